This design comes from an exercise in tuning for small area, a short achievable clock period and few clock cycles on the open sky130 flow, not from production work.
At most, simulation tests tie the RTL to the original design; equivalence was not proved.
The runs stand in the order in which they began. Some may have run side by side, so a run need not build on the results above it, and the first need not be the original design.
Some runs may be left out. An edit can pass the tests and still lose a function that they never use.
For runs 2, 4, 5 and 8 to 14, only the layout was checked, not whether the RTL still works.
Power figures rest on the tool's default switching activity, not on a simulated workload.

[flow/design.v]
module fsc_fp (
    input  wire        clk,
    input  wire        rst,           
    input  wire        in_valid,
    input  wire [7:0]  in_data,
    output wire        in_ready,
    input  wire        fp_reset,
    input  wire        set_intron,
    input  wire [31:0] intron_in,     
    output wire        ev_valid,
    input  wire        ev_ready,
    output wire [2:0]  ev_code,
    output wire [63:0] ev_data,
    input  wire        ans_valid,
    input  wire [7:0]  ans_data       
);
    localparam [2:0] EV_RESET_FRAME = 3'd1,
                     EV_BEGIN       = 3'd2,
                     EV_BODY        = 3'd3,
                     EV_COMPLETE    = 3'd4,
                     EV_TYPE        = 3'd5,
                     EV_INVALID     = 3'd6;
    localparam [2:0] ST_INTRON   = 3'd0,
                     ST_HEADER   = 3'd1,
                     ST_WAIT_ANS = 3'd2,
                     ST_DATA     = 3'd3,
                     ST_THROW    = 3'd4,
                     ST_TYPE     = 3'd5;
    localparam [31:0] INTRON_RESET = 32'h3CC35AA5;    
    function [15:0] mod65535;
        input [16:0] x;
        begin
            if (x >= 17'd65535)
                mod65535 = x - 17'd65535;
            else
                mod65535 = x[15:0];
        end
    endfunction
    reg [2:0]  st;
    reg [1:0]  mpos;
    reg [15:0] cnt;
    reg [31:0] intron;
    reg [63:0] scratch;
    reg        valid;
    reg [15:0] c0, c1;
    reg        pend_v;
    reg [7:0]  pend_b;
    reg        ev_valid_q;
    reg [2:0]  ev_code_q;
    reg [63:0] ev_data_q;
    assign ev_valid = ev_valid_q;
    assign ev_code  = ev_code_q;
    assign ev_data  = ev_data_q;
    wire ev_free = !ev_valid_q || ev_ready;
    wire [7:0]  hdr_type = scratch[7:0];
    wire [15:0] hdr_blen = scratch[31:16];
    wire [31:0] hdr_ck   = scratch[63:32];
    wire body_done = (cnt == hdr_blen);
    assign in_ready = (st == ST_INTRON) ? ev_free :
                      (st == ST_HEADER) ? ev_free :
                      (st == ST_DATA)   ? (ev_free && !body_done) :
                      (st == ST_THROW)  ? !body_done :
                      1'b0;
    wire take = in_valid && in_ready;
    wire [7:0] intron_byte = intron[mpos*8 +: 8];
    wire [15:0] word   = {in_data, pend_b};
    wire [15:0] c0_add = mod65535({1'b0, c0} + {1'b0, word});
    wire [15:0] c1_add = mod65535({1'b0, c1} + {1'b0, c0_add});
    wire [15:0] t0 = pend_v ? mod65535({1'b0, c0} + {9'd0, pend_b}) : c0;
    wire [15:0] t1 = pend_v ? mod65535({1'b0, c1} + {1'b0, t0})     : c1;
    wire        ck_ok = ({t1, t0} == hdr_ck);
    wire type_ok = (hdr_type >= 8'd1) && (hdr_type <= 8'd4);
    wire len_ok  = (hdr_blen <= 16'd32);
    always @(posedge clk) begin
        if (rst || fp_reset || set_intron) begin
            st         <= ST_INTRON;
            mpos       <= 2'd0;
            cnt        <= 16'd0;
            scratch    <= 64'd0;
            valid      <= 1'b0;
            c0         <= 16'd0;
            c1         <= 16'd0;
            pend_v     <= 1'b0;
            pend_b     <= 8'd0;
            ev_valid_q <= 1'b0;
            ev_code_q  <= 3'd0;
            ev_data_q  <= 64'd0;
            if (rst)
                intron <= INTRON_RESET;
            else if (set_intron)
                intron <= intron_in;
        end else begin
            if (ev_valid_q && ev_ready)
                ev_valid_q <= 1'b0;
            case (st)
                ST_INTRON: begin
                    if (take) begin
                        if (in_data == intron_byte) begin
                            if (mpos == 2'd3) begin
                                mpos       <= 2'd0;
                                scratch    <= 64'd0;
                                cnt        <= 16'd0;
                                c0         <= 16'd0;
                                c1         <= 16'd0;
                                pend_v     <= 1'b0;
                                pend_b     <= 8'd0;
                                ev_valid_q <= 1'b1;
                                ev_code_q  <= EV_RESET_FRAME;
                                ev_data_q  <= 64'd0;
                                st         <= ST_HEADER;
                            end else begin
                                mpos <= mpos + 2'd1;
                            end
                        end else if (mpos != 2'd0) begin
                            mpos <= (in_data == intron[7:0]) ? 2'd1 : 2'd0;
                        end
                    end
                end
                ST_HEADER: begin
                    if (take) begin
                        scratch[cnt[2:0]*8 +: 8] <= in_data;
                        if (cnt < 16'd4) begin
                            if (pend_v) begin
                                c0     <= c0_add;
                                c1     <= c1_add;
                                pend_v <= 1'b0;
                                pend_b <= 8'd0;
                            end else begin
                                pend_v <= 1'b1;
                                pend_b <= in_data;
                            end
                        end
                        if (cnt == 16'd7) begin
                            cnt        <= 16'd0;
                            ev_valid_q <= 1'b1;
                            ev_code_q  <= EV_BEGIN;
                            ev_data_q  <= {in_data, scratch[55:0]};
                            st         <= ST_WAIT_ANS;
                        end else begin
                            cnt <= cnt + 16'd1;
                        end
                    end
                end
                ST_WAIT_ANS: begin
                    if (ans_valid) begin
                        if (ans_data == 8'h01 && type_ok && len_ok)
                            st <= ST_DATA;
                        else
                            st <= ST_THROW;
                    end
                end
                ST_DATA: begin
                    if (body_done) begin
                        if (ev_free) begin
                            valid      <= ck_ok;
                            ev_valid_q <= 1'b1;
                            ev_code_q  <= EV_COMPLETE;
                            ev_data_q  <= {63'd0, ck_ok};
                            st         <= ST_TYPE;
                        end
                    end else if (take) begin
                        if (pend_v) begin
                            c0     <= c0_add;
                            c1     <= c1_add;
                            pend_v <= 1'b0;
                            pend_b <= 8'd0;
                        end else begin
                            pend_v <= 1'b1;
                            pend_b <= in_data;
                        end
                        cnt        <= cnt + 16'd1;
                        ev_valid_q <= 1'b1;
                        ev_code_q  <= EV_BODY;
                        ev_data_q  <= {56'd0, in_data};
                    end
                end
                ST_TYPE: begin
                    if (ev_free) begin
                        cnt        <= 16'd0;
                        ev_valid_q <= 1'b1;
                        ev_code_q  <= EV_TYPE;
                        ev_data_q  <= {55'd0, valid, hdr_type};
                        st         <= ST_INTRON;
                    end
                end
                ST_THROW: begin
                    if (body_done) begin
                        if (ev_free) begin
                            cnt        <= 16'd0;
                            ev_valid_q <= 1'b1;
                            ev_code_q  <= EV_INVALID;
                            ev_data_q  <= 64'd0;
                            st         <= ST_INTRON;
                        end
                    end else if (take) begin
                        cnt <= cnt + 16'd1;
                    end
                end
                default: st <= ST_INTRON;
            endcase
        end
    end
endmodule
[flow/run.sh]
#!/bin/bash
# synth_recipe.tcl (not shown) runs the flow's synth.tcl, then flattens the netlist and writes it again
# the make line also repeats each setting of config.mk as NAME=value (left out here)
make -C /OpenROAD-flow-scripts/flow DESIGN_CONFIG=/design/flow/config.mk WORK_HOME=/design/flow/orfs CLKGATE_MAP_FILE= SYNTH_SCRIPT=/design/flow/synth_recipe.tcl finish
[flow/config.mk]
export PLATFORM = sky130hd
export DESIGN_NAME = fsc_fp
export DESIGN_NICKNAME = fsc_fp
export VERILOG_FILES = /design/flow/design.v
export SDC_FILE = /design/flow/constraint.sdc
export NUM_CORES = 4
export LEC_CHECK = 0
export CAP_MARGIN = 20
export CORE_MARGIN = 2
export CORE_UTILIZATION = 40
export SLEW_MARGIN = 20
[flow/constraint.sdc]
create_clock -name core_clock -period 9.0 [get_ports {clk}]
set_input_delay 1.8000 -clock core_clock [delete_from_list [all_inputs] [get_ports {clk}]]
set_output_delay 1.8000 -clock core_clock [all_outputs]
set_load 0.01 [all_outputs]
==> run summary, run 1 <==
Synth Area per Inst 7.955 um2; top_reg_cell synth dfxtp_1; routability cong. just over 0.9; #FFs+latches synth approximately 230; largest net degree at the start of global routing 97; CP max FO 8; Req. time, crit path between 9 and 10 ns; clock tree from TritonCTS done; critical path class flop to flop; yosys warns 1; Seq/Total Area, Yosys 0.3125; Worst-path clk slew around 0.06 ns; final instance area between 0.015 and 0.02 mm2; LEAKAGE roughly 6.2 nW; Antenna Diode Count 0; Power Dens Cells 126.9 mW/mm2; # DRC 0; Crit path largest cell delay ~0.6 ns; Sum Neg Setup Slack 0 ns; placed cells approximately 2,500; DRT Pass-1 Iters 5; Starting Density 0.4038; setup slack, reg-to-reg between 0.8 and 0.9 ns; startpoint class of the critical path flop; std cell rows 72; Tot GR Track Use 0.2458; Ports 124; Vias 15,100; FF+latch area around 0.0049 mm2; Nets 2,139; Core ar. approximately 0.039 mm2; Post-synth EDFFs 32; Post-Synthesis Cells between 1,500 and 2,000; Hold Path Class flop to flop; Slowest cell on crit path fa_1; share of cells above drive strength 1 0.08178; fin cells 2,560; first-pass GRT wire length around 80,000 um; fmax 122.8 MHz; dpl hpwl around 37,000 um; Area Overhead vs Synth 15.96%; commonest non-fill, non-tap cell in the layout nand2_1; Via density ~6; die height between 200 and 250 um; most frequent cells in the layout nand2_1 (216), dfxtp_1 (194), nor2_1 (188), a21oi_1 (157), clkdlybuf4s50_1 (123); number of max-cap violations 0; full die area between 0.04 and 0.05 mm2; Post-Syn Nets around 2,100; setup violators final 0; Clock H-tree levels 1; max-slew violation count 0; worst slew pin tran 1.068 ns; post-route antenna net violation count 0; grt total ovfl 0; fillers about 3,900; Rel. slew slack 0.2877; vias in the first global route 14,310; area of the multi-input gates between 0.01 and 0.015 mm2; crit-path leading delay family simple AND/OR/NAND/NOR gates; PortBufs 123; RSZ-0062 raised after global routing no; most used cell, CP ha_1; cts bufs inserted 27; Resize count post-CTS 0; Netlist cell types about 110; sink count of the clock tree around 230; ys async rst share 0; Root Buffer clkbuf_16; Die X approximately 200 um; postcts setup bufs 0; DR WL/cell between 20 and 25 um; DRT iter0 DRCs about 1,400; CTS Hold Bufs 0; Mapped Area around 0.016 mm2; clk_skew between 0.01 and 0.015 ns; min cycle time layout approximately 8.1 ns; Clock Latency Late Sink roughly 0.55 ns; initial antenna violation count 0; DP Area roughly 0.017 mm2; buffer and inverter count on the worst path 1; Fin. Hold Viols 0; Tcrit/Tclk final 0.9047; CTS max path bufs 3; routed wire length between 50,000 and 60,000 um; CP arrival approximately 8.6 ns; CP endpoint kind flop; status no timing/DRC/antenna violations; VDD IR max 0.0001235 V
-- worst reg2reg max path, delay by kind of cell, from the launching register on --
family | cells | cell delay, ns
multiplexers | 1 | 0.31
buffers and inverters | 1 | 0.08
AO/OA/AOI/OAI | 7 | 1.79
flip-flops | 1 | 0.42
XOR/XNOR | 2 | 0.26
AND/OR/NAND/NOR | 12 | 3.47
adder cells (fa/ha/maj) | 5 | 1.73
-- state kept, by name (all words and copies together), names as in the netlist --
name        count
ev_data_q      64
scratch        64
intron         32
c0             16
c1             16
cnt            16
pend_b          8
ev_code_q       3
st              3
mpos            2
ev_valid_q      1
pend_v          1
valid           1
-- power breakdown --
part           leakage [nW]  total [mW]  internal (mW)  switching, mW
logic                  3.85       0.111         0.0493         0.0615
registers              1.89        1.05           1.04        0.00484
clock network         0.447        1.13          0.683          0.450
-- metrics by stage --
stage | utilization | hold WS [ns] | power (mW) | setup WS (ns)
CTS | 0.4679 | 0.4526 | 2.309 | 0.9287
global route | 0.4682 | 0.4711 | 2.358 | 0.01921
global placement | 0.4442 | 0.4409 | 1.178 | 0.5950
finish | 0.4682 | 0.4507 | 2.290 | 0.8576
detailed placement | 0.4442 | 0.4459 | 1.180 | 0.3733
floorplan | - | 0.4285 | 1.127 | 1.446
-- metal layers --
| layer | vias to the layer above | GRT usage | wire [um] |
|---|---|---|---|
| met4 | 0 | 0.07274 | 1392 |
| met5 | - | 0 | 0 |
| li1 | 7294 | - | - |
| met2 | 465 | 0.4111 | 24110 |
| met3 | 76 | 0.03839 | 3135 |
| met1 | 7261 | 0.3274 | 22610 |
-- path summary, 6_finish.rpt --
check | start | to | depth (start not counted)
max | c0[0] | ev_data_q[0] | 28
min | ev_data_q[31] | ev_data_q[31] | 2
max reg2reg | c0[0] | ev_data_q[0] | 28
min reg2reg | ev_data_q[31] | ev_data_q[31] | 2
-- kinds of logic after synthesis --
family | Yosys count | share of synthesized area
flops | 227 | 0.3125
mux | 27 | 0.02427
compound gates | 552 | 0.2373
simple gates | 796 | 0.2535
xor+xnor | 128 | 0.07346
fa+ha+maj | 63 | 0.05208
buf+inv | 164 | 0.04694
-- final cells by class --
type | count | area share
clock inverter | 16 | 0.01060
tap | 518 | 0.03590
timing repair buffer | 150 | 0.07964
multi-input combinational | 1566 | 0.5541
clock buffer | 34 | 0.03999
sequential | 227 | 0.2695
inverter | 49 | 0.01019
-- synthesized netlist by cell type, types with 6 or more instances --
| library cell | count | share of area |
|---|---|---|
| o31ai_1 | 9 | 0.0043 |
| a211o_1 | 8 | 0.0045 |
| buf_2 | 8 | 0.0026 |
| o21ai_1 | 6 | 0.0019 |
| a22o_1 | 11 | 0.0062 |
| or3_1 | 14 | 0.0056 |
| o21ai_0 | 98 | 0.032 |
| nor2_1 | 189 | 0.046 |
| a211oi_1 | 20 | 0.0096 |
| dfxtp_1 | 195 | 0.25 |
| a22oi_1 | 74 | 0.036 |
| nand2_1 | 216 | 0.052 |
| nor2b_1 | 28 | 0.011 |
| o2111ai_1 | 7 | 0.0039 |
| a2111oi_0 | 6 | 0.0034 |
| inv_1 | 49 | 0.012 |
| nor3_1 | 40 | 0.013 |
| a311oi_1 | 6 | 0.0034 |
| nor4_1 | 20 | 0.0080 |
| and2_1 | 12 | 0.0048 |
| xor2_1 | 44 | 0.025 |
| clkbuf_8 | 10 | 0.0088 |
| o211ai_1 | 12 | 0.0058 |
| nand3_1 | 119 | 0.038 |
| clkbuf_1 | 93 | 0.022 |
| o21a_1 | 10 | 0.0048 |
| mux2i_1 | 13 | 0.0084 |
| nand2b_1 | 26 | 0.010 |
| a31o_2 | 7 | 0.0039 |
| a21oi_1 | 157 | 0.050 |
| nor3b_1 | 8 | 0.0039 |
| a31oi_1 | 28 | 0.011 |
| ha_1 | 60 | 0.048 |
| mux4_2 | 8 | 0.012 |
| nand4_1 | 21 | 0.0084 |
| a21o_1 | 17 | 0.0082 |
| edfxtp_1 | 32 | 0.062 |
| and3_1 | 27 | 0.011 |
| nand3b_1 | 6 | 0.0029 |
| mux2_2 | 6 | 0.0043 |
| or2_2 | 26 | 0.010 |
| xnor2_1 | 81 | 0.046 |
Testbench counts, summed over its fixed seeds: cycles 16,783.
==> run 2, diff against run 1 <==
==> flow/design.v (replaced) <==
module fsc_fp (
    input  wire        clk,
    input  wire        rst,           
    input  wire        in_valid,
    input  wire [7:0]  in_data,
    output wire        in_ready,
    input  wire        fp_reset,
    input  wire        set_intron,
    input  wire [31:0] intron_in,     
    output wire        ev_valid,
    input  wire        ev_ready,
    output wire [2:0]  ev_code,
    output wire [63:0] ev_data,
    input  wire        ans_valid,
    input  wire [7:0]  ans_data       
);
    localparam [31:0] INTRON_RESET = 32'h3CC35AA5;    
    localparam [2:0] S_SRCH  = 3'd0,
                     S_HDR   = 3'd1,
                     S_WAIT  = 3'd2,
                     S_BODY  = 3'd3,
                     S_THROW = 3'd4;
    function [15:0] add1c;
        input [15:0] a;
        input [15:0] b;
        reg   [16:0] s;
        begin
            s     = {1'b0, a} + {1'b0, b};
            add1c = s[15:0] + {15'd0, s[16]};
        end
    endfunction
    function eq1c;
        input [15:0] x;
        input [15:0] y;
        begin
            eq1c = ((x == y) && (y != 16'hFFFF)) ||
                   ((x == 16'hFFFF) && (y == 16'h0000));
        end
    endfunction
    wire clr = rst || fp_reset || set_intron;
    reg [31:0] intron;
    reg [2:0]  st;
    reg [1:0]  mpos;
    reg [2:0]  hcnt;
    reg [63:0] hdr;           
    reg [2:0]  type_q;
    reg        rdy;
    reg [7:0]  fa, fb;
    reg        fa_v, fb_v;
    reg        p_rf, p_beg, p_comp, p_type, p_inv;
    reg        v_lat;
    reg        cs_v, cs_hi, cs_last, par;
    reg [7:0]  cs_b;
    reg [15:0] c0, c1;
    reg        wd, fold, fin1, fin2;
    assign in_ready = rdy;
    wire take = in_valid && rdy;
    wire [15:0] blen = hdr[31:16];
    wire        len1 = (blen == 16'd1);
    wire        len0 = (blen == 16'd0);
    wire type_ok = (hdr[7:3] == 5'd0) && (hdr[2:0] != 3'd0) &&
                   (hdr[2:0] <= 3'd4);
    wire len_ok  = (blen <= 16'd32);
    wire sel_body = fa_v;
    wire sel_comp = !fa_v && p_comp;
    wire sel_type = !fa_v && !p_comp && p_type;
    wire sel_inv  = !fa_v && !p_comp && !p_type && p_inv;
    wire sel_rf   = !fa_v && !p_comp && !p_type && !p_inv && p_rf;
    wire sel_beg  = !fa_v && !p_comp && !p_type && !p_inv && !p_rf && p_beg;
    assign ev_valid = fa_v | p_comp | p_type | p_inv | p_rf | p_beg;
    assign ev_code  = sel_body ? 3'd3 :
                      sel_comp ? 3'd4 :
                      sel_type ? 3'd5 :
                      sel_inv  ? 3'd6 :
                      sel_rf   ? 3'd1 : 3'd2;
    assign ev_data[7:0]  = sel_body ? fa :
                           sel_type ? {5'd0, type_q} :
                           sel_comp ? {7'd0, v_lat} :
                           sel_beg  ? hdr[7:0] : 8'd0;
    assign ev_data[8]    = sel_type ? v_lat : (sel_beg & hdr[8]);
    assign ev_data[63:9] = sel_beg ? hdr[63:9] : 55'd0;
    wire fire     = ev_valid && ev_ready;
    wire pop      = fire && sel_body;
    wire [7:0] ib = intron[mpos*8 +: 8];
    wire m_cur = (in_data == ib);
    wire m_0   = (in_data == intron[7:0]);
    wire t_srch = take && (st == S_SRCH);
    wire t_hdr  = take && (st == S_HDR);
    wire t_body = take && (st == S_BODY);
    wire t_thr  = take && (st == S_THROW);
    wire rf_hit = t_srch && m_cur && (mpos == 2'd3);
    wire acc    = (ans_data == 8'h01) && type_ok && len_ok;
    reg [2:0] st_n;
    always @(*) begin
        st_n = st;
        case (st)
            S_SRCH:  if (rf_hit) st_n = S_HDR;
            S_HDR:   if (t_hdr && hcnt == 3'd7) st_n = S_WAIT;
            S_WAIT:  if (ans_valid) st_n = len0 ? S_SRCH : (acc ? S_BODY : S_THROW);
            S_BODY:  if (t_body && len1) st_n = S_SRCH;
            S_THROW: if (t_thr && len1) st_n = S_SRCH;
            default: st_n = S_SRCH;
        endcase
    end
    wire push   = t_body;
    wire fa_ld  = !fa_v || pop;
    wire fa_v_n = fb_v || (fa_v && !pop) || push;
    wire fb_v_n = (fb_v && !pop) || (push && fa_v && !pop) || (push && fb_v);
    wire cs_in = (t_hdr && !hcnt[2]) || t_body;
    always @(posedge clk) begin
        cs_b <= in_data;
        if (fa_ld) fa <= fb_v ? fb : in_data;
        if (push && !fa_ld || push && fb_v) fb <= in_data;
        if (clr) begin
            st      <= S_SRCH;
            mpos    <= 2'd0;
            rdy     <= 1'b1;
            fa_v    <= 1'b0;
            fb_v    <= 1'b0;
            p_rf    <= 1'b0;
            p_beg   <= 1'b0;
            p_comp  <= 1'b0;
            p_type  <= 1'b0;
            p_inv   <= 1'b0;
            cs_v    <= 1'b0;
            wd      <= 1'b0;
            fold    <= 1'b0;
            fin1    <= 1'b0;
            fin2    <= 1'b0;
            if (rst)
                intron <= INTRON_RESET;
            else if (set_intron)
                intron <= intron_in;
        end else begin
            st   <= st_n;
            fa_v <= fa_v_n;
            fb_v <= fb_v_n;
            rdy  <= (st_n == S_SRCH) || (st_n == S_HDR) || (st_n == S_THROW) ||
                    ((st_n == S_BODY) && !fb_v_n);
            if (t_srch) begin
                if (m_cur)
                    mpos <= mpos + 2'd1;
                else if (mpos != 2'd0)
                    mpos <= m_0 ? 2'd1 : 2'd0;
            end
            if (rf_hit) begin
                hcnt <= 3'd0;
                par  <= 1'b0;
            end
            if (t_hdr) begin
                hdr  <= {in_data, hdr[63:8]};
                hcnt <= hcnt + 3'd1;
            end
            if (st == S_WAIT && ans_valid)
                type_q <= hdr[2:0];
            if (t_body || t_thr)
                hdr[31:16] <= blen - 16'd1;
            cs_v    <= cs_in;
            cs_hi   <= par;
            cs_last <= t_body && len1;
            if (cs_in) par <= !par;
            if (st == S_HDR && hcnt == 3'd0)
                c0 <= 16'd0;
            else if (cs_v)
                c0 <= add1c(c0, cs_hi ? {cs_b, 8'd0} : {8'd0, cs_b});
            wd   <= cs_v && cs_hi;
            fold <= cs_v && !cs_hi && cs_last;
            fin1 <= cs_v && cs_last;
            if (st == S_HDR && hcnt == 3'd0)
                c1 <= 16'd0;
            else if (wd || fold)
                c1 <= add1c(c1, c0);
            fin2 <= fin1;
            if (rf_hit) p_rf <= 1'b1;
            else if (fire && sel_rf) p_rf <= 1'b0;
            if (t_hdr && hcnt == 3'd7) p_beg <= 1'b1;
            else if (fire && sel_beg) p_beg <= 1'b0;
            if (fin2 || (st == S_WAIT && ans_valid && acc && len0)) begin
                p_comp <= 1'b1;
                p_type <= 1'b1;
                v_lat  <= eq1c(c0, hdr[47:32]) && eq1c(c1, hdr[63:48]);
            end else begin
                if (fire && sel_comp) p_comp <= 1'b0;
                if (fire && sel_type) p_type <= 1'b0;
            end
            if ((st == S_WAIT && ans_valid && !acc && len0) || (t_thr && len1))
                p_inv <= 1'b1;
            else if (fire && sel_inv)
                p_inv <= 1'b0;
        end
    end
endmodule
==> run summary, run 2 <==
status no timing/DRC/antenna violations; vias in the first global route 7,742; Req. time, crit path between 7 and 8 ns; setup slack, reg-to-reg around 4.6 ns; Clock Latency Late Sink approximately 0.42 ns; Worst-path clk slew around 0.070 ns; Simple-Gate Fraction of Synth Area 0.2184; Area Overhead vs Synth 20.19%; Power Dens Cells roughly 140 mW/mm2; startpoint class of the critical path flop; sink count of the clock tree 180; fillers about 2,400; Sum Neg Setup Slack 0 ns; Largest Register hdr; #FFs+latches synth between 150 and 200; cell taking the most area after synthesis edfxtp_1; critical path class flop to output port; dpl hpwl 20,100 um; full die area roughly 0.028 mm2; commonest non-fill, non-tap cell in the layout edfxtp_1; Resize count post-CTS 0; Post-synth EDFFs between 150 and 200; yosys warns 1; Die X around 170 um; Hold Path Class flop to flop; Tcrit/Tclk final 0.5427; Root Buffer clkbuf_16; top cells by area, synth edfxtp_1 (44%), ha_1 (5.2%), dfxtp_1 (4.9%), xor2_1 (4.1%), and3_1 (3.8%); CTS max path bufs 2; fin cells roughly 1,500; min cycle time layout between 4 and 5 ns; post-synthesis adder-cell area fraction 0.05575; total internal power approximately 1.4 mW; LEAKAGE 4.638 nW; Psw roughly 400 uW; most used cell, CP nor2_1; combinational family with the most area after synthesis simple AND/OR/NAND/NOR gates; Crit path largest cell delay approximately 0.57 ns; Sw Share 0.2260; first-pass GRT wire length ~42,000 um; std cell rows just under 60; CTS Hold Bufs 0; Clock H-tree levels 4; routed wire length about 27,000 um; Slowest cell on crit path clkdlybuf4s50_1; cts bufs inserted 17; CP arrival about 3 ns; clk_skew about 0.012 ns; Netlist cell types 76; Clock power frac 0.420; DRT iter0 DRCs about 640; max reg flops between 60 and 70; initial antenna violation count 0; routability cong. a little under 0.9; mux cell area share after synthesis 0.02752; worst slew pin tran 0.8465 ns; post-synthesis compound-gate area fraction 0.1076; Post-Synthesis Cells 1,001; post-route antenna net violation count 0; Starting Density 0.4065; Core ar. 0.02606 mm2; postcts setup bufs 0; Reg power frac 0.523; die height between 150 and 200 um; CP max FO 58; most frequent cells after synthesis edfxtp_1 (154), nor2_1 (99), and3_1 (65), a21oi_1 (51), xor2_1 (50); PortBufs roughly 120; fmax ~200 MHz; Rel. slew slack 0.4339; max-slew violation count 0; share of cells above drive strength 1 0.08929; XOR/XNOR share of the synthesized area 0.07772; CP Cell Sequence nor2_1 > nand2_1 > nor3_2 > buf_4 > and2_1 > a22oi_1 > nor2_1 > a21oi_1 > o21ai_0 > clkdlybuf4s50_1; Synth Area per Inst roughly 11 um2; Mapped Area between 0.01 and 0.015 mm2; Tot GR Track Use 0.1929; WHS Path Cells 1; placed cells about 1,400; VDD IR max approximately 0.00013 V; Via density approximately 5.5; Vias ~8,000; Combinational Power Share 0.056; most frequent cells in the layout edfxtp_1 (154), clkdlybuf4s50_1 (123), nor2_1 (96), and3_1 (65), a21oi_1 (51); # DRC 0; DRT Pass-1 Iters 5; number of max-cap violations 0; Nets between 1,000 and 1,500; leading cell type by number of instances after synthesis edfxtp_1; area of the multi-input gates between 0.005 and 0.006 mm2; RSZ-0062 raised after global routing no; setup violators final 0; clock tree from TritonCTS done; Fin. Hold Viols 0; grt total ovfl 0; share of the synthesized area in the top cell type 0.4366; largest net degree at the start of global routing between 50 and 60; Post-Syn Nets around 1,100; Antenna Diode Count 0; Ports about 120; DR WL/cell 18.49 um; Reg2Reg Depth 16; Seq/Total Area, Yosys 0.4857; FF+latch area around 0.0051 mm2; top_reg_cell synth edfxtp_1; CP endpoint kind output port; ys async rst share 0; Largest regs hdr x64, intron x32
-- run 2: changes by cell type after synthesis, sizes merged, moves of 17 or more --
cell    delta
nand2    -170
dfxtp    -169
edfxtp   +122
nand3    -107
a21oi    -106
nor2      -91
o21ai     -80
a22oi     -70
clkbuf    -67
xnor2     -37
and3      +35
a31oi     -20
nand2b    -20
inv       -17
-- run 2: power by group through the flow --
| stage | logic, mW | registers (mW) | clock network (mW) |
|---|---|---|---|
| global route | 0.109 | 0.925 | 0.785 |
| floorplan | 0.0585 | 0.939 | 0 |
| CTS | 0.0999 | 0.923 | 0.755 |
| detailed placement | 0.0995 | 0.942 | 0 |
| global placement | 0.0986 | 0.941 | 0 |
| finish | 0.0993 | 0.923 | 0.742 |
-- run 2: cell families after synthesis --
family	Yosys count
flip-flops	180
XOR/XNOR	94
adder cells (fa/ha/maj)	46
multiplexers	18
AO/OA/AOI/OAI	168
buffers and inverters	74
AND/OR/NAND/NOR	421
-- run 2: final cells by class --
class                           count  area share
Inverter                           32    0.009435
Sequential cell                   180      0.4041
Clock inverter                     14     0.01258
Clock buffer                       18     0.03371
Tap cell                          335     0.03292
Multi-Input combinational cell    747      0.4070
Timing Repair Buffer              129      0.1002
-- run 2: final timing paths --
path	from	endpoint
min reg2reg	fin1	fin2
max	p_comp	ev_data[0]
max reg2reg	cs_hi	c0[12]
min	fin1	fin2
-- run 2: layer usage --
metal	wire [um]	vias to the layer above	share of wire	global-route usage
li1	-	3940	-	-
met1	12950	3816	0.48	0.2770
met2	12320	229	0.46	0.3088
met3	1419	15	0.053	0.03517
met4	221	0	0.0082	0.03561
met5	0	-	0	0
-- run 2: per-stage QoR --
| step | total power, mW | setup slack [ns] | hold WS, ns | cell area, um2 | util |
|---|---|---|---|---|---|
| floorplan | 0.9974 | 3.952 | 0.4057 | 10590 | - |
| global placement | 1.040 | 4.079 | 0.4156 | 12130 | 0.4656 |
| detailed placement | 1.041 | 4.031 | 0.4342 | 12140 | 0.4658 |
| CTS | 1.778 | 4.069 | 0.4593 | 12730 | 0.4885 |
| global route | 1.819 | 3.840 | 0.4710 | 12730 | 0.4885 |
| finish | 1.764 | 4.116 | 0.4558 | 12730 | 0.4885 |
-- run 2: critical path: cells and delay by family (launching register included) --
family | cells | cell delay [ns]
simple gates | 5 | 0.92
buf+inv | 2 | 1.01
compound gates | 3 | 0.33
flops | 1 | 0.40
==> run 3, diff against run 2 <==
==> flow/design.v (replaced) <==
module fsc_fp (
    input  wire        clk,
    input  wire        rst,           
    input  wire        in_valid,
    input  wire [7:0]  in_data,
    output wire        in_ready,
    input  wire        fp_reset,
    input  wire        set_intron,
    input  wire [31:0] intron_in,     
    output wire        ev_valid,
    input  wire        ev_ready,
    output wire [2:0]  ev_code,
    output wire [63:0] ev_data,
    input  wire        ans_valid,
    input  wire [7:0]  ans_data       
);
    localparam [31:0] INTRON_RESET = 32'h3CC35AA5;    
    localparam [2:0] S_SRCH  = 3'd0,
                     S_HDR   = 3'd1,
                     S_WAIT  = 3'd2,
                     S_BODY  = 3'd3,
                     S_THROW = 3'd4;
    function eq1c;
        input [15:0] x;
        input [15:0] y;
        begin
            eq1c = ((x == y) && (y != 16'hFFFF)) ||
                   ((x == 16'hFFFF) && (y == 16'h0000));
        end
    endfunction
    wire clr = rst || fp_reset || set_intron;
    reg [31:0] intron;
    reg [2:0]  st;
    reg [1:0]  mpos;
    reg [2:0]  hcnt;
    reg [63:0] hdr;           
    reg [2:0]  type_q;
    reg        rdy;
    reg [7:0]  fa, fb;
    reg        fa_v, fb_v;
    reg        p_rf, p_beg, p_comp, p_type, p_inv, vw;
    reg        v_lat;
    reg        ev_v, s_comp, s_type, s_inv, s_beg;
    reg [2:0]  ev_c;
    reg        cs_v, cs_hi, cs_last, par;
    reg [7:0]  cs_b;
    reg [15:0] c0, c1;
    reg        k0, k1;
    reg        wd, fold, fold2, fin1, fin2, fin3, fin4;
    assign in_ready = rdy;
    wire take = in_valid && rdy;
    wire [15:0] blen = hdr[31:16];
    wire        len1 = (blen == 16'd1);
    wire        len0 = (blen == 16'd0);
    wire type_ok = (hdr[7:3] == 5'd0) && (hdr[2:0] != 3'd0) &&
                   (hdr[2:0] <= 3'd4);
    wire len_ok  = (blen <= 16'd32);
    assign ev_valid = ev_v;
    assign ev_code  = ev_c;
    assign ev_data[7:0]  = ({8{fa_v}}   & fa) |
                           ({8{s_type}} & {5'd0, type_q}) |
                           ({8{s_comp}} & {7'd0, v_lat}) |
                           ({8{s_beg}}  & hdr[7:0]);
    assign ev_data[8]    = (s_type & v_lat) | (s_beg & hdr[8]);
    assign ev_data[63:9] = {55{s_beg}} & hdr[63:9];
    wire fire = ev_v && ev_ready;
    wire pop  = fire && fa_v;
    wire s_rf = (ev_c == 3'd1);
    wire [7:0] ib = intron[mpos*8 +: 8];
    wire m_cur = (in_data == ib);
    wire m_0   = (in_data == intron[7:0]);
    wire t_srch = take && (st == S_SRCH);
    wire t_hdr  = take && (st == S_HDR);
    wire t_body = take && (st == S_BODY);
    wire t_thr  = take && (st == S_THROW);
    wire rf_hit = t_srch && m_cur && (mpos == 2'd3);
    wire ans    = (st == S_WAIT) && ans_valid;
    wire acc    = (ans_data == 8'h01) && type_ok && len_ok;
    reg [2:0] st_n;
    always @(*) begin
        st_n = st;
        case (st)
            S_SRCH:  if (rf_hit) st_n = S_HDR;
            S_HDR:   if (t_hdr && hcnt == 3'd7) st_n = S_WAIT;
            S_WAIT:  if (ans_valid) st_n = len0 ? S_SRCH : (acc ? S_BODY : S_THROW);
            S_BODY:  if (t_body && len1) st_n = S_SRCH;
            S_THROW: if (t_thr && len1) st_n = S_SRCH;
            default: st_n = S_SRCH;
        endcase
    end
    wire push   = t_body;
    wire fa_ld  = !fa_v || pop;
    wire fa_v_n = fb_v || (fa_v && !pop) || push;
    wire fb_v_n = (fb_v && !pop) || (push && fa_v && !pop) || (push && fb_v);
    wire end_acc  = (t_body && len1) || (ans && acc && len0);
    wire fin_v    = fin4 || (ans && acc && len0);
    wire p_rf_n   = rf_hit || (p_rf && !(fire && s_rf));
    wire p_beg_n  = (t_hdr && hcnt == 3'd7) || (p_beg && !(fire && s_beg));
    wire p_comp_n = end_acc || (p_comp && !(fire && s_comp));
    wire p_type_n = end_acc || (p_type && !(fire && s_type));
    wire p_inv_n  = (ans && !acc && len0) || (t_thr && len1) ||
                    (p_inv && !(fire && s_inv));
    wire vw_n     = (t_body && len1) || (vw && !fin4);
    wire cs_in = (t_hdr && !hcnt[2]) || t_body;
    wire clr_cs = (st == S_HDR) && (hcnt == 3'd0);
    wire [15:0] op0 = cs_v ? (cs_hi ? {cs_b, 8'd0} : {8'd0, cs_b}) : 16'd0;
    wire [15:0] s0, s1;
    wire        co0, co1;
    wire        upd = wd || fold2;
    wire [15:0] op1 = upd ? c0 : 16'd0;
    fsc_fp_add16 u_add0 (.a(c0), .b(op0), .ci(k0), .s(s0), .co(co0));
    fsc_fp_add16 u_add1 (.a(c1), .b(op1), .ci(upd ? k0 : k1), .s(s1), .co(co1));
    genvar gi;
    wire [15:0] bdec;
    wire [16:0] bb;
    assign bb[0] = 1'b1;
    generate
        for (gi = 0; gi < 16; gi = gi + 1) begin : g_dec
            assign bdec[gi]  = blen[gi] ^ bb[gi];
            assign bb[gi+1]  = bb[gi] & !blen[gi];
        end
    endgenerate
    always @(posedge clk) begin
        cs_b <= in_data;
        if (fa_ld) fa <= fb_v ? fb : in_data;
        if ((push && !fa_ld) || (push && fb_v)) fb <= in_data;
        if (t_hdr) begin
            hdr  <= {in_data, hdr[63:8]};
            hcnt <= hcnt + 3'd1;
        end
        if (ans)
            type_q <= hdr[2:0];
        if (t_body || t_thr)
            hdr[31:16] <= bdec;
        cs_v    <= cs_in;
        cs_hi   <= par;
        cs_last <= t_body && len1;
        if (cs_in) par <= !par;
        if (clr_cs) begin
            c0 <= 16'd0;
            k0 <= 1'b0;
        end else if (cs_v) begin
            c0 <= s0;
            k0 <= co0;
        end else begin
            c0 <= {s0[15:1], s0[0] | co0};
            k0 <= 1'b0;
        end
        wd    <= cs_v && cs_hi;
        fold  <= cs_v && !cs_hi && cs_last;
        fold2 <= fold;
        fin1  <= cs_v && cs_last;
        fin2  <= fin1;
        fin3  <= fin2;
        fin4  <= fin3;
        if (clr_cs) begin
            c1 <= 16'd0;
            k1 <= 1'b0;
        end else if (upd) begin
            c1 <= s1;
            k1 <= co1;
        end else begin
            c1 <= {s1[15:1], s1[0] | co1};
            k1 <= 1'b0;
        end
        if (clr) begin
            st      <= S_SRCH;
            mpos    <= 2'd0;
            rdy     <= 1'b1;
            fa_v    <= 1'b0;
            fb_v    <= 1'b0;
            p_rf    <= 1'b0;
            p_beg   <= 1'b0;
            p_comp  <= 1'b0;
            p_type  <= 1'b0;
            p_inv   <= 1'b0;
            vw      <= 1'b0;
            ev_v    <= 1'b0;
            s_comp  <= 1'b0;
            s_type  <= 1'b0;
            s_inv   <= 1'b0;
            s_beg   <= 1'b0;
            ev_c    <= 3'd0;
            cs_v    <= 1'b0;
            wd      <= 1'b0;
            fold    <= 1'b0;
            fold2   <= 1'b0;
            fin1    <= 1'b0;
            fin2    <= 1'b0;
            fin3    <= 1'b0;
            fin4    <= 1'b0;
            if (rst)
                intron <= INTRON_RESET;
            else if (set_intron)
                intron <= intron_in;
        end else begin
            st   <= st_n;
            fa_v <= fa_v_n;
            fb_v <= fb_v_n;
            rdy  <= (st_n == S_SRCH) || (st_n == S_HDR) || (st_n == S_THROW) ||
                    ((st_n == S_BODY) && !fb_v_n);
            if (t_srch) begin
                if (m_cur)
                    mpos <= mpos + 2'd1;
                else if (mpos != 2'd0)
                    mpos <= m_0 ? 2'd1 : 2'd0;
            end
            if (rf_hit) begin
                hcnt <= 3'd0;
                par  <= 1'b0;
            end
            p_rf   <= p_rf_n;
            p_beg  <= p_beg_n;
            p_comp <= p_comp_n;
            p_type <= p_type_n;
            p_inv  <= p_inv_n;
            vw     <= vw_n;
            if (fin_v) v_lat <= eq1c(c0, hdr[47:32]) && eq1c(c1, hdr[63:48]);
            ev_v   <= fa_v_n || (p_comp_n ? !vw_n :
                                 (p_type_n || p_inv_n || p_rf_n || p_beg_n));
            s_comp <= !fa_v_n && p_comp_n && !vw_n;
            s_type <= !fa_v_n && !p_comp_n && p_type_n;
            s_inv  <= !fa_v_n && !p_comp_n && !p_type_n && p_inv_n;
            s_beg  <= !fa_v_n && !p_comp_n && !p_type_n && !p_inv_n && !p_rf_n && p_beg_n;
            ev_c   <= fa_v_n ? 3'd3 : p_comp_n ? 3'd4 : p_type_n ? 3'd5 :
                      p_inv_n ? 3'd6 : p_rf_n ? 3'd1 : p_beg_n ? 3'd2 : 3'd0;
        end
    end
endmodule
module fsc_fp_add16(input [15:0] a, input [15:0] b, input ci, output [15:0] s, output co);
  wire [15:0] p = a ^ b;
  wire [15:0] g0 = a & b;
  wire gc0 = g0[0] | (p[0] & ci);
  wire G1 = g0[1] | (p[1] & gc0);
  wire P1 = p[1] & 1'b0;
  wire G2 = g0[3] | (p[3] & g0[2]);
  wire P2 = p[3] & p[2];
  wire G3 = g0[5] | (p[5] & g0[4]);
  wire P3 = p[5] & p[4];
  wire G4 = g0[7] | (p[7] & g0[6]);
  wire P4 = p[7] & p[6];
  wire G5 = g0[9] | (p[9] & g0[8]);
  wire P5 = p[9] & p[8];
  wire G6 = g0[11] | (p[11] & g0[10]);
  wire P6 = p[11] & p[10];
  wire G7 = g0[13] | (p[13] & g0[12]);
  wire P7 = p[13] & p[12];
  wire G8 = g0[15] | (p[15] & g0[14]);
  wire P8 = p[15] & p[14];
  wire G9 = G2 | (P2 & G1);
  wire P9 = P2 & P1;
  wire G10 = G4 | (P4 & G3);
  wire P10 = P4 & P3;
  wire G11 = G6 | (P6 & G5);
  wire P11 = P6 & P5;
  wire G12 = G8 | (P8 & G7);
  wire P12 = P8 & P7;
  wire G13 = G10 | (P10 & G9);
  wire P13 = P10 & P9;
  wire G14 = G12 | (P12 & G11);
  wire P14 = P12 & P11;
  wire G15 = G14 | (P14 & G13);
  wire P15 = P14 & P13;
  wire G16 = G11 | (P11 & G13);
  wire P16 = P11 & P13;
  wire G17 = G3 | (P3 & G9);
  wire P17 = P3 & P9;
  wire G18 = G5 | (P5 & G13);
  wire P18 = P5 & P13;
  wire G19 = G7 | (P7 & G16);
  wire P19 = P7 & P16;
  wire G20 = g0[2] | (p[2] & G1);
  wire P20 = p[2] & P1;
  wire G21 = g0[4] | (p[4] & G9);
  wire P21 = p[4] & P9;
  wire G22 = g0[6] | (p[6] & G17);
  wire P22 = p[6] & P17;
  wire G23 = g0[8] | (p[8] & G13);
  wire P23 = p[8] & P13;
  wire G24 = g0[10] | (p[10] & G18);
  wire P24 = p[10] & P18;
  wire G25 = g0[12] | (p[12] & G16);
  wire P25 = p[12] & P16;
  wire G26 = g0[14] | (p[14] & G19);
  wire P26 = p[14] & P19;
  assign s[0] = p[0] ^ ci;
  assign s[1] = p[1] ^ gc0;
  assign s[2] = p[2] ^ G1;
  assign s[3] = p[3] ^ G20;
  assign s[4] = p[4] ^ G9;
  assign s[5] = p[5] ^ G21;
  assign s[6] = p[6] ^ G17;
  assign s[7] = p[7] ^ G22;
  assign s[8] = p[8] ^ G13;
  assign s[9] = p[9] ^ G23;
  assign s[10] = p[10] ^ G18;
  assign s[11] = p[11] ^ G24;
  assign s[12] = p[12] ^ G16;
  assign s[13] = p[13] ^ G25;
  assign s[14] = p[14] ^ G19;
  assign s[15] = p[15] ^ G26;
  assign co = G15;
endmodule
==> flow/flow/run.sh (new file) <==
#!/bin/bash
# Standard ORFS layout, with plain buffers on the ports instead of the
# default delay-cell port buffers, and timing repair aimed at a shorter
# period than the design's.
export BUFFER_PORTS_ARGS="-buffer_cell sky130_fd_sc_hd__buf_1"
export SETUP_SLACK_MARGIN=5.6
bash standard.sh > standard.log 2>&1
==> flow/standard.sh (new file) <==
#!/bin/bash
# synth_recipe.tcl (not shown) runs the flow's synth.tcl, then flattens the netlist and writes it again
# the make line also repeats each setting of config.mk as NAME=value (left out here)
make -C /OpenROAD-flow-scripts/flow DESIGN_CONFIG=/design/flow/config.mk WORK_HOME=/design/flow/orfs CLKGATE_MAP_FILE= SYNTH_SCRIPT=/design/flow/synth_recipe.tcl "${@:-finish}"
removed: flow/run.sh
==> run summary, run 3 <==
status no timing/DRC/antenna violations; Nets around 1,100; Starting Density 0.4054; Combinational Power Share 0.026; top_reg_cell synth edfxtp_1; Largest regs hdr x64, intron x32; Via density roughly 5; number of max-cap violations 0; ys async rst share 0; Tcrit/Tclk final 0.3776; RSZ-0062 raised after global routing yes; clock tree from TritonCTS done; Clock Latency Late Sink about 0.44 ns; Fin. Hold Viols 0; Critical R2R Launch wd; CP endpoint kind flop; Hold Path Class flop to flop; vias in the first global route around 6,600; max-slew violation count 0; DR WL/cell roughly 17 um; initial antenna violation count 0; Seq/Total Area, Yosys 0.5147; Rel. slew slack 0.2761; dpl hpwl between 15,000 and 20,000 um; startpoint class of the critical path flop; Hold Path Origin par; share of the synthesized area in the top cell type 0.3554; Clock power frac 0.467; Synth Area per Inst 11.23 um2; post-route antenna net violation count 0; Reg2Reg Depth 21; Mapped Area slightly below 0.01 mm2; Antenna Diode Count 0; CP arrival 3.77 ns; Root Buffer clkbuf_16; Psw 400.4 uW; Tot GR Track Use 0.1832; Reg power frac 0.507; worst r2r dst c1[6]; Post-Syn Nets between 900 and 1,000; WHS Path Cells 0; routed wire length ~23,000 um; die height roughly 160 um; Post-synth EDFFs about 120; most frequent cells in the layout buf_1 (122), edfxtp_1 (116), dfxtp_1 (74), and2_1 (71), nand2_1 (57); # DRC 0; hold worst-path end cs_hi; max reg flops 64; CP max FO 5; Vias between 6,000 and 7,000; fmax between 200 and 300 MHz; LEAKAGE between 4 and 5 nW; critical path class flop to flop; DRT Pass-1 Iters 6; Core ar. 0.02418 mm2; DRT iter0 DRCs around 390; Sw Share 0.2118; sink count of the clock tree ~190; PortBufs about 120; commonest non-fill, non-tap cell in the layout buf_1; total internal power about 1.5 mW; Clock H-tree levels 4; Netlist cell types a little over 60; min cycle time layout 3.399 ns; cts bufs inserted 17; most frequent cells after synthesis edfxtp_1 (116), dfxtp_1 (78), and2_1 (72), nand2_1 (58), nor2_1 (49); full die area 0.02577 mm2; cell taking the most area after synthesis edfxtp_1; top cells by area, synth edfxtp_1 (36%), dfxtp_1 (16%), ha_1 (6.1%), and2_1 (4.6%), xnor2_1 (4.1%); Worst-path clk slew ~0.080 ns; yosys warns 1; std cell rows 57; Req. time, crit path about 9.4 ns; DP Area approximately 0.011 mm2; worst slew pin tran about 1.1 ns; setup violators final 0; leading cell type by number of instances after synthesis edfxtp_1; largest net degree at the start of global routing 66; #FFs+latches synth just under 200; Largest Register hdr; share of cells above drive strength 1 0.1398; Ports 124; first-pass GRT wire length approximately 37,000 um; clk_skew ~0.018 ns; Sum Neg Setup Slack 0 ns; VDD IR max around 0.00014 V; setup slack, reg-to-reg between 5 and 6 ns; final instance area roughly 0.012 mm2; Post-Synthesis Cells ~870; Area Overhead vs Synth 18.72%; grt total ovfl 0; Power Dens Cells between 150 and 200 mW/mm2; routability cong. between 0.8 and 0.9; Die X roughly 160 um; CTS max path bufs 2
run 3: worst max-delay path by stage:
stage	depth (start not counted)	startpoint	slack, ns	to
floorplan	6	ans_data[3]	5.65	ev_v
global route	20	fold2	5.46	c1[6]
detailed placement	5	rst	4.48	s_beg
CTS	22	wd	5.52	c1[7]
finish	21	wd	5.60	c1[6]
global placement	5	rst	4.55	s_beg
run 3: repair_timing:
item,in CTS,in global routing
endpoints found under the setup margin,49,14
setup buffers,15,4
pin swaps,9,17
hold buffers,0,0
gates cloned,1,1
gates resized for setup,29,32
run 3: critical path, cell delays in order (launching register included):
cell	delay, ns
dfxtp_2	0.36
nor2_4	0.04
buf_6	0.13
nand2_2	0.07
o21ai_2	0.06
fa_2	0.34
fa_2	0.36
a211oi_2	0.23
buf_4	0.15
buf_6	0.08
buf_6	0.08
buf_6	0.08
buf_6	0.08
buf_6	0.08
buf_6	0.08
buf_6	0.08
buf_6	0.09
nor2_4	0.03
o21ai_2	0.13
nand2b_1	0.09
fa_2	0.56
nor2b_4	0.12
run 3: final cells by class:
type | count | area [um2]
clock buffer | 17 | 425.4
timing repair buffer | 147 | 693.2
multi-input combinational | 607 | 4619
fill | 2199 | 12540
inverter | 43 | 161.4
tap | 324 | 405.4
clock inverter | 15 | 280.3
sequential | 194 | 5050
run 3: power by group through the flow:
stage	logic (mW)	clock network (mW)	registers, mW
floorplan	0.0285	0	0.977
global placement	0.0484	0	0.979
detailed placement	0.0488	0	0.980
CTS	0.0499	0.901	0.959
global route	0.0551	0.939	0.961
finish	0.0493	0.882	0.959
run 3: per-stage QoR:
step / utilization / worst slack, ns / cells / hold slack (ns) / power, mW
2_1_floorplan: - / 5.649 / 873 / 0.3501 / 1.005
3_3_place_gp: 0.4380 / 4.553 / 1294 / 0.3680 / 1.028
3_5_place_dp: 0.4380 / 4.483 / 1294 / 0.3586 / 1.029
4_1_cts: 0.4749 / 5.523 / 1342 / 0.3725 / 1.910
5_1_grt: 0.4812 / 5.461 / 1347 / 0.3721 / 1.956
6_report: 0.4812 / 5.601 / 1347 / 0.3625 / 1.891
run 3: metal layers:
layer,vias to the layer above,part of all wire,wire [um],track usage
li1,3382,-,-,-
met1,3266,0.48,11060,0.2656
met2,247,0.44,10280,0.2815
met3,23,0.065,1494,0.03822
met4,0,0.012,278,0.04464
met5,-,0,0,0
run 3: cells by family after synthesis:
kind of cell / Yosys count / share of synthesized area
compound gates: 95 / 0.06473
flops: 194 / 0.5147
fa+ha+maj: 66 / 0.09805
mux: 16 / 0.02758
buf+inv: 73 / 0.02898
simple gates: 364 / 0.2078
xor+xnor: 65 / 0.05809
Testbench counts for the RTL of run 3, summed over its fixed seeds: cycles 15,963.
==> run 4, diff against run 3 <==
--- a/flow/design.v
+++ b/flow/design.v
@@ -34,5 +34,6 @@
     reg [1:0]  mpos;
     reg [2:0]  hcnt;
-    reg [63:0] hdr;           
+    reg [63:0] hdr_n;         
+    wire [63:0] hdr = ~hdr_n;
     reg [2:0]  type_q;
     reg        rdy;
@@ -47,5 +48,5 @@
     reg [15:0] c0, c1;
     reg        k0, k1;
-    reg        wd, fold, fold2, fin1, fin2, fin3, fin4;
+    reg        upd, fold, fin1, fin2, fin3, fin4;
     assign in_ready = rdy;
     wire take = in_valid && rdy;
@@ -107,5 +108,4 @@
     wire [15:0] s0, s1;
     wire        co0, co1;
-    wire        upd = wd || fold2;
     wire [15:0] op1 = upd ? c0 : 16'd0;
     fsc_fp_add16 u_add0 (.a(c0), .b(op0), .ci(k0), .s(s0), .co(co0));
@@ -126,5 +126,5 @@
         if ((push && !fa_ld) || (push && fb_v)) fb <= in_data;
         if (t_hdr) begin
-            hdr  <= {in_data, hdr[63:8]};
+            hdr_n <= ~{in_data, hdr[63:8]};
             hcnt <= hcnt + 3'd1;
         end
@@ -132,5 +132,5 @@
             type_q <= hdr[2:0];
         if (t_body || t_thr)
-            hdr[31:16] <= bdec;
+            hdr_n[31:16] <= ~bdec;
         cs_v    <= cs_in;
         cs_hi   <= par;
@@ -147,7 +147,6 @@
             k0 <= 1'b0;
         end
-        wd    <= cs_v && cs_hi;
+        upd   <= (cs_v && cs_hi) || fold;    
         fold  <= cs_v && !cs_hi && cs_last;
-        fold2 <= fold;
         fin1  <= cs_v && cs_last;
         fin2  <= fin1;
@@ -183,7 +182,6 @@
             ev_c    <= 3'd0;
             cs_v    <= 1'b0;
-            wd      <= 1'b0;
+            upd     <= 1'b0;
             fold    <= 1'b0;
-            fold2   <= 1'b0;
             fin1    <= 1'b0;
             fin2    <= 1'b0;
==> flow/flow/run.sh (replaced) <==
#!/bin/bash
# Standard ORFS layout, with plain buffers on the ports instead of the
# default delay-cell port buffers, timing repair aimed at a shorter
# period than the design's, and a clock tree of smaller buffers.
export BUFFER_PORTS_ARGS="-buffer_cell sky130_fd_sc_hd__buf_1"
export SETUP_SLACK_MARGIN=5.6
export CTS_ARGS="-sink_clustering_enable -repair_clock_nets -dont_use_dummy_load -buf_list {sky130_fd_sc_hd__clkbuf_4 sky130_fd_sc_hd__clkbuf_8}"
bash standard.sh > standard.log 2>&1
==> run summary, run 4 <==
share of the synthesized area in the top cell type 0.3656; commonest non-fill, non-tap cell in the layout buf_1; startpoint class of the critical path flop; clk_skew between 0.03 and 0.04 ns; Worst-path clk slew between 0.1 and 0.15 ns; CTS max path bufs 2; Core ar. approximately 0.023 mm2; RSZ-0062 raised after global routing yes; status no timing/DRC/antenna violations; CP max FO 3; Tot GR Track Use 0.1783; Clock Latency Late Sink approximately 0.46 ns; fillers about 2,200; initial antenna violation count 0; DRT iter0 DRCs between 400 and 500; post-route antenna net violation count 0; top cells by area, synth edfxtp_1 (37%), dfxtp_1 (16%), ha_1 (6.3%), nor2_1 (4.3%), fa_1 (3.8%); top_reg_cell synth edfxtp_1; yosys warns 1; die height around 160 um; critical path class flop to flop; ys async rst share 0; PortBufs between 100 and 150; most frequent cells in the layout buf_1 (122), edfxtp_1 (116), nor2_1 (105), dfxtp_1 (72), nand2_1 (50); Netlist cell types 63; routed wire length about 22,000 um; Post-Syn Nets slightly below 1,000; pre-CTS WS 4.725 ns; Root Buffer clkbuf_8; routability cong. between 0.8 and 0.9; Largest Register hdr_n; fmax between 200 and 300 MHz; Starting Density 0.4071; CP arrival around 3.8 ns; Vias between 6,000 and 7,000; Die X around 160 um; Req. time, crit path around 9.4 ns; max reg flops 64; grt total ovfl 0; Clock H-tree levels 4; DP Area between 0.01 and 0.015 mm2; std cell rows 56; setup violators final 0; sink count of the clock tree 193; hold slack final 0.3971 ns; CP endpoint kind flop; LEAKAGE 4.069 nW; cell taking the most area after synthesis edfxtp_1; share of cells above drive strength 1 0.1218; clock tree from TritonCTS done; number of max-cap violations 0; Post-synth EDFFs about 120; Post-Synthesis Cells between 800 and 900; most frequent cells after synthesis edfxtp_1 (116), nor2_1 (108), dfxtp_1 (77), nand2_1 (53), ha_1 (48); max-slew violation count 0; Hold Path Class flop to flop; final instance area approximately 0.011 mm2; DR WL/cell 17.07 um; Power Dens Cells approximately 130 mW/mm2; full die area roughly 0.025 mm2; Rel. slew slack 0.5244; vias in the first global route around 6,300; DRT Pass-1 Iters 5; # DRC 0; Ports roughly 120; Tcrit/Tclk final 0.3772; fin util 0.4650; Sum Neg Setup Slack 0 ns; Largest regs hdr_n x64, intron x32; CTS Hold Bufs 0; Synth Area per Inst around 11 um2; largest net degree at the start of global routing 65; VDD IR max between 0.00006 and 0.00007 V; #FFs+latches synth just under 200; dpl hpwl between 15,000 and 20,000 um; min cycle time layout around 3.4 ns; worst slew pin tran ~0.7 ns; Via density between 5 and 6; cts bufs inserted 17; Mapped Area roughly 0.0095 mm2; Antenna Diode Count 0; Seq/Total Area, Yosys 0.5274; fin worst setup slack 5.605 ns; Area Overhead vs Synth 14.21%; Nets roughly 1,100; Fin. Hold Viols 0; first-pass GRT wire length approximately 34,000 um; leading cell type by number of instances after synthesis edfxtp_1
## run 4: cell count changes after synthesis, sizes merged, moves of 5 or more
cell	before	now
a21oi	16	21
a22o	7	1
and2	74	33
inv	43	32
mux2	8	14
nand2	58	53
nand2b	2	8
nand3	15	7
nor2	50	109
nor2b	48	33
nor3	14	3
xnor2	46	40
xor2	19	26
## run 4: cells by family after synthesis
group,share of synthesized area
simple gates,0.1825
flops,0.5274
compound gates,0.06684
xor+xnor,0.06067
fa+ha+maj,0.1009
buf+inv,0.02416
mux,0.03756
## run 4: layout make-up
type                       count  area [um2]  share of cell area
multi-input combinational    590        4497              0.4132
timing repair buffer         136       570.5             0.05243
tap                          319       399.1             0.03668
sequential                   193        5036              0.4628
clock buffer                  17       234.0             0.02150
inverter                      32       136.4             0.01253
timing repair inverter         1       8.758           0.0008049
## run 4: worst max-delay path: stages, from the launching register on
cell and delay, ns:
dfxtp_4 0.35, mux2_4 0.30, fa_2 0.35, fa_2 0.38, a21o_1 0.16, a21o_1 0.19, a21o_1 0.17, a221o_2 0.35
o31a_4 0.31, buf_4 0.15, fa_2 0.52, nor2b_1 0.11
## run 4: final timing paths
kind	startpoint	to	slack, ns	depth (start not counted)
setup / recovery	upd	c1[12]	5.61	11
hold / removal	par	cs_hi	0.40	0
setup reg to reg	upd	c1[12]	5.61	11
hold reg to reg	par	cs_hi	0.40	0
## run 4: what timing repair did
action	CTS	global route
gates cloned	0	1
resized for setup	20	24
setup endpoints to repair	111	13
setup buffers	6	5
pin swaps	4	7
## run 4: stage by stage
stage	power, mW	cells
floorplan	0.9991	842
global placement	1.019	1259
detailed placement	1.020	1259
CTS	1.442	1282
global route	1.478	1288
finish	1.427	1288
## run 4: power by group
group          leakage (nW)  internal (mW)  switching [mW]
Sequential             1.72          0.948         0.00627
Clock                 0.122          0.168           0.260
Combinational          2.23         0.0216          0.0241
Total                  4.07           1.14           0.290
## run 4: layer usage
| metal | share of wire | global-route usage | up-vias |
|---|---|---|---|
| met2 | 0.45 | 0.2787 | 254 |
| met3 | 0.062 | 0.02967 | 30 |
| met1 | 0.47 | 0.2555 | 3130 |
| met4 | 0.017 | 0.05320 | 0 |
| li1 | - | - | 3232 |
| met5 | 0 | 0 | - |
==> run 5, diff against run 4 <==
==> flow/flow/run.sh (replaced) <==
#!/bin/bash
# Standard ORFS layout, with plain buffers on the ports instead of the
# default delay-cell port buffers, and timing repair aimed at a shorter
# period than the design's.
export BUFFER_PORTS_ARGS="-buffer_cell sky130_fd_sc_hd__buf_1"
export SETUP_SLACK_MARGIN=5.6
bash standard.sh > standard.log 2>&1
==> run summary, run 5 <==
largest net degree at the start of global routing 65; Combinational Power Share 0.027; CP Cell Sequence mux2_4 > fa_2 > fa_2 > a21o_1 > a21o_1 > a21o_1 > a221o_2 > o31a_4 > nand2_2 > nand2_2 > fa_2 > nor2b_4; Crit path largest cell delay 0.53 ns; cell taking the most area after synthesis edfxtp_1; buffer and inverter count on the worst path 0; first-pass GRT wire length between 30,000 and 40,000 um; Tot GR Track Use 0.1812; Largest regs hdr_n x64, intron x32; Post-Synthesis Cells 842; vias in the first global route 6,354; setup violators final 0; #FFs+latches synth slightly below 200; die height around 160 um; Fin. Hold Viols 0; number of max-cap violations 0; Vias between 6,000 and 7,000; routability cong. between 0.8 and 0.9; std cell rows between 50 and 60; hold slack final around 0.37 ns; Power Dens Cells roughly 150 mW/mm2; startpoint class of the critical path flop; Req. time, crit path between 9 and 10 ns; placed cells around 1,300; Root Buffer clkbuf_16; CP max FO 3; Tcrit/Tclk final 0.3786; max-slew violation count 0; Starting Density 0.4071; ys async rst share 0; DR WL/cell between 15 and 20 um; VDD IR max around 0.0001 V; Reg power frac 0.557; fillers 2,166; sink count of the clock tree between 150 and 200; share of cells above drive strength 1 0.1350; Ports approximately 120; cts bufs inserted 17; Largest Register hdr_n; CP endpoint kind flop; DP Area about 0.010 mm2; Mapped Area roughly 0.0095 mm2; full die area around 0.025 mm2; DRT iter0 DRCs roughly 440; Core ar. about 0.023 mm2; most frequent cells in the layout buf_1 (122), edfxtp_1 (116), nor2_1 (105), dfxtp_1 (74), nand2_1 (50); Slowest cell on crit path fa_2; min cycle time layout between 3 and 4 ns; fin cells about 1,300; PortBufs approximately 120; leading cell type by number of instances after synthesis edfxtp_1; Clock Latency Late Sink approximately 0.44 ns; Sw Share 0.2196; post-route antenna net violation count 0; Post-synth EDFFs ~120; grt total ovfl 0; top cells by area, synth edfxtp_1 (37%), dfxtp_1 (16%), ha_1 (6.3%), nor2_1 (4.3%), fa_1 (3.8%); DRT Pass-1 Iters 4; critical path class flop to flop; Post-Syn Nets about 960; Psw 376.4 uW; commonest non-fill, non-tap cell in the layout buf_1; Clock H-tree levels 4; clock tree from TritonCTS done; Via density between 5 and 6; worst slew pin tran just over 0.7 ns; status no timing/DRC/antenna violations; most frequent cells after synthesis edfxtp_1 (116), nor2_1 (108), dfxtp_1 (77), nand2_1 (53), ha_1 (48); Clock power frac 0.416; total internal power between 1 and 1.5 mW; Synth Area per Inst 11.32 um2; fmax a little under 300 MHz; CTS max path bufs 2; final instance area approximately 0.011 mm2; Sum Neg Setup Slack 0 ns; Nets between 1,000 and 1,500; Seq/Total Area, Yosys 0.5274; Rel. slew slack 0.5253; CP arrival between 3 and 4 ns; share of the synthesized area in the top cell type 0.3656; crit-path leading delay family adder cells; Die X between 150 and 200 um; LEAKAGE 4.207 nW; clk_skew approximately 0.014 ns; Worst-path clk slew roughly 0.080 ns; # DRC 0; initial antenna violation count 0; top_reg_cell synth edfxtp_1; routed wire length approximately 22,000 um; Antenna Diode Count 0; Area Overhead vs Synth 17.74%; max reg flops 64; yosys warns 1; dpl hpwl between 15,000 and 20,000 um; Netlist cell types between 60 and 70; RSZ-0062 raised after global routing yes; Hold Path Class flop to flop
run 5: path summary, 6_finish.rpt:
check,cells after the start,end,slack (ns),from
worst max-delay path,12,c1[14],5.59,upd
worst min-delay path,0,cs_hi,0.37,par
worst max register to register,12,c1[14],5.59,upd
worst min register to register,0,cs_hi,0.37,par
run 5: cell type report:
cell class | instances | area [um2] | share of cell area
sequential | 193 | 5031 | 0.4485
multi-input combinational | 590 | 4526 | 0.4034
timing repair buffer | 138 | 589.3 | 0.05253
clock buffer | 20 | 446.7 | 0.03982
tap | 319 | 399.1 | 0.03558
inverter | 32 | 127.6 | 0.01138
clock inverter | 12 | 98.84 | 0.008811
run 5: power by group through the flow:
stage                     sequential (mW)  combinational (mW)  clock (mW)
after floorplan                     0.972              0.0271           0
after global placement              0.975              0.0446           0
after detailed placement            0.975              0.0452           0
after CTS                           0.955              0.0460       0.724
after global routing                0.956              0.0508       0.761
final                               0.954              0.0460       0.713
run 5: cells by family (layout without fill, tap and decap cells):
family / count (synthesis) / after routing / share of synthesized area
AND/OR/NAND/NOR: 339 / 339 / 0.1825
buffers and inverters: 59 / 202 / 0.02416
XOR/XNOR: 66 / 66 / 0.06067
flip-flops: 193 / 193 / 0.5274
adder cells (fa/ha/maj): 66 / 66 / 0.1009
multiplexers: 24 / 24 / 0.03756
AO/OA/AOI/OAI: 95 / 95 / 0.06684
run 5: stage by stage:
step	total power, mW	setup slack, ns	util
final	1.714	5.592	0.4794
after CTS	1.725	5.404	0.4709
after global routing	1.768	5.492	0.4794
after detailed placement	1.020	4.725	0.4432
after global placement	1.019	4.819	0.4432
after floorplan	0.9991	5.031	-
run 5: layer usage:
layer / global-route usage / routed length [um] / vias up
met5: 0 / 0 / -
met4: 0.05920 / 361 / 0
met3: 0.03348 / 1096 / 26
met2: 0.2783 / 9901 / 223
met1: 0.2597 / 10730 / 3178
li1: - / - / 3243
run 5: what timing repair did:
item	4_1_cts	5_1_grt
setup buffers	6	7
endpoints found under the hold margin	0	0
hold buffers	0	0
endpoints found under the setup margin	110	51
pin swaps	4	9
gates resized for setup	18	25
run 5: worst reg2reg max path: stages, from the launching register on:
cell and delay (ns):
dfxtp_4 0.35, mux2_4 0.30, fa_2 0.35, fa_2 0.37, a21o_1 0.16, a21o_1 0.19, a21o_1 0.17, a221o_2 0.38
o31a_4 0.31, nand2_2 0.07, nand2_2 0.05, fa_2 0.53, nor2b_4 0.12
==> run 6, diff against run 5 <==
--- a/flow/design.v
+++ b/flow/design.v
@@ -246,56 +246,68 @@
   wire G8 = g0[15] | (p[15] & g0[14]);
   wire P8 = p[15] & p[14];
-  wire G9 = G2 | (P2 & G1);
-  wire P9 = P2 & P1;
-  wire G10 = G4 | (P4 & G3);
-  wire P10 = P4 & P3;
-  wire G11 = G6 | (P6 & G5);
-  wire P11 = P6 & P5;
-  wire G12 = G8 | (P8 & G7);
-  wire P12 = P8 & P7;
-  wire G13 = G10 | (P10 & G9);
-  wire P13 = P10 & P9;
-  wire G14 = G12 | (P12 & G11);
-  wire P14 = P12 & P11;
-  wire G15 = G14 | (P14 & G13);
-  wire P15 = P14 & P13;
-  wire G16 = G11 | (P11 & G13);
-  wire P16 = P11 & P13;
-  wire G17 = G3 | (P3 & G9);
-  wire P17 = P3 & P9;
-  wire G18 = G5 | (P5 & G13);
-  wire P18 = P5 & P13;
-  wire G19 = G7 | (P7 & G16);
-  wire P19 = P7 & P16;
-  wire G20 = g0[2] | (p[2] & G1);
-  wire P20 = p[2] & P1;
-  wire G21 = g0[4] | (p[4] & G9);
-  wire P21 = p[4] & P9;
-  wire G22 = g0[6] | (p[6] & G17);
-  wire P22 = p[6] & P17;
-  wire G23 = g0[8] | (p[8] & G13);
-  wire P23 = p[8] & P13;
-  wire G24 = g0[10] | (p[10] & G18);
-  wire P24 = p[10] & P18;
-  wire G25 = g0[12] | (p[12] & G16);
-  wire P25 = p[12] & P16;
-  wire G26 = g0[14] | (p[14] & G19);
-  wire P26 = p[14] & P19;
+  wire G9 = g0[2] | (p[2] & G1);
+  wire P9 = p[2] & P1;
+  wire G10 = G2 | (P2 & G1);
+  wire P10 = P2 & P1;
+  wire G11 = g0[6] | (p[6] & G3);
+  wire P11 = p[6] & P3;
+  wire G12 = G4 | (P4 & G3);
+  wire P12 = P4 & P3;
+  wire G13 = g0[10] | (p[10] & G5);
+  wire P13 = p[10] & P5;
+  wire G14 = G6 | (P6 & G5);
+  wire P14 = P6 & P5;
+  wire G15 = g0[14] | (p[14] & G7);
+  wire P15 = p[14] & P7;
+  wire G16 = G8 | (P8 & G7);
+  wire P16 = P8 & P7;
+  wire G17 = g0[4] | (p[4] & G10);
+  wire P17 = p[4] & P10;
+  wire G18 = G3 | (P3 & G10);
+  wire P18 = P3 & P10;
+  wire G19 = G11 | (P11 & G10);
+  wire P19 = P11 & P10;
+  wire G20 = G12 | (P12 & G10);
+  wire P20 = P12 & P10;
+  wire G21 = g0[12] | (p[12] & G14);
+  wire P21 = p[12] & P14;
+  wire G22 = G7 | (P7 & G14);
+  wire P22 = P7 & P14;
+  wire G23 = G15 | (P15 & G14);
+  wire P23 = P15 & P14;
+  wire G24 = G16 | (P16 & G14);
+  wire P24 = P16 & P14;
+  wire G25 = g0[8] | (p[8] & G20);
+  wire P25 = p[8] & P20;
+  wire G26 = G5 | (P5 & G20);
+  wire P26 = P5 & P20;
+  wire G27 = G13 | (P13 & G20);
+  wire P27 = P13 & P20;
+  wire G28 = G14 | (P14 & G20);
+  wire P28 = P14 & P20;
+  wire G29 = G21 | (P21 & G20);
+  wire P29 = P21 & P20;
+  wire G30 = G22 | (P22 & G20);
+  wire P30 = P22 & P20;
+  wire G31 = G23 | (P23 & G20);
+  wire P31 = P23 & P20;
+  wire G32 = G24 | (P24 & G20);
+  wire P32 = P24 & P20;
   assign s[0] = p[0] ^ ci;
   assign s[1] = p[1] ^ gc0;
   assign s[2] = p[2] ^ G1;
-  assign s[3] = p[3] ^ G20;
-  assign s[4] = p[4] ^ G9;
-  assign s[5] = p[5] ^ G21;
-  assign s[6] = p[6] ^ G17;
-  assign s[7] = p[7] ^ G22;
-  assign s[8] = p[8] ^ G13;
-  assign s[9] = p[9] ^ G23;
-  assign s[10] = p[10] ^ G18;
-  assign s[11] = p[11] ^ G24;
-  assign s[12] = p[12] ^ G16;
-  assign s[13] = p[13] ^ G25;
-  assign s[14] = p[14] ^ G19;
-  assign s[15] = p[15] ^ G26;
-  assign co = G15;
+  assign s[3] = p[3] ^ G9;
+  assign s[4] = p[4] ^ G10;
+  assign s[5] = p[5] ^ G17;
+  assign s[6] = p[6] ^ G18;
+  assign s[7] = p[7] ^ G19;
+  assign s[8] = p[8] ^ G20;
+  assign s[9] = p[9] ^ G25;
+  assign s[10] = p[10] ^ G26;
+  assign s[11] = p[11] ^ G27;
+  assign s[12] = p[12] ^ G28;
+  assign s[13] = p[13] ^ G29;
+  assign s[14] = p[14] ^ G30;
+  assign s[15] = p[15] ^ G31;
+  assign co = G32;
 endmodule
==> flow/flow/run.sh (replaced) <==
#!/bin/bash
# Standard ORFS layout, with plain buffers on the ports instead of the
# default delay-cell port buffers, timing repair aimed at a shorter
# period than the design's, and a clock tree of smaller buffers.
export BUFFER_PORTS_ARGS="-buffer_cell sky130_fd_sc_hd__buf_1"
export SETUP_SLACK_MARGIN=6.0
export CTS_ARGS="-sink_clustering_enable -repair_clock_nets -dont_use_dummy_load -buf_list {sky130_fd_sc_hd__clkbuf_4 sky130_fd_sc_hd__clkbuf_8}"
bash standard.sh > standard.log 2>&1
==> run summary, run 6 <==
status no timing/DRC/antenna violations; std cell rows 56; DRT iter0 DRCs approximately 430; placed cells about 1,300; Root Buffer clkbuf_8; Antenna Diode Count 0; Largest Register hdr_n; initial antenna violation count 1; clock tree from TritonCTS done; top_reg_cell synth edfxtp_1; CTS max path bufs 2; largest net degree at the start of global routing 54; RSZ-0062 raised after global routing yes; cell taking the most area after synthesis edfxtp_1; Mapped Area 0.009539 mm2; final instance area about 0.012 mm2; Rel. slew slack 0.5448; Req. time, crit path just over 7 ns; Synth Area per Inst about 11 um2; Nets around 1,100; setup slack, reg-to-reg slightly below 6 ns; worst r2r dst hdr_n[30]; min cycle time layout ~3.3 ns; CP arrival approximately 1.5 ns; Netlist cell types 66; fin worst setup slack around 5.7 ns; DP Area 0.01054 mm2; cts bufs inserted 17; sink count of the clock tree roughly 190; routed wire length ~24,000 um; Post-Syn Nets 967; LEAKAGE ~4.4 nW; Tot GR Track Use 0.1915; max reg flops 64; critical path class flop to output port; share of cells above drive strength 1 0.2618; DRT Pass-1 Iters 5; ys async rst share 0; worst slew pin tran about 0.68 ns; max-slew violation count 0; routability cong. between 0.8 and 0.9; yosys warns 1; commonest non-fill, non-tap cell in the layout edfxtp_1; Die X 158.4 um; Clock Latency Late Sink 0.46 ns; share of the synthesized area in the top cell type 0.3652; CP max FO 16; Sum Neg Setup Slack 0 ns; most frequent cells in the layout edfxtp_1 (116), dfxtp_1 (71), buf_1 (58), buf_2 (53), xnor2_1 (51); Via density 5.245; Reg2Reg Depth 15; startpoint class of the critical path flop; CTS Hold Bufs 0; post-route antenna net violation count 0; clk_skew approximately 0.035 ns; Worst-path clk slew approximately 0.1 ns; crit path launch s_beg; met3 Use GR 0.03919; # DRC 0; Tcrit/Tclk final 0.3611; grt total ovfl 0; first-pass GRT wire length 36,400 um; Starting Density 0.4064; leading cell type by number of instances after synthesis edfxtp_1; fillers roughly 2,100; Fin. Hold Viols 0; Vias approximately 6,900; full die area about 0.025 mm2; dpl hpwl approximately 17,000 um; setup violators final 0; Post-synth EDFFs between 100 and 150; die height roughly 160 um; fin cells 1,316; Power Dens Cells between 100 and 150 mW/mm2; CP endpoint kind output port; Clock H-tree levels 4; Hold Path Class flop to flop; Largest regs hdr_n x64, intron x32; global route hottest layer met2; Seq/Total Area, Yosys 0.5268; VDD IR max 0.00006700 V; Ports ~120; crit path to ev_data[25]; fin util 0.4953; met1 Track Usage GR 0.2641; most frequent cells after synthesis edfxtp_1 (116), nor2_1 (100), dfxtp_1 (77), xnor2_1 (52), ha_1 (48); number of max-cap violations 0; Core ar. about 0.023 mm2; Area Overhead vs Synth 21.87%; pre-CTS WS 4.882 ns; met2 usage 0.3066; Critical R2R Launch hdr_n[16]; fmax between 300 and 400 MHz; Post-Synthesis Cells 854; #FFs+latches synth between 150 and 200; DR WL/cell between 15 and 20 um; PortBufs about 120; top cells by area, synth edfxtp_1 (37%), dfxtp_1 (16%), ha_1 (6.3%), xnor2_1 (4.8%), nor2_1 (3.9%); vias in the first global route 6,577
-- run 6: kinds of logic after synthesis --
family | synth area share
AND/OR/NAND/NOR | 0.1910
flip-flops | 0.5268
AO/OA/AOI/OAI | 0.07595
XOR/XNOR | 0.05968
adder cells (fa/ha/maj) | 0.08395
buffers and inverters | 0.02256
multiplexers | 0.04014
-- run 6: area by class of cell --
type | instances | area [um2] | share of cell area
inverter | 28 | 121.4 | 0.01044
clock buffer | 17 | 234.0 | 0.02013
sequential | 193 | 5042 | 0.4338
tap | 319 | 399.1 | 0.03433
timing repair buffer | 149 | 875.8 | 0.07534
multi-input combinational | 607 | 4892 | 0.4208
timing repair inverter | 3 | 60.06 | 0.005166
-- run 6: worst max-delay path: stages, from the launching register on --
cell	delay, ns
dfxtp_4	0.44
buf_12	0.20
inv_16	0.08
nor2_2	0.11
buf_2	0.14
-- run 6: power breakdown --
| group | total (mW) | internal (mW) | switching (mW) |
|---|---|---|---|
| Sequential | 0.954 | 0.947 | 0.00702 |
| Combinational | 0.0490 | 0.0224 | 0.0265 |
| Clock | 0.429 | 0.168 | 0.261 |
-- run 6: timing repair --
item                       4_1_cts  5_1_grt
setup endpoints to repair      161      109
setup buffers                   13       10
gates resized for setup        142       79
gates cloned                     4        0
pin swaps                       11       13
-- run 6: through the flow --
| step | hold WS [ns] | total power, mW |
|---|---|---|
| floorplan | 0.3489 | 1.001 |
| CTS | 0.3717 | 1.446 |
| global route | 0.3917 | 1.484 |
| global placement | 0.3638 | 1.022 |
| detailed placement | 0.3562 | 1.024 |
| finish | 0.3770 | 1.432 |
-- run 6: worst min-delay path by stage --
stage / startpoint / endpoint / slack, ns / cells after the start
floorplan: par / cs_hi / 0.35 / 0
global placement: par / cs_hi / 0.36 / 0
detailed placement: par / cs_hi / 0.36 / 0
CTS: par / cs_hi / 0.37 / 0
global route: par / cs_hi / 0.39 / 0
finish: par / cs_hi / 0.38 / 0
-- run 6: per-layer routing --
layer / up-vias / share of wire
li1: 3357 / -
met1: 3283 / 0.47
met2: 238 / 0.46
met3: 24 / 0.051
met4: 0 / 0.013
met5: - / 0
Testbench counts for the RTL of run 6, summed over its fixed seeds: cycles 15,963.
==> run 7, diff against run 6 <==
--- a/flow/flow/run.sh
+++ b/flow/flow/run.sh
@@ -4,5 +4,5 @@
 # period than the design's, and a clock tree of smaller buffers.
 export BUFFER_PORTS_ARGS="-buffer_cell sky130_fd_sc_hd__buf_1"
-export SETUP_SLACK_MARGIN=6.0
+export SETUP_SLACK_MARGIN=5.6
 export CTS_ARGS="-sink_clustering_enable -repair_clock_nets -dont_use_dummy_load -buf_list {sky130_fd_sc_hd__clkbuf_4 sky130_fd_sc_hd__clkbuf_8}"
 bash standard.sh > standard.log 2>&1
==> run summary, run 7 <==
Power Dens Cells 133.2 mW/mm2; CTS max path bufs 2; Via density about 5.2; Antenna Diode Count 0; share of the synthesized area in the top cell type 0.3652; Tot GR Track Use 0.1816; critical path class flop to flop; die height roughly 160 um; combinational family with the most area after synthesis simple AND/OR/NAND/NOR gates; DRT Pass-1 Iters 5; CP max FO 2; crit path to hdr_n[30]; Largest Register hdr_n; post-synthesis adder-cell area fraction 0.08395; Hold Path Class flop to flop; worst r2r dst hdr_n[30]; Sum Neg Setup Slack 0 ns; post-synthesis compound-gate area fraction 0.07594; CP arrival 3.51 ns; Simple-Gate Fraction of Synth Area 0.1910; dpl hpwl roughly 17,000 um; ys async rst share 0; routability cong. approximately 0.83; clock tree from TritonCTS done; Vias a little under 7,000; Largest regs hdr_n x64, intron x32; routed wire length ~23,000 um; DRT iter0 DRCs 483; post-route antenna net violation count 0; setup violators final 0; std cell rows 56; largest net degree at the start of global routing 65; hold slack final between 0.3 and 0.4 ns; max-slew violation count 0; Clock H-tree levels 4; Reg2Reg Depth 15; FF+latch area between 0.005 and 0.006 mm2; met3 wire len 1203 um; Mapped Area ~0.0095 mm2; top layer in use met4; startpoint class of the critical path flop; LEAKAGE around 3.9 nW; Req. time, crit path about 9.2 ns; commonest non-fill, non-tap cell in the layout buf_1; number of max-cap violations 0; grt total ovfl 0; yosys warns 1; XOR/XNOR share of the synthesized area 0.05968; sink count of the clock tree between 150 and 200; most frequent cells after synthesis edfxtp_1 (116), nor2_1 (100), dfxtp_1 (77), xnor2_1 (52), ha_1 (48); area of the multi-input gates about 0.0044 mm2; Nets roughly 1,100; top cells by area, synth edfxtp_1 (37%), dfxtp_1 (16%), ha_1 (6.3%), xnor2_1 (4.8%), nor2_1 (3.9%); initial antenna violation count 0; Seq/Total Area, Yosys 0.5268; crit path launch hdr_n[16]; Clock Latency Late Sink roughly 0.46 ns; mux cell area share after synthesis 0.04014; #FFs+latches synth between 150 and 200; CTS Hold Bufs 0; setup slack, reg-to-reg roughly 5.7 ns; worst slew pin tran approximately 0.71 ns; Critical R2R Launch hdr_n[16]; PortBufs 123; Root Buffer clkbuf_8; fillers about 2,200; Post-Syn Nets between 900 and 1,000; CP endpoint kind flop; DR WL/cell about 18 um; Core ar. between 0.02 and 0.025 mm2; Die X roughly 160 um; leading cell type by number of instances after synthesis edfxtp_1; Netlist cell types 66; Starting Density 0.4064; Fin. Hold Viols 0; Post-Route M1 WL approximately 11,000 um; top_reg_cell synth edfxtp_1; # DRC 0; Tcrit/Tclk final 0.3681; max reg flops between 60 and 70; vias in the first global route 6,432; Worst-path clk slew roughly 0.10 ns; cell taking the most area after synthesis edfxtp_1; most frequent cells in the layout buf_1 (122), edfxtp_1 (116), nor2_1 (98), dfxtp_1 (73), xnor2_1 (52); min cycle time layout between 3 and 4 ns; share of cells above drive strength 1 0.1026; full die area about 0.025 mm2; Ports approximately 120; Post-Synthesis Cells approximately 850; status no timing/DRC/antenna violations; clk_skew roughly 0.033 ns; Area Overhead vs Synth 12.71%; Routed met2 length just over 10,000 um; cts bufs inserted 17; Post-synth EDFFs approximately 120; fmax just over 300 MHz; Synth Area per Inst approximately 11 um2; RSZ-0062 raised after global routing yes; Rel. slew slack 0.5272; VDD IR max 0.00007025 V; first-pass GRT wire length ~35,000 um
run 7: cell counts after synthesis:
Identical to the previous run, type by type.
run 7: kinds of logic after synthesis:
| family | Yosys count |
|---|---|
| AO/OA/AOI/OAI | 109 |
| adder cells (fa/ha/maj) | 58 |
| multiplexers | 26 |
| flip-flops | 193 |
| AND/OR/NAND/NOR | 348 |
| XOR/XNOR | 65 |
| buffers and inverters | 55 |
run 7: worst min path at each step:
| stage | slack, ns | depth (start not counted) | end | start |
|---|---|---|---|---|
| finish | 0.35 | 0 | cs_hi | par |
| global route | 0.37 | 0 | cs_hi | par |
| CTS | 0.35 | 0 | cs_hi | par |
| detailed placement | 0.36 | 0 | cs_hi | par |
| global placement | 0.36 | 0 | cs_hi | par |
| floorplan | 0.35 | 0 | cs_hi | par |
run 7: per-layer routing:
| metal | vias to the layer above | track usage |
|---|---|---|
| li1 | 3315 | - |
| met1 | 3201 | 0.2590 |
| met2 | 225 | 0.2867 |
| met3 | 19 | 0.03375 |
| met4 | 0 | 0.04419 |
| met5 | - | 0 |
run 7: layout make-up:
cell class	count	share of cell area
timing repair buffer	130	0.04853
inverter	28	0.01129
sequential	193	0.4683
tap	319	0.03712
multi-input combinational	606	0.4122
timing repair inverter	1	0.0008146
clock buffer	17	0.02176
run 7: timing repair:
item | CTS | global route
setup endpoints to repair | 94 | 65
pin swaps | 1 | 1
gates resized for setup | 14 | 20
setup buffers | 3 | 1
cloned | 0 | 1
run 7: per-stage QoR:
step	util	worst slack [ns]	power, mW	cells	area (um2)
4_1_cts	0.4541	5.388	1.448	1292	10660
3_5_place_dp	0.4414	4.629	1.023	1272	10360
2_1_floorplan	-	5.049	1.001	854	9587
5_1_grt	0.4580	5.596	1.484	1294	10750
3_3_place_gp	0.4414	4.795	1.022	1272	10360
6_report	0.4580	5.687	1.432	1294	10750
run 7: where the power goes:
group	total, mW	switching [mW]	internal [mW]	leakage (nW)
clock network	0.430	0.262	0.168	0.122
registers	0.954	0.00678	0.948	1.72
logic	0.0482	0.0261	0.0221	2.07
total	1.43	0.295	1.14	3.91
run 7: worst max-delay path: stages, from the launching register on:
cell      delay (ns)
edfxtp_1        0.46
ha_4            0.20
ha_2            0.16
ha_2            0.16
ha_2            0.16
ha_1            0.17
ha_2            0.18
ha_4            0.16
ha_2            0.16
ha_2            0.16
ha_2            0.16
ha_2            0.16
ha_2            0.18
ha_4            0.16
ha_4            0.19
mux2_2          0.25
==> run 8, diff against run 7 <==
--- a/flow/design.v
+++ b/flow/design.v
@@ -16,9 +16,4 @@
 );
     localparam [31:0] INTRON_RESET = 32'h3CC35AA5;    
-    localparam [2:0] S_SRCH  = 3'd0,
-                     S_HDR   = 3'd1,
-                     S_WAIT  = 3'd2,
-                     S_BODY  = 3'd3,
-                     S_THROW = 3'd4;
     function eq1c;
         input [15:0] x;
@@ -31,9 +26,10 @@
     wire clr = rst || fp_reset || set_intron;
     reg [31:0] intron;
-    reg [2:0]  st;
+    reg        q_srch, q_hdr, q_wait, q_body, q_thr;
     reg [1:0]  mpos;
     reg [2:0]  hcnt;
     reg [63:0] hdr_n;         
     wire [63:0] hdr = ~hdr_n;
+    reg        hok, hlen0;    
     reg [2:0]  type_q;
     reg        rdy;
@@ -42,5 +38,5 @@
     reg        p_rf, p_beg, p_comp, p_type, p_inv, vw;
     reg        v_lat;
-    reg        ev_v, s_comp, s_type, s_inv, s_beg;
+    reg        ev_v, s_comp, s_type, s_inv, s_rf, s_beg;
     reg [2:0]  ev_c;
     reg        cs_v, cs_hi, cs_last, par;
@@ -53,8 +49,4 @@
     wire [15:0] blen = hdr[31:16];
     wire        len1 = (blen == 16'd1);
-    wire        len0 = (blen == 16'd0);
-    wire type_ok = (hdr[7:3] == 5'd0) && (hdr[2:0] != 3'd0) &&
-                   (hdr[2:0] <= 3'd4);
-    wire len_ok  = (blen <= 16'd32);
     assign ev_valid = ev_v;
     assign ev_code  = ev_c;
@@ -67,42 +59,32 @@
     wire fire = ev_v && ev_ready;
     wire pop  = fire && fa_v;
-    wire s_rf = (ev_c == 3'd1);
     wire [7:0] ib = intron[mpos*8 +: 8];
     wire m_cur = (in_data == ib);
     wire m_0   = (in_data == intron[7:0]);
-    wire t_srch = take && (st == S_SRCH);
-    wire t_hdr  = take && (st == S_HDR);
-    wire t_body = take && (st == S_BODY);
-    wire t_thr  = take && (st == S_THROW);
-    wire rf_hit = t_srch && m_cur && (mpos == 2'd3);
-    wire ans    = (st == S_WAIT) && ans_valid;
-    wire acc    = (ans_data == 8'h01) && type_ok && len_ok;
-    reg [2:0] st_n;
-    always @(*) begin
-        st_n = st;
-        case (st)
-            S_SRCH:  if (rf_hit) st_n = S_HDR;
-            S_HDR:   if (t_hdr && hcnt == 3'd7) st_n = S_WAIT;
-            S_WAIT:  if (ans_valid) st_n = len0 ? S_SRCH : (acc ? S_BODY : S_THROW);
-            S_BODY:  if (t_body && len1) st_n = S_SRCH;
-            S_THROW: if (t_thr && len1) st_n = S_SRCH;
-            default: st_n = S_SRCH;
-        endcase
-    end
-    wire push   = t_body;
+    wire h7     = q_hdr && (hcnt == 3'd7);
+    wire rf_hit = take && q_srch && m_cur && (mpos == 2'd3);
+    wire t_h7   = take && h7;
+    wire t_last = take && (q_body || q_thr) && len1;
+    wire ans    = q_wait && ans_valid;
+    wire acc    = (ans_data == 8'h01) && hok;
+    wire n_srch = (q_srch && !rf_hit) || (ans && hlen0) || t_last;
+    wire n_hdr  = (q_hdr && !t_h7) || rf_hit;
+    wire n_wait = (q_wait && !ans_valid) || t_h7;
+    wire n_body = (q_body && !t_last) || (ans && !hlen0 && acc);
+    wire n_thr  = (q_thr && !t_last) || (ans && !hlen0 && !acc);
+    wire push   = take && q_body;
     wire fa_ld  = !fa_v || pop;
-    wire fa_v_n = fb_v || (fa_v && !pop) || push;
-    wire fb_v_n = (fb_v && !pop) || (push && fa_v && !pop) || (push && fb_v);
-    wire end_acc  = (t_body && len1) || (ans && acc && len0);
-    wire fin_v    = fin4 || (ans && acc && len0);
+    wire fa_v_n = fa_v ? (!pop || fb_v || push) : push;
+    wire fb_v_n = fb_v ? (!pop || push) : (push && fa_v && !pop);
+    wire end_acc  = (push && len1) || (ans && acc && hlen0);
     wire p_rf_n   = rf_hit || (p_rf && !(fire && s_rf));
-    wire p_beg_n  = (t_hdr && hcnt == 3'd7) || (p_beg && !(fire && s_beg));
+    wire p_beg_n  = t_h7 || (p_beg && !(fire && s_beg));
     wire p_comp_n = end_acc || (p_comp && !(fire && s_comp));
     wire p_type_n = end_acc || (p_type && !(fire && s_type));
-    wire p_inv_n  = (ans && !acc && len0) || (t_thr && len1) ||
+    wire p_inv_n  = (ans && !acc && hlen0) || (take && q_thr && len1) ||
                     (p_inv && !(fire && s_inv));
-    wire vw_n     = (t_body && len1) || (vw && !fin4);
-    wire cs_in = (t_hdr && !hcnt[2]) || t_body;
-    wire clr_cs = (st == S_HDR) && (hcnt == 3'd0);
+    wire vw_n     = (push && len1) || (vw && !fin4);
+    wire cs_in  = take && ((q_hdr && !hcnt[2]) || q_body);
+    wire clr_cs = q_hdr && (hcnt == 3'd0);
     wire [15:0] op0 = cs_v ? (cs_hi ? {cs_b, 8'd0} : {8'd0, cs_b}) : 16'd0;
     wire [15:0] s0, s1;
@@ -111,12 +93,13 @@
     fsc_fp_add16 u_add0 (.a(c0), .b(op0), .ci(k0), .s(s0), .co(co0));
     fsc_fp_add16 u_add1 (.a(c1), .b(op1), .ci(upd ? k0 : k1), .s(s1), .co(co1));
-    genvar gi;
     wire [15:0] bdec;
-    wire [16:0] bb;
-    assign bb[0] = 1'b1;
+    genvar gi;
     generate
         for (gi = 0; gi < 16; gi = gi + 1) begin : g_dec
-            assign bdec[gi]  = blen[gi] ^ bb[gi];
-            assign bb[gi+1]  = bb[gi] & !blen[gi];
+            if (gi == 0) begin : g0
+                assign bdec[gi] = !blen[gi];
+            end else begin : gn
+                assign bdec[gi] = blen[gi] ^ !(|blen[gi-1:0]);
+            end
         end
     endgenerate
@@ -124,16 +107,20 @@
         cs_b <= in_data;
         if (fa_ld) fa <= fb_v ? fb : in_data;
-        if ((push && !fa_ld) || (push && fb_v)) fb <= in_data;
-        if (t_hdr) begin
-            hdr_n <= ~{in_data, hdr[63:8]};
-            hcnt <= hcnt + 3'd1;
+        if (push && (fb_v || !fa_ld)) fb <= in_data;
+        if (take && q_hdr) begin
+            hdr_n[63:32] <= ~{in_data, hdr[63:40]};
+            hdr_n[15:0]  <= ~hdr[23:8];
+            hcnt         <= hcnt + 3'd1;
         end
-        if (ans)
+        if (take && (q_hdr || q_body || q_thr))
+            hdr_n[31:16] <= q_hdr ? ~hdr[39:24] : ~bdec;
+        hok   <= (hdr[7:3] == 5'd0) && (hdr[2:0] != 3'd0) && (hdr[2:0] <= 3'd4) &&
+                 (blen <= 16'd32);
+        hlen0 <= (blen == 16'd0);
+        if (q_wait && !p_type)
             type_q <= hdr[2:0];
-        if (t_body || t_thr)
-            hdr_n[31:16] <= ~bdec;
         cs_v    <= cs_in;
         cs_hi   <= par;
-        cs_last <= t_body && len1;
+        cs_last <= push && len1;
         if (cs_in) par <= !par;
         if (clr_cs) begin
@@ -163,6 +150,12 @@
             k1 <= 1'b0;
         end
+        if (fin4 || (q_wait && !p_type))
+            v_lat <= eq1c(c0, hdr[47:32]) && eq1c(c1, hdr[63:48]);
         if (clr) begin
-            st      <= S_SRCH;
+            q_srch  <= 1'b1;
+            q_hdr   <= 1'b0;
+            q_wait  <= 1'b0;
+            q_body  <= 1'b0;
+            q_thr   <= 1'b0;
             mpos    <= 2'd0;
             rdy     <= 1'b1;
@@ -179,4 +172,5 @@
             s_type  <= 1'b0;
             s_inv   <= 1'b0;
+            s_rf    <= 1'b0;
             s_beg   <= 1'b0;
             ev_c    <= 3'd0;
@@ -193,10 +187,13 @@
                 intron <= intron_in;
         end else begin
-            st   <= st_n;
-            fa_v <= fa_v_n;
-            fb_v <= fb_v_n;
-            rdy  <= (st_n == S_SRCH) || (st_n == S_HDR) || (st_n == S_THROW) ||
-                    ((st_n == S_BODY) && !fb_v_n);
-            if (t_srch) begin
+            q_srch <= n_srch;
+            q_hdr  <= n_hdr;
+            q_wait <= n_wait;
+            q_body <= n_body;
+            q_thr  <= n_thr;
+            fa_v   <= fa_v_n;
+            fb_v   <= fb_v_n;
+            rdy    <= !((q_wait && !ans_valid) || t_h7 || (q_body && fb_v_n));
+            if (take && q_srch) begin
                 if (m_cur)
                     mpos <= mpos + 2'd1;
@@ -214,5 +211,4 @@
             p_inv  <= p_inv_n;
             vw     <= vw_n;
-            if (fin_v) v_lat <= eq1c(c0, hdr[47:32]) && eq1c(c1, hdr[63:48]);
             ev_v   <= fa_v_n || (p_comp_n ? !vw_n :
                                  (p_type_n || p_inv_n || p_rf_n || p_beg_n));
@@ -220,4 +216,5 @@
             s_type <= !fa_v_n && !p_comp_n && p_type_n;
             s_inv  <= !fa_v_n && !p_comp_n && !p_type_n && p_inv_n;
+            s_rf   <= !fa_v_n && !p_comp_n && !p_type_n && !p_inv_n && p_rf_n;
             s_beg  <= !fa_v_n && !p_comp_n && !p_type_n && !p_inv_n && !p_rf_n && p_beg_n;
             ev_c   <= fa_v_n ? 3'd3 : p_comp_n ? 3'd4 : p_type_n ? 3'd5 :
==> run summary, run 8 <==
Fin. Hold Viols 0; max reg flops between 60 and 70; hold slack final 0.3759 ns; share of cells above drive strength 1 0.07016; crit-path leading delay family flip-flops; #FFs+latches synth about 200; Clock H-tree levels 4; DP Area about 0.010 mm2; Die X 159.3 um; largest net degree at the start of global routing 65; DRT iter0 DRCs 540; WP depth 4; ys async rst share 0; Tcrit/Tclk final 0.3633; worst r2r dst c1[9]; Synth Area per Inst 10.73 um2; crit path launch s_beg; share of the synthesized area in the top cell type 0.3612; routability cong. between 0.8 and 0.9; pre-CTS WS between 4 and 5 ns; Antenna Diode Count 0; Req. time, crit path about 7 ns; LEAKAGE 3.820 nW; final instance area between 0.01 and 0.015 mm2; Post-Syn Nets approximately 1,000; DRT Pass-1 Iters 5; Power Dens Cells around 140 mW/mm2; critical path class flop to output port; Starting Density 0.4097; vias in the first global route about 6,600; Post-Synthesis Cells ~900; # DRC 0; Crit path largest cell delay approximately 0.41 ns; Via density around 5.2; top_reg_cell synth edfxtp_1; worst slew pin tran 1.045 ns; dpl hpwl between 15,000 and 20,000 um; Worst-path clk slew 0.10 ns; setup slack, reg-to-reg 5.81 ns; CTS max path bufs 2; Seq/Total Area, Yosys 0.5314; startpoint class of the critical path flop; Clock Latency Late Sink about 0.47 ns; Tot GR Track Use 0.1823; Area Overhead vs Synth 11.12%; clk_skew about 0.048 ns; Critical R2R Launch upd; yosys warns 1; first-pass GRT wire length approximately 37,000 um; DR WL/cell 17.29 um; Largest regs hdr_n x64, intron x32; Nets 1,117; full die area about 0.025 mm2; Largest Register hdr_n; min cycle time layout 3.270 ns; top cells by area, synth edfxtp_1 (36%), dfxtp_1 (17%), ha_1 (4.9%), xnor2_1 (4.4%), nor2_1 (4.0%); cell taking the most area after synthesis edfxtp_1; clock tree from TritonCTS done; Vias approximately 7,000; max-slew violation count 0; buffer and inverter count on the worst path 2; commonest non-fill, non-tap cell in the layout buf_1; CTS Hold Bufs 0; PortBufs around 120; setup violators final 0; Hold Path Class flop to flop; Mapped Area 0.009644 mm2; die height about 160 um; most frequent cells in the layout buf_1 (122), edfxtp_1 (116), nor2_1 (100), dfxtp_1 (78), nand2_1 (62); routed wire length approximately 23,000 um; Ports about 120; Sum Neg Setup Slack 0 ns; VDD IR max between 0.00006 and 0.00007 V; leading cell type by number of instances after synthesis edfxtp_1; initial antenna violation count 0; CP Cell Sequence inv_16 > o21ai_0 > a221o_1 > buf_1; Post-synth EDFFs 116; number of max-cap violations 0; fin worst setup slack between 5 and 6 ns; Netlist cell types 58; Core ar. around 0.024 mm2; CP arrival roughly 1.5 ns; post-route antenna net violation count 0; Rel. slew slack 0.3027; most frequent cells after synthesis edfxtp_1 (116), nor2_1 (102), dfxtp_1 (82), nand2_1 (62), xnor2_1 (48); RSZ-0062 raised after global routing yes; std cell rows 56; CP endpoint kind output port; status no timing/DRC/antenna violations; cts bufs inserted 17; fmax roughly 310 MHz; Root Buffer clkbuf_8; Reg2Reg Depth 10; Slowest cell on crit path dfxtp_4; crit path to ev_data[0]; grt total ovfl 0; sink count of the clock tree slightly below 200; CP max FO 32
==> run 8: cell count changes in the layout (fill, tap and decap cells not counted), moves of 5 or more <==
cell      previous run  this run
nor3_1              17        26
nand2_1             42        62
mux2_2              15         5
inv_1               27        36
nand2b_1             9         3
dfxtp_1             73        78
buf_4                7         2
ha_2                 9         0
o21ai_0             30        46
and3_1              10        17
xor2_1              13        23
and2_1              39        33
nand3_1             17        12
==> run 8: worst reg2reg max path, cell delays in order (launching register included) <==
cell	delay (ns)
dfxtp_4	0.45
mux2_2	0.37
fa_1	0.41
fa_1	0.44
a211oi_2	0.25
o21ai_1	0.16
a31oi_1	0.26
inv_1	0.09
fa_1	0.41
xnor2_1	0.14
nor2_1	0.05
==> run 8: final cells by class <==
| type | count | area, um2 |
|---|---|---|
| repair buffers | 126 | 504.2 |
| fillers | 2304 | 12830 |
| repair inverters | 1 | 8.758 |
| well taps | 319 | 399.1 |
| flip-flops and latches | 198 | 5135 |
| clock buffers | 17 | 234.0 |
| multi-input cells | 632 | 4277 |
| inverters | 38 | 158.9 |
==> run 8: power breakdown <==
| group | internal, mW | switching (mW) | total, mW |
|---|---|---|---|
| logic | 0.0214 | 0.0246 | 0.0460 |
| registers | 0.970 | 0.00605 | 0.976 |
| clock network | 0.168 | 0.270 | 0.437 |
==> run 8: cell families after synthesis <==
logic type,after synthesis,synth area share
simple gates,369,0.1962
flops,198,0.5314
compound gates,127,0.08096
xor+xnor,71,0.06448
buf+inv,69,0.02789
fa+ha+maj,48,0.07006
mux,17,0.02906
==> run 8: repair_timing <==
item / 4_1_cts / 5_1_grt
setup buffers: 0 / 1
gates cloned: 0 / 1
gates resized for setup: 7 / 17
hold endpoints to repair: 0 / 0
endpoints found under the setup margin: 84 / 22
==> run 8: worst min path at each step <==
stage               start  endpoint  slack, ns  cells after the start
global route          par     cs_hi       0.39                      0
CTS                   par     cs_hi       0.37                      0
global placement      par     cs_hi       0.36                      0
finish                par     cs_hi       0.38                      0
detailed placement    par     cs_hi       0.36                      0
floorplan             par     cs_hi       0.35                      0
==> run 8: routing by layer <==
metal,vias to the layer above,share of wire,track usage
met5,-,0,0
li1,3426,-,-
met1,3254,0.47,0.2639
met3,20,0.070,0.03777
met4,0,0.012,0.04298
met2,281,0.45,0.2814
==> run 8: per-stage QoR <==
stage | cells | total power, mW | utilization
global route | 1331 | 1.518 | 0.4552
finish | 1331 | 1.459 | 0.4552
detailed placement | 1312 | 1.044 | 0.4415
CTS | 1329 | 1.476 | 0.4523
floorplan | 899 | 1.023 | -
global placement | 1312 | 1.042 | 0.4415
==> run 9, diff against run 8 <==
==> flow/flow/run.sh (replaced) <==
#!/bin/bash
# The standard ORFS layout (standard.sh) with these changes:
#  - synthesis maps logic with flow/abc_area.script (see synth_prefix.tcl)
#  - plain buf_1 port buffers instead of the default delay cells
#  - timing repair aimed at a shorter period than the design's
#  - a clock tree of smaller buffers, without dummy loads
set -e
here=$(pwd)
sed "s#@ABC_SCRIPT@#$here/flow/abc_area.script#" flow/synth_prefix.tcl > my_synth.tcl
cat synth_recipe.tcl >> my_synth.tcl
sed "s#SYNTH_SCRIPT=[^ ]*#SYNTH_SCRIPT=$here/my_synth.tcl#" standard.sh > my_standard.sh
export BUFFER_PORTS_ARGS="-buffer_cell sky130_fd_sc_hd__buf_1"
export SETUP_SLACK_MARGIN=5.6
export CTS_ARGS="-sink_clustering_enable -repair_clock_nets -dont_use_dummy_load -buf_list {sky130_fd_sc_hd__clkbuf_4 sky130_fd_sc_hd__clkbuf_8}"
bash my_standard.sh > standard.log 2>&1
==> flow/flow/abc_area.script (new file) <==
strash
&get -n
&st
&dch
&nf -R 1000
&put
==> flow/flow/synth_prefix.tcl (new file) <==
set my_abc_script @ABC_SCRIPT@
proc fix_abc {args} {
  global abc_args my_abc_script
  if {[lindex $abc_args 0] eq "-script" && [lindex $abc_args 1] ne $my_abc_script} {
    set abc_args [lreplace $abc_args 1 1 $my_abc_script]
  }
}
trace add variable ::abc_args write fix_abc
==> run summary, run 9 <==
VDD IR max around 0.00007 V; Sum Neg Setup Slack 0 ns; Area Overhead vs Synth 13.10%; Worst-path clk slew 0.10 ns; Req. time, crit path ~7.2 ns; leading cell type by number of instances after synthesis nor2_1; Antenna Diode Count 0; first-pass GRT wire length ~34,000 um; Hold Path Class flop to flop; most frequent cells in the layout nor2_1 (133), buf_1 (122), edfxtp_1 (116), nand2_1 (86), dfxtp_1 (77); status no timing/DRC/antenna violations; Slowest cell on crit path dfxtp_4; CP Cell Sequence clkinv_8 > nor2_1 > buf_1; full die area 0.02415 mm2; share of the synthesized area in the top cell type 0.3799; CP max FO 32; Die X ~160 um; top_reg_cell synth edfxtp_1; Via density 5.271; share of cells above drive strength 1 0.05015; post-synthesis adder-cell area fraction 0.07369; grt total ovfl 0; Root Buffer clkbuf_8; Core ar. ~0.023 mm2; Mapped Area 0.009169 mm2; Vias 6,757; min cycle time layout 3.291 ns; CTS Hold Bufs 0; fin util 0.4594; DRT Pass-1 Iters 6; DRT iter0 DRCs around 440; cell taking the most area after synthesis edfxtp_1; cts bufs inserted 17; XOR/XNOR share of the synthesized area 0.04203; combinational family with the most area after synthesis simple AND/OR/NAND/NOR gates; routed wire length 21,870 um; Tcrit/Tclk final 0.3657; setup violators final 0; std cell rows 55; most frequent cells after synthesis nor2_1 (133), edfxtp_1 (116), nand2_1 (86), dfxtp_1 (82), o21ai_0 (49); worst slew pin tran roughly 1 ns; initial antenna violation count 0; Netlist cell types 44; # DRC 0; Fin. Hold Viols 0; fillers between 2,000 and 2,500; routability cong. just over 0.9; vias in the first global route around 6,200; Rel. slew slack 0.3213; Post-synth EDFFs approximately 120; top cells by area, synth edfxtp_1 (38%), dfxtp_1 (18%), nor2_1 (5.4%), ha_1 (5.2%), nand2_1 (3.5%); sink count of the clock tree between 150 and 200; CP arrival ~1.5 ns; #FFs+latches synth between 150 and 200; CTS max path bufs 2; mux cell area share after synthesis 0.02334; dpl hpwl ~16,000 um; Seq/Total Area, Yosys 0.5590; critical path class flop to output port; Nets about 1,100; max reg flops 64; Largest regs hdr_n x64, intron x32; Simple-Gate Fraction of Synth Area 0.2025; fmax 303.8 MHz; ys async rst share 0; yosys warns 1; RSZ-0062 raised after global routing yes; die height approximately 160 um; Largest Register hdr_n; CP endpoint kind output port; Clock H-tree levels 4; buffer and inverter count on the worst path 2; number of max-cap violations 0; Critical R2R Launch cs_v; post-synthesis compound-gate area fraction 0.08515; startpoint class of the critical path flop; FF+latch area roughly 0.005 mm2; largest net degree at the start of global routing 52; DR WL/cell around 17 um; area of the multi-input gates 0.003969 mm2; Power Dens Cells 140.2 mW/mm2; PortBufs ~120; Starting Density 0.4062; Power Total approximately 1.5 mW; Post-Syn Nets around 950; Synth Area per Inst about 11 um2; clock tree from TritonCTS done; post-route antenna net violation count 0; max-slew violation count 0; LEAKAGE 3.607 nW; commonest non-fill, non-tap cell in the layout nor2_1; Tot GR Track Use 0.1823; Crit path largest cell delay about 0.46 ns; Ports about 120; clk_skew between 0.03 and 0.04 ns; Hold Path Origin par; crit-path leading delay family flip-flops; Post-Synthesis Cells approximately 850; Clock Latency Late Sink about 0.46 ns; crit path launch s_beg
[run 9: changes by cell type in the layout (fill, tap and decap cells not counted), moves of 6 or more]
cell,previous run,this run
or2_2,20,0
and2_0,1,27
o21a_1,6,0
clkinv_1,0,33
or2_0,0,17
nor4_1,26,13
xnor2_1,48,22
a21oi_1,27,33
and2_1,33,0
nor3_1,26,9
nand2_1,62,86
inv_1,36,0
nor2_1,100,133
[run 9: worst paths after layout]
check,to,slack [ns],cells past startpoint
max,ev_data[57],5.71,3
min,cs_hi,0.37,0
max reg2reg,c0[15],5.84,19
min reg2reg,cs_hi,0.37,0
[run 9: timing repair]
| action | 4_1_cts | 5_1_grt |
|---|---|---|
| resized for setup | 11 | 23 |
| gates cloned | 1 | 0 |
| setup buffers | 1 | 2 |
| setup endpoints to repair | 76 | 62 |
| pin swaps | 1 | 2 |
[run 9: routing by layer]
layer,wire (um),global-route usage
met2,9701,0.2809
met4,282,0.04893
met3,1320,0.04150
met5,0,0
met1,10570,0.2600
[run 9: cells by family (layout without fill, tap and decap cells)]
family / Yosys count / in the layout
fa+ha+maj: 48 / 48
mux: 11 / 11
xor+xnor: 44 / 44
flops: 198 / 198
buf+inv: 35 / 181
simple gates: 385 / 385
compound gates: 130 / 130
[run 9: power breakdown]
part / switching (mW) / internal, mW
sequential: 0.00728 / 0.970
clock: 0.265 / 0.168
combinational: 0.0233 / 0.0205
[run 9: worst reg2reg max path, delay by kind of cell (launching register included)]
kind                     cells  cell delay, ns
buffers and inverters        1            0.09
XOR/XNOR                     1            0.17
AND/OR/NAND/NOR             12            1.48
AO/OA/AOI/OAI                3            0.36
adder cells (fa/ha/maj)      2            0.53
flip-flops                   1            0.38
[run 9: final cells by class]
class / count / share of cell area
multi-input combinational: 618 / 0.3827
timing repair inverter: 1 / 0.001086
inverter: 35 / 0.01520
timing repair buffer: 128 / 0.04826
tap: 285 / 0.03439
clock buffer: 17 / 0.02256
sequential: 198 / 0.4958
[run 9: stage by stage]
step,area (um2),cells,setup slack [ns],hold slack (ns)
after floorplan,9175,851,5.643,0.3489
after CTS,10290,1280,5.566,0.3722
final,10370,1282,5.709,0.3706
after detailed placement,10010,1261,5.171,0.3705
after global routing,10370,1282,5.543,0.3761
after global placement,10010,1261,5.163,0.3705
==> run 10, diff against run 9 <==
==> flow/flow/run.sh (replaced) <==
#!/bin/bash
# Standard ORFS layout (standard.sh) with plain buf_1 port buffers, timing
# repair aimed at a shorter period than the design's, and a clock tree of
# clkbuf_8 buffers without dummy loads.
export BUFFER_PORTS_ARGS="-buffer_cell sky130_fd_sc_hd__buf_1"
export SETUP_SLACK_MARGIN=5.6
export CTS_ARGS="-sink_clustering_enable -repair_clock_nets -dont_use_dummy_load -buf_list {sky130_fd_sc_hd__clkbuf_8}"
bash standard.sh > standard.log 2>&1
--- a/flow/config.mk
+++ b/flow/config.mk
@@ -8,4 +8,4 @@
 export CAP_MARGIN = 20
 export CORE_MARGIN = 2
-export CORE_UTILIZATION = 40
+export CORE_UTILIZATION = 65
 export SLEW_MARGIN = 20
removed: flow/flow/abc_area.script
removed: flow/flow/synth_prefix.tcl
==> run summary, run 10 <==
vias in the first global route approximately 7,300; setup violators final 0; Sum Neg Setup Slack 0 ns; LEAKAGE approximately 3.8 nW; CP max FO 32; Mapped Area between 0.009 and 0.01 mm2; fillers between 1,000 and 1,500; crit path launch s_beg; most frequent cells in the layout buf_1 (122), edfxtp_1 (116), nor2_1 (100), dfxtp_1 (78), nand2_1 (62); Power Total between 1 and 1.5 mW; VDD IR max ~0.00016 V; Fin. Hold Viols 0; Vias ~7,300; Rel. slew slack 0.3243; PortBufs between 100 and 150; Root Buffer clkbuf_8; leading cell type by number of instances after synthesis edfxtp_1; DR WL/cell between 15 and 20 um; most frequent cells after synthesis edfxtp_1 (116), nor2_1 (102), dfxtp_1 (82), nand2_1 (62), xnor2_1 (48); Antenna Diode Count 0; routability cong. ~0.91; dpl hpwl 16,600 um; cell taking the most area after synthesis edfxtp_1; commonest non-fill, non-tap cell in the layout buf_1; Starting Density 0.6636; Tot GR Track Use 0.2953; max-slew violation count 0; largest net degree at the start of global routing 37; number of max-cap violations 0; first-pass GRT wire length ~37,000 um; full die area between 0.015 and 0.02 mm2; min cycle time layout between 3 and 4 ns; top_reg_cell synth edfxtp_1; CTS max path bufs 2; # DRC 0; #FFs+latches synth between 150 and 200; startpoint class of the critical path flop; initial antenna violation count 1; Area Overhead vs Synth 9.393%; Hold Path Class flop to flop; Req. time, crit path roughly 7 ns; Clock Latency Late Sink around 0.46 ns; top layer in use met5; status no timing/DRC/antenna violations; ys async rst share 0; die height 125.8 um; routed wire length 22,680 um; RSZ-0062 raised after global routing no; Largest Register hdr_n; std cell rows between 40 and 50; hold slack final about 0.39 ns; Netlist cell types 58; Tcrit/Tclk final 0.3674; clock tree from TritonCTS done; DRT iter0 DRCs roughly 700; Power Dens Cells between 100 and 150 mW/mm2; Post-Synthesis Cells about 900; post-route antenna net violation count 0; cts bufs inserted 17; met3 wire len 1789 um; Via density between 6 and 7; Critical R2R Launch upd; Seq/Total Area, Yosys 0.5314; Post-synth EDFFs 116; Routed met2 length 11,050 um; Post-Syn Nets 1,002; Largest regs hdr_n x64, intron x32; grt total ovfl 0; Hold Path Origin par; Clock H-tree levels 4; Post-Route M1 WL just over 9000 um; Synth Area per Inst between 10 and 15 um2; Nets ~1,100; CP endpoint kind output port; share of the synthesized area in the top cell type 0.3612; CTS Hold Bufs 0; Core ar. 0.01453 mm2; Ports around 120; Worst-path clk slew 0.10 ns; Die X 125.8 um; fmax 302.4 MHz; share of cells above drive strength 1 0.07199; critical path class flop to output port; clk_skew approximately 0.03 ns; top cells by area, synth edfxtp_1 (36%), dfxtp_1 (17%), ha_1 (4.9%), xnor2_1 (4.4%), nor2_1 (4.0%); DRT Pass-1 Iters 5; yosys warns 1; CP arrival 1.51 ns; worst slew pin tran just over 1 ns; sink count of the clock tree slightly below 200; max reg flops 64
[run 10: cell types whose count changed after synthesis, sizes merged, moves of 6 or more]
cell    change
nor2       -30
nand2      -24
clkinv     -35
nor3       +18
o21a        +6
and2        +6
clkbuf     +27
xnor2      +26
inv        +38
a21oi       -8
nor4       +15
[run 10: logic make-up after synthesis]
kind of cell | after synthesis | synth area share
flip-flops | 198 | 0.5314
XOR/XNOR | 71 | 0.06448
AND/OR/NAND/NOR | 369 | 0.1962
adder cells (fa/ha/maj) | 48 | 0.07006
AO/OA/AOI/OAI | 127 | 0.08096
buffers and inverters | 69 | 0.02789
multiplexers | 17 | 0.02906
[run 10: metrics by stage]
step           cells  instance area (um2)  setup WS (ns)    util
2_1_floorplan    899                 9646          5.636       -
3_3_place_gp    1178                10230          4.821  0.7041
3_5_place_dp    1178                10230          4.610  0.7041
4_1_cts         1197                10510          5.625  0.7233
5_1_grt         1198                10550          5.606  0.7259
6_report        1198                10550          5.694  0.7259
[run 10: routing by layer]
layer	vias up	GRT usage
met2	369	0.4948
met1	3477	0.3818
met5	-	0
met3	50	0.06075
li1	3416	-
met4	2	0.1144
[run 10: report_power, final]
group / internal [mW] / switching, mW
logic: 0.0213 / 0.0247
clock network: 0.168 / 0.265
registers: 0.970 / 0.00603
total: 1.16 / 0.296
[run 10: worst max-delay path, stage by stage (launching register included)]
cell and delay [ns]:
dfxtp_4 0.41, inv_16 0.12, o21ai_0 0.10, a221o_1 0.28, buf_1 0.13
[run 10: worst paths after layout]
| check | endpoint | slack [ns] | cells past startpoint |
|---|---|---|---|
| worst max-delay path | ev_data[0] | 5.69 | 4 |
| worst min-delay path | cs_hi | 0.39 | 0 |
| worst max register to register | c1[9] | 5.79 | 10 |
| worst min register to register | cs_hi | 0.39 | 0 |
[run 10: repair_timing]
item | CTS | global route
setup endpoints to repair | 85 | 12
pin swaps | 1 | 1
setup buffers | 0 | 1
cloned | 2 | 0
gates resized for setup | 13 | 6
[run 10: final cells by class]
type	count	area, um2	share of cell area
inverters	38	158.9	0.01506
flip-flops and latches	198	5135	0.4867
repair inverters	1	8.758	0.0008302
multi-input cells	633	4278	0.4055
well taps	184	230.2	0.02182
clock buffers	17	234.0	0.02218
repair buffers	127	505.5	0.04791
==> run 11, diff against run 10 <==
==> flow/flow/run.sh (replaced) <==
#!/bin/bash
# The standard ORFS layout (standard.sh) with these changes:
#  - synthesis maps logic with flow/abc_area.script (see synth_prefix.tcl)
#  - plain buf_1 port buffers instead of the default delay cells
#  - timing repair aimed at a shorter period than the design's
#  - a clock tree of smaller buffers, without dummy loads
set -e
here=$(pwd)
sed "s#@ABC_SCRIPT@#$here/flow/abc_area.script#" flow/synth_prefix.tcl > my_synth.tcl
cat synth_recipe.tcl >> my_synth.tcl
sed "s#SYNTH_SCRIPT=[^ ]*#SYNTH_SCRIPT=$here/my_synth.tcl#" standard.sh > my_standard.sh
export BUFFER_PORTS_ARGS="-buffer_cell sky130_fd_sc_hd__buf_1"
export SETUP_SLACK_MARGIN=5.6
export CTS_ARGS="-sink_clustering_enable -repair_clock_nets -dont_use_dummy_load -buf_list {sky130_fd_sc_hd__clkbuf_8}"
bash my_standard.sh > standard.log 2>&1
==> flow/flow/abc_area.script (new file) <==
strash
&get -n
&st
&dch
&nf -R 1000
&put
==> flow/flow/synth_prefix.tcl (new file) <==
set my_abc_script @ABC_SCRIPT@
proc fix_abc {args} {
  global abc_args my_abc_script
  if {[lindex $abc_args 0] eq "-script" && [lindex $abc_args 1] ne $my_abc_script} {
    set abc_args [lreplace $abc_args 1 1 $my_abc_script]
  }
}
trace add variable ::abc_args write fix_abc
==> run summary, run 11 <==
max-slew violation count 0; grt total ovfl 0; Antenna Diode Count 0; Critical R2R Launch cs_v; Clock Latency Late Sink 0.47 ns; yosys warns 1; fin worst setup slack between 5 and 6 ns; WHS Path Cells 0; startpoint class of the critical path flop; Clock H-tree levels 4; ys async rst share 0; CTS max path bufs 2; LEAKAGE approximately 3.6 nW; share of cells above drive strength 1 0.05115; Hold Path Origin par; Clock power frac 0.298; fmax ~300 MHz; setup slack, reg-to-reg 5.80 ns; Largest regs hdr_n x64, intron x32; #FFs+latches synth between 150 and 200; DRT iter0 DRCs between 700 and 800; Rel. slew slack 0.2897; worst slew pin tran ~1.1 ns; die height 122.8 um; Hold Path Class flop to flop; Reg2Reg Depth 19; clk_skew about 0.034 ns; commonest non-fill, non-tap cell in the layout nor2_1; Power Total 1.454 mW; Vias slightly above 7,000; pre-CTS WS between 4 and 5 ns; Nets 1,102; # DRC 0; Combinational Power Share 0.030; fillers between 1,000 and 1,500; Req. time, crit path a little over 7 ns; final instance area between 0.01 and 0.015 mm2; post-route antenna net violation count 0; cts bufs inserted 17; DRT Pass-1 Iters 6; min cycle time layout 3.341 ns; top cells by area, synth edfxtp_1 (38%), dfxtp_1 (18%), nor2_1 (5.4%), ha_1 (5.2%), nand2_1 (3.5%); max reg flops between 60 and 70; PortBufs around 120; first-pass GRT wire length around 33,000 um; DP Area ~0.0099 mm2; Worst-path clk slew approximately 0.10 ns; Psw 296.3 uW; Die X ~120 um; Power Dens Cells roughly 140 mW/mm2; Tcrit/Tclk final 0.3712; total internal power approximately 1.2 mW; initial antenna violation count 0; Area Overhead vs Synth 11.50%; CP max FO 32; Sum Neg Setup Slack 0 ns; Seq/Total Area, Yosys 0.5590; status no timing/DRC/antenna violations; Reg power frac 0.672; dpl hpwl between 15,000 and 20,000 um; Sw Share 0.2037; Post-Synthesis Cells ~850; routability cong. 0.8766; Core ar. around 0.014 mm2; routed wire length between 20,000 and 25,000 um; std cell rows 43; Synth Area per Inst between 10 and 15 um2; Ports about 120; Post-synth EDFFs between 100 and 150; worst r2r dst c0[13]; most frequent cells in the layout nor2_1 (132), buf_1 (121), edfxtp_1 (116), nand2_1 (85), dfxtp_1 (77); full die area 0.01507 mm2; most frequent cells after synthesis nor2_1 (133), edfxtp_1 (116), nand2_1 (86), dfxtp_1 (82), o21ai_0 (49); Post-Syn Nets ~950; top_reg_cell synth edfxtp_1; RSZ-0062 raised after global routing no; vias in the first global route ~6,700; Root Buffer clkbuf_8; Starting Density 0.6631; sink count of the clock tree between 150 and 200; Netlist cell types 44; number of max-cap violations 0; leading cell type by number of instances after synthesis nor2_1; Mapped Area approximately 0.009 mm2; DR WL/cell 18.54 um; Fin. Hold Viols 0; clock tree from TritonCTS done; Largest Register hdr_n; VDD IR max 0.0001690 V; critical path class flop to output port; setup violators final 0; Tot GR Track Use 0.2954; hold worst-path end cs_hi; Via density roughly 6.1; CP endpoint kind output port; largest net degree at the start of global routing 52; CP arrival between 1.5 and 2 ns; share of the synthesized area in the top cell type 0.3799; cell taking the most area after synthesis edfxtp_1
[run 11: cell types whose count changed in the layout (fill, tap and decap cells not counted), moves of 6 or more]
| cell | previous run | this run |
|---|---|---|
| xnor2_1 | 48 | 22 |
| nand2_1 | 62 | 85 |
| nor2_1 | 100 | 132 |
| a21oi_1 | 27 | 34 |
| or2_0 | 0 | 17 |
| clkinv_1 | 0 | 33 |
| and2_0 | 1 | 26 |
| and2_1 | 33 | 1 |
| nor3_1 | 26 | 9 |
| or2_2 | 21 | 0 |
| nor4_1 | 26 | 13 |
| o21a_1 | 6 | 0 |
| inv_1 | 36 | 0 |
[run 11: worst max path at each step]
stage / start / endpoint / slack, ns / cells past startpoint
after floorplan: in_valid / ev_c[1] / 5.64 / 6
after global placement: rst / s_beg / 5.08 / 6
after detailed placement: rst / s_beg / 4.96 / 6
after CTS: fa_v / ev_data[0] / 5.60 / 3
after global routing: cs_v / c0[14] / 5.59 / 19
final: s_beg / ev_data[7] / 5.66 / 3
[run 11: layer usage]
layer,global-route usage,routed length (um),vias to the layer above
met5,0,0,-
met4,0.1264,637,0
met3,0.06552,1769,56
met2,0.4789,10480,361
met1,0.3840,8943,3385
li1,-,-,3336
[run 11: timing repair]
item / CTS / global route
endpoints found under the setup margin: 80 / 17
cloned: 1 / 0
setup buffers: 0 / 3
resized for setup: 14 / 17
hold buffers: 0 / 0
pin swaps: 1 / 3
[run 11: worst max-delay path, stage by stage, from the launching register on]
cell,delay [ns]
dfxtp_4,0.45
clkinv_8,0.16
o21ai_0,0.27
buf_1,0.19
[run 11: power groups by stage]
stage               Combinational, mW  Clock [mW]  Sequential [mW]
floorplan                      0.0246           0            0.996
detailed placement             0.0435           0            0.999
global route                   0.0480       0.464            0.979
CTS                            0.0437       0.436            0.978
finish                         0.0433       0.434            0.977
global placement               0.0414           0            0.998
[run 11: layout make-up]
class,instances,area (um2),area share
clock buffer,17,234.0,0.02289
inverter,35,157.7,0.01542
multi-input combinational,618,3958,0.3871
sequential,198,5139,0.5026
tap,180,225.2,0.02203
timing repair buffer,128,501.7,0.04908
timing repair inverter,1,8.758,0.0008567
[run 11: metrics by stage]
step | hold slack [ns] | utilization | std cells
floorplan | 0.3489 | - | 851
global placement | 0.3915 | 0.7143 | 1156
detailed placement | 0.3918 | 0.7143 | 1156
CTS | 0.4187 | 0.7348 | 1174
global route | 0.4214 | 0.7394 | 1177
finish | 0.4064 | 0.7394 | 1177
[run 11: cells by family (layout without fill, tap and decap cells)]
| kind of cell | Yosys count | in the layout | share of synthesized area |
|---|---|---|---|
| flops | 198 | 198 | 0.5590 |
| simple gates | 385 | 385 | 0.2025 |
| fa+ha+maj | 48 | 48 | 0.07369 |
| buf+inv | 35 | 181 | 0.01433 |
| mux | 11 | 11 | 0.02333 |
| compound gates | 130 | 130 | 0.08516 |
| xor+xnor | 44 | 44 | 0.04203 |
==> run 12, diff against run 11 <==
--- a/flow/flow/run.sh
+++ b/flow/flow/run.sh
@@ -12,4 +12,4 @@
 export BUFFER_PORTS_ARGS="-buffer_cell sky130_fd_sc_hd__buf_1"
 export SETUP_SLACK_MARGIN=5.6
-export CTS_ARGS="-sink_clustering_enable -repair_clock_nets -dont_use_dummy_load -buf_list {sky130_fd_sc_hd__clkbuf_8}"
+export CTS_ARGS="-sink_clustering_enable -repair_clock_nets -dont_use_dummy_load -buf_list {sky130_fd_sc_hd__clkbuf_8} -sink_clustering_size 40 -sink_clustering_max_diameter 100"
 bash my_standard.sh > standard.log 2>&1
--- a/flow/config.mk
+++ b/flow/config.mk
@@ -8,4 +8,4 @@
 export CAP_MARGIN = 20
 export CORE_MARGIN = 2
-export CORE_UTILIZATION = 65
+export CORE_UTILIZATION = 40
 export SLEW_MARGIN = 20
==> run summary, run 12 <==
Post-Syn Nets roughly 950; leading cell type by number of instances after synthesis nor2_1; Starting Density 0.4062; Largest regs hdr_n x64, intron x32; Req. time, crit path 7.20 ns; Post-synth EDFFs 116; setup violators final 0; Clock Latency Late Sink ~0.46 ns; Hold Path Class flop to flop; share of the synthesized area in the top cell type 0.3799; fillers ~2,200; yosys warns 1; Post-Synthesis Cells roughly 850; Worst-path clk slew roughly 0.1 ns; buffer and inverter count on the worst path 2; Core ar. roughly 0.023 mm2; top_reg_cell synth edfxtp_1; cts bufs inserted 17; fmax 303.8 MHz; post-route antenna net violation count 0; Rel. slew slack 0.3213; initial antenna violation count 0; Fin. Hold Viols 0; Netlist cell types 44; ys async rst share 0; cell taking the most area after synthesis edfxtp_1; min cycle time layout roughly 3.3 ns; DRT Pass-1 Iters 6; commonest non-fill, non-tap cell in the layout nor2_1; largest net degree at the start of global routing 52; Antenna Diode Count 0; top cells by area, synth edfxtp_1 (38%), dfxtp_1 (18%), nor2_1 (5.4%), ha_1 (5.2%), nand2_1 (3.5%); Area Overhead vs Synth 13.10%; Clock H-tree levels 4; RSZ-0062 raised after global routing yes; #FFs+latches synth ~200; Hold Path Origin par; Slowest cell on crit path dfxtp_4; Power Dens Cells between 100 and 150 mW/mm2; Via density approximately 5.3; Die X ~160 um; Seq/Total Area, Yosys 0.5590; CP Cell Sequence clkinv_8 > nor2_1 > buf_1; routed wire length approximately 22,000 um; CP arrival about 1.5 ns; first-pass GRT wire length about 34,000 um; sink count of the clock tree 198; grt total ovfl 0; Mapped Area ~0.009 mm2; Vias 6,757; number of max-cap violations 0; LEAKAGE 3.607 nW; max reg flops 64; Root Buffer clkbuf_8; crit-path leading delay family flip-flops; # DRC 0; startpoint class of the critical path flop; Sum Neg Setup Slack 0 ns; critical path class flop to output port; Critical R2R Launch cs_v; most frequent cells after synthesis nor2_1 (133), edfxtp_1 (116), nand2_1 (86), dfxtp_1 (82), o21ai_0 (49); die height around 160 um; CP max FO 32; clk_skew 0.03440 ns; Ports around 120; PortBufs about 120; vias in the first global route a little over 6,000; Synth Area per Inst between 10 and 15 um2; status no timing/DRC/antenna violations; DR WL/cell 17.06 um; final instance area between 0.01 and 0.015 mm2; max-slew violation count 0; Nets around 1,100; Crit path largest cell delay 0.46 ns; crit path launch s_beg; Tcrit/Tclk final 0.3657; worst slew pin tran between 1 and 1.5 ns; Largest Register hdr_n; DP Area 0.01001 mm2; Tot GR Track Use 0.1823; dpl hpwl around 16,000 um; std cell rows 55; CP endpoint kind output port; VDD IR max 0.00006977 V; routability cong. about 0.9; clock tree from TritonCTS done; most frequent cells in the layout nor2_1 (133), buf_1 (122), edfxtp_1 (116), nand2_1 (86), dfxtp_1 (77); CTS max path bufs 2; full die area around 0.024 mm2; DRT iter0 DRCs between 400 and 500; share of cells above drive strength 1 0.05015
==> run 12: power by group <==
| group | internal (mW) | switching (mW) |
|---|---|---|
| registers | 0.970 | 0.00728 |
| clock network | 0.168 | 0.265 |
| logic | 0.0205 | 0.0233 |
| total | 1.16 | 0.296 |
==> run 12: layout make-up <==
class,count,area [um2],area share
Inverter,35,157.7,0.01520
Clock buffer,17,234.0,0.02256
Multi-Input combinational cell,618,3969,0.3827
Timing Repair Buffer,128,500.5,0.04826
Tap cell,285,356.6,0.03439
Sequential cell,198,5141,0.4958
Timing Repair inverter,1,11.26,0.001086
==> run 12: worst register-to-register path: stages, from the launching register on <==
cell,delay (ns)
dfxtp_4,0.38
nor2b_4,0.15
nand2_1,0.08
fa_1,0.17
clkinv_1,0.09
fa_2,0.36
nand3_1,0.07
nand2_1,0.09
nand3_1,0.09
nand2_1,0.06
and2_0,0.19
or3_1,0.33
o21ai_2,0.10
o21ai_2,0.09
nand3_1,0.09
nand2_1,0.09
and2_4,0.19
a31oi_2,0.17
xor2_1,0.17
nor2_1,0.05
==> run 12: kinds of logic (layout without fill, tap and decap cells) <==
group | count (synthesis) | after routing | synth area share
fa+ha+maj | 48 | 48 | 0.07369
xor+xnor | 44 | 44 | 0.04203
simple gates | 385 | 385 | 0.2025
mux | 11 | 11 | 0.02333
compound gates | 130 | 130 | 0.08516
buf+inv | 35 | 181 | 0.01433
flops | 198 | 198 | 0.5590
==> run 12: path summary, 6_finish.rpt <==
| path | slack, ns | end | cells past startpoint |
|---|---|---|---|
| worst min register to register | 0.37 | cs_hi | 0 |
| worst max register to register | 5.84 | c0[15] | 19 |
| worst max-delay path | 5.71 | ev_data[57] | 3 |
| worst min-delay path | 0.37 | cs_hi | 0 |
==> run 12: repair_timing <==
item,in CTS,in global routing
endpoints found under the setup margin,76,62
cloned,1,0
pin swaps,1,2
setup buffers,1,2
endpoints found under the hold margin,0,0
hold buffers,0,0
resized for setup,11,23
==> run 12: routing by layer <==
metal	vias to the layer above	share of wire	GRT usage
li1	3339	-	-
met1	3166	0.48	0.2600
met2	230	0.44	0.2809
met3	22	0.060	0.04150
met4	0	0.013	0.04893
met5	-	0	0
==> run 12: through the flow <==
| stage | hold slack (ns) | power, mW | worst slack, ns | utilization | cells |
|---|---|---|---|---|---|
| after CTS | 0.3722 | 1.470 | 5.566 | 0.4558 | 1280 |
| after floorplan | 0.3489 | 1.021 | 5.643 | - | 851 |
| after global placement | 0.3705 | 1.042 | 5.163 | 0.4434 | 1261 |
| after detailed placement | 0.3705 | 1.044 | 5.171 | 0.4434 | 1261 |
| final | 0.3706 | 1.454 | 5.709 | 0.4594 | 1282 |
| after global routing | 0.3761 | 1.508 | 5.543 | 0.4594 | 1282 |
==> run 13, diff against run 12 <==
--- a/flow/design.v
+++ b/flow/design.v
@@ -38,5 +38,6 @@
     reg        p_rf, p_beg, p_comp, p_type, p_inv, vw;
     reg        v_lat;
-    reg        ev_v, s_comp, s_type, s_inv, s_rf, s_beg;
+    reg        ev_v, s_comp, s_type, s_inv, s_rf;
+    wire       s_beg = p_beg;    
     reg [2:0]  ev_c;
     reg        cs_v, cs_hi, cs_last, par;
@@ -79,5 +80,5 @@
     wire end_acc  = (push && len1) || (ans && acc && hlen0);
     wire p_rf_n   = rf_hit || (p_rf && !(fire && s_rf));
-    wire p_beg_n  = t_h7 || (p_beg && !(fire && s_beg));
+    wire p_beg_n  = t_h7 || (p_beg && !fire);
     wire p_comp_n = end_acc || (p_comp && !(fire && s_comp));
     wire p_type_n = end_acc || (p_type && !(fire && s_type));
@@ -173,5 +174,4 @@
             s_inv   <= 1'b0;
             s_rf    <= 1'b0;
-            s_beg   <= 1'b0;
             ev_c    <= 3'd0;
             cs_v    <= 1'b0;
@@ -194,5 +194,7 @@
             fa_v   <= fa_v_n;
             fb_v   <= fb_v_n;
-            rdy    <= !((q_wait && !ans_valid) || t_h7 || (q_body && fb_v_n));
+            rdy    <= !((q_wait && !ans_valid) || t_h7 || (q_body && fb_v_n) ||
+                        (q_hdr && ((hcnt == 3'd6 && take) || hcnt == 3'd7) &&
+                         (fa_v || p_comp || p_type || p_inv || p_rf)));
             if (take && q_srch) begin
                 if (m_cur)
@@ -211,11 +213,9 @@
             p_inv  <= p_inv_n;
             vw     <= vw_n;
-            ev_v   <= fa_v_n || (p_comp_n ? !vw_n :
-                                 (p_type_n || p_inv_n || p_rf_n || p_beg_n));
+            ev_v   <= fa_v_n || (p_comp_n ? !vw_n : (p_type_n || p_inv_n || p_rf_n)) || p_beg_n;
             s_comp <= !fa_v_n && p_comp_n && !vw_n;
             s_type <= !fa_v_n && !p_comp_n && p_type_n;
             s_inv  <= !fa_v_n && !p_comp_n && !p_type_n && p_inv_n;
             s_rf   <= !fa_v_n && !p_comp_n && !p_type_n && !p_inv_n && p_rf_n;
-            s_beg  <= !fa_v_n && !p_comp_n && !p_type_n && !p_inv_n && !p_rf_n && p_beg_n;
             ev_c   <= fa_v_n ? 3'd3 : p_comp_n ? 3'd4 : p_type_n ? 3'd5 :
                       p_inv_n ? 3'd6 : p_rf_n ? 3'd1 : p_beg_n ? 3'd2 : 3'd0;
--- a/flow/flow/run.sh
+++ b/flow/flow/run.sh
@@ -12,4 +12,4 @@
 export BUFFER_PORTS_ARGS="-buffer_cell sky130_fd_sc_hd__buf_1"
 export SETUP_SLACK_MARGIN=5.6
-export CTS_ARGS="-sink_clustering_enable -repair_clock_nets -dont_use_dummy_load -buf_list {sky130_fd_sc_hd__clkbuf_8} -sink_clustering_size 40 -sink_clustering_max_diameter 100"
+export CTS_ARGS="-sink_clustering_enable -repair_clock_nets -dont_use_dummy_load -buf_list {sky130_fd_sc_hd__clkbuf_4 sky130_fd_sc_hd__clkbuf_8}"
 bash my_standard.sh > standard.log 2>&1
==> run summary, run 13 <==
status no timing/DRC/antenna violations; top cells by area, synth edfxtp_1 (38%), dfxtp_1 (18%), ha_1 (5.3%), nor2_1 (5.3%), nand2_1 (3.0%); DR WL/cell roughly 17 um; top_reg_cell synth edfxtp_1; Slowest cell on crit path dfxtp_4; cts bufs inserted 17; Via density 5.298; Synth Area per Inst roughly 11 um2; setup violators final 0; std cell rows 55; cell taking the most area after synthesis edfxtp_1; Tot GR Track Use 0.1866; pre-CTS WS 4.753 ns; Nets ~1,100; Largest regs hdr_n x64, intron x32; Post-synth EDFFs approximately 120; area of the multi-input gates about 0.0040 mm2; routed wire length roughly 22,000 um; Power Dens Cells between 100 and 150 mW/mm2; Combinational Power Share 0.031; Hold Path Origin par; commonest non-fill, non-tap cell in the layout nor2_1; Reg power frac 0.669; worst r2r dst c1[15]; fin util 0.4603; CTS Hold Bufs 0; Clock power frac 0.301; max-slew violation count 0; PortBufs 123; Sum Neg Setup Slack 0 ns; CP Cell Sequence clkinv_8 > o21ai_0 > buf_1; Mapped Area 0.009140 mm2; min cycle time layout ~3.3 ns; largest net degree at the start of global routing 52; share of cells above drive strength 1 0.06471; crit path launch p_beg; RSZ-0062 raised after global routing yes; total internal power about 1.2 mW; DRT iter0 DRCs between 500 and 600; clk_skew between 0.04 and 0.05 ns; fin cells between 1,000 and 1,500; most frequent cells in the layout nor2_1 (128), edfxtp_1 (116), buf_1 (114), dfxtp_1 (75), nand2_1 (70); Rel. slew slack 0.3996; hold worst-path end cs_hi; die height between 150 and 200 um; CTS max path bufs 2; WHS Path Cells 0; Antenna Diode Count 0; fmax approximately 300 MHz; FF+latch area between 0.005 and 0.006 mm2; Starting Density 0.4062; setup slack, reg-to-reg between 5 and 6 ns; routability cong. approximately 0.85; fillers ~2,200; Seq/Total Area, Yosys 0.5585; Psw 299.9 uW; fin worst setup slack approximately 5.7 ns; Post-Synthesis Cells around 840; Core ar. approximately 0.023 mm2; CP endpoint kind output port; Post-Syn Nets around 950; CP arrival around 1.5 ns; sink count of the clock tree roughly 200; Fin. Hold Viols 0; share of the synthesized area in the top cell type 0.3811; Critical R2R Launch upd; #FFs+latches synth between 150 and 200; full die area 0.02407 mm2; Worst-path clk slew roughly 0.11 ns; Sw Share 0.2063; Hold Path Class flop to flop; leading cell type by number of instances after synthesis nor2_1; DRT Pass-1 Iters 5; yosys warns 1; Clock Latency Late Sink roughly 0.47 ns; Crit path largest cell delay ~0.47 ns; Req. time, crit path ~7.2 ns; Ports roughly 120; post-route antenna net violation count 0; Root Buffer clkbuf_8; Die X about 160 um; initial antenna violation count 0; Reg2Reg Depth 18; CP max FO 32; VDD IR max 0.00007046 V; placed cells 1,251; dpl hpwl 16,130 um; startpoint class of the critical path flop; vias in the first global route 6,274; clock tree from TritonCTS done; LEAKAGE about 3.6 nW; most frequent cells after synthesis nor2_1 (129), edfxtp_1 (116), dfxtp_1 (81), nand2_1 (72), o21ai_0 (43); Vias just under 7,000; Tcrit/Tclk final 0.3673; Area Overhead vs Synth 13.32%; # DRC 0; worst slew pin tran between 0.8 and 0.9 ns; ys async rst share 0; critical path class flop to output port; max reg flops between 60 and 70; Netlist cell types 45; Largest Register hdr_n; number of max-cap violations 0; grt total ovfl 0; first-pass GRT wire length approximately 35,000 um; Clock H-tree levels 4
run 13: changes by cell type in the layout (fill, tap and decap cells not counted), moves of 3 or more:
| cell | delta |
|---|---|
| a21oi_1 | +4 |
| clkbuf_2 | +8 |
| nor4_1 | +3 |
| nor2_1 | -5 |
| o22ai_1 | +4 |
| o2111ai_1 | +3 |
| buf_1 | -8 |
| o21ai_0 | -4 |
| nand2_1 | -16 |
run 13: layout make-up:
| type | count | share of cell area |
|---|---|---|
| inverter | 35 | 0.01522 |
| tap | 285 | 0.03443 |
| clock buffer | 17 | 0.02259 |
| sequential | 197 | 0.4946 |
| multi-input combinational | 609 | 0.3814 |
| timing repair buffer | 130 | 0.05074 |
| timing repair inverter | 1 | 0.001087 |
run 13: worst max-delay path by stage:
stage            endpoint  slack [ns]  cells after the start
5_1_grt        ev_data[8]        5.58                      3
3_3_place_gp      ev_c[1]        4.79                      8
4_1_cts            c1[15]        5.61                     18
3_5_place_dp      ev_c[1]        4.75                      8
6_report       ev_data[1]        5.69                      3
2_1_floorplan     ev_c[1]        5.44                      7
run 13: power groups by stage:
stage | logic, mW | registers, mW | clock network [mW]
finish | 0.0444 | 0.973 | 0.437
global route | 0.0498 | 0.974 | 0.477
floorplan | 0.0247 | 0.991 | 0
CTS | 0.0445 | 0.974 | 0.447
global placement | 0.0438 | 0.994 | 0
detailed placement | 0.0443 | 0.995 | 0
run 13: critical path, delay by kind of cell, from the launching register on:
kind,cells,cell delay (ns)
flip-flops,1,0.47
AO/OA/AOI/OAI,1,0.22
buffers and inverters,2,0.34
run 13: metal layers:
layer	GRT usage	vias up	routed length (um)	part of all wire
li1	-	3323	-	-
met1	0.2730	3180	10790	0.49
met2	0.2855	226	9782	0.44
met3	0.03120	21	1263	0.057
met4	0.05511	0	332	0.015
met5	0	-	0	0
run 13: kinds of logic after synthesis:
group | share of synthesized area
adders and majority gates | 0.07529
buffers and inverters | 0.01437
DFF | 0.5585
xor gates and xnor gates | 0.04120
AOI/OAI and AO/OA | 0.09104
and+or+nand+nor | 0.1962
muxes | 0.02341
run 13: timing repair:
action / in CTS / in global routing
cloned: 1 / 0
gates resized for setup: 17 / 26
pin swaps: 1 / 2
endpoints found under the setup margin: 90 / 21
setup buffers: 0 / 5
run 13: through the flow:
stage / power, mW / instance area (um2) / hold WS (ns)
global route: 1.501 / 10360 / 0.3943
CTS: 1.465 / 10260 / 0.3819
floorplan: 1.016 / 9143 / 0.3489
global placement: 1.038 / 9976 / 0.3733
detailed placement: 1.039 / 9976 / 0.3686
finish: 1.454 / 10360 / 0.3780
==> run 14, diff against run 13 <==
--- a/flow/flow/run.sh
+++ b/flow/flow/run.sh
@@ -11,5 +11,5 @@
 sed "s#SYNTH_SCRIPT=[^ ]*#SYNTH_SCRIPT=$here/my_synth.tcl#" standard.sh > my_standard.sh
 export BUFFER_PORTS_ARGS="-buffer_cell sky130_fd_sc_hd__buf_1"
-export SETUP_SLACK_MARGIN=5.6
+export SETUP_SLACK_MARGIN=5.8
 export CTS_ARGS="-sink_clustering_enable -repair_clock_nets -dont_use_dummy_load -buf_list {sky130_fd_sc_hd__clkbuf_4 sky130_fd_sc_hd__clkbuf_8}"
 bash my_standard.sh > standard.log 2>&1
==> run summary, run 14 <==
Post-synth EDFFs about 120; Tcrit/Tclk final 0.3678; Synth Area per Inst between 10 and 15 um2; status no timing/DRC/antenna violations; Largest regs hdr_n x64, intron x32; cell taking the most area after synthesis edfxtp_1; setup violators final 0; #FFs+latches synth 197; Rel. slew slack 0.5470; ys async rst share 0; die height 155.2 um; Seq/Total Area, Yosys 0.5585; DRT Pass-1 Iters 7; PortBufs 123; Core ar. 0.02250 mm2; Power Dens Cells 127.0 mW/mm2; Hold Path Class flop to flop; Netlist cell types 45; Fin. Hold Viols 0; std cell rows 55; Root Buffer clkbuf_8; Starting Density 0.4062; critical path class flop to output port; Mapped Area between 0.009 and 0.01 mm2; Clock H-tree levels 4; share of cells above drive strength 1 0.2147; crit-path leading delay family buffers and inverters; Die X about 160 um; Sw Share 0.2046; Nets 1,112; CP endpoint kind output port; clock tree from TritonCTS done; Reg power frac 0.671; Antenna Diode Count 0; sink count of the clock tree 197; most frequent cells after synthesis nor2_1 (129), edfxtp_1 (116), dfxtp_1 (81), nand2_1 (72), o21ai_0 (43); routed wire length between 20,000 and 25,000 um; CP Cell Sequence buf_12 > clkinv_8 > nor2_1 > buf_2; fin util 0.5076; WHS Path Cells 0; post-route antenna net violation count 0; Req. time, crit path ~7 ns; number of max-cap violations 0; min cycle time layout 3.311 ns; Post-Synthesis Cells about 840; top_reg_cell synth edfxtp_1; Vias roughly 7,000; LEAKAGE about 4.1 nW; most frequent cells in the layout edfxtp_1 (116), dfxtp_1 (76), nor2_1 (75), nand2_1 (66), buf_1 (50); DR WL/cell approximately 19 um; CTS max path bufs 2; leading cell type by number of instances after synthesis nor2_1; routability cong. between 0.8 and 0.9; Reg2Reg Depth 17; RSZ-0062 raised after global routing yes; worst r2r dst c0[0]; grt total ovfl 0; CTS Hold Bufs 0; WP depth 4; initial antenna violation count 0; Tot GR Track Use 0.1953; max reg flops 64; Psw between 200 and 300 uW; max-slew violation count 0; clk_skew approximately 0.03 ns; top cells by area, synth edfxtp_1 (38%), dfxtp_1 (18%), ha_1 (5.3%), nor2_1 (5.3%), nand2_1 (3.0%); vias in the first global route 6,410; fin worst setup slack 5.689 ns; buffer and inverter count on the worst path 3; dpl hpwl around 16,000 um; first-pass GRT wire length between 30,000 and 40,000 um; yosys warns 1; Via density roughly 5.4; startpoint class of the critical path flop; Slowest cell on crit path dfxtp_4; CP arrival around 1.5 ns; CP max FO 8; setup slack, reg-to-reg 5.95 ns; VDD IR max 0.00007711 V; pre-CTS WS between 4 and 5 ns; total internal power ~1.2 mW; Clock power frac 0.298; largest net degree at the start of global routing 52; full die area 0.02407 mm2; fillers 2,008; DRT iter0 DRCs between 500 and 600; cts bufs inserted 17; share of the synthesized area in the top cell type 0.3811; Post-Syn Nets approximately 950; Largest Register hdr_n; Combinational Power Share 0.031; fmax ~300 MHz; Area Overhead vs Synth 24.97%; Crit path largest cell delay roughly 0.44 ns; Critical R2R Launch cs_v; Clock Latency Late Sink around 0.47 ns; Sum Neg Setup Slack 0 ns; # DRC 0; commonest non-fill, non-tap cell in the layout edfxtp_1; Ports 124; worst slew pin tran ~0.68 ns; crit path to ev_data[37]; crit path launch p_beg; Worst-path clk slew 0.09 ns
-- run 14: cell count changes in the layout (fill, tap and decap cells not counted), moves of 6 or more --
cell / delta
buf_6: +48
o21ai_2: +7
nor2_2: +6
buf_1: -64
buf_2: +26
nor2_1: -53
buf_4: +6
nor2_4: +47
clkbuf_2: -9
o21ai_0: -8
-- run 14: per-layer routing --
layer / GRT usage / wire, um / share of wire
met1: 0.2823 / 10960 / 0.46
met2: 0.3016 / 11230 / 0.47
met3: 0.03510 / 1345 / 0.056
met4: 0.05732 / 402 / 0.017
met5: 0 / 0 / 0
-- run 14: logic make-up after synthesis --
| group | Yosys count | share of synthesized area |
|---|---|---|
| AOI/OAI and AO/OA | 137 | 0.09104 |
| and+or+nand+nor | 369 | 0.1962 |
| xor gates and xnor gates | 43 | 0.04120 |
| buffers and inverters | 35 | 0.01437 |
| adders and majority gates | 49 | 0.07529 |
| muxes | 11 | 0.02341 |
| DFF | 197 | 0.5585 |
-- run 14: power by group through the flow --
stage	logic, mW	registers [mW]	clock network [mW]
after floorplan	0.0247	0.991	0
after global placement	0.0431	0.994	0
after detailed placement	0.0443	0.995	0
after CTS	0.0454	0.973	0.445
after global routing	0.0503	0.974	0.475
final	0.0453	0.973	0.433
-- run 14: timing repair --
| item | 4_1_cts | 5_1_grt |
|---|---|---|
| resized for setup | 149 | 146 |
| gates cloned | 7 | 1 |
| endpoints found under the setup margin | 134 | 101 |
| pin swaps | 21 | 34 |
| setup buffers | 10 | 5 |
-- run 14: how the worst min path moves through the flow --
stage               startpoint    end  slack [ns]
floorplan                  par  cs_hi        0.35
global placement           par  cs_hi        0.37
detailed placement         par  cs_hi        0.36
CTS                        par  cs_hi        0.37
global route               par  cs_hi        0.38
finish                     par  cs_hi        0.37
-- run 14: through the flow --
stage,cells,hold slack (ns),total power [mW],instance area (um2)
6_report,1291,0.3712,1.451,11420
5_1_grt,1291,0.3797,1.499,11420
3_3_place_gp,1251,0.3689,1.037,9982
3_5_place_dp,1251,0.3600,1.039,9982
2_1_floorplan,841,0.3489,1.016,9149
4_1_cts,1285,0.3734,1.463,10730
-- run 14: cell type report --
| cell class | count | area (um2) | share of cell area |
|---|---|---|---|
| flip-flops and latches | 197 | 5124 | 0.4486 |
| repair buffers | 140 | 1002 | 0.08774 |
| repair inverters | 7 | 145.1 | 0.01271 |
| multi-input cells | 610 | 4404 | 0.3856 |
| clock buffers | 17 | 234.0 | 0.02048 |
| inverters | 35 | 156.4 | 0.01369 |
| well taps | 285 | 356.6 | 0.03122 |
==> run 15, diff against run 14 <==
--- a/flow/design.v
+++ b/flow/design.v
@@ -40,4 +40,5 @@
     reg        ev_v, s_comp, s_type, s_inv, s_rf;
     wire       s_beg = p_beg;    
+    reg        nbeg;             
     reg [2:0]  ev_c;
     reg        cs_v, cs_hi, cs_last, par;
@@ -55,7 +56,7 @@
                            ({8{s_type}} & {5'd0, type_q}) |
                            ({8{s_comp}} & {7'd0, v_lat}) |
-                           ({8{s_beg}}  & hdr[7:0]);
-    assign ev_data[8]    = (s_type & v_lat) | (s_beg & hdr[8]);
-    assign ev_data[63:9] = {55{s_beg}} & hdr[63:9];
+                           ({8{!nbeg}}  & hdr[7:0]);
+    assign ev_data[8]    = (s_type & v_lat) | (!nbeg & hdr[8]);
+    assign ev_data[63:9] = {55{!nbeg}} & hdr[63:9];
     wire fire = ev_v && ev_ready;
     wire pop  = fire && fa_v;
@@ -165,4 +166,5 @@
             p_rf    <= 1'b0;
             p_beg   <= 1'b0;
+            nbeg    <= 1'b1;
             p_comp  <= 1'b0;
             p_type  <= 1'b0;
@@ -209,4 +211,5 @@
             p_rf   <= p_rf_n;
             p_beg  <= p_beg_n;
+            nbeg   <= !p_beg_n;
             p_comp <= p_comp_n;
             p_type <= p_type_n;
--- a/flow/flow/run.sh
+++ b/flow/flow/run.sh
@@ -11,5 +11,5 @@
 sed "s#SYNTH_SCRIPT=[^ ]*#SYNTH_SCRIPT=$here/my_synth.tcl#" standard.sh > my_standard.sh
 export BUFFER_PORTS_ARGS="-buffer_cell sky130_fd_sc_hd__buf_1"
-export SETUP_SLACK_MARGIN=5.8
+export SETUP_SLACK_MARGIN=5.6
 export CTS_ARGS="-sink_clustering_enable -repair_clock_nets -dont_use_dummy_load -buf_list {sky130_fd_sc_hd__clkbuf_4 sky130_fd_sc_hd__clkbuf_8}"
 bash my_standard.sh > standard.log 2>&1
==> run summary, run 15 <==
status no timing/DRC/antenna violations; DRT iter0 DRCs 492; placed cells between 1,000 and 1,500; Sw Share 0.2025; Fin. Hold Viols 0; Psw 294.1 uW; Die X 155.3 um; CP endpoint kind output port; Clock Latency Late Sink 0.47 ns; min cycle time layout ~3.3 ns; Starting Density 0.4058; clock tree from TritonCTS done; share of cells above drive strength 1 0.06357; Post-synth EDFFs between 100 and 150; startpoint class of the critical path flop; share of the synthesized area in the top cell type 0.3803; Hold Path Class flop to flop; commonest non-fill, non-tap cell in the layout nor2_1; routed wire length 22,280 um; CP arrival approximately 1.5 ns; full die area 0.02413 mm2; DR WL/cell 17.46 um; initial antenna violation count 0; Seq/Total Area, Yosys 0.5595; critical path class flop to output port; routability cong. between 0.9 and 1; VDD IR max approximately 0.000098 V; max reg flops 64; worst slew pin tran between 0.9 and 1 ns; die height roughly 160 um; hold slack final 0.3714 ns; Via density around 5.4; Netlist cell types 40; Reg power frac 0.673; Core ar. ~0.023 mm2; top cells by area, synth edfxtp_1 (38%), dfxtp_1 (18%), nor2_1 (5.4%), ha_1 (5.3%), nand2_1 (3.0%); Synth Area per Inst 10.85 um2; cell taking the most area after synthesis edfxtp_1; Post-Synthesis Cells 844; clk_skew 0.04227 ns; dpl hpwl roughly 16,000 um; RSZ-0062 raised after global routing yes; CTS max path bufs 2; Tot GR Track Use 0.1839; DRT Pass-1 Iters 6; Combinational Power Share 0.030; PortBufs 123; largest net degree at the start of global routing 52; Root Buffer clkbuf_8; cts bufs inserted 17; FF+latch area roughly 0.0051 mm2; grt total ovfl 0; #FFs+latches synth about 200; sink count of the clock tree between 150 and 200; Post-Syn Nets about 950; total internal power between 1 and 1.5 mW; area of the multi-input gates 0.003955 mm2; Antenna Diode Count 0; fin cells 1,276; setup violators final 0; Largest regs hdr_n x64, intron x32; Nets about 1,100; ys async rst share 0; LEAKAGE approximately 3.6 nW; yosys warns 1; Sum Neg Setup Slack 0 ns; most frequent cells in the layout nor2_1 (129), edfxtp_1 (116), buf_1 (114), dfxtp_1 (77), nand2_1 (70); std cell rows 55; number of max-cap violations 0; Vias roughly 6,900; Req. time, crit path roughly 7 ns; most frequent cells after synthesis nor2_1 (132), edfxtp_1 (116), dfxtp_1 (82), nand2_1 (73); leading cell type by number of instances after synthesis nor2_1; Rel. slew slack 0.3596; vias in the first global route about 6,400; fmax roughly 300 MHz; CTS Hold Bufs 0; Area Overhead vs Synth 13.35%; fillers 2,192; Ports between 100 and 150; max-slew violation count 0; Mapped Area between 0.009 and 0.01 mm2; Clock power frac 0.297; Clock H-tree levels 4; first-pass GRT wire length around 34,000 um; Largest Register hdr_n; # DRC 0; post-route antenna net violation count 0; Worst-path clk slew approximately 0.090 ns; top_reg_cell synth edfxtp_1; Power Total 1.453 mW; Power Dens Cells around 140 mW/mm2; Tcrit/Tclk final 0.3652; CP max FO 13
==> run 15: final timing paths <==
kind                                    to  slack (ns)  cells past startpoint  from
worst max-delay path            ev_data[0]        5.71                      3  fa_v
worst min-delay path                 cs_hi        0.37                      0   par
worst max register to register      c1[15]        5.84                     18   upd
worst min register to register       cs_hi        0.37                      0   par
==> run 15: logic make-up after synthesis <==
family	count (synthesis)	share of synthesized area
adders and majority gates	49	0.07513
and+or+nand+nor	374	0.1977
muxes	11	0.02336
xor gates and xnor gates	44	0.04207
buffers and inverters	35	0.01434
AOI/OAI and AO/OA	133	0.08797
DFF	198	0.5595
==> run 15: power by group through the flow <==
stage                     combinational (mW)  clock (mW)  sequential (mW)
after CTS                             0.0439       0.445            0.978
after global routing                  0.0493       0.479            0.979
after global placement                0.0429           0            0.999
after floorplan                       0.0247           0            0.996
final                                 0.0436       0.432            0.977
after detailed placement              0.0437           0            0.999
==> run 15: routing by layer <==
metal	track usage	up-vias	wire (um)	share of wire
met5	0	-	0	0
met4	0.05024	0	306	0.014
met3	0.03788	30	1261	0.057
met2	0.2815	256	9964	0.45
met1	0.2661	3259	10750	0.48
li1	-	3339	-	-
==> run 15: through the flow <==
step | worst slack, ns | util | area (um2)
final | 5.713 | 0.4600 | 10380
after detailed placement | 4.786 | 0.4432 | 10000
after CTS | 5.609 | 0.4564 | 10300
after floorplan | 5.409 | - | 9163
after global routing | 5.561 | 0.4600 | 10380
after global placement | 4.850 | 0.4432 | 10000
==> run 15: worst max-delay path, stage by stage (launching register included) <==
cell and delay [ns]:
dfxtp_2 0.40, a222oi_1 0.33, o21ai_0 0.15, buf_1 0.15
==> run 15: area by class of cell <==
class	instances	share of cell area
Timing Repair Buffer	130	0.05327
Inverter	35	0.01398
Multi-Input combinational cell	611	0.3809
Clock buffer	17	0.02254
Sequential cell	198	0.4949
Tap cell	285	0.03435
==> run 15: what timing repair did <==
item                                    4_1_cts  5_1_grt
gates cloned                                  0        0
setup buffers                                 2        2
resized for setup                            13       28
pin swaps                                     1        2
endpoints found under the setup margin       91       25
Testbench counts for the RTL of run 15, summed over its fixed seeds: cycles 15,963.
==> run 16, diff against run 15 <==
--- a/flow/design.v
+++ b/flow/design.v
@@ -37,8 +37,9 @@
     reg        fa_v, fb_v;
     reg        p_rf, p_beg, p_comp, p_type, p_inv, vw;
+    reg        rf_q;             
     reg        v_lat;
     reg        ev_v, s_comp, s_type, s_inv, s_rf;
     wire       s_beg = p_beg;    
-    reg        nbeg;             
+    reg  [3:0] nbeg;
     reg [2:0]  ev_c;
     reg        cs_v, cs_hi, cs_last, par;
@@ -56,7 +57,10 @@
                            ({8{s_type}} & {5'd0, type_q}) |
                            ({8{s_comp}} & {7'd0, v_lat}) |
-                           ({8{!nbeg}}  & hdr[7:0]);
-    assign ev_data[8]    = (s_type & v_lat) | (!nbeg & hdr[8]);
-    assign ev_data[63:9] = {55{!nbeg}} & hdr[63:9];
+                           ({8{!nbeg[0]}} & hdr[7:0]);
+    assign ev_data[8]     = (s_type & v_lat) | (!nbeg[0] & hdr[8]);
+    assign ev_data[23:9]  = {15{!nbeg[0]}} & hdr[23:9];
+    assign ev_data[37:24] = {14{!nbeg[1]}} & hdr[37:24];
+    assign ev_data[50:38] = {13{!nbeg[2]}} & hdr[50:38];
+    assign ev_data[63:51] = {13{!nbeg[3]}} & hdr[63:51];
     wire fire = ev_v && ev_ready;
     wire pop  = fire && fa_v;
@@ -80,5 +84,5 @@
     wire fb_v_n = fb_v ? (!pop || push) : (push && fa_v && !pop);
     wire end_acc  = (push && len1) || (ans && acc && hlen0);
-    wire p_rf_n   = rf_hit || (p_rf && !(fire && s_rf));
+    wire p_rf_n   = rf_q || (p_rf && !(fire && s_rf));
     wire p_beg_n  = t_h7 || (p_beg && !fire);
     wire p_comp_n = end_acc || (p_comp && !(fire && s_comp));
@@ -165,6 +169,7 @@
             fb_v    <= 1'b0;
             p_rf    <= 1'b0;
+            rf_q    <= 1'b0;
             p_beg   <= 1'b0;
-            nbeg    <= 1'b1;
+            nbeg    <= 4'hF;
             p_comp  <= 1'b0;
             p_type  <= 1'b0;
@@ -210,6 +215,10 @@
             end
             p_rf   <= p_rf_n;
+            rf_q   <= rf_hit;
             p_beg  <= p_beg_n;
-            nbeg   <= !p_beg_n;
+            nbeg[0] <= !p_beg_n;
+            nbeg[1] <= !t_h7 && !(p_beg && !fire);
+            nbeg[2] <= !(t_h7 || p_beg) || (!t_h7 && fire);
+            nbeg[3] <= t_h7 ? 1'b0 : (!p_beg || fire);
             p_comp <= p_comp_n;
             p_type <= p_type_n;
==> run summary, run 16 <==
DRT iter0 DRCs 527; Tcrit/Tclk final 0.3640; most frequent cells in the layout nor2_1 (126), buf_1 (121), edfxtp_1 (116), nand2_1 (86), dfxtp_1 (80); CP max FO 16; LEAKAGE roughly 3.6 nW; Netlist cell types 45; commonest non-fill, non-tap cell in the layout nor2_1; Power Total around 1.5 mW; sink count of the clock tree 200; Area Overhead vs Synth 12.82%; CP Cell Sequence buf_1 > and2_0 > nand2_1 > nand3_1; Largest Register hdr_n; Power Dens Cells ~140 mW/mm2; leading cell type by number of instances after synthesis nor2_1; Die X about 160 um; DRT Pass-1 Iters 5; Core ar. roughly 0.023 mm2; yosys warns 1; fillers 2,146; first-pass GRT wire length about 35,000 um; dpl hpwl between 15,000 and 20,000 um; Fin. Hold Viols 0; #FFs+latches synth 200; pre-CTS WS about 4.6 ns; Req. time, crit path 8.94 ns; Post-Syn Nets 953; largest net degree at the start of global routing 51; Vias between 6,000 and 7,000; routed wire length approximately 23,000 um; CP endpoint kind flop; RSZ-0062 raised after global routing yes; Rel. slew slack 0.4044; share of the synthesized area in the top cell type 0.3790; number of max-cap violations 0; min cycle time layout between 3 and 4 ns; Root Buffer clkbuf_8; Antenna Diode Count 0; fin worst setup slack 5.724 ns; Largest regs hdr_n x64, intron x32; Hold Path Class flop to flop; Clock H-tree levels 4; PortBufs around 120; Synth Area per Inst 10.83 um2; ys async rst share 0; max-slew violation count 0; top_reg_cell synth edfxtp_1; DR WL/cell 17.63 um; Starting Density 0.4072; # DRC 0; full die area 0.02421 mm2; worst slew pin tran about 0.9 ns; Nets 1,102; std cell rows between 50 and 60; Clock Latency Late Sink 0.47 ns; crit-path leading delay family simple AND/OR/NAND/NOR gates; routability cong. between 0.8 and 0.9; Ports ~120; cell taking the most area after synthesis edfxtp_1; clock tree from TritonCTS done; Post-Synthesis Cells between 800 and 900; die height around 160 um; Slowest cell on crit path nand3_1; setup violators final 0; Worst-path clk slew around 0.070 ns; cts bufs inserted 17; VDD IR max slightly above 0.00006 V; Via density approximately 5.3; Sum Neg Setup Slack 0 ns; Tot GR Track Use 0.1870; CTS max path bufs 2; CP arrival around 3.2 ns; clk_skew 0.04897 ns; placed cells ~1,300; status no timing/DRC/antenna violations; most frequent cells after synthesis nor2_1 (127), edfxtp_1 (116), nand2_1 (86), dfxtp_1 (84), a21oi_1 (48); vias in the first global route around 6,400; post-route antenna net violation count 0; fmax 305.3 MHz; grt total ovfl 0; Seq/Total Area, Yosys 0.5619; critical path class input pin to flop; Post-synth EDFFs roughly 120; Mapped Area approximately 0.0092 mm2; max reg flops 64; initial antenna violation count 0; fin cells between 1,000 and 1,500; startpoint class of the critical path input pin; buffer and inverter count on the worst path 1; top cells by area, synth edfxtp_1 (38%), dfxtp_1 (18%), ha_1 (5.3%), nor2_1 (5.2%), nand2_1 (3.5%); Crit path largest cell delay about 0.72 ns; share of cells above drive strength 1 0.04518
-- run 16: cell types whose count changed after synthesis, moves of 4 or more --
| cell | delta |
|---|---|
| nor3_1 | -4 |
| nor2_1 | -5 |
| a221oi_1 | +4 |
| nand2_1 | +13 |
| a21oi_1 | +8 |
| a31oi_1 | -4 |
| a22oi_1 | -5 |
-- run 16: logic make-up after synthesis --
| group | share of synthesized area |
|---|---|
| AO/OA/AOI/OAI | 0.09311 |
| multiplexers | 0.02328 |
| flip-flops | 0.5619 |
| buffers and inverters | 0.01388 |
| adder cells (fa/ha/maj) | 0.07487 |
| XOR/XNOR | 0.03812 |
| AND/OR/NAND/NOR | 0.1948 |
-- run 16: stage by stage --
stage	util	cell area, um2	hold slack (ns)
global route	0.4594	10370	0.3889
detailed placement	0.4444	10030	0.3624
floorplan	-	9196	0.3489
global placement	0.4444	10030	0.3616
finish	0.4594	10370	0.3722
CTS	0.4570	10310	0.3720
-- run 16: timing repair --
action	4_1_cts	5_1_grt
setup buffers	1	4
endpoints found under the hold margin	0	0
resized for setup	10	11
pin swaps	0	2
endpoints found under the setup margin	77	33
hold buffers	0	0
-- run 16: path summary, 6_finish.rpt --
check             startpoint        end  slack (ns)  depth (start not counted)
setup / recovery    in_valid  hdr_n[25]        5.72                          4
hold / removal           par      cs_hi        0.37                          0
setup reg to reg         upd     c1[14]        5.91                         18
hold reg to reg          par      cs_hi        0.37                          0
-- run 16: metal layers --
layer / routed length (um) / track usage / vias to the layer above
met2: 9783 / 0.2859 / 257
met5: 0 / 0 / -
met1: 10960 / 0.2697 / 3186
met3: 1413 / 0.03889 / 29
met4: 422 / 0.05417 / 0
li1: - / - / 3353
-- run 16: layout make-up --
class | count | area [um2] | share of cell area
multi-input combinational | 615 | 3928 | 0.3787
tap | 285 | 356.6 | 0.03439
sequential | 200 | 5177 | 0.4993
timing repair buffer | 130 | 539.3 | 0.05200
inverter | 34 | 135.1 | 0.01303
clock buffer | 17 | 234.0 | 0.02256
-- run 16: report_power, final --
| part | switching (mW) | internal (mW) |
|---|---|---|
| sequential | 0.00688 | 0.979 |
| clock | 0.265 | 0.168 |
| combinational | 0.0239 | 0.0207 |
| total | 0.296 | 1.17 |
Testbench counts for the RTL of run 16, summed over its fixed seeds: cycles 15,963.
==> run 17, diff against run 16 <==
--- a/flow/flow/run.sh
+++ b/flow/flow/run.sh
@@ -11,5 +11,5 @@
 sed "s#SYNTH_SCRIPT=[^ ]*#SYNTH_SCRIPT=$here/my_synth.tcl#" standard.sh > my_standard.sh
 export BUFFER_PORTS_ARGS="-buffer_cell sky130_fd_sc_hd__buf_1"
-export SETUP_SLACK_MARGIN=5.6
+export SETUP_SLACK_MARGIN=6.0
 export CTS_ARGS="-sink_clustering_enable -repair_clock_nets -dont_use_dummy_load -buf_list {sky130_fd_sc_hd__clkbuf_4 sky130_fd_sc_hd__clkbuf_8}"
 bash my_standard.sh > standard.log 2>&1
==> run summary, run 17 <==
Fin. Hold Viols 0; critical path class flop to output port; DR WL/cell between 15 and 20 um; LEAKAGE 4.254 nW; CP max FO 7; Post-synth EDFFs approximately 120; commonest non-fill, non-tap cell in the layout edfxtp_1; #FFs+latches synth 200; largest net degree at the start of global routing 36; fmax 301.4 MHz; share of the synthesized area in the top cell type 0.3790; clock tree from TritonCTS done; CTS Hold Bufs 0; most frequent cells after synthesis nor2_1 (127), edfxtp_1 (116), nand2_1 (86), dfxtp_1 (84), a21oi_1 (48); DRT iter0 DRCs between 400 and 500; dpl hpwl around 16,000 um; std cell rows 55; CP arrival roughly 1.5 ns; Clock H-tree levels 4; Area Overhead vs Synth 24.91%; first-pass GRT wire length 35,080 um; Simple-Gate Fraction of Synth Area 0.1948; Rel. slew slack 0.5500; Hold Path Origin par; grt total ovfl 0; Netlist cell types 45; Post-Synthesis Cells roughly 850; routed wire length around 24,000 um; Synth Area per Inst 10.83 um2; worst slew pin tran 0.6725 ns; cts bufs inserted 17; Largest Register hdr_n; FF+latch area 0.005189 mm2; number of max-cap violations 0; Vias a little over 7,000; CP endpoint kind output port; full die area around 0.024 mm2; top_reg_cell synth edfxtp_1; CTS max path bufs 2; crit path to ev_data[58]; Die X approximately 160 um; clk_skew between 0.05 and 0.06 ns; post-route antenna net violation count 0; top cells by area, synth edfxtp_1 (38%), dfxtp_1 (18%), ha_1 (5.3%), nor2_1 (5.2%), nand2_1 (3.5%); Largest regs hdr_n x64, intron x32; routability cong. 0.8753; Starting Density 0.4072; Hold Path Class flop to flop; status no timing/DRC/antenna violations; worst r2r dst c1[0]; Nets between 1,000 and 1,500; vias in the first global route approximately 6,400; VDD IR max roughly 0.000071 V; Mapped Area around 0.0092 mm2; Tot GR Track Use 0.1902; leading cell type by number of instances after synthesis nor2_1; ys async rst share 0; Clock Latency Late Sink a little under 0.5 ns; Root Buffer clkbuf_8; Core ar. around 0.023 mm2; setup slack, reg-to-reg a little over 6 ns; DRT Pass-1 Iters 7; initial antenna violation count 0; min cycle time layout approximately 3.3 ns; cell taking the most area after synthesis edfxtp_1; startpoint class of the critical path flop; setup violators final 0; max reg flops 64; Power Total ~1.5 mW; Via density approximately 5.4; combinational family with the most area after synthesis simple AND/OR/NAND/NOR gates; Ports 124; Worst-path clk slew around 0.12 ns; PortBufs between 100 and 150; sink count of the clock tree 200; Seq/Total Area, Yosys 0.5619; fillers roughly 2,000; # DRC 0; mux cell area share after synthesis 0.02328; Critical R2R Launch upd; yosys warns 1; area of the multi-input gates about 0.0043 mm2; share of cells above drive strength 1 0.2183; post-synthesis compound-gate area fraction 0.09311; Reg2Reg Depth 17; Post-Syn Nets 953; RSZ-0062 raised after global routing yes; Antenna Diode Count 0; Sum Neg Setup Slack 0 ns; Power Dens Cells approximately 130 mW/mm2; post-synthesis adder-cell area fraction 0.07487; Tcrit/Tclk final 0.3686; die height 155.6 um; crit path launch nbeg[3]; most frequent cells in the layout edfxtp_1 (116), nor2_1 (88), dfxtp_1 (77), nand2_1 (76), buf_1 (58); Req. time, crit path between 7 and 8 ns; XOR/XNOR share of the synthesized area 0.03812; max-slew violation count 0
## run 17: changes by cell type in the layout (fill, tap and decap cells not counted), moves of 7 or more
cell / before / now
buf_4: 5 / 32
buf_6: 1 / 32
o21ai_0: 38 / 30
nor2_2: 0 / 12
nand2_2: 0 / 9
nand2_1: 86 / 76
o21ai_2: 0 / 7
clkbuf_2: 1 / 12
buf_1: 121 / 58
nor2_4: 1 / 27
buf_2: 0 / 26
nor2_1: 126 / 88
## run 17: kinds of logic (layout without fill, tap and decap cells)
group | count (synthesis) | after routing
mux | 11 | 11
xor+xnor | 40 | 40
flops | 200 | 200
simple gates | 374 | 376
fa+ha+maj | 49 | 49
buf+inv | 34 | 223
compound gates | 141 | 141
## run 17: worst min path at each step
stage                     endpoint  slack, ns  depth (start not counted)
after global routing         cs_hi       0.37                          0
final                        cs_hi       0.36                          0
after CTS                    cs_hi       0.36                          0
after floorplan              cs_hi       0.35                          0
after global placement       cs_hi       0.36                          0
after detailed placement     cs_hi       0.36                          0
## run 17: layout make-up
| cell class | count | area share |
|---|---|---|
| Timing Repair inverter | 1 | 0.0007629 |
| Sequential cell | 200 | 0.4519 |
| Inverter | 34 | 0.01221 |
| Multi-Input combinational cell | 617 | 0.3761 |
| Tap cell | 285 | 0.03106 |
| Clock buffer | 17 | 0.02038 |
| Timing Repair Buffer | 171 | 0.1076 |
## run 17: timing repair
item	in CTS	in global routing
resized for setup	75	189
setup buffers	23	19
pin swaps	13	30
setup endpoints to repair	155	81
cloned	3	5
## run 17: worst max-delay path, stage by stage (launching register included)
cell	delay (ns)
dfxtp_4	0.42
buf_8	0.16
buf_12	0.15
nor2_1	0.10
buf_1	0.19
## run 17: layer usage
| layer | share of wire | global-route usage | up-vias |
|---|---|---|---|
| li1 | - | - | 3444 |
| met1 | 0.45 | 0.2756 | 3390 |
| met2 | 0.46 | 0.2908 | 293 |
| met3 | 0.067 | 0.03583 | 34 |
| met4 | 0.017 | 0.05810 | 0 |
| met5 | 0 | 0 | - |
## run 17: through the flow
step	utilization	cells	setup slack (ns)	cell area, um2	hold slack (ns)
floorplan	-	849	5.865	9229	0.3489
global placement	0.4455	1258	4.990	10050	0.3564
detailed placement	0.4455	1258	4.897	10050	0.3593
CTS	0.4754	1301	5.737	10730	0.3631
global route	0.5086	1325	5.621	11480	0.3673
finish	0.5086	1325	5.683	11480	0.3603
## run 17: power breakdown
group | leakage, nW | internal (mW) | total, mW | switching (mW)
registers | 1.71 | 0.978 | 0.985 | 0.00736
clock network | 0.122 | 0.168 | 0.438 | 0.270
logic | 2.42 | 0.0220 | 0.0467 | 0.0247
==> run 18, diff against run 17 <==
--- a/flow/flow/run.sh
+++ b/flow/flow/run.sh
@@ -11,5 +11,5 @@
 sed "s#SYNTH_SCRIPT=[^ ]*#SYNTH_SCRIPT=$here/my_synth.tcl#" standard.sh > my_standard.sh
 export BUFFER_PORTS_ARGS="-buffer_cell sky130_fd_sc_hd__buf_1"
-export SETUP_SLACK_MARGIN=6.0
+export SETUP_SLACK_MARGIN=5.8
 export CTS_ARGS="-sink_clustering_enable -repair_clock_nets -dont_use_dummy_load -buf_list {sky130_fd_sc_hd__clkbuf_4 sky130_fd_sc_hd__clkbuf_8}"
 bash my_standard.sh > standard.log 2>&1
==> run summary, run 18 <==
status no timing/DRC/antenna violations; cts bufs inserted 17; CTS max path bufs 2; Ports around 120; Reg2Reg Depth 18; Critical R2R Launch upd; Synth Area per Inst ~11 um2; Worst-path clk slew about 0.090 ns; Nets between 1,000 and 1,500; Core ar. 0.02257 mm2; Post-Syn Nets ~950; Power Dens Cells around 140 mW/mm2; number of max-cap violations 0; initial antenna violation count 0; LEAKAGE approximately 3.8 nW; grt total ovfl 0; Sum Neg Setup Slack 0 ns; worst slew pin tran roughly 0.66 ns; PortBufs about 120; share of the synthesized area in the top cell type 0.3790; vias in the first global route roughly 6,500; # DRC 0; Seq/Total Area, Yosys 0.5619; Clock Latency Late Sink between 0.4 and 0.5 ns; sink count of the clock tree 200; fmax around 310 MHz; Via density approximately 5.4; Clock H-tree levels 4; Vias between 6,000 and 7,000; Area Overhead vs Synth 14.62%; most frequent cells in the layout nor2_1 (125), edfxtp_1 (116), buf_1 (102), nand2_1 (82), dfxtp_1 (78); placed cells between 1,000 and 1,500; top_reg_cell synth edfxtp_1; std cell rows 55; Starting Density 0.4072; critical path class flop to output port; Largest regs hdr_n x64, intron x32; largest net degree at the start of global routing 51; Post-Synthesis Cells between 800 and 900; full die area 0.02421 mm2; yosys warns 1; Rel. slew slack 0.5620; share of cells above drive strength 1 0.08449; die height ~160 um; top cells by area, synth edfxtp_1 (38%), dfxtp_1 (18%), ha_1 (5.3%), nor2_1 (5.2%), nand2_1 (3.5%); CP max FO 1; Mapped Area between 0.009 and 0.01 mm2; Tot GR Track Use 0.1895; Die X about 160 um; CP endpoint kind output port; VDD IR max 0.00007833 V; Antenna Diode Count 0; DRT Pass-1 Iters 4; crit path to ev_data[0]; DP Area roughly 0.010 mm2; leading cell type by number of instances after synthesis nor2_1; Hold Path Class flop to flop; RSZ-0062 raised after global routing yes; Largest Register hdr_n; startpoint class of the critical path flop; routed wire length 22,750 um; ys async rst share 0; worst r2r dst c1[14]; min cycle time layout ~3.2 ns; DRT iter0 DRCs 540; routability cong. approximately 0.86; Netlist cell types 45; post-route antenna net violation count 0; CP arrival 1.41 ns; max reg flops 64; dpl hpwl 16,670 um; CTS Hold Bufs 0; clock tree from TritonCTS done; Fin. Hold Viols 0; setup slack, reg-to-reg about 6.0 ns; cell taking the most area after synthesis edfxtp_1; most frequent cells after synthesis nor2_1 (127), edfxtp_1 (116), nand2_1 (86), dfxtp_1 (84), a21oi_1 (48); Req. time, crit path roughly 7.2 ns; crit path launch fa[0]; #FFs+latches synth 200; Post-synth EDFFs around 120; final instance area roughly 0.011 mm2; DR WL/cell 17.62 um; fin cells about 1,300; max-slew violation count 0; Tcrit/Tclk final 0.3563; setup violators final 0; clk_skew about 0.042 ns; first-pass GRT wire length 35,290 um; commonest non-fill, non-tap cell in the layout nor2_1; Root Buffer clkbuf_8
==> run 18: cell counts after synthesis <==
Identical to the previous run, type by type.
==> run 18: layout make-up <==
class                           instances  area (um2)
Clock buffer                           17       234.0
Sequential cell                       200        5182
Tap cell                              285       356.6
Timing Repair Buffer                  140       650.6
Inverter                               34       140.1
Multi-Input combinational cell        615        3971
Fill cell                            2206       12040
==> run 18: repair_timing <==
action	4_1_cts	5_1_grt
setup buffers	5	10
endpoints found under the hold margin	0	0
endpoints found under the setup margin	135	60
gates resized for setup	16	42
pin swaps	1	2
==> run 18: per-stage QoR <==
stage	setup WS [ns]	hold WS [ns]	total power, mW	util
2_1_floorplan	5.799	0.3489	1.029	-
3_3_place_gp	4.755	0.3598	1.051	0.4448
3_5_place_dp	4.614	0.3596	1.053	0.4448
4_1_cts	5.741	0.3734	1.475	0.4599
5_1_grt	5.632	0.3767	1.517	0.4667
6_report	5.794	0.3680	1.463	0.4667
==> run 18: worst min-delay path by stage <==
stage | start | end | cells past startpoint
2_1_floorplan | par | cs_hi | 0
3_3_place_gp | par | cs_hi | 0
6_report | par | cs_hi | 0
5_1_grt | par | cs_hi | 0
3_5_place_dp | par | cs_hi | 0
4_1_cts | par | cs_hi | 0
==> run 18: power breakdown <==
group	total [mW]	internal, mW	switching (mW)
registers	0.986	0.979	0.00759
logic	0.0446	0.0209	0.0237
clock network	0.432	0.168	0.264
total	1.46	1.17	0.296
==> run 18: critical path, cell delays in order (launching register included) <==
cell	delay [ns]
edfxtp_1	0.40
a222oi_1	0.31
o21ai_1	0.10
clkbuf_2	0.14
==> run 18: metal layers <==
metal / up-vias / GRT usage / share of wire
li1: 3369 / - / -
met1: 3286 / 0.2730 / 0.49
met2: 242 / 0.2910 / 0.45
met3: 34 / 0.03222 / 0.050
met4: 0 / 0.06422 / 0.018
met5: - / 0 / 0
==> run 18: logic make-up after synthesis <==
family,count (synthesis),share of synthesized area
simple gates,374,0.1948
xor+xnor,40,0.03812
buf+inv,34,0.01388
mux,11,0.02328
fa+ha+maj,49,0.07487
flops,200,0.5619
compound gates,141,0.09311
==> run 19, diff against run 18 <==
--- a/flow/design.v
+++ b/flow/design.v
@@ -31,5 +31,4 @@
     reg [63:0] hdr_n;         
     wire [63:0] hdr = ~hdr_n;
-    reg        hok, hlen0;    
     reg [2:0]  type_q;
     reg        rdy;
@@ -39,5 +38,7 @@
     reg        rf_q;             
     reg        v_lat;
-    reg        ev_v, s_comp, s_type, s_inv, s_rf;
+    reg        ev_v, s_comp, s_type;
+    wire       s_inv = (ev_c == 3'd6);
+    wire       s_rf  = (ev_c == 3'd1);
     wire       s_beg = p_beg;    
     reg  [3:0] nbeg;
@@ -73,4 +74,7 @@
     wire t_last = take && (q_body || q_thr) && len1;
     wire ans    = q_wait && ans_valid;
+    wire hok    = (hdr[7:3] == 5'd0) && (hdr[2:0] != 3'd0) && (hdr[2:0] <= 3'd4) &&
+                  (blen <= 16'd32);
+    wire hlen0  = (blen == 16'd0);
     wire acc    = (ans_data == 8'h01) && hok;
     wire n_srch = (q_srch && !rf_hit) || (ans && hlen0) || t_last;
@@ -121,7 +125,4 @@
         if (take && (q_hdr || q_body || q_thr))
             hdr_n[31:16] <= q_hdr ? ~hdr[39:24] : ~bdec;
-        hok   <= (hdr[7:3] == 5'd0) && (hdr[2:0] != 3'd0) && (hdr[2:0] <= 3'd4) &&
-                 (blen <= 16'd32);
-        hlen0 <= (blen == 16'd0);
         if (q_wait && !p_type)
             type_q <= hdr[2:0];
@@ -179,6 +180,4 @@
             s_comp  <= 1'b0;
             s_type  <= 1'b0;
-            s_inv   <= 1'b0;
-            s_rf    <= 1'b0;
             ev_c    <= 3'd0;
             cs_v    <= 1'b0;
@@ -228,6 +227,4 @@
             s_comp <= !fa_v_n && p_comp_n && !vw_n;
             s_type <= !fa_v_n && !p_comp_n && p_type_n;
-            s_inv  <= !fa_v_n && !p_comp_n && !p_type_n && p_inv_n;
-            s_rf   <= !fa_v_n && !p_comp_n && !p_type_n && !p_inv_n && p_rf_n;
             ev_c   <= fa_v_n ? 3'd3 : p_comp_n ? 3'd4 : p_type_n ? 3'd5 :
                       p_inv_n ? 3'd6 : p_rf_n ? 3'd1 : p_beg_n ? 3'd2 : 3'd0;
==> flow/flow/abc_area.script (replaced) <==
strash
ifraig
scorr
dc2
strash
&get -n
&st
&dch
&nf -R 1000
&put
==> run summary, run 19 <==
sink count of the clock tree 196; DRT Pass-1 Iters 5; Clock H-tree levels 4; Post-synth EDFFs roughly 120; dpl hpwl between 15,000 and 20,000 um; VDD IR max 0.00007817 V; Die X approximately 150 um; most frequent cells after synthesis edfxtp_1 (116), nor2_1 (108), dfxtp_1 (80), nand2_1 (60); grt total ovfl 0; LEAKAGE 4.046 nW; post-route antenna net violation count 0; Critical R2R Launch upd; share of cells above drive strength 1 0.1769; Core ar. about 0.022 mm2; Hold Path Origin par; RSZ-0062 raised after global routing yes; commonest non-fill, non-tap cell in the layout edfxtp_1; leading cell type by number of instances after synthesis edfxtp_1; Antenna Diode Count 0; fin cells about 1,300; Post-Syn Nets 912; Post-Synthesis Cells roughly 810; yosys warns 1; clock tree from TritonCTS done; ys async rst share 0; hold worst-path end cs_hi; placed cells roughly 1,200; setup violators final 0; FF+latch area about 0.0051 mm2; CP max FO 4; setup slack, reg-to-reg just under 5 ns; worst r2r dst c1[10]; top cells by area, synth edfxtp_1 (39%), dfxtp_1 (18%), ha_1 (5.4%), nor2_1 (4.5%), nand2_1 (2.5%); Reg2Reg Depth 25; Worst-path clk slew 0.10 ns; fillers between 2,000 and 2,500; Hold Path Class flop to flop; Clock Latency Late Sink between 0.4 and 0.5 ns; cts bufs inserted 17; vias in the first global route around 6,800; fin worst setup slack 4.923 ns; max reg flops 64; std cell rows 54; routability cong. around 0.85; cell taking the most area after synthesis edfxtp_1; # DRC 0; die height approximately 150 um; first-pass GRT wire length approximately 36,000 um; Seq/Total Area, Yosys 0.5641; Largest regs hdr_n x64, intron x32; DR WL/cell 18.10 um; Starting Density 0.4105; Area Overhead vs Synth 22.54%; fmax 245.3 MHz; Tot GR Track Use 0.1975; share of the synthesized area in the top cell type 0.3864; Rel. slew slack 0.2584; Tcrit/Tclk final 0.4530; Netlist cell types between 40 and 50; Fin. Hold Viols 0; area of the multi-input gates between 0.004 and 0.005 mm2; max-slew violation count 0; CTS max path bufs 2; Ports between 100 and 150; WHS Path Cells 0; CP endpoint kind flop; number of max-cap violations 0; CP arrival ~4.4 ns; most frequent cells in the layout edfxtp_1 (116), buf_1 (105), nor2_1 (98), dfxtp_1 (73), nand2_1 (55); status no timing/DRC/antenna violations; initial antenna violation count 0; routed wire length 23,580 um; Req. time, crit path approximately 9.4 ns; #FFs+latches synth 196; PortBufs approximately 120; Via density approximately 5.4; DRT iter0 DRCs between 500 and 600; Root Buffer clkbuf_8; full die area 0.02375 mm2; critical path class flop to flop; startpoint class of the critical path flop; pre-CTS WS between 4 and 5 ns; top_reg_cell synth edfxtp_1; Sum Neg Setup Slack 0 ns; clk_skew roughly 0.030 ns; min cycle time layout 4.077 ns; Mapped Area around 0.0090 mm2; Synth Area per Inst approximately 11 um2; worst slew pin tran ~1.1 ns; Largest Register hdr_n; largest net degree at the start of global routing 35; Vias about 7,000; Power Dens Cells 131.2 mW/mm2; Power Total approximately 1.4 mW; Nets 1,129
run 19: report_power, final:
part | leakage [nW] | total, mW | switching, mW | internal [mW]
logic | 2.25 | 0.0448 | 0.0235 | 0.0213
registers | 1.68 | 0.967 | 0.00718 | 0.960
clock network | 0.122 | 0.437 | 0.270 | 0.168
run 19: cell type report:
class,count,area share
Tap cell,280,0.03171
Multi-Input combinational cell,588,0.3707
Sequential cell,196,0.4622
Timing Repair inverter,1,0.0007928
Inverter,24,0.009514
Clock buffer,17,0.02118
Timing Repair Buffer,197,0.1039
run 19: repair_timing:
item | in CTS | in global routing
pin swaps | 24 | 24
endpoints found under the setup margin | 121 | 81
hold buffers | 0 | 0
cloned | 1 | 0
endpoints found under the hold margin | 0 | 0
resized for setup | 27 | 77
setup buffers | 57 | 16
run 19: cells by family after synthesis:
group	synth area share
xor+xnor	0.03109
mux	0.02748
flops	0.5641
compound gates	0.09341
buf+inv	0.009993
simple gates	0.1976
fa+ha+maj	0.07634
run 19: stage by stage:
step	area, um2	hold WS, ns	util
after floorplan	9077	0.3421	-
after global placement	9897	0.3455	0.4507
after detailed placement	9897	0.3472	0.4507
after CTS	10690	0.3479	0.4870
after global routing	11050	0.3561	0.5031
final	11050	0.3459	0.5031
run 19: worst max-delay path by stage:
stage	start	endpoint
3_3_place_gp	rst	ev_c[1]
6_report	upd	c1[10]
4_1_cts	upd	c1[0]
5_1_grt	upd	c1[0]
2_1_floorplan	upd	c1[0]
3_5_place_dp	rst	ev_c[1]
run 19: worst max-delay path, stage by stage, from the launching register on:
cell,delay (ns)
dfxtp_4,0.37
and2_4,0.16
fa_2,0.36
fa_2,0.36
a21o_1,0.16
a21o_1,0.19
a21oi_2,0.11
nor2b_1,0.06
o21a_1,0.18
o21a_1,0.18
or2_4,0.26
nand3_2,0.08
nand2_2,0.07
buf_4,0.14
buf_6,0.10
buf_6,0.10
buf_4,0.12
buf_4,0.12
buf_4,0.12
buf_4,0.12
buf_4,0.11
buf_4,0.12
buf_6,0.10
buf_6,0.10
nor2_4,0.10
nor3_2,0.05
run 19: metal layers:
metal / wire (um) / GRT usage / up-vias
met3: 1611 / 0.03918 / 35
met1: 10950 / 0.2775 / 3299
met5: 0 / 0 / -
met2: 10680 / 0.3150 / 312
li1: - / - / 3379
met4: 341 / 0.04940 / 0
Testbench counts for the RTL of run 19, summed over its fixed seeds: cycles 15,963.
==> run 20, diff against run 19 <==
==> flow/flow/abc_area.script (replaced) <==
strash
&get -n
&st
&dch
&nf -R 1000
&put
==> run summary, run 20 <==
status no timing/DRC/antenna violations; CTS max path bufs 2; cell taking the most area after synthesis edfxtp_1; Post-synth EDFFs 116; min cycle time layout ~3.3 ns; clk_skew ~0.027 ns; post-route antenna net violation count 0; Post-Synthesis Cells ~830; Largest Register hdr_n; CTS Hold Bufs 0; top cells by area, synth edfxtp_1 (38%), dfxtp_1 (18%), ha_1 (5.4%), nor2_1 (4.9%), nand2_1 (3.1%); CP max FO 1; full die area about 0.024 mm2; setup violators final 0; buffer and inverter count on the worst path 1; std cell rows 55; startpoint class of the critical path flop; cts bufs inserted 17; ys async rst share 0; Clock Latency Late Sink between 0.4 and 0.5 ns; Tot GR Track Use 0.1885; Post-Syn Nets around 930; Req. time, crit path around 7.2 ns; Slowest cell on crit path edfxtp_1; yosys warns 1; Die X between 150 and 200 um; Area Overhead vs Synth 15.60%; crit-path leading delay family compound AO/OA/AOI/OAI gates; # DRC 0; largest net degree at the start of global routing 52; max-slew violation count 0; Reg power frac 0.670; Hold Path Class flop to flop; placed cells around 1,200; Combinational Power Share 0.032; vias in the first global route 6,442; die height 154.8 um; Mapped Area between 0.009 and 0.01 mm2; WHS Path Cells 0; routability cong. roughly 0.9; Core ar. 0.02250 mm2; DRT iter0 DRCs about 420; Ports around 120; combinational family with the most area after synthesis simple AND/OR/NAND/NOR gates; CP endpoint kind output port; Largest regs hdr_n x64, intron x32; CP arrival between 1 and 1.5 ns; number of max-cap violations 0; Worst-path clk slew approximately 0.08 ns; hold slack final 0.3660 ns; Synth Area per Inst roughly 11 um2; clock tree from TritonCTS done; worst slew pin tran 1.046 ns; total internal power 1.149 mW; post-synthesis adder-cell area fraction 0.07566; Fin. Hold Viols 0; first-pass GRT wire length 34,890 um; CP Cell Sequence a222oi_1 > o21ai_1 > buf_1; mux cell area share after synthesis 0.02352; initial antenna violation count 0; #FFs+latches synth 196; sink count of the clock tree between 150 and 200; Reg2Reg Depth 18; Clock H-tree levels 4; Rel. slew slack 0.3019; most frequent cells after synthesis nor2_1 (118), edfxtp_1 (116), dfxtp_1 (80), nand2_1 (74), a21oi_1 (43); grt total ovfl 0; Starting Density 0.4042; PortBufs approximately 120; commonest non-fill, non-tap cell in the layout edfxtp_1; DRT Pass-1 Iters 4; XOR/XNOR share of the synthesized area 0.04045; Nets between 1,000 and 1,500; critical path class flop to output port; Simple-Gate Fraction of Synth Area 0.1991; Tcrit/Tclk final 0.3618; post-synthesis compound-gate area fraction 0.09190; routed wire length about 22,000 um; Sw Share 0.2046; Vias about 6,800; Crit path largest cell delay roughly 0.4 ns; top_reg_cell synth edfxtp_1; dpl hpwl between 15,000 and 20,000 um; Root Buffer clkbuf_8; Via density about 5.3; DR WL/cell approximately 17 um; fin cells approximately 1,300; Power Dens Cells approximately 140 mW/mm2; Netlist cell types 50; share of the synthesized area in the top cell type 0.3830; Antenna Diode Count 0; Seq/Total Area, Yosys 0.5591; most frequent cells in the layout edfxtp_1 (116), nor2_1 (115), buf_1 (111), dfxtp_1 (74), nand2_1 (66); share of cells above drive strength 1 0.08824; max reg flops 64; RSZ-0062 raised after global routing yes; fmax 307.1 MHz; Clock power frac 0.299; Sum Neg Setup Slack 0 ns; VDD IR max 0.00009041 V; WP depth 3; LEAKAGE 3.721 nW; Psw 295.6 uW; leading cell type by number of instances after synthesis nor2_1
-- run 20: area by class of cell --
class,instances,area [um2]
multi-input combinational,607,4043
timing repair buffer,140,646.9
clock buffer,17,234.0
inverter,25,120.1
timing repair inverter,1,8.758
fill,2097,11990
sequential,196,5105
tap,285,356.6
-- run 20: kinds of logic (layout without fill, tap and decap cells) --
kind of cell | after synthesis | in the layout
buf+inv | 25 | 183
fa+ha+maj | 49 | 49
flops | 196 | 196
compound gates | 138 | 138
mux | 11 | 11
simple gates | 367 | 367
xor+xnor | 42 | 42
-- run 20: per-stage QoR --
| stage | util | area (um2) | setup WS, ns | power, mW |
|---|---|---|---|---|
| 2_1_floorplan | - | 9138 | 5.663 | 1.011 |
| 6_report | 0.4672 | 10510 | 5.744 | 1.445 |
| 3_5_place_dp | 0.4428 | 9963 | 4.793 | 1.035 |
| 5_1_grt | 0.4672 | 10510 | 5.642 | 1.498 |
| 3_3_place_gp | 0.4428 | 9963 | 4.906 | 1.033 |
| 4_1_cts | 0.4584 | 10320 | 5.769 | 1.459 |
-- run 20: what timing repair did --
action / 4_1_cts / 5_1_grt
resized for setup: 15 / 48
pin swaps: 1 / 8
setup buffers: 8 / 8
gates cloned: 0 / 1
endpoints found under the setup margin: 139 / 50
-- run 20: final timing paths --
kind         startpoint          to  slack [ns]
max               fa[0]  ev_data[0]        5.74
min                 par       cs_hi        0.37
max reg2reg         upd      c1[14]        6.03
min reg2reg         par       cs_hi        0.37
-- run 20: routing by layer --
metal | vias to the layer above | share of wire | global-route usage
li1 | 3309 | - | -
met4 | 0 | 0.019 | 0.05159
met3 | 35 | 0.056 | 0.03727
met5 | - | 0 | 0
met2 | 232 | 0.45 | 0.2915
met1 | 3212 | 0.48 | 0.2713
-- run 20: power groups by stage --
stage | sequential (mW) | clock [mW] | combinational (mW)
detailed placement | 0.990 | 0 | 0.0444
CTS | 0.969 | 0.446 | 0.0450
global route | 0.970 | 0.477 | 0.0511
finish | 0.968 | 0.431 | 0.0457
global placement | 0.989 | 0 | 0.0434
floorplan | 0.986 | 0 | 0.0245
==> run 21, diff against run 20 <==
--- a/flow/flow/run.sh
+++ b/flow/flow/run.sh
@@ -11,5 +11,5 @@
 sed "s#SYNTH_SCRIPT=[^ ]*#SYNTH_SCRIPT=$here/my_synth.tcl#" standard.sh > my_standard.sh
 export BUFFER_PORTS_ARGS="-buffer_cell sky130_fd_sc_hd__buf_1"
-export SETUP_SLACK_MARGIN=5.8
+export SETUP_SLACK_MARGIN=5.9
 export CTS_ARGS="-sink_clustering_enable -repair_clock_nets -dont_use_dummy_load -buf_list {sky130_fd_sc_hd__clkbuf_4 sky130_fd_sc_hd__clkbuf_8}"
 bash my_standard.sh > standard.log 2>&1
==> run summary, run 21 <==
Clock H-tree levels 4; Power Dens Cells between 100 and 150 mW/mm2; VDD IR max 0.00007524 V; total internal power 1.149 mW; Largest regs hdr_n x64, intron x32; CP max FO 1; critical path class flop to output port; DRT Pass-1 Iters 5; combinational family with the most area after synthesis simple AND/OR/NAND/NOR gates; XOR/XNOR share of the synthesized area 0.04045; fmax approximately 310 MHz; fin cells roughly 1,300; yosys warns 1; Starting Density 0.4042; cts bufs inserted 17; Clock power frac 0.299; Synth Area per Inst around 11 um2; clk_skew 0.02539 ns; hold slack final roughly 0.35 ns; vias in the first global route ~6,400; fillers ~2,000; die height between 150 and 200 um; Sw Share 0.2047; post-synthesis compound-gate area fraction 0.09190; Rel. slew slack 0.5263; min cycle time layout around 3.2 ns; Hold Path Class flop to flop; max reg flops between 60 and 70; Psw 295.7 uW; Clock Latency Late Sink 0.46 ns; # DRC 0; Die X between 150 and 200 um; grt total ovfl 0; Sum Neg Setup Slack 0 ns; routed wire length roughly 23,000 um; Tcrit/Tclk final 0.3550; leading cell type by number of instances after synthesis nor2_1; Root Buffer clkbuf_8; Seq/Total Area, Yosys 0.5591; post-synthesis adder-cell area fraction 0.07566; Area Overhead vs Synth 23.13%; sink count of the clock tree between 150 and 200; fin worst setup slack between 5 and 6 ns; Post-Synthesis Cells 828; Netlist cell types 50; commonest non-fill, non-tap cell in the layout edfxtp_1; cell taking the most area after synthesis edfxtp_1; Worst-path clk slew 0.09 ns; placed cells 1,237; Combinational Power Share 0.031; ys async rst share 0; setup violators final 0; final instance area approximately 0.011 mm2; Power Total approximately 1.4 mW; Vias between 6,000 and 7,000; post-route antenna net violation count 0; dpl hpwl between 15,000 and 20,000 um; largest net degree at the start of global routing 52; routability cong. a little over 0.9; Fin. Hold Viols 0; most frequent cells after synthesis nor2_1 (118), edfxtp_1 (116), dfxtp_1 (80), nand2_1 (74), a21oi_1 (43); clock tree from TritonCTS done; startpoint class of the critical path flop; DRT iter0 DRCs around 450; max-slew violation count 0; Req. time, crit path a little over 7 ns; DR WL/cell ~17 um; share of the synthesized area in the top cell type 0.3830; full die area roughly 0.024 mm2; Post-Syn Nets about 930; RSZ-0062 raised after global routing yes; #FFs+latches synth roughly 200; LEAKAGE about 4.1 nW; Reg power frac 0.670; number of max-cap violations 0; DP Area ~0.010 mm2; CTS max path bufs 2; worst slew pin tran between 0.7 and 0.8 ns; Tot GR Track Use 0.1892; fin util 0.4976; first-pass GRT wire length 35,130 um; CP endpoint kind output port; Antenna Diode Count 0; share of cells above drive strength 1 0.2016; top cells by area, synth edfxtp_1 (38%), dfxtp_1 (18%), ha_1 (5.4%), nor2_1 (4.9%), nand2_1 (3.1%); Post-synth EDFFs 116; most frequent cells in the layout edfxtp_1 (116), nor2_1 (83), dfxtp_1 (72), buf_1 (66), nand2_1 (63); mux cell area share after synthesis 0.02352; pre-CTS WS roughly 5.1 ns; Ports 124; Nets around 1,100; status no timing/DRC/antenna violations; PortBufs roughly 120; Mapped Area around 0.009 mm2; CP arrival about 1.4 ns; Simple-Gate Fraction of Synth Area 0.1991; Via density 5.388; Core ar. ~0.023 mm2; std cell rows 55; top_reg_cell synth edfxtp_1; Largest Register hdr_n; initial antenna violation count 0
-- run 21: cell count changes in the layout (fill, tap and decap cells not counted), moves of 16 or more --
cell	previous run	this run
nor2_4	1	25
nor2_1	115	83
buf_4	12	28
buf_6	3	24
buf_2	2	28
buf_1	111	66
-- run 21: final timing paths --
kind / startpoint / end / slack [ns] / depth (start not counted)
max: fa[0] / ev_data[0] / 5.81 / 3
min reg2reg: par / cs_hi / 0.35 / 0
max reg2reg: upd / c1[0] / 6.15 / 17
min: par / cs_hi / 0.35 / 0
-- run 21: area by class of cell --
type / count / area (um2) / share of cell area
inverter: 25 / 106.4 / 0.009497
timing repair buffer: 162 / 1112 / 0.09933
multi-input combinational: 607 / 4279 / 0.3821
sequential: 196 / 5110 / 0.4563
tap: 285 / 356.6 / 0.03184
clock buffer: 17 / 234.0 / 0.02089
-- run 21: cell families after synthesis --
group / count (synthesis)
flops: 196
fa+ha+maj: 49
mux: 11
xor+xnor: 42
buf+inv: 25
compound gates: 138
simple gates: 367
-- run 21: timing repair --
item	4_1_cts	5_1_grt
setup buffers	15	20
gates cloned	0	3
hold buffers	0	0
hold endpoints to repair	0	0
endpoints found under the setup margin	151	81
pin swaps	7	18
gates resized for setup	72	150
-- run 21: worst max-delay path, stage by stage (launching register included) --
cell and delay (ns):
edfxtp_1 0.39, a222oi_1 0.30, o21ai_1 0.11, clkbuf_2 0.14
-- run 21: layer usage --
layer,vias to the layer above,track usage,part of all wire
met5,-,0,0
met4,0,0.06173,0.016
met3,33,0.03054,0.058
met2,260,0.2910,0.45
met1,3307,0.2741,0.47
li1,3361,-,-
-- run 21: power groups by stage --
stage               Clock [mW]  Combinational, mW  Sequential, mW
floorplan                    0             0.0247           0.986
global placement             0             0.0437           0.989
detailed placement           0             0.0444           0.990
CTS                      0.442             0.0452           0.968
global route             0.472             0.0506           0.969
finish                   0.432             0.0449           0.967
==> run 22, diff against run 21 <==
--- a/flow/design.v
+++ b/flow/design.v
@@ -31,4 +31,5 @@
     reg [63:0] hdr_n;         
     wire [63:0] hdr = ~hdr_n;
+    reg        hok, hlen0;    
     reg [2:0]  type_q;
     reg        rdy;
@@ -38,7 +39,5 @@
     reg        rf_q;             
     reg        v_lat;
-    reg        ev_v, s_comp, s_type;
-    wire       s_inv = (ev_c == 3'd6);
-    wire       s_rf  = (ev_c == 3'd1);
+    reg        ev_v, s_comp, s_type, s_inv, s_rf;
     wire       s_beg = p_beg;    
     reg  [3:0] nbeg;
@@ -74,7 +73,4 @@
     wire t_last = take && (q_body || q_thr) && len1;
     wire ans    = q_wait && ans_valid;
-    wire hok    = (hdr[7:3] == 5'd0) && (hdr[2:0] != 3'd0) && (hdr[2:0] <= 3'd4) &&
-                  (blen <= 16'd32);
-    wire hlen0  = (blen == 16'd0);
     wire acc    = (ans_data == 8'h01) && hok;
     wire n_srch = (q_srch && !rf_hit) || (ans && hlen0) || t_last;
@@ -125,4 +121,7 @@
         if (take && (q_hdr || q_body || q_thr))
             hdr_n[31:16] <= q_hdr ? ~hdr[39:24] : ~bdec;
+        hok   <= (hdr[7:3] == 5'd0) && (hdr[2:0] != 3'd0) && (hdr[2:0] <= 3'd4) &&
+                 (blen <= 16'd32);
+        hlen0 <= (blen == 16'd0);
         if (q_wait && !p_type)
             type_q <= hdr[2:0];
@@ -180,4 +179,6 @@
             s_comp  <= 1'b0;
             s_type  <= 1'b0;
+            s_inv   <= 1'b0;
+            s_rf    <= 1'b0;
             ev_c    <= 3'd0;
             cs_v    <= 1'b0;
@@ -227,4 +228,6 @@
             s_comp <= !fa_v_n && p_comp_n && !vw_n;
             s_type <= !fa_v_n && !p_comp_n && p_type_n;
+            s_inv  <= !fa_v_n && !p_comp_n && !p_type_n && p_inv_n;
+            s_rf   <= !fa_v_n && !p_comp_n && !p_type_n && !p_inv_n && p_rf_n;
             ev_c   <= fa_v_n ? 3'd3 : p_comp_n ? 3'd4 : p_type_n ? 3'd5 :
                       p_inv_n ? 3'd6 : p_rf_n ? 3'd1 : p_beg_n ? 3'd2 : 3'd0;
--- a/flow/flow/run.sh
+++ b/flow/flow/run.sh
@@ -11,5 +11,5 @@
 sed "s#SYNTH_SCRIPT=[^ ]*#SYNTH_SCRIPT=$here/my_synth.tcl#" standard.sh > my_standard.sh
 export BUFFER_PORTS_ARGS="-buffer_cell sky130_fd_sc_hd__buf_1"
-export SETUP_SLACK_MARGIN=5.9
-export CTS_ARGS="-sink_clustering_enable -repair_clock_nets -dont_use_dummy_load -buf_list {sky130_fd_sc_hd__clkbuf_4 sky130_fd_sc_hd__clkbuf_8}"
+export SETUP_SLACK_MARGIN=5.8
+export CTS_ARGS="-sink_clustering_enable -repair_clock_nets -dont_use_dummy_load -buf_list {sky130_fd_sc_hd__clkbuf_8}"
 bash my_standard.sh > standard.log 2>&1
==> run summary, run 22 <==
status no timing/DRC/antenna violations; clk_skew between 0.04 and 0.05 ns; Critical R2R Launch upd; DP Area roughly 0.010 mm2; DRT iter0 DRCs 540; Nets ~1,100; crit path to ev_data[0]; post-route antenna net violation count 0; first-pass GRT wire length 35,290 um; Power Total about 1.5 mW; WP depth 3; number of max-cap violations 0; max reg flops 64; fin cells 1,291; DR WL/cell about 18 um; Vias approximately 7,000; Worst-path clk slew roughly 0.09 ns; Post-Syn Nets 953; Root Buffer clkbuf_8; fillers roughly 2,200; Post-synth EDFFs about 120; setup slack, reg-to-reg 6.00 ns; met3 Use GR 0.03222; placed cells roughly 1,300; CP Cell Sequence a222oi_1 > o21ai_1 > clkbuf_2; largest net degree at the start of global routing slightly above 50; Tcrit/Tclk final 0.3563; share of cells above drive strength 1 0.08449; Fin. Hold Viols 0; Tot GR Track Use 0.1895; ys async rst share 0; CTS max path bufs 2; commonest non-fill, non-tap cell in the layout nor2_1; share of the synthesized area in the top cell type 0.3790; Ports 124; Die X approximately 160 um; PortBufs between 100 and 150; cts bufs inserted 17; top_reg_cell synth edfxtp_1; cell taking the most area after synthesis edfxtp_1; Sum Neg Setup Slack 0 ns; Clock Latency Late Sink between 0.4 and 0.5 ns; Starting Density 0.4072; Req. time, crit path a little over 7 ns; Area Overhead vs Synth 14.62%; initial antenna violation count 0; leading cell type by number of instances after synthesis nor2_1; total internal power 1.167 mW; DRT Pass-1 Iters 4; LEAKAGE 3.785 nW; global route hottest layer met2; Largest Register hdr_n; #FFs+latches synth 200; final instance area roughly 0.011 mm2; routed wire length around 23,000 um; Largest regs hdr_n x64, intron x32; max-slew violation count 0; min cycle time layout between 3 and 4 ns; critical path class flop to output port; Seq/Total Area, Yosys 0.5619; crit path launch fa[0]; worst r2r dst c1[14]; met1 Track Usage GR 0.2730; most frequent cells after synthesis nor2_1 (127), edfxtp_1 (116), nand2_1 (86), dfxtp_1 (84), a21oi_1 (48); Combinational Power Share 0.030; most frequent cells in the layout nor2_1 (125), edfxtp_1 (116), buf_1 (102), nand2_1 (82), dfxtp_1 (78); Rel. slew slack 0.5620; VDD IR max about 0.00008 V; dpl hpwl ~17,000 um; startpoint class of the critical path flop; fmax 311.9 MHz; Clock H-tree levels 4; buffer and inverter count on the worst path 1; CTS Hold Bufs 0; std cell rows 55; worst slew pin tran approximately 0.66 ns; crit-path leading delay family compound AO/OA/AOI/OAI gates; # DRC 0; die height about 160 um; RSZ-0062 raised after global routing yes; routability cong. between 0.8 and 0.9; sink count of the clock tree 200; Hold Path Class flop to flop; full die area between 0.02 and 0.025 mm2; top cells by area, synth edfxtp_1 (38%), dfxtp_1 (18%), ha_1 (5.3%), nor2_1 (5.2%), nand2_1 (3.5%); Reg power frac 0.674; Clock power frac 0.295; clock tree from TritonCTS done; Netlist cell types 45; Via density 5.369; CP endpoint kind output port; yosys warns 1; Synth Area per Inst ~11 um2; CP max FO 1; Core ar. roughly 0.023 mm2; setup violators final 0; Psw between 200 and 300 uW; Post-Synthesis Cells approximately 850; CP arrival 1.41 ns; Slowest cell on crit path edfxtp_1; Reg2Reg Depth 18; Sw Share 0.2021; vias in the first global route 6,511; Mapped Area around 0.0092 mm2; Crit path largest cell delay ~0.40 ns; Power Dens Cells around 140 mW/mm2; Antenna Diode Count 0; grt total ovfl 0; met2 usage 0.2910
run 22: per-stage QoR:
stage                     utilization  setup slack [ns]  hold slack [ns]
after floorplan                     -             5.799           0.3489
after global placement         0.4448             4.755           0.3598
after detailed placement       0.4448             4.614           0.3596
after CTS                      0.4599             5.741           0.3734
after global routing           0.4667             5.632           0.3767
final                          0.4667             5.794           0.3680
run 22: power groups by stage:
stage	sequential (mW)	clock [mW]	combinational, mW
finish	0.986	0.432	0.0446
global route	0.988	0.478	0.0499
CTS	0.987	0.443	0.0447
detailed placement	1.01	0	0.0442
global placement	1.01	0	0.0435
floorplan	1.00	0	0.0246
run 22: area by class of cell:
| class | count | area (um2) | share of cell area |
|---|---|---|---|
| Timing Repair Buffer | 140 | 650.6 | 0.06176 |
| Sequential cell | 200 | 5182 | 0.4919 |
| Inverter | 34 | 140.1 | 0.01330 |
| Clock buffer | 17 | 234.0 | 0.02221 |
| Tap cell | 285 | 356.6 | 0.03385 |
| Multi-Input combinational cell | 615 | 3971 | 0.3770 |
run 22: worst reg2reg max path: cells and delay by family, from the launching register on:
kind                     cells  cell delay, ns
AO/OA/AOI/OAI                2            0.22
XOR/XNOR                     1            0.16
adder cells (fa/ha/maj)      2            0.75
flip-flops                   1            0.39
AND/OR/NAND/NOR             13            1.34
run 22: what timing repair did:
item	in CTS	in global routing
setup buffers	5	10
endpoints found under the setup margin	135	60
pin swaps	1	2
resized for setup	16	42
endpoints found under the hold margin	0	0
run 22: kinds of logic after synthesis:
kind of cell,synth area share
AND/OR/NAND/NOR,0.1948
flip-flops,0.5619
AO/OA/AOI/OAI,0.09311
adder cells (fa/ha/maj),0.07487
XOR/XNOR,0.03812
buffers and inverters,0.01388
multiplexers,0.02328
run 22: routing by layer:
metal,share of wire,vias up
li1,-,3369
met1,0.49,3286
met2,0.45,242
met3,0.050,34
met4,0.018,0
met5,0,-
run 22: worst min path at each step:
stage             to  start  slack (ns)  cells after the start
2_1_floorplan  cs_hi    par        0.35                      0
3_3_place_gp   cs_hi    par        0.36                      0
3_5_place_dp   cs_hi    par        0.36                      0
4_1_cts        cs_hi    par        0.37                      0
5_1_grt        cs_hi    par        0.38                      0
6_report       cs_hi    par        0.37                      0
Testbench counts for the RTL of run 22, summed over its fixed seeds: cycles 15,963.
==> run 23, diff against run 22 <==
--- a/flow/flow/run.sh
+++ b/flow/flow/run.sh
@@ -11,5 +11,5 @@
 sed "s#SYNTH_SCRIPT=[^ ]*#SYNTH_SCRIPT=$here/my_synth.tcl#" standard.sh > my_standard.sh
 export BUFFER_PORTS_ARGS="-buffer_cell sky130_fd_sc_hd__buf_1"
-export SETUP_SLACK_MARGIN=5.8
-export CTS_ARGS="-sink_clustering_enable -repair_clock_nets -dont_use_dummy_load -buf_list {sky130_fd_sc_hd__clkbuf_8}"
+export SETUP_SLACK_MARGIN=5.75
+export CTS_ARGS="-sink_clustering_enable -repair_clock_nets -dont_use_dummy_load -buf_list {sky130_fd_sc_hd__clkbuf_4 sky130_fd_sc_hd__clkbuf_8}"
 bash my_standard.sh > standard.log 2>&1
==> run summary, run 23 <==
buffer and inverter count on the worst path 1; worst r2r dst c1[0]; Antenna Diode Count 0; Die X about 160 um; CP endpoint kind output port; Worst-path clk slew approximately 0.11 ns; Nets between 1,000 and 1,500; Post-synth EDFFs ~120; clock tree from TritonCTS done; CP arrival approximately 1.4 ns; Largest Register hdr_n; Slowest cell on crit path edfxtp_1; Hold Path Origin par; vias in the first global route 6,560; Hold Path Class flop to flop; Rel. slew slack 0.4252; PortBufs roughly 120; min cycle time layout about 3.2 ns; CTS Hold Bufs 0; #FFs+latches synth 200; share of the synthesized area in the top cell type 0.3790; first-pass GRT wire length roughly 36,000 um; Ports between 100 and 150; Largest regs hdr_n x64, intron x32; DR WL/cell 17.92 um; grt total ovfl 0; Vias slightly below 7,000; Area Overhead vs Synth 13.41%; Critical R2R Launch upd; std cell rows 55; setup violators final 0; number of max-cap violations 0; post-route antenna net violation count 0; yosys warns 1; fmax roughly 310 MHz; critical path class flop to output port; Synth Area per Inst about 11 um2; leading cell type by number of instances after synthesis nor2_1; full die area between 0.02 and 0.025 mm2; hold slack final 0.3610 ns; Post-Synthesis Cells 849; fin cells 1,283; LEAKAGE about 3.7 nW; routed wire length between 20,000 and 25,000 um; ys async rst share 0; dpl hpwl around 17,000 um; RSZ-0062 raised after global routing yes; Tot GR Track Use 0.1946; routability cong. 0.8779; clk_skew ~0.042 ns; Starting Density 0.4072; cts bufs inserted 17; startpoint class of the critical path flop; # DRC 0; Netlist cell types 45; Root Buffer clkbuf_8; CP Cell Sequence a222oi_1 > o21ai_1 > buf_1; Mapped Area slightly above 0.009 mm2; Via density roughly 5.4; placed cells about 1,300; Fin. Hold Viols 0; top_reg_cell synth edfxtp_1; Core ar. about 0.023 mm2; setup slack, reg-to-reg 5.97 ns; most frequent cells after synthesis nor2_1 (127), edfxtp_1 (116), nand2_1 (86), dfxtp_1 (84), a21oi_1 (48); WHS Path Cells 0; most frequent cells in the layout nor2_1 (126), buf_1 (121), edfxtp_1 (116), nand2_1 (85), dfxtp_1 (78); max reg flops 64; DRT iter0 DRCs about 480; final instance area around 0.010 mm2; max-slew violation count 0; Post-Syn Nets between 900 and 1,000; worst slew pin tran 0.8597 ns; commonest non-fill, non-tap cell in the layout nor2_1; Crit path largest cell delay 0.43 ns; Power Dens Cells 141.0 mW/mm2; cell taking the most area after synthesis edfxtp_1; top cells by area, synth edfxtp_1 (38%), dfxtp_1 (18%), ha_1 (5.3%), nor2_1 (5.2%), nand2_1 (3.5%); CTS max path bufs 2; share of cells above drive strength 1 0.05210; die height 155.6 um; largest net degree at the start of global routing between 50 and 60; sink count of the clock tree 200; Req. time, crit path 7.20 ns; status no timing/DRC/antenna violations; Reg2Reg Depth 17; VDD IR max between 0.00007 and 0.00008 V; DP Area 0.01004 mm2; Clock Latency Late Sink 0.48 ns; fillers 2,152; Seq/Total Area, Yosys 0.5619; Clock H-tree levels 4; DRT Pass-1 Iters 4; Tcrit/Tclk final 0.3551; Sum Neg Setup Slack 0 ns; Power Total between 1 and 1.5 mW; initial antenna violation count 0; hold worst-path end cs_hi; CP max FO 2; crit-path leading delay family flip-flops
run 23: routing by layer:
metal / part of all wire / GRT usage / vias to the layer above
li1: - / - / 3373
met1: 0.48 / 0.2851 / 3261
met5: 0 / 0 / -
met3: 0.064 / 0.03806 / 27
met4: 0.016 / 0.05199 / 0
met2: 0.44 / 0.2960 / 254
run 23: cell type report:
| cell class | instances | area (um2) | share of cell area |
|---|---|---|---|
| tap | 285 | 356.6 | 0.03421 |
| timing repair buffer | 132 | 566.8 | 0.05438 |
| sequential | 200 | 5180 | 0.4969 |
| multi-input combinational | 615 | 3946 | 0.3786 |
| clock buffer | 17 | 234.0 | 0.02245 |
| inverter | 34 | 140.1 | 0.01344 |
run 23: how the worst max path moves through the flow:
stage / start / to / slack (ns) / cells past startpoint
after floorplan: nbeg[3] / ev_data[0] / 5.80 / 1
after global placement: rst / ev_c[1] / 4.74 / 7
after detailed placement: rst / ev_c[1] / 4.59 / 7
after CTS: cs_v / c0[14] / 5.75 / 15
after global routing: fa[0] / ev_data[0] / 5.71 / 3
final: v_lat / ev_data[0] / 5.80 / 3
run 23: kinds of logic after synthesis:
| kind of cell | after synthesis | share of synthesized area |
|---|---|---|
| mux | 11 | 0.02328 |
| xor+xnor | 40 | 0.03812 |
| flops | 200 | 0.5619 |
| buf+inv | 34 | 0.01388 |
| compound gates | 141 | 0.09311 |
| simple gates | 374 | 0.1948 |
| fa+ha+maj | 49 | 0.07487 |
run 23: report_power, final:
part | total (mW) | switching [mW] | internal, mW
sequential | 0.986 | 0.00748 | 0.979
combinational | 0.0448 | 0.0240 | 0.0208
clock | 0.439 | 0.271 | 0.168
run 23: metrics by stage:
stage / util / worst slack (ns)
after global routing: 0.4618 / 5.712
after global placement: 0.4448 / 4.737
after floorplan: - / 5.796
final: 0.4618 / 5.804
after CTS: 0.4587 / 5.752
after detailed placement: 0.4448 / 4.592
run 23: what timing repair did:
action                                  4_1_cts  5_1_grt
setup buffers                                 4        3
pin swaps                                     1        0
endpoints found under the setup margin       79       66
resized for setup                            12       12
==> run 24, diff against run 23 <==
--- a/flow/flow/run.sh
+++ b/flow/flow/run.sh
@@ -3,5 +3,5 @@
 #  - synthesis maps logic with flow/abc_area.script (see synth_prefix.tcl)
 #  - plain buf_1 port buffers instead of the default delay cells
-#  - timing repair aimed at a shorter period than the design's
+#  - timing repair aimed at a shorter period than the design's (5.75 ns slack margin)
 #  - a clock tree of smaller buffers, without dummy loads
 set -e
==> run summary, run 24 <==
DRT Pass-1 Iters 4; DRT iter0 DRCs roughly 480; top cells by area, synth edfxtp_1 (38%), dfxtp_1 (18%), ha_1 (5.3%), nor2_1 (5.2%), nand2_1 (3.5%); first-pass GRT wire length 36,020 um; vias in the first global route 6,560; Hold Path Class flop to flop; Rel. slew slack 0.4252; die height 155.6 um; VDD IR max ~0.000074 V; Area Overhead vs Synth 13.41%; leading cell type by number of instances after synthesis nor2_1; share of cells above drive strength 1 0.05210; initial antenna violation count 0; Antenna Diode Count 0; Slowest cell on crit path edfxtp_1; post-route antenna net violation count 0; worst slew pin tran roughly 0.86 ns; Fin. Hold Viols 0; max-slew violation count 0; Power Dens Cells approximately 140 mW/mm2; met2 usage 0.2960; CP endpoint kind output port; Starting Density 0.4072; fillers roughly 2,200; Vias around 6,900; Root Buffer clkbuf_8; CTS max path bufs 2; Sum Neg Setup Slack 0 ns; Post-synth EDFFs between 100 and 150; DR WL/cell around 18 um; startpoint class of the critical path flop; Clock Latency Late Sink 0.48 ns; Synth Area per Inst about 11 um2; Die X between 150 and 200 um; LEAKAGE approximately 3.7 nW; final instance area 0.01042 mm2; cell taking the most area after synthesis edfxtp_1; setup violators final 0; largest net degree at the start of global routing around 50; Mapped Area roughly 0.0092 mm2; yosys warns 1; Tot GR Track Use 0.1946; most frequent cells in the layout nor2_1 (126), buf_1 (121), edfxtp_1 (116), nand2_1 (85), dfxtp_1 (78); global route hottest layer met2; top_reg_cell synth edfxtp_1; Ports between 100 and 150; #FFs+latches synth 200; CP Cell Sequence a222oi_1 > o21ai_1 > buf_1; met3 Use GR 0.03806; max reg flops between 60 and 70; Worst-path clk slew about 0.11 ns; routed wire length ~23,000 um; fin cells 1,283; min cycle time layout approximately 3.2 ns; std cell rows 55; Crit path largest cell delay 0.43 ns; CP max FO 2; commonest non-fill, non-tap cell in the layout nor2_1; clock tree from TritonCTS done; crit-path leading delay family flip-flops; placed cells roughly 1,300; ys async rst share 0; fmax between 300 and 400 MHz; full die area around 0.024 mm2; # DRC 0; Netlist cell types 45; CP arrival ~1.4 ns; PortBufs about 120; Post-Syn Nets between 900 and 1,000; Post-Synthesis Cells ~850; Seq/Total Area, Yosys 0.5619; grt total ovfl 0; sink count of the clock tree 200; Req. time, crit path a little over 7 ns; clk_skew 0.04238 ns; dpl hpwl around 17,000 um; most frequent cells after synthesis nor2_1 (127), edfxtp_1 (116), nand2_1 (86), dfxtp_1 (84), a21oi_1 (48); Largest regs hdr_n x64, intron x32; buffer and inverter count on the worst path 1; status no timing/DRC/antenna violations; DP Area ~0.010 mm2; Via density ~5.4; Core ar. 0.02257 mm2; hold slack final approximately 0.36 ns; Clock H-tree levels 4; Nets between 1,000 and 1,500; Largest Register hdr_n; routability cong. 0.8779; Tcrit/Tclk final 0.3551; cts bufs inserted 17; Power Total roughly 1.5 mW; number of max-cap violations 0; RSZ-0062 raised after global routing yes; met1 Track Usage GR 0.2851; critical path class flop to output port; share of the synthesized area in the top cell type 0.3790
## run 24: timing repair
| item | CTS | global route |
|---|---|---|
| hold buffers | 0 | 0 |
| gates resized for setup | 12 | 12 |
| setup endpoints to repair | 79 | 66 |
| pin swaps | 1 | 0 |
| setup buffers | 4 | 3 |
## run 24: metal layers
layer  up-vias  wire length [um]  share of wire
met3        27              1482          0.064
met4         0               375          0.016
met1      3261             10940           0.48
met5         -                 0              0
met2       254             10200           0.44
li1       3373                 -              -
## run 24: final timing paths
path,to,slack [ns],start,depth (start not counted)
worst max-delay path,ev_data[0],5.80,v_lat,3
worst min-delay path,cs_hi,0.36,par,0
worst max register to register,c1[0],5.97,upd,17
worst min register to register,cs_hi,0.36,par,0
## run 24: kinds of logic (layout without fill, tap and decap cells)
| group | Yosys count | in the layout | share of synthesized area |
|---|---|---|---|
| AND/OR/NAND/NOR | 374 | 374 | 0.1948 |
| flip-flops | 200 | 200 | 0.5619 |
| AO/OA/AOI/OAI | 141 | 141 | 0.09311 |
| adder cells (fa/ha/maj) | 49 | 49 | 0.07487 |
| XOR/XNOR | 40 | 40 | 0.03812 |
| buffers and inverters | 34 | 183 | 0.01388 |
| multiplexers | 11 | 11 | 0.02328 |
## run 24: power breakdown
part	leakage (nW)	switching (mW)	total (mW)	internal, mW
Sequential	1.71	0.00748	0.986	0.979
Combinational	1.83	0.0240	0.0448	0.0208
Clock	0.122	0.271	0.439	0.168
Total	3.66	0.303	1.47	1.17
## run 24: area by class of cell
cell class	count	area, um2	area share
flip-flops and latches	200	5180	0.4969
multi-input cells	615	3946	0.3786
repair buffers	132	566.8	0.05438
well taps	285	356.6	0.03421
clock buffers	17	234.0	0.02245
inverters	34	140.1	0.01344
## run 24: per-stage QoR
step	setup WS, ns	util
after floorplan	5.796	-
after global placement	4.737	0.4448
after detailed placement	4.592	0.4448
after CTS	5.752	0.4587
after global routing	5.712	0.4618
final	5.804	0.4618
==> run 25, diff against run 24 <==
--- a/flow/design.v
+++ b/flow/design.v
@@ -31,5 +31,4 @@
     reg [63:0] hdr_n;         
     wire [63:0] hdr = ~hdr_n;
-    reg        hok, hlen0;    
     reg [2:0]  type_q;
     reg        rdy;
@@ -39,5 +38,7 @@
     reg        rf_q;             
     reg        v_lat;
-    reg        ev_v, s_comp, s_type, s_inv, s_rf;
+    reg        ev_v, s_comp, s_type;
+    wire       s_inv = (ev_c == 3'd6);
+    wire       s_rf  = (ev_c == 3'd1);
     wire       s_beg = p_beg;    
     reg  [3:0] nbeg;
@@ -73,4 +74,7 @@
     wire t_last = take && (q_body || q_thr) && len1;
     wire ans    = q_wait && ans_valid;
+    wire hok    = (hdr[7:3] == 5'd0) && (hdr[2:0] != 3'd0) && (hdr[2:0] <= 3'd4) &&
+                  (blen <= 16'd32);
+    wire hlen0  = (blen == 16'd0);
     wire acc    = (ans_data == 8'h01) && hok;
     wire n_srch = (q_srch && !rf_hit) || (ans && hlen0) || t_last;
@@ -121,7 +125,4 @@
         if (take && (q_hdr || q_body || q_thr))
             hdr_n[31:16] <= q_hdr ? ~hdr[39:24] : ~bdec;
-        hok   <= (hdr[7:3] == 5'd0) && (hdr[2:0] != 3'd0) && (hdr[2:0] <= 3'd4) &&
-                 (blen <= 16'd32);
-        hlen0 <= (blen == 16'd0);
         if (q_wait && !p_type)
             type_q <= hdr[2:0];
@@ -179,6 +180,4 @@
             s_comp  <= 1'b0;
             s_type  <= 1'b0;
-            s_inv   <= 1'b0;
-            s_rf    <= 1'b0;
             ev_c    <= 3'd0;
             cs_v    <= 1'b0;
@@ -228,6 +227,4 @@
             s_comp <= !fa_v_n && p_comp_n && !vw_n;
             s_type <= !fa_v_n && !p_comp_n && p_type_n;
-            s_inv  <= !fa_v_n && !p_comp_n && !p_type_n && p_inv_n;
-            s_rf   <= !fa_v_n && !p_comp_n && !p_type_n && !p_inv_n && p_rf_n;
             ev_c   <= fa_v_n ? 3'd3 : p_comp_n ? 3'd4 : p_type_n ? 3'd5 :
                       p_inv_n ? 3'd6 : p_rf_n ? 3'd1 : p_beg_n ? 3'd2 : 3'd0;
--- a/flow/flow/run.sh
+++ b/flow/flow/run.sh
@@ -3,5 +3,5 @@
 #  - synthesis maps logic with flow/abc_area.script (see synth_prefix.tcl)
 #  - plain buf_1 port buffers instead of the default delay cells
-#  - timing repair aimed at a shorter period than the design's (5.75 ns slack margin)
+#  - timing repair aimed at a shorter period than the design's
 #  - a clock tree of smaller buffers, without dummy loads
 set -e
==> run summary, run 25 <==
critical path class flop to output port; Antenna Diode Count 0; full die area 0.02396 mm2; PortBufs around 120; Seq/Total Area, Yosys 0.5591; RSZ-0062 raised after global routing yes; crit path launch fa[0]; fin util 0.4608; Post-Syn Nets between 900 and 1,000; met3 Use GR 0.03222; Largest Register hdr_n; # DRC 0; Largest regs hdr_n x64, intron x32; most frequent cells in the layout buf_1 (121), nor2_1 (117), edfxtp_1 (116), dfxtp_1 (74), nand2_1 (73); Crit path largest cell delay around 0.41 ns; fin cells 1,267; DP Area ~0.01 mm2; DRT Pass-1 Iters 5; placed cells 1,238; final instance area between 0.01 and 0.015 mm2; global route hottest layer met2; min cycle time layout around 3.2 ns; fmax ~310 MHz; std cell rows 55; Nets approximately 1,100; clk_skew ~0.025 ns; sink count of the clock tree about 200; ys async rst share 0; CTS max path bufs 2; Area Overhead vs Synth 14.00%; Post-synth EDFFs approximately 120; setup violators final 0; Sum Neg Setup Slack 0 ns; Synth Area per Inst 10.98 um2; top cells by area, synth edfxtp_1 (38%), dfxtp_1 (18%), ha_1 (5.4%), nor2_1 (4.9%), nand2_1 (3.1%); crit-path leading delay family compound AO/OA/AOI/OAI gates; Mapped Area ~0.009 mm2; initial antenna violation count 0; Clock Latency Late Sink roughly 0.46 ns; hold worst-path end cs_hi; CP Cell Sequence a222oi_1 > o21ai_1 > buf_1; Rel. slew slack 0.3161; startpoint class of the critical path flop; worst slew pin tran ~1.0 ns; setup slack, reg-to-reg between 5 and 6 ns; Tot GR Track Use 0.1837; clock tree from TritonCTS done; largest net degree at the start of global routing 52; grt total ovfl 0; first-pass GRT wire length about 34,000 um; Req. time, crit path approximately 7 ns; yosys warns 1; VDD IR max roughly 0.00009 V; post-route antenna net violation count 0; Via density roughly 5.3; DR WL/cell ~17 um; routed wire length ~22,000 um; Core ar. 0.02250 mm2; met1 Track Usage GR 0.2583; Worst-path clk slew ~0.080 ns; Power Dens Cells 139.2 mW/mm2; Hold Path Class flop to flop; met2 usage 0.2900; FF+latch area around 0.005 mm2; share of the synthesized area in the top cell type 0.3830; Critical R2R Launch upd; leading cell type by number of instances after synthesis nor2_1; Vias a little under 7,000; most frequent cells after synthesis nor2_1 (118), edfxtp_1 (116), dfxtp_1 (80), nand2_1 (74), a21oi_1 (43); LEAKAGE roughly 3.6 nW; DRT iter0 DRCs 412; Tcrit/Tclk final 0.3572; max-slew violation count 0; commonest non-fill, non-tap cell in the layout buf_1; Starting Density 0.4042; worst r2r dst c1[14]; Reg2Reg Depth 18; CP arrival 1.41 ns; Slowest cell on crit path edfxtp_1; area of the multi-input gates approximately 0.004 mm2; CP endpoint kind output port; cts bufs inserted 17; routability cong. 0.8749; top_reg_cell synth edfxtp_1; vias in the first global route around 6,400; buffer and inverter count on the worst path 1; cell taking the most area after synthesis edfxtp_1; Root Buffer clkbuf_8; Die X 154.8 um; status no timing/DRC/antenna violations; Netlist cell types 50; Ports ~120; die height approximately 150 um; number of max-cap violations 0; Fin. Hold Viols 0; max reg flops 64; Hold Path Origin par; WHS Path Cells 0; Clock H-tree levels 4; Power Total around 1.4 mW; Post-Synthesis Cells around 830; CP max FO 1; fillers around 2,100; #FFs+latches synth between 150 and 200; dpl hpwl approximately 16,000 um; share of cells above drive strength 1 0.06008
## run 25: cell types whose count changed after synthesis, sizes merged, moves of 3 or more
cell	change
o21ai	+3
a21oi	-5
nand4	-3
dfxtp	-4
nand2	-12
a221oi	-4
a22oi	+3
clkinv	-9
xnor2	+5
xor2	-3
nor2	-9
nor2b	+5
and2	+6
## run 25: how the worst max path moves through the flow
stage | cells past startpoint | endpoint | slack (ns)
6_report | 3 | ev_data[0] | 5.79
5_1_grt | 3 | ev_data[0] | 5.69
4_1_cts | 4 | hcnt[1] | 5.71
3_5_place_dp | 6 | s_comp | 5.20
3_3_place_gp | 6 | s_comp | 5.29
2_1_floorplan | 9 | ev_v | 5.66
## run 25: repair_timing
| action | 4_1_cts | 5_1_grt |
|---|---|---|
| hold buffers | 0 | 0 |
| pin swaps | 1 | 0 |
| resized for setup | 10 | 13 |
| endpoints found under the setup margin | 64 | 48 |
| setup buffers | 5 | 7 |
## run 25: logic make-up (layout without fill, tap and decap cells)
| logic type | Yosys count | count (layout) | share of synthesized area |
|---|---|---|---|
| AOI/OAI and AO/OA | 138 | 138 | 0.09190 |
| xor gates and xnor gates | 42 | 42 | 0.04045 |
| adders and majority gates | 49 | 49 | 0.07566 |
| buffers and inverters | 25 | 179 | 0.01032 |
| DFF | 196 | 196 | 0.5591 |
| muxes | 11 | 11 | 0.02352 |
| and+or+nand+nor | 367 | 367 | 0.1991 |
## run 25: layer usage
layer / vias to the layer above / share of wire
met3: 23 / 0.060
li1: 3294 / -
met1: 3188 / 0.47
met4: 0 / 0.015
met5: - / 0
met2: 248 / 0.45
## run 25: final cells by class
class,count,area share
Sequential cell,196,0.4921
Multi-Input combinational cell,607,0.3834
Timing Repair Buffer,137,0.05599
Tap cell,285,0.03439
Clock buffer,17,0.02257
Inverter,25,0.01158
## run 25: worst reg2reg max path: stages (launching register included)
cell     delay (ns)
dfxtp_4        0.37
nor2_1         0.11
a21oi_1        0.07
fa_1           0.40
fa_2           0.38
nand3_1        0.08
nand2_1        0.11
nand3_1        0.10
nand2_1        0.11
nand3_1        0.11
nand2_1        0.10
nand3_1        0.10
nand2_1        0.10
nand3_1        0.10
nand2_1        0.11
and2_1         0.21
a21oi_2        0.15
xor2_1         0.16
nor2_1         0.05
## run 25: per-stage QoR
stage	hold WS, ns	setup slack (ns)
2_1_floorplan	0.3489	5.663
3_3_place_gp	0.3642	5.294
3_5_place_dp	0.3562	5.199
4_1_cts	0.3636	5.714
5_1_grt	0.3721	5.692
6_report	0.3565	5.786
## run 25: power breakdown
| part | internal [mW] | switching, mW |
|---|---|---|
| Combinational | 0.0206 | 0.0232 |
| Clock | 0.167 | 0.264 |
| Sequential | 0.961 | 0.00722 |
| Total | 1.15 | 0.294 |
Testbench counts for the RTL of run 25, summed over its fixed seeds: cycles 15,963.
==> run 26, diff against run 25 <==
--- a/flow/flow/run.sh
+++ b/flow/flow/run.sh
@@ -11,5 +11,5 @@
 sed "s#SYNTH_SCRIPT=[^ ]*#SYNTH_SCRIPT=$here/my_synth.tcl#" standard.sh > my_standard.sh
 export BUFFER_PORTS_ARGS="-buffer_cell sky130_fd_sc_hd__buf_1"
-export SETUP_SLACK_MARGIN=5.75
+export SETUP_SLACK_MARGIN=5.7
 export CTS_ARGS="-sink_clustering_enable -repair_clock_nets -dont_use_dummy_load -buf_list {sky130_fd_sc_hd__clkbuf_4 sky130_fd_sc_hd__clkbuf_8}"
 bash my_standard.sh > standard.log 2>&1
==> run summary, run 26 <==
std cell rows 55; Clock H-tree levels 4; clock tree from TritonCTS done; initial antenna violation count 0; Power Total ~1.4 mW; Fin. Hold Viols 0; RSZ-0062 raised after global routing yes; final instance area 0.01035 mm2; Nets between 1,000 and 1,500; setup slack, reg-to-reg 5.95 ns; Slowest cell on crit path buf_1; startpoint class of the critical path input pin; clk_skew between 0.03 and 0.04 ns; Root Buffer clkbuf_8; fillers roughly 2,200; most frequent cells in the layout buf_1 (123), nor2_1 (117), edfxtp_1 (116), dfxtp_1 (73), nand2_1 (71); Power Dens Cells roughly 140 mW/mm2; commonest non-fill, non-tap cell in the layout buf_1; Hold Path Class flop to flop; Via density approximately 5.4; critical path class input pin to flop; max reg flops 64; share of the synthesized area in the top cell type 0.3830; Post-Synthesis Cells a little over 800; Rel. slew slack 0.3337; sink count of the clock tree slightly below 200; DRT Pass-1 Iters 5; CP max FO 34; status no timing/DRC/antenna violations; DR WL/cell around 17 um; fin cells about 1,300; number of max-cap violations 0; share of cells above drive strength 1 0.05912; max-slew violation count 0; Mapped Area between 0.009 and 0.01 mm2; Area Overhead vs Synth 13.76%; Post-Syn Nets just over 900; CTS max path bufs 2; Core ar. between 0.02 and 0.025 mm2; Clock Latency Late Sink 0.47 ns; CP endpoint kind flop; Sw Share 0.2052; fmax approximately 300 MHz; full die area 0.02396 mm2; Psw around 300 uW; largest net degree at the start of global routing 52; most frequent cells after synthesis nor2_1 (118), edfxtp_1 (116), dfxtp_1 (80), nand2_1 (74), a21oi_1 (43); Combinational Power Share 0.031; DP Area around 0.010 mm2; area of the multi-input gates between 0.003 and 0.004 mm2; fin worst setup slack roughly 5.7 ns; ys async rst share 0; grt total ovfl 0; dpl hpwl between 15,000 and 20,000 um; min cycle time layout 3.286 ns; Clock power frac 0.300; total internal power ~1.1 mW; PortBufs about 120; post-route antenna net violation count 0; Die X 154.8 um; first-pass GRT wire length around 35,000 um; VDD IR max between 0.00007 and 0.00008 V; CTS Hold Bufs 0; Req. time, crit path 9.38 ns; routed wire length between 20,000 and 25,000 um; Antenna Diode Count 0; top_reg_cell synth edfxtp_1; Largest regs hdr_n x64, intron x32; Post-synth EDFFs approximately 120; die height ~150 um; top cells by area, synth edfxtp_1 (38%), dfxtp_1 (18%), ha_1 (5.4%), nor2_1 (4.9%), nand2_1 (3.1%); Reg power frac 0.670; pre-CTS WS ~5.2 ns; Tcrit/Tclk final 0.3651; cts bufs inserted 17; setup violators final 0; Starting Density 0.4042; Largest Register hdr_n; Netlist cell types 50; routability cong. roughly 0.90; vias in the first global route between 6,000 and 7,000; cell taking the most area after synthesis edfxtp_1; FF+latch area between 0.005 and 0.006 mm2; DRT iter0 DRCs between 400 and 500; Vias roughly 6,800; worst slew pin tran around 1 ns; Synth Area per Inst around 11 um2; CP Cell Sequence buf_1 > or3_1 > nor2_1 > a211oi_1; CP arrival between 3 and 4 ns; Ports roughly 120; Sum Neg Setup Slack 0 ns; # DRC 0; Tot GR Track Use 0.1891; placed cells between 1,000 and 1,500; Crit path largest cell delay 0.72 ns; Seq/Total Area, Yosys 0.5591; LEAKAGE 3.624 nW; leading cell type by number of instances after synthesis nor2_1; #FFs+latches synth 196; yosys warns 1; Worst-path clk slew 0.09 ns
## run 26: cell families after synthesis
kind of cell	synth area share
simple gates	0.1991
flops	0.5591
compound gates	0.09190
fa+ha+maj	0.07566
xor+xnor	0.04045
buf+inv	0.01032
mux	0.02352
## run 26: power groups by stage
stage | combinational, mW | sequential (mW) | clock, mW
global placement | 0.0440 | 0.989 | 0
global route | 0.0498 | 0.970 | 0.477
detailed placement | 0.0446 | 0.990 | 0
finish | 0.0443 | 0.968 | 0.433
floorplan | 0.0246 | 0.986 | 0
CTS | 0.0448 | 0.969 | 0.442
## run 26: repair_timing
item,CTS,global route
endpoints found under the setup margin,68,27
gates resized for setup,8,16
setup buffers,2,9
hold endpoints to repair,0,0
pin swaps,0,2
## run 26: final timing paths
| kind | start | cells after the start | end |
|---|---|---|---|
| worst max-delay path | rst | 4 | hcnt[1] |
| worst min-delay path | par | 0 | cs_hi |
| worst max register to register | upd | 18 | c1[14] |
| worst min register to register | par | 0 | cs_hi |
## run 26: stage by stage
step                      utilization  hold slack, ns
after global placement         0.4429          0.3678
final                          0.4598          0.3779
after CTS                      0.4553          0.3803
after global routing           0.4598          0.3871
after floorplan                     -          0.3489
after detailed placement       0.4429          0.3570
## run 26: per-layer routing
layer	track usage	vias up	wire length, um
met1	0.2762	3205	10420
met3	0.03923	20	1606
met5	0	-	0
met4	0.04145	0	273
li1	-	3299	-
met2	0.2912	255	9784
## run 26: layout make-up
| cell class | instances | area share |
|---|---|---|
| Clock buffer | 17 | 0.02261 |
| Inverter | 25 | 0.01028 |
| Multi-Input combinational cell | 607 | 0.3842 |
| Sequential cell | 196 | 0.4933 |
| Tap cell | 285 | 0.03447 |
| Timing Repair Buffer | 136 | 0.05515 |
## run 26: critical path: cells and delay by family
family	cells	cell delay (ns)
buffers and inverters	1	0.72
AO/OA/AOI/OAI	1	0.24
AND/OR/NAND/NOR	2	0.89
==> run 27, diff against run 26 <==
--- a/flow/flow/run.sh
+++ b/flow/flow/run.sh
@@ -3,5 +3,5 @@
 #  - synthesis maps logic with flow/abc_area.script (see synth_prefix.tcl)
 #  - plain buf_1 port buffers instead of the default delay cells
-#  - timing repair aimed at a shorter period than the design's
+#  - timing repair aimed at a shorter period than the design's (5.75 ns slack margin)
 #  - a clock tree of smaller buffers, without dummy loads
 set -e
@@ -11,5 +11,5 @@
 sed "s#SYNTH_SCRIPT=[^ ]*#SYNTH_SCRIPT=$here/my_synth.tcl#" standard.sh > my_standard.sh
 export BUFFER_PORTS_ARGS="-buffer_cell sky130_fd_sc_hd__buf_1"
-export SETUP_SLACK_MARGIN=5.7
+export SETUP_SLACK_MARGIN=5.75
 export CTS_ARGS="-sink_clustering_enable -repair_clock_nets -dont_use_dummy_load -buf_list {sky130_fd_sc_hd__clkbuf_4 sky130_fd_sc_hd__clkbuf_8}"
 bash my_standard.sh > standard.log 2>&1
==> run summary, run 27 <==
Power Total around 1.4 mW; CP endpoint kind output port; mux cell area share after synthesis 0.02352; Mapped Area a little over 0.009 mm2; Area Overhead vs Synth 14.00%; clk_skew approximately 0.025 ns; DRT iter0 DRCs between 400 and 500; cts bufs inserted 17; Simple-Gate Fraction of Synth Area 0.1991; Netlist cell types 50; Fin. Hold Viols 0; status no timing/DRC/antenna violations; Worst-path clk slew 0.08 ns; ys async rst share 0; dpl hpwl between 15,000 and 20,000 um; Power Dens Cells 139.2 mW/mm2; worst slew pin tran 1.024 ns; #FFs+latches synth roughly 200; Antenna Diode Count 0; Starting Density 0.4042; # DRC 0; yosys warns 1; most frequent cells in the layout buf_1 (121), nor2_1 (117), edfxtp_1 (116), dfxtp_1 (74), nand2_1 (73); max-slew violation count 0; critical path class flop to output port; full die area ~0.024 mm2; DR WL/cell about 17 um; Slowest cell on crit path edfxtp_1; VDD IR max roughly 0.00009 V; die height 154.8 um; Crit path largest cell delay 0.41 ns; CP Cell Sequence a222oi_1 > o21ai_1 > buf_1; Clock Latency Late Sink around 0.46 ns; Sum Neg Setup Slack 0 ns; leading cell type by number of instances after synthesis nor2_1; Ports between 100 and 150; Hold Path Class flop to flop; cell taking the most area after synthesis edfxtp_1; CTS Hold Bufs 0; Largest Register hdr_n; LEAKAGE approximately 3.6 nW; Core ar. around 0.023 mm2; Largest regs hdr_n x64, intron x32; DRT Pass-1 Iters 5; top cells by area, synth edfxtp_1 (38%), dfxtp_1 (18%), ha_1 (5.4%), nor2_1 (4.9%), nand2_1 (3.1%); Vias about 6,800; Via density about 5.3; Seq/Total Area, Yosys 0.5591; Post-synth EDFFs between 100 and 150; Rel. slew slack 0.3161; min cycle time layout about 3.2 ns; grt total ovfl 0; post-route antenna net violation count 0; share of cells above drive strength 1 0.06008; fmax 311.1 MHz; Post-Synthesis Cells slightly above 800; most frequent cells after synthesis nor2_1 (118), edfxtp_1 (116), dfxtp_1 (80), nand2_1 (74), a21oi_1 (43); fillers 2,147; Tot GR Track Use 0.1837; PortBufs between 100 and 150; RSZ-0062 raised after global routing yes; first-pass GRT wire length between 30,000 and 40,000 um; share of the synthesized area in the top cell type 0.3830; clock tree from TritonCTS done; largest net degree at the start of global routing 52; Clock H-tree levels 4; CP max FO 1; std cell rows between 50 and 60; initial antenna violation count 0; Req. time, crit path approximately 7.2 ns; Root Buffer clkbuf_8; Post-Syn Nets 932; XOR/XNOR share of the synthesized area 0.04045; Synth Area per Inst ~11 um2; CTS max path bufs 2; top_reg_cell synth edfxtp_1; routability cong. 0.8749; startpoint class of the critical path flop; commonest non-fill, non-tap cell in the layout buf_1; max reg flops between 60 and 70; CP arrival ~1.4 ns; setup violators final 0; post-synthesis compound-gate area fraction 0.09190; number of max-cap violations 0; sink count of the clock tree slightly below 200; vias in the first global route between 6,000 and 7,000; Tcrit/Tclk final 0.3572; Die X between 150 and 200 um; combinational family with the most area after synthesis simple AND/OR/NAND/NOR gates; post-synthesis adder-cell area fraction 0.07566; Nets about 1,100; routed wire length roughly 22,000 um
## run 27: cell counts after synthesis
Identical to the previous run, type by type.
## run 27: path summary, 6_finish.rpt
check,start,to,slack [ns],depth (start not counted)
max,fa[0],ev_data[0],5.79,3
min,par,cs_hi,0.36,0
max reg2reg,upd,c1[14],5.97,18
min reg2reg,par,cs_hi,0.36,0
## run 27: repair_timing
action	4_1_cts	5_1_grt
pin swaps	1	0
resized for setup	10	13
endpoints found under the setup margin	64	48
hold endpoints to repair	0	0
setup buffers	5	7
## run 27: worst max-delay path, delay by kind of cell (launching register included)
kind,cells,cell delay [ns]
AOI/OAI and AO/OA,2,0.42
DFF,1,0.41
buffers and inverters,1,0.14
## run 27: metrics by stage
step                      instance area, um2  hold slack (ns)  setup WS (ns)  cells  utilization
after global placement                  9973           0.3642          5.294   1238       0.4432
after CTS                              10280           0.3636          5.714   1260       0.4568
after detailed placement                9973           0.3562          5.199   1238       0.4432
after global routing                   10370           0.3721          5.692   1267       0.4608
after floorplan                         9139           0.3489          5.663    828            -
final                                  10370           0.3565          5.786   1267       0.4608
## run 27: cell families (layout without fill, tap and decap cells)
family / Yosys count / in the layout
multiplexers: 11 / 11
AND/OR/NAND/NOR: 367 / 367
buffers and inverters: 25 / 179
AO/OA/AOI/OAI: 138 / 138
adder cells (fa/ha/maj): 49 / 49
XOR/XNOR: 42 / 42
flip-flops: 196 / 196
## run 27: per-layer routing
layer  vias to the layer above  GRT usage  share of wire
met1                      3188     0.2583           0.47
li1                       3294          -              -
met5                         -          0              0
met3                        23    0.03222          0.060
met4                         0    0.05952          0.015
met2                       248     0.2900           0.45
## run 27: area by class of cell
cell class,count,area [um2],share of cell area
clock buffer,17,234.0,0.02257
multi-input combinational,607,3975,0.3834
sequential,196,5102,0.4921
inverter,25,120.1,0.01158
tap,285,356.6,0.03439
timing repair buffer,137,580.6,0.05599
## run 27: report_power, final
| group | leakage, nW | internal (mW) | total [mW] | switching, mW |
|---|---|---|---|---|
| Clock | 0.122 | 0.167 | 0.431 | 0.264 |
| Combinational | 1.85 | 0.0206 | 0.0438 | 0.0232 |
| Sequential | 1.68 | 0.961 | 0.968 | 0.00722 |
| Total | 3.65 | 1.15 | 1.44 | 0.294 |

==> afterwards: timing with drivers on the ports <==
The flow's constraints put no driver on any port. The routed layouts listed below were extracted and timed again, unchanged, in two steps. Step 1: set_driving_cell puts a clkbuf_16 on clk and a buf_2 on each other input, an assumption about the parent block. Step 2, shift: input delay + t, output delay - t, t = (earliest + latest rising clock arrival at the registers) / 2. This alone moves slack from input paths to output paths. a / b / c = ideal ports / drivers / drivers and shift; a / b = the first two.
run | t, ns | setup slack, ns | hold WS [ns] | worst setup path after step 2 | worst register clock-pin slew, ns
run 1 | 0.599 | 0.858 / 0.858 / 0.295 | 0.451 / 0.451 / 0.451 | input to register | 0.06 / 0.06
run 2 | 0.467 | 4.116 / 4.068 / 4.342 | 0.456 / 0.456 / 0.456 | input to register | 0.08 / 0.08
run 3 | 0.475 | 5.601 / 5.601 / 5.281 | 0.363 / 0.363 / 0.363 | input to register | 0.08 / 0.08
run 4 | 0.477 | 5.605 / 5.605 / 5.230 | 0.397 / 0.397 / 0.397 | input to register | 0.11 / 0.11
run 5 | 0.473 | 5.592 / 5.567 / 5.234 | 0.372 / 0.372 / 0.372 | input to register | 0.08 / 0.08
run 6 | 0.488 | 5.750 / 5.707 / 5.309 | 0.377 / 0.377 / 0.377 | input to register | 0.11 / 0.11
run 7 | 0.484 | 5.687 / 5.676 / 5.257 | 0.346 / 0.346 / 0.346 | input to register | 0.11 / 0.11
run 8 | 0.492 | 5.730 / 5.691 / 5.343 | 0.376 / 0.376 / 0.376 | input to register | 0.12 / 0.12
run 9 | 0.493 | 5.709 / 5.666 / 5.271 | 0.371 / 0.371 / 0.371 | input to register | 0.11 / 0.11
run 10 | 0.487 | 5.694 / 5.655 / 5.338 | 0.393 / 0.393 / 0.393 | input to register | 0.10 / 0.10
run 11 | 0.497 | 5.659 / 5.621 / 5.301 | 0.406 / 0.406 / 0.406 | input to register | 0.10 / 0.10
run 12 | 0.493 | 5.709 / 5.666 / 5.271 | 0.371 / 0.371 / 0.371 | input to register | 0.11 / 0.11
run 13 | 0.488 | 5.694 / 5.654 / 5.348 | 0.378 / 0.378 / 0.378 | input to register | 0.11 / 0.11
run 14 | 0.492 | 5.689 / 5.649 / 5.451 | 0.371 / 0.371 / 0.371 | input to register | 0.09 / 0.09
run 15 | 0.487 | 5.713 / 5.675 / 5.324 | 0.371 / 0.371 / 0.371 | input to register | 0.11 / 0.11
run 16 | 0.487 | 5.724 / 5.690 / 5.256 | 0.372 / 0.372 / 0.372 | input to register | 0.11 / 0.11
run 17 | 0.505 | 5.683 / 5.636 / 5.619 | 0.360 / 0.360 / 0.360 | input to register | 0.12 / 0.12
run 18 | 0.482 | 5.794 / 5.754 / 5.487 | 0.368 / 0.368 / 0.368 | input to register | 0.11 / 0.11
run 19 | 0.496 | 4.923 / 4.923 / 4.923 | 0.346 / 0.346 / 0.346 | register to register | 0.10 / 0.10
run 20 | 0.487 | 5.744 / 5.704 / 5.345 | 0.366 / 0.366 / 0.366 | input to register | 0.10 / 0.10
run 21 | 0.489 | 5.805 / 5.766 / 5.453 | 0.352 / 0.352 / 0.352 | input to register | 0.10 / 0.10
run 22 | 0.482 | 5.794 / 5.754 / 5.487 | 0.368 / 0.368 / 0.368 | input to register | 0.11 / 0.11
run 23 | 0.495 | 5.804 / 5.764 / 5.384 | 0.361 / 0.361 / 0.361 | input to register | 0.11 / 0.11
run 24 | 0.495 | 5.804 / 5.764 / 5.384 | 0.361 / 0.361 / 0.361 | input to register | 0.11 / 0.11
run 25 | 0.489 | 5.786 / 5.748 / 5.381 | 0.357 / 0.357 / 0.357 | input to register | 0.10 / 0.10
run 26 | 0.489 | 5.714 / 5.728 / 5.239 | 0.378 / 0.378 / 0.378 | input to register | 0.10 / 0.10
run 27 | 0.489 | 5.786 / 5.748 / 5.381 | 0.357 / 0.357 / 0.357 | input to register | 0.10 / 0.10
After both steps every run listed still meets setup and hold. For run 1, which loses most, drivers alone change the setup slack by 0.000 ns; drivers and shift together by -0.563 ns.
